Source: an optimization exercise on an open RTL-to-GDS flow (aim: small area). Production flows keep margins and buffers that such runs may drop.
RTL that was checked went through simulation tests only; none was proved equivalent to the original.
Order is by start time. A run may have started before the one above it ended, and the first run may already hold edits.
Not every run is shown, and edits may drop behaviour that the tests do not exercise.
The RTL of run 7 was laid out without a check of its function.

--- flow/constraint.sdc ---
create_clock -name core_clock -period 12.0 [get_ports {clk}]
set_input_delay 2.4000 -clock core_clock [delete_from_list [all_inputs] [get_ports {clk}]]
set_output_delay 2.4000 -clock core_clock [all_outputs]
set_load 0.01 [all_outputs]
--- flow/run.sh ---
#!/bin/bash
# synth_recipe.tcl (not shown) runs the flow's synth.tcl, then flattens the netlist and writes it again
# the make line also repeats each setting of config.mk as NAME=value (left out here)
make -C /OpenROAD-flow-scripts/flow DESIGN_CONFIG=/design/flow/config.mk WORK_HOME=/design/flow/orfs CLKGATE_MAP_FILE= SYNTH_SCRIPT=/design/flow/synth_recipe.tcl finish
--- flow/design.v ---
module sfte (
    input  wire        clk,
    input  wire        rst,
    input  wire        reg_wr,
    input  wire [7:0]  reg_addr,
    input  wire [31:0] reg_wdata,
    output reg  [31:0] reg_rdata,
    output wire        host_irq,
    output reg         host_en,
    output reg         host_we,
    output reg  [31:0] host_addr,
    output reg  [7:0]  host_wdata,
    input  wire [7:0]  host_rdata,
    output reg         shm_en,
    output reg         shm_we,
    output reg         shm_wide,
    output reg  [14:0] shm_addr,
    output reg  [31:0] shm_wdata,
    input  wire [31:0] shm_rdata,
    input  wire        peer_notify,
    input  wire [15:0] peer_code,
    input  wire        peer_read_out,
    output wire [15:0] mbx_out,
    output wire        peer_irq
);
    localparam [31:0] OFF_BUF         = 32'h0000_0100;
    localparam [31:0] OFF_SIZE        = 32'h0000_0010;
    localparam [31:0] OFF_TAG         = 32'h0000_0014;
    localparam [31:0] OFF_COUNT       = 32'h0000_0018;
    localparam [31:0] UL_REGION_OFF   = 32'h0000_4000;
    localparam [31:0] DLMAP_OFF_BUF   = 32'h0000_2100;
    localparam [31:0] DLMAP_OFF_SIZE  = 32'h0000_2000;
    localparam [31:0] DLMAP_OFF_TAG   = 32'h0000_2004;
    localparam [31:0] DLMAP_OFF_COUNT = 32'h0000_2008;
    localparam [31:0] HDR_MAGIC_OFF   = 32'h0000_0000;
    localparam [31:0] DL_MAGIC        = 32'hAAAA_5555;
    localparam [31:0] CRASH_RX_OFF    = 32'h0000_6000;
    localparam [31:0] CRASH_LEN       = 32'h0000_0100;
    localparam [31:0] BUF_CAP         = 32'h0000_1000;
    localparam [31:0] XFER_BUF_MAX    = 32'h0010_0000;
    localparam [15:0] CODE_DL_READY       = 16'h0A01;
    localparam [15:0] CODE_FRAME_ACK      = 16'h0A02;
    localparam [15:0] CODE_BOOTING        = 16'h0A03;
    localparam [15:0] CODE_UL_READY       = 16'h0B01;
    localparam [15:0] CODE_UL_FRAME_READY = 16'h0B02;
    localparam [15:0] CODE_FRAME_SENT     = 16'h0C01;
    localparam [15:0] CODE_XMIT_SENT      = 16'h0C02;
    localparam [15:0] CODE_START_EXEC     = 16'h0C03;
    localparam [15:0] CODE_INIT_END       = 16'h0C00;
    localparam [15:0] INIT_CAPS           = 16'h0004;
    localparam [15:0] CODE_UL_BEGIN       = 16'h0D01;
    localparam [15:0] CODE_UL_FRAME_ACK   = 16'h0D02;
    localparam [31:0] TAG_BIN    = 32'd1;
    localparam [31:0] TAG_NV     = 32'd2;
    localparam [31:0] TAG_UL_END = 32'hFF;
    localparam [31:0] N_PREPARE  = 32'd1000;
    localparam [31:0] N_WAIT_NV  = 32'd200;
    localparam [31:0] N_WAIT_BIN = 32'd1000;
    localparam [31:0] N_BOOT     = 32'd200;
    localparam [31:0] N_UL_HS    = 32'd200;
    localparam [31:0] N_UL_FRAME = 32'd200;
    localparam F_DL_MAP = 1'b1, F_XMIT = 1'b1, F_IOCTL = 1'b1, F_CRASH_LOG = 1'b1;
    localparam NV_COUNT_INCREMENTS = 1'b1;
    localparam [31:0] CAPS = {27'd0, NV_COUNT_INCREMENTS, F_CRASH_LOG, F_IOCTL, F_XMIT, F_DL_MAP};
    localparam [7:0] OP_MAP_BOOT = 8'h01, OP_MAP_DL = 8'h02, OP_SET_MAGIC = 8'h03,
                     OP_PREPARE = 8'h10, OP_LOAD_BIN = 8'h11, OP_LOAD_NV = 8'h12,
                     OP_XMIT = 8'h13, OP_UL_STEP1 = 8'h20, OP_UL_STEP2 = 8'h21,
                     OP_BOOT_START = 8'h30, OP_CP_START = 8'h31, OP_CRASH_LOG = 8'h40;
    localparam [7:0] R_OK = 8'd1, R_TIMEOUT = 8'd2, R_MISMATCH = 8'd3,
                     R_NOMEM = 8'd4, R_INVALID = 8'd5;
    localparam [2:0] DL_IDLE = 3'd0, DL_AWAIT = 3'd1, DL_PEER_READY = 3'd2,
                     DL_TRANSFERRING = 3'd3, DL_COMPLETE = 3'd4, DL_TIMEOUT = 3'd5;
    localparam [2:0] UL_IDLE = 3'd0, UL_HANDSHAKE = 3'd1, UL_FRAME_LOOP = 3'd2,
                     UL_DONE = 3'd3, UL_TIMEOUT = 3'd4;
    localparam [2:0] BT_NONE = 3'd0, BT_WAIT = 3'd1, BT_BOOTED = 3'd2,
                     BT_INIT_END_SENT = 3'd3, BT_TIMEOUT = 3'd4;
    localparam [5:0] A_CMD = 6'h00, A_STATUS = 6'h01, A_RESULT = 6'h02, A_CTRL = 6'h03,
                     A_IRQ_STATUS = 6'h04, A_IRQ_ENABLE = 6'h05, A_XFER_SRC = 6'h06,
                     A_XFER_TOTAL = 6'h07, A_XFER_FRAME_CAP = 6'h08, A_XFER_COUNT = 6'h09,
                     A_UL_DST = 6'h0A, A_UL_DST_LEN = 6'h0B, A_CRASH_DST = 6'h0C,
                     A_MAP_BUF = 6'h0D, A_MAP_SIZE = 6'h0E, A_MAP_TAG = 6'h0F,
                     A_MAP_COUNT = 6'h10, A_MAP_INFO = 6'h11, A_PROG_TOTAL = 6'h12,
                     A_PROG_REMAIN = 6'h13, A_PROG_SENT = 6'h14, A_CUR_SRC = 6'h15,
                     A_CUR_FRAME = 6'h16, A_CUR_TAG = 6'h17, A_CUR_COUNT = 6'h18,
                     A_UL_LAST_SIZE = 6'h19, A_UL_LAST_TAG = 6'h1A, A_UL_LAST_COUNT = 6'h1B,
                     A_MBX_IN_VIEW = 6'h1C, A_MBX_OUT_VIEW = 6'h1D, A_LAST_UNRECOG = 6'h1E,
                     A_POLL_LEFT = 6'h1F, A_CAPS = 6'h20;
    localparam [4:0] P_IDLE       = 5'd0,
                     P_DECODE     = 5'd1,
                     P_MAGIC      = 5'd2,
                     P_PREP_WAIT  = 5'd3,
                     P_LOAD_FRAME = 5'd4,    
                     P_LOAD_FTW   = 5'd5,    
                     P_LOAD_WAIT  = 5'd6,
                     P_X_COPY     = 5'd7,
                     P_X_SIZE     = 5'd8,
                     P_X_SEND     = 5'd9,
                     P_U1_POLL    = 5'd10,
                     P_U1_LAST    = 5'd11,
                     P_U1_SEND    = 5'd12,
                     P_U2_POLL    = 5'd13,
                     P_U2_RSIZE   = 5'd14,
                     P_U2_RTAG    = 5'd15,
                     P_U2_RCOUNT  = 5'd16,
                     P_U2_CHECK   = 5'd17,
                     P_U2_COPY    = 5'd18,
                     P_U2_SEND    = 5'd19,
                     P_BOOT_SEND  = 5'd20,
                     P_BOOT_WAIT  = 5'd21,
                     P_CP_SEND    = 5'd22,
                     P_CR_COPY    = 5'd23;
    localparam [2:0] FT_IDLE = 3'd0, FT_COPY = 3'd1, FT_SIZE = 3'd2, FT_TAG = 3'd3,
                     FT_COUNT = 3'd4, FT_SEND = 3'd5;
    reg        busy;
    reg [7:0]  cur_op;
    reg [31:0] cmdw;
    reg [4:0]  phase;
    reg [31:0] idx;
    reg [31:0] ops_src, ops_total, ops_cap, ops_count, ops_ul_dst, ops_ul_len, ops_crash_dst;
    reg [31:0] xfer_src, xfer_total, xfer_frame_cap, xfer_count, ul_dst, ul_dst_len, crash_dst;
    reg [7:0]  result_code, result_op;
    reg        notify_en;
    reg [3:0]  irq_status, irq_enable;
    reg [31:0] map_buf, map_size, map_tag, map_count;
    reg        map_dir, map_sel;
    reg [31:0] prog_total, prog_remain, prog_sent;
    reg [31:0] cur_src, cur_frame, cur_tag, cur_count;
    reg [31:0] ul_last_size, ul_last_tag, ul_last_count;
    reg [15:0] mbx_in;
    reg        pend;
    reg [15:0] mbx_out_r;
    reg        peer_irq_r;
    reg [15:0] unrecog_code;
    reg        unrecog_valid;
    reg [31:0] poll_left;
    reg        cont_pending, copy_started, boot_complete;
    reg [2:0]  dl_state, ul_state, boot_state;
    reg [2:0]  ft_state;
    reg [31:0] ft_idx;
    assign mbx_out  = mbx_out_r;
    assign peer_irq = peer_irq_r;
    assign host_irq = |(irq_status & irq_enable);
    wire       reg_wr_ok = reg_wr && (reg_addr[1:0] == 2'b00);
    wire [5:0] wr_word   = reg_addr[7:2];
    wire       host_cmd_wr  = reg_wr_ok && (wr_word == A_CMD);
    wire       host_ctrl_wr = reg_wr_ok && (wr_word == A_CTRL);
    wire       accept       = host_cmd_wr && !busy;
    wire       overrun      = (host_cmd_wr || host_ctrl_wr) && busy;
    wire [7:0] opc = cmdw[7:0];
    reg        op_assigned, op_feature;
    always @(*) begin
        op_assigned = 1'b1;
        op_feature  = 1'b1;
        case (opc)
            OP_MAP_BOOT, OP_SET_MAGIC, OP_CP_START: op_feature = 1'b1;
            OP_MAP_DL:                               op_feature = F_DL_MAP;
            OP_XMIT:                                 op_feature = F_XMIT;
            OP_PREPARE, OP_LOAD_BIN, OP_LOAD_NV,
            OP_UL_STEP1, OP_UL_STEP2, OP_BOOT_START: op_feature = F_IOCTL;
            OP_CRASH_LOG:                            op_feature = F_CRASH_LOG;
            default:                                 op_assigned = 1'b0;
        endcase
    end
    wire cmd_valid = (cmdw[31:9] == 23'd0) && op_assigned &&
                     (!cmdw[8] || opc == OP_MAP_BOOT) && op_feature;
    wire is_nv = (opc == OP_LOAD_NV);
    wire [32:0] src_end   = {1'b0, ops_src} + {1'b0, ops_total};
    wire        src_oob   = src_end > 33'h1_0000_0000;
    wire        load_state_ok = (dl_state == DL_PEER_READY) || (dl_state == DL_COMPLETE);
    wire        cap_bad   = (ops_cap == 32'd0) || (ops_cap > BUF_CAP);
    wire [31:0] first_frame = (ops_cap < ops_total) ? ops_cap : ops_total;
    wire [32:0] crash_end = {1'b0, ops_crash_dst} + {1'b0, CRASH_LEN};
    wire        crash_oob = crash_end > 33'h1_0000_0000;
    wire [32:0] ul_end    = {1'b0, ops_ul_dst} + {1'b0, ul_last_size};
    wire        ul_bad    = (ul_last_size > BUF_CAP) || (ul_last_size > ops_ul_len) ||
                            (ul_end > 33'h1_0000_0000);
    wire [31:0] poll_dec  = poll_left - 32'd1;
    wire cmd_locked = (phase == P_MAGIC) || (phase == P_LOAD_FRAME) ||
                      (phase == P_LOAD_FTW) || (phase == P_X_COPY) ||
                      (phase == P_X_SIZE) || (phase == P_X_SEND) ||
                      (phase == P_U1_SEND) || (phase == P_U2_RSIZE) ||
                      (phase == P_U2_RTAG) || (phase == P_U2_RCOUNT) ||
                      (phase == P_U2_CHECK) || (phase == P_U2_COPY) ||
                      (phase == P_U2_SEND) || (phase == P_BOOT_SEND) ||
                      (phase == P_CP_SEND) || (phase == P_CR_COPY);
    reg  ft_by_cont;    
    wire cont_start  = cont_pending && (ft_state == FT_IDLE) && !cmd_locked;
    wire cont_active = cont_start && (dl_state == DL_TRANSFERRING);
    wire [31:0] c_src    = cur_src + cur_frame;
    wire [31:0] c_remain = prog_remain - cur_frame;
    wire [31:0] c_sent   = prog_sent + cur_frame;
    wire        c_done   = c_sent >= prog_total;
    wire cmd_step = busy && !cont_active && !(ft_state != FT_IDLE && ft_by_cont);
    wire notif_take = notify_en && pend;
    wire [31:0] status_v = {(busy ? cur_op : 8'd0), 5'd0, boot_state, 1'b0, ul_state,
                            1'b0, dl_state, 3'd0, boot_complete, 1'b0, copy_started,
                            cont_pending, busy};
    always @(*) begin
        reg_rdata = 32'd0;
        if (reg_addr[1:0] == 2'b00) begin
            case (reg_addr[7:2])
                A_STATUS:        reg_rdata = status_v;
                A_RESULT:        reg_rdata = {16'd0, result_op, result_code};
                A_CTRL:          reg_rdata = {31'd0, notify_en};
                A_IRQ_STATUS:    reg_rdata = {28'd0, irq_status};
                A_IRQ_ENABLE:    reg_rdata = {28'd0, irq_enable};
                A_XFER_SRC:      reg_rdata = xfer_src;
                A_XFER_TOTAL:    reg_rdata = xfer_total;
                A_XFER_FRAME_CAP:reg_rdata = xfer_frame_cap;
                A_XFER_COUNT:    reg_rdata = xfer_count;
                A_UL_DST:        reg_rdata = ul_dst;
                A_UL_DST_LEN:    reg_rdata = ul_dst_len;
                A_CRASH_DST:     reg_rdata = crash_dst;
                A_MAP_BUF:       reg_rdata = map_buf;
                A_MAP_SIZE:      reg_rdata = map_size;
                A_MAP_TAG:       reg_rdata = map_tag;
                A_MAP_COUNT:     reg_rdata = map_count;
                A_MAP_INFO:      reg_rdata = {30'd0, map_sel, map_dir};
                A_PROG_TOTAL:    reg_rdata = prog_total;
                A_PROG_REMAIN:   reg_rdata = prog_remain;
                A_PROG_SENT:     reg_rdata = prog_sent;
                A_CUR_SRC:       reg_rdata = cur_src;
                A_CUR_FRAME:     reg_rdata = cur_frame;
                A_CUR_TAG:       reg_rdata = cur_tag;
                A_CUR_COUNT:     reg_rdata = cur_count;
                A_UL_LAST_SIZE:  reg_rdata = ul_last_size;
                A_UL_LAST_TAG:   reg_rdata = ul_last_tag;
                A_UL_LAST_COUNT: reg_rdata = ul_last_count;
                A_MBX_IN_VIEW:   reg_rdata = {15'd0, pend, mbx_in};
                A_MBX_OUT_VIEW:  reg_rdata = {15'd0, peer_irq_r, mbx_out_r};
                A_LAST_UNRECOG:  reg_rdata = {15'd0, unrecog_valid, unrecog_code};
                A_POLL_LEFT:     reg_rdata = poll_left;
                A_CAPS:          reg_rdata = CAPS;
                default:         reg_rdata = 32'd0;
            endcase
        end
    end
    wire [31:0] ft_shm_byte = map_buf + ft_idx;
    wire [31:0] x_shm_byte  = map_buf + idx;
    wire [31:0] cr_shm_byte = CRASH_RX_OFF + idx;
    always @(*) begin
        host_en    = 1'b0;
        host_we    = 1'b0;
        host_addr  = 32'd0;
        host_wdata = 8'd0;
        shm_en     = 1'b0;
        shm_we     = 1'b0;
        shm_wide   = 1'b0;
        shm_addr   = 15'd0;
        shm_wdata  = 32'd0;
        case (ft_state)
            FT_COPY: begin
                if (ft_idx < cur_frame) begin
                    host_en   = 1'b1;
                    host_addr = cur_src + ft_idx;
                    shm_en    = 1'b1;
                    shm_we    = 1'b1;
                    shm_addr  = ft_shm_byte[14:0];
                    shm_wdata = {24'd0, host_rdata};
                end
            end
            FT_SIZE: begin
                shm_en = 1'b1; shm_we = 1'b1; shm_wide = 1'b1;
                shm_addr = map_size[14:0]; shm_wdata = cur_frame;
            end
            FT_TAG: begin
                shm_en = 1'b1; shm_we = 1'b1; shm_wide = 1'b1;
                shm_addr = map_tag[14:0]; shm_wdata = cur_tag;
            end
            FT_COUNT: begin
                shm_en = 1'b1; shm_we = 1'b1; shm_wide = 1'b1;
                shm_addr = map_count[14:0]; shm_wdata = cur_count;
            end
            default: ;
        endcase
        if (cmd_step) begin
            case (phase)
                P_MAGIC: begin
                    shm_en = 1'b1; shm_we = 1'b1; shm_wide = 1'b1;
                    shm_addr = HDR_MAGIC_OFF[14:0]; shm_wdata = DL_MAGIC;
                end
                P_X_COPY: begin
                    host_en   = 1'b1;
                    host_addr = ops_src + idx;
                    shm_en    = 1'b1;
                    shm_we    = 1'b1;
                    shm_addr  = x_shm_byte[14:0];
                    shm_wdata = {24'd0, host_rdata};
                end
                P_X_SIZE: begin
                    shm_en = 1'b1; shm_we = 1'b1; shm_wide = 1'b1;
                    shm_addr = map_size[14:0]; shm_wdata = ops_total;
                end
                P_U2_RSIZE: begin
                    shm_en = 1'b1; shm_wide = 1'b1; shm_addr = map_size[14:0];
                end
                P_U2_RTAG: begin
                    shm_en = 1'b1; shm_wide = 1'b1; shm_addr = map_tag[14:0];
                end
                P_U2_RCOUNT: begin
                    shm_en = 1'b1; shm_wide = 1'b1; shm_addr = map_count[14:0];
                end
                P_U2_COPY: begin
                    shm_en     = 1'b1;
                    shm_addr   = x_shm_byte[14:0];
                    host_en    = 1'b1;
                    host_we    = 1'b1;
                    host_addr  = ops_ul_dst + idx;
                    host_wdata = shm_rdata[7:0];
                end
                P_CR_COPY: begin
                    shm_en     = 1'b1;
                    shm_addr   = cr_shm_byte[14:0];
                    host_en    = 1'b1;
                    host_we    = 1'b1;
                    host_addr  = ops_crash_dst + idx;
                    host_wdata = shm_rdata[7:0];
                end
                default: ;
            endcase
        end
    end
    reg        send_en;
    reg [15:0] send_code;
    reg        fin_en;
    reg [7:0]  fin_code;
    reg        ft_start_cmd;
    always @(*) begin
        send_en   = 1'b0;
        send_code = 16'd0;
        if (ft_state == FT_SEND) begin
            send_en = 1'b1; send_code = CODE_FRAME_SENT;
        end
        if (cmd_step) begin
            case (phase)
                P_X_SEND:    begin send_en = 1'b1; send_code = CODE_XMIT_SENT; end
                P_U1_SEND:   begin send_en = 1'b1; send_code = CODE_UL_BEGIN; end
                P_U2_SEND:   begin send_en = 1'b1; send_code = CODE_UL_FRAME_ACK; end
                P_BOOT_SEND: begin send_en = 1'b1; send_code = CODE_START_EXEC; end
                P_CP_SEND:   begin send_en = 1'b1; send_code = CODE_INIT_END | INIT_CAPS; end
                default: ;
            endcase
        end
    end
    always @(posedge clk) begin
        fin_en       = 1'b0;
        fin_code     = 8'd0;
        ft_start_cmd = 1'b0;
        if (rst) begin
            busy          <= 1'b0;
            cur_op        <= 8'd0;
            cmdw          <= 32'd0;
            phase         <= P_IDLE;
            idx           <= 32'd0;
            ops_src       <= 32'd0;
            ops_total     <= 32'd0;
            ops_cap       <= 32'd0;
            ops_count     <= 32'd0;
            ops_ul_dst    <= 32'd0;
            ops_ul_len    <= 32'd0;
            ops_crash_dst <= 32'd0;
            xfer_src      <= 32'd0;
            xfer_total    <= 32'd0;
            xfer_frame_cap<= 32'd0;
            xfer_count    <= 32'd0;
            ul_dst        <= 32'd0;
            ul_dst_len    <= 32'd0;
            crash_dst     <= 32'd0;
            result_code   <= 8'd0;
            result_op     <= 8'd0;
            notify_en     <= 1'b1;
            irq_status    <= 4'd0;
            irq_enable    <= 4'd0;
            map_buf       <= OFF_BUF;
            map_size      <= OFF_SIZE;
            map_tag       <= OFF_TAG;
            map_count     <= OFF_COUNT;
            map_dir       <= 1'b0;
            map_sel       <= 1'b0;
            prog_total    <= 32'd0;
            prog_remain   <= 32'd0;
            prog_sent     <= 32'd0;
            cur_src       <= 32'd0;
            cur_frame     <= 32'd0;
            cur_tag       <= 32'd0;
            cur_count     <= 32'd0;
            ul_last_size  <= 32'd0;
            ul_last_tag   <= 32'd0;
            ul_last_count <= 32'd0;
            mbx_in        <= 16'd0;
            pend          <= 1'b0;
            mbx_out_r     <= 16'd0;
            peer_irq_r    <= 1'b0;
            unrecog_code  <= 16'd0;
            unrecog_valid <= 1'b0;
            poll_left     <= 32'd0;
            cont_pending  <= 1'b0;
            copy_started  <= 1'b0;
            boot_complete <= 1'b0;
            dl_state      <= DL_IDLE;
            ul_state      <= UL_IDLE;
            boot_state    <= BT_NONE;
            ft_state      <= FT_IDLE;
            ft_idx        <= 32'd0;
            ft_by_cont    <= 1'b0;
        end else begin
            if (reg_wr_ok) begin
                case (wr_word)
                    A_CTRL:           if (!busy) notify_en <= reg_wdata[0];
                    A_IRQ_STATUS:     irq_status <= irq_status & ~reg_wdata[3:0];
                    A_IRQ_ENABLE:     irq_enable <= reg_wdata[3:0];
                    A_XFER_SRC:       xfer_src <= reg_wdata;
                    A_XFER_TOTAL:     xfer_total <= reg_wdata;
                    A_XFER_FRAME_CAP: xfer_frame_cap <= reg_wdata;
                    A_XFER_COUNT:     xfer_count <= reg_wdata;
                    A_UL_DST:         ul_dst <= reg_wdata;
                    A_UL_DST_LEN:     ul_dst_len <= reg_wdata;
                    A_CRASH_DST:      crash_dst <= reg_wdata;
                    default: ;
                endcase
            end
            if (accept) begin
                busy          <= 1'b1;
                cur_op        <= reg_wdata[7:0];
                cmdw          <= reg_wdata;
                phase         <= P_DECODE;
                ops_src       <= xfer_src;
                ops_total     <= xfer_total;
                ops_cap       <= xfer_frame_cap;
                ops_count     <= xfer_count;
                ops_ul_dst    <= ul_dst;
                ops_ul_len    <= ul_dst_len;
                ops_crash_dst <= crash_dst;
            end
            if (peer_read_out)
                peer_irq_r <= 1'b0;
            if (send_en) begin
                mbx_out_r  <= send_code;
                peer_irq_r <= 1'b1;
            end
            if (notif_take) begin
                pend <= 1'b0;
                if (mbx_in == CODE_DL_READY)
                    copy_started <= 1'b1;
                else if (mbx_in == CODE_FRAME_ACK)
                    ;  
                else if (mbx_in == CODE_BOOTING)
                    boot_complete <= 1'b1;
                else begin
                    unrecog_code  <= mbx_in;
                    unrecog_valid <= 1'b1;
                end
            end
            if (cont_start) begin
                cont_pending <= 1'b0;
                if (dl_state == DL_TRANSFERRING) begin
                    cur_src     <= c_src;
                    prog_remain <= c_remain;
                    prog_sent   <= c_sent;
                    if (c_remain < cur_frame)
                        cur_frame <= c_remain;
                    if (cur_tag != TAG_NV || NV_COUNT_INCREMENTS)
                        cur_count <= cur_count + 32'd1;
                    if (c_done) begin
                        dl_state <= DL_COMPLETE;
                        cur_tag  <= 32'd0;
                    end else begin
                        ft_state   <= FT_COPY;
                        ft_idx     <= 32'd0;
                        ft_by_cont <= 1'b1;
                    end
                end
            end
            case (ft_state)
                FT_COPY: begin
                    if (ft_idx + 32'd1 >= cur_frame)
                        ft_state <= FT_SIZE;
                    ft_idx <= ft_idx + 32'd1;
                end
                FT_SIZE:  ft_state <= FT_TAG;
                FT_TAG:   ft_state <= FT_COUNT;
                FT_COUNT: ft_state <= FT_SEND;
                FT_SEND:  ft_state <= FT_IDLE;
                default: ;
            endcase
            if (cmd_step) begin
                case (phase)
                    P_DECODE: begin
                        if (!cmd_valid) begin
                            fin_en = 1'b1; fin_code = R_INVALID;
                        end else begin
                            case (opc)
                                OP_MAP_BOOT: begin
                                    map_buf   <= (cmdw[8] ? UL_REGION_OFF : 32'd0) + OFF_BUF;
                                    map_size  <= (cmdw[8] ? UL_REGION_OFF : 32'd0) + OFF_SIZE;
                                    map_tag   <= (cmdw[8] ? UL_REGION_OFF : 32'd0) + OFF_TAG;
                                    map_count <= (cmdw[8] ? UL_REGION_OFF : 32'd0) + OFF_COUNT;
                                    map_dir   <= cmdw[8];
                                    map_sel   <= 1'b0;
                                    fin_en = 1'b1; fin_code = R_OK;
                                end
                                OP_MAP_DL: begin
                                    map_buf   <= DLMAP_OFF_BUF;
                                    map_size  <= DLMAP_OFF_SIZE;
                                    map_tag   <= DLMAP_OFF_TAG;
                                    map_count <= DLMAP_OFF_COUNT;
                                    map_dir   <= 1'b0;
                                    map_sel   <= 1'b1;
                                    fin_en = 1'b1; fin_code = R_OK;
                                end
                                OP_SET_MAGIC: phase <= P_MAGIC;
                                OP_PREPARE: begin
                                    dl_state     <= DL_AWAIT;
                                    prog_total   <= 32'd0;
                                    prog_remain  <= 32'd0;
                                    prog_sent    <= 32'd0;
                                    cur_src      <= 32'd0;
                                    cur_frame    <= 32'd0;
                                    cur_tag      <= 32'd0;
                                    cur_count    <= 32'd0;
                                    cont_pending <= 1'b0;
                                    poll_left    <= N_PREPARE;
                                    phase        <= P_PREP_WAIT;
                                end
                                OP_LOAD_BIN, OP_LOAD_NV: begin
                                    if (!load_state_ok || ops_total == 32'd0 || cap_bad || src_oob) begin
                                        fin_en = 1'b1; fin_code = R_INVALID;
                                    end else if (ops_total > XFER_BUF_MAX) begin
                                        fin_en = 1'b1; fin_code = R_NOMEM;
                                    end else begin
                                        prog_total   <= ops_total;
                                        prog_remain  <= ops_total;
                                        prog_sent    <= 32'd0;
                                        cur_src      <= ops_src;
                                        cur_frame    <= first_frame;
                                        cur_tag      <= is_nv ? TAG_NV : TAG_BIN;
                                        cur_count    <= is_nv ? 32'd1 : ops_count;
                                        cont_pending <= 1'b0;
                                        dl_state     <= DL_TRANSFERRING;
                                        phase        <= P_LOAD_FRAME;
                                    end
                                end
                                OP_XMIT: begin
                                    if (ops_total == 32'd0 || ops_total > BUF_CAP || src_oob) begin
                                        fin_en = 1'b1; fin_code = R_INVALID;
                                    end else begin
                                        idx   <= 32'd0;
                                        phase <= P_X_COPY;
                                    end
                                end
                                OP_UL_STEP1: begin
                                    notify_en <= 1'b0;
                                    ul_state  <= UL_HANDSHAKE;
                                    poll_left <= N_UL_HS;
                                    phase     <= P_U1_POLL;
                                end
                                OP_UL_STEP2: begin
                                    if (ul_state != UL_FRAME_LOOP) begin
                                        fin_en = 1'b1; fin_code = R_INVALID;
                                    end else begin
                                        notify_en <= 1'b0;
                                        poll_left <= N_UL_FRAME;
                                        phase     <= P_U2_POLL;
                                    end
                                end
                                OP_BOOT_START: phase <= P_BOOT_SEND;
                                OP_CP_START:   phase <= P_CP_SEND;
                                OP_CRASH_LOG: begin
                                    if (crash_oob) begin
                                        fin_en = 1'b1; fin_code = R_INVALID;
                                    end else begin
                                        idx   <= 32'd0;
                                        phase <= P_CR_COPY;
                                    end
                                end
                                default: begin
                                    fin_en = 1'b1; fin_code = R_INVALID;
                                end
                            endcase
                        end
                    end
                    P_MAGIC: begin
                        fin_en = 1'b1; fin_code = R_OK;
                    end
                    P_PREP_WAIT: begin
                        if (copy_started) begin
                            copy_started <= 1'b0;
                            dl_state     <= DL_PEER_READY;
                            fin_en = 1'b1; fin_code = R_OK;
                        end else begin
                            poll_left <= poll_dec;
                            if (poll_dec == 32'd0) begin
                                dl_state <= DL_TIMEOUT;
                                fin_en = 1'b1; fin_code = R_TIMEOUT;
                            end
                        end
                    end
                    P_LOAD_FRAME: begin
                        ft_start_cmd = 1'b1;
                        phase <= P_LOAD_FTW;
                    end
                    P_LOAD_FTW: begin
                        if (ft_state == FT_SEND) begin
                            poll_left <= is_nv ? N_WAIT_NV : N_WAIT_BIN;
                            phase     <= P_LOAD_WAIT;
                        end
                    end
                    P_LOAD_WAIT: begin
                        if (prog_sent >= prog_total) begin
                            fin_en = 1'b1; fin_code = R_OK;
                        end else begin
                            poll_left <= poll_dec;
                            if (poll_dec == 32'd0) begin
                                dl_state     <= DL_TIMEOUT;
                                cur_tag      <= 32'd0;
                                cont_pending <= 1'b0;
                                fin_en = 1'b1; fin_code = R_TIMEOUT;
                            end
                        end
                    end
                    P_X_COPY: begin
                        if (idx + 32'd1 >= ops_total)
                            phase <= P_X_SIZE;
                        idx <= idx + 32'd1;
                    end
                    P_X_SIZE: phase <= P_X_SEND;
                    P_X_SEND: begin
                        fin_en = 1'b1; fin_code = R_OK;
                    end
                    P_U1_POLL: begin
                        if (pend) begin
                            pend <= 1'b0;
                            if (mbx_in == CODE_UL_READY) begin
                                phase <= P_U1_SEND;
                            end else begin
                                notify_en <= 1'b1;
                                ul_state  <= UL_TIMEOUT;
                                fin_en = 1'b1; fin_code = R_MISMATCH;
                            end
                        end else begin
                            poll_left <= poll_dec;
                            if (poll_dec == 32'd0)
                                phase <= P_U1_LAST;
                        end
                    end
                    P_U1_LAST: begin
                        if (mbx_in == CODE_UL_READY) begin
                            pend  <= 1'b0;
                            phase <= P_U1_SEND;
                        end else begin
                            notify_en <= 1'b1;
                            ul_state  <= UL_TIMEOUT;
                            fin_en = 1'b1; fin_code = R_TIMEOUT;
                        end
                    end
                    P_U1_SEND: begin
                        ul_state <= UL_FRAME_LOOP;
                        fin_en = 1'b1; fin_code = R_OK;
                    end
                    P_U2_POLL: begin
                        if (pend) begin
                            pend <= 1'b0;
                            if (mbx_in == CODE_UL_FRAME_READY) begin
                                phase <= P_U2_RSIZE;
                            end else begin
                                notify_en <= 1'b1;
                                ul_state  <= UL_TIMEOUT;
                                fin_en = 1'b1; fin_code = R_MISMATCH;
                            end
                        end else begin
                            poll_left <= poll_dec;
                            if (poll_dec == 32'd0) begin
                                notify_en <= 1'b1;
                                ul_state  <= UL_TIMEOUT;
                                fin_en = 1'b1; fin_code = R_TIMEOUT;
                            end
                        end
                    end
                    P_U2_RSIZE: begin
                        ul_last_size <= shm_rdata;
                        phase <= P_U2_RTAG;
                    end
                    P_U2_RTAG: begin
                        ul_last_tag <= shm_rdata;
                        phase <= P_U2_RCOUNT;
                    end
                    P_U2_RCOUNT: begin
                        ul_last_count <= shm_rdata;
                        phase <= P_U2_CHECK;
                    end
                    P_U2_CHECK: begin
                        if (ul_bad) begin
                            notify_en <= 1'b1;
                            ul_state  <= UL_TIMEOUT;
                            fin_en = 1'b1; fin_code = R_INVALID;
                        end else begin
                            idx   <= 32'd0;
                            phase <= (ul_last_size == 32'd0) ? P_U2_SEND : P_U2_COPY;
                        end
                    end
                    P_U2_COPY: begin
                        if (idx + 32'd1 >= ul_last_size)
                            phase <= P_U2_SEND;
                        idx <= idx + 32'd1;
                    end
                    P_U2_SEND: begin
                        if (ul_last_tag == TAG_UL_END) begin
                            notify_en <= 1'b1;
                            ul_state  <= UL_DONE;
                        end
                        fin_en = 1'b1; fin_code = R_OK;
                    end
                    P_BOOT_SEND: begin
                        boot_state <= BT_WAIT;
                        poll_left  <= N_BOOT;
                        phase      <= P_BOOT_WAIT;
                    end
                    P_BOOT_WAIT: begin
                        if (boot_complete) begin
                            boot_complete <= 1'b0;
                            boot_state    <= BT_BOOTED;
                            fin_en = 1'b1; fin_code = R_OK;
                        end else begin
                            poll_left <= poll_dec;
                            if (poll_dec == 32'd0) begin
                                boot_state <= BT_TIMEOUT;
                                fin_en = 1'b1; fin_code = R_TIMEOUT;
                            end
                        end
                    end
                    P_CP_SEND: begin
                        boot_state <= BT_INIT_END_SENT;
                        fin_en = 1'b1; fin_code = R_OK;
                    end
                    P_CR_COPY: begin
                        if (idx + 32'd1 >= CRASH_LEN) begin
                            fin_en = 1'b1; fin_code = R_OK;
                        end
                        idx <= idx + 32'd1;
                    end
                    default: ;
                endcase
            end
            if (ft_start_cmd) begin
                ft_state   <= FT_COPY;
                ft_idx     <= 32'd0;
                ft_by_cont <= 1'b0;
            end
            if (fin_en) begin
                result_code <= fin_code;
                result_op   <= opc;
                busy        <= 1'b0;
                cur_op      <= 8'd0;
                phase       <= P_IDLE;
            end
            if (notif_take && mbx_in == CODE_FRAME_ACK)
                cont_pending <= 1'b1;
            if (peer_notify) begin
                mbx_in <= peer_code;
                pend   <= 1'b1;
            end
            irq_status <= (reg_wr_ok && wr_word == A_IRQ_STATUS ? irq_status & ~reg_wdata[3:0] : irq_status)
                        | {overrun,
                           notif_take && mbx_in != CODE_DL_READY && mbx_in != CODE_FRAME_ACK
                                      && mbx_in != CODE_BOOTING,
                           notif_take,
                           fin_en};
        end
    end
endmodule
--- flow/config.mk ---
export PLATFORM = sky130hd
export DESIGN_NAME = sfte
export DESIGN_NICKNAME = sfte
export VERILOG_FILES = /design/flow/design.v
export SDC_FILE = /design/flow/constraint.sdc
export NUM_CORES = 4
export LEC_CHECK = 0
export CAP_MARGIN = 20
export CORE_MARGIN = 2
export CORE_UTILIZATION = 30
export PLACE_DENSITY = 0.5
export SLEW_MARGIN = 20
==> results.txt, run 1 <==
Clock skew after layout: 0.09121 ns
Clock buffers created by TritonCTS: 132
Clock Pin Slew Worst Setup and Hold Paths: 0.05 ns
Setup slack of the critical path after layout: 1.699 ns
Critical path depth in cells: 24
Critical path's slowest cell: sky130_fd_sc_hd__and3_1
Min-Delay Path Class: reg -> reg
Height of the die: 467.7 um
Cell family with most CP delay: compound AO/OA/AOI/OAI gates
Number of warnings reported in the yosys synthesis log: 1
Crit path capture type: output port
Area inside the core boundary: 0.2142 mm2
Number of max-slew violations in the final report: 0
Number of enable flip-flop cells after synthesis: 0
Resize count post-CTS: 0
IO buf count: 232
Fraction of layout instances using a drive strength above 1: 6.706%
Critical Path AT: 7.90 ns
Slew headroom: 16.03%
Row Count: 170
Number of top-level pins: 243
Cell count after synthesis: 8634
First-pass GRT wire length: 573200 um
Detailed-route via count: 72490
Insertion delay to the later sink of the worst-skew pair: 0.87 ns
Maximum capacitance violations: 0
Number of antenna violations at the first check in global routing: 67
Number of global-route vias before repair: 65020
Clock Sink Count: 989
Number of nets still failing antenna checks after routing: 0
Library cells used by synthesis: 100
Clock tree from TritonCTS: built
Post-DP HPWL: 336500 um
Number of DRC violations after detailed routing: 0
Total Die Area: 0.2187 mm2
Detailed Route Iter0 Violations: 9570
Average via count per standard cell: 6.227
Cell chain of the critical path: buf_4 > nor2b_1 > and3_1 > buf_4 > nor2_2 > buf_4 > nand2_1 > nand2_1 > fa_1 > a21o_1 > a21oi_1 > o21ai_0 > and4b_1 > nor2_1 > a211oi_1 > o41a_1 > o2111ai_1 > nand3_1 > o41a_1 > a21o_1 > a21oi_1 > xor2_1 > o21ai_0 > clkdlybuf4s50_1
Post-DR wirelength/cell: 37.06 um
Synth Area per Inst: 7.471 um2
Total global routing overflow: 0
F_max: 0.09708 GHz
Path type of the worst setup path: reg -> out
Final RePlAce weighted congestion: 1.083
Drt pass-1 iters: 14
Total negative setup slack: 0 ns
Largest net degree at the start of global routing: 199
Highest net fanout along the worst path: 32
Slew at the pin with the worst max-slew slack: 1.260 ns
Design area: 0.07490 mm2
Share of flip-flops with an asynchronous set or reset: 0%
GR Util All Layers: 38.11%
Post-DP Area: 0.07003 mm2
Count of buffers added by post-CTS timing repair for setup: 0
Commonest cells after routing, fill and taps aside: sky130_fd_sc_hd__nand2_1, sky130_fd_sc_hd__a21oi_1, sky130_fd_sc_hd__dfxtp_1
Post-synth top flop: sky130_fd_sc_hd__dfxtp_1
Count of final hold-check violations: 0
Die span in x: 467.7 um
Total detailed-routing wirelength: 431300 um
Final critical path time including I/O delays and setup: 10.30 ns
Hold Path Stages: 2
Number of endpoints failing setup at the final stage: 0
Most common cell on crit path: sky130_fd_sc_hd__buf_4
Filler cells: 22700
Status: complete, no violations
Clock H-tree levels: 4
Maximum clock path buffer count: 3
Layout-stage area growth over the synthesis result: 16.11%
Worst r2r path cells: 27
Commonest non-fill, non-tap cell in the layout: sky130_fd_sc_hd__nand2_1
Count of hold-fix buffers inserted at cts: 0
Post-synthesis register bit count: 989
Worst-case setup slack after placement: 2.722 ns
Summed instance area of the synthesized netlist: 0.06450 mm2
Count of nets after finishing: 9275
Initial standard-cell utilization of the core: 30.12%
Critical path's largest stage delay: 0.87 ns
Unrepaired setup endpoints after global routing: no
Sequential cell area fraction in the yosys report: 30.69%
Critical path startpoint category: flop
Period utilisation layout: 85.84%
Required arrival time at the worst endpoint: 9.60 ns
Total buffers and inverters traversed by the critical path: 4
Root buf cell: sky130_fd_sc_hd__clkbuf_16
## kinds of logic after synthesis
| kind of cell | after synthesis | synth area share, % |
|---|---|---|
| DFF | 989 | 30.69 |
| other | 1 | 0.005814 |
| buffers and inverters | 825 | 5.115 |
| adders and majority gates | 524 | 10.25 |
| muxes | 142 | 2.287 |
| xor gates and xnor gates | 270 | 3.666 |
| AOI/OAI and AO/OA | 2582 | 25.27 |
| and+or+nand+nor | 3301 | 22.72 |
## cell type report
type	count	area [um2]	area share, %
Clock inverter	56	1037	1.385
Antenna cell	48	120.1	0.1604
Clock buffer	182	3691	4.928
Multi-Input combinational cell	6829	41790	55.80
Sequential cell	989	19800	26.44
Timing Repair Buffer	451	3979	5.312
Tap cell	2838	3551	4.741
Inverter	247	927.1	1.238
## Yosys cell counts (20+ instances only)
cell / instances / area [um2]
sky130_fd_sc_hd__a211oi_1: 49 / 367.9
sky130_fd_sc_hd__a21o_1: 163 / 1224
sky130_fd_sc_hd__a21oi_1: 1092 / 5465
sky130_fd_sc_hd__a221oi_1: 127 / 1112
sky130_fd_sc_hd__a222oi_1: 27 / 270.3
sky130_fd_sc_hd__a22o_1: 111 / 972.2
sky130_fd_sc_hd__a22oi_1: 205 / 1539
sky130_fd_sc_hd__a31oi_1: 78 / 488.0
sky130_fd_sc_hd__and2_1: 72 / 450.4
sky130_fd_sc_hd__and3_1: 88 / 550.5
sky130_fd_sc_hd__buf_1: 24 / 90.09
sky130_fd_sc_hd__buf_2: 32 / 160.2
sky130_fd_sc_hd__buf_4: 33 / 247.7
sky130_fd_sc_hd__clkbuf_1: 473 / 1775
sky130_fd_sc_hd__dfxtp_1: 989 / 19800
sky130_fd_sc_hd__ha_1: 517 / 6469
sky130_fd_sc_hd__inv_1: 247 / 927.1
sky130_fd_sc_hd__mux2_2: 43 / 484.2
sky130_fd_sc_hd__mux2i_1: 99 / 991.0
sky130_fd_sc_hd__nand2_1: 1770 / 6644
sky130_fd_sc_hd__nand2b_1: 74 / 462.9
sky130_fd_sc_hd__nand3_1: 201 / 1006
sky130_fd_sc_hd__nand4_1: 116 / 725.7
sky130_fd_sc_hd__nor2_1: 545 / 2046
sky130_fd_sc_hd__nor2b_1: 69 / 431.7
sky130_fd_sc_hd__nor3_1: 133 / 665.6
sky130_fd_sc_hd__nor4_1: 75 / 469.2
sky130_fd_sc_hd__o2111ai_1: 20 / 175.2
sky130_fd_sc_hd__o211ai_1: 23 / 172.7
sky130_fd_sc_hd__o21a_1: 72 / 540.5
sky130_fd_sc_hd__o21ai_0: 354 / 1772
sky130_fd_sc_hd__o21bai_1: 29 / 217.7
sky130_fd_sc_hd__o22ai_1: 47 / 294.0
sky130_fd_sc_hd__or2_2: 22 / 137.6
sky130_fd_sc_hd__or3_1: 38 / 237.7
sky130_fd_sc_hd__xnor2_1: 161 / 1410
sky130_fd_sc_hd__xor2_1: 109 / 954.7
## worst register-to-register path: stages (launching register included)
cell                        delay, ns
sky130_fd_sc_hd__dfxtp_1         0.72
sky130_fd_sc_hd__ha_1            0.42
sky130_fd_sc_hd__a21oi_1         0.17
sky130_fd_sc_hd__o21ai_0         0.14
sky130_fd_sc_hd__a221oi_1        0.32
sky130_fd_sc_hd__nand2_1         0.20
sky130_fd_sc_hd__o311a_1         0.37
sky130_fd_sc_hd__and4_1          0.26
sky130_fd_sc_hd__o31a_1          0.37
sky130_fd_sc_hd__a41oi_1         0.39
sky130_fd_sc_hd__nand2b_1        0.09
sky130_fd_sc_hd__a21oi_1         0.19
sky130_fd_sc_hd__xnor2_1         0.18
sky130_fd_sc_hd__ha_1            0.30
sky130_fd_sc_hd__a21o_1          0.19
sky130_fd_sc_hd__a21o_1          0.17
sky130_fd_sc_hd__a21o_1          0.17
sky130_fd_sc_hd__a21o_1          0.17
sky130_fd_sc_hd__a21o_1          0.17
sky130_fd_sc_hd__a21o_1          0.17
sky130_fd_sc_hd__a21o_1          0.22
sky130_fd_sc_hd__a211oi_1        0.85
sky130_fd_sc_hd__o2111ai_1       0.44
sky130_fd_sc_hd__nand2_1         0.77
sky130_fd_sc_hd__nand2_1         0.50
sky130_fd_sc_hd__nand2b_1        0.21
sky130_fd_sc_hd__o21ai_0         0.11
sky130_fd_sc_hd__nor2_1          0.12
## final timing paths
path | start | to | slack [ns]
worst max register to register | cur_frame[10] | ft_state[0] | 3.56
worst min-delay path | ops_ul_len[2] | ops_ul_len[2] | 0.45
worst max-delay path | phase[4] | host_addr[28] | 1.70
worst min register to register | ops_ul_len[2] | ops_ul_len[2] | 0.45
## stage by stage
step,std cells,hold slack (ns),util (%)
6_report,11640,0.4530,34.97
5_1_grt,11600,0.4633,34.92
4_1_cts,11590,0.4512,34.90
3_5_place_dp,11350,0.4427,32.70
3_3_place_gp,11350,0.4424,32.69
2_1_floorplan,8643,0.4249,-
## per-layer routing
metal	up-vias	part of all wire [%]	track usage [%]
li1	30970	-	-
met2	4669	41	55.24
met3	1197	11	11.55
met4	38	9.3	30.40
met5	-	0.12	0
met1	35610	39	46.57
Power of run 1 is not shown: the default activity estimate is doubtful for this run.
==> run 2, diff against run 1 <==
==> flow/design.v (replaced) <==
module sfte (
    input  wire        clk,
    input  wire        rst,
    input  wire        reg_wr,
    input  wire [7:0]  reg_addr,
    input  wire [31:0] reg_wdata,
    output reg  [31:0] reg_rdata,
    output wire        host_irq,
    output reg         host_en,
    output reg         host_we,
    output reg  [31:0] host_addr,
    output reg  [7:0]  host_wdata,
    input  wire [7:0]  host_rdata,
    output reg         shm_en,
    output reg         shm_we,
    output reg         shm_wide,
    output reg  [14:0] shm_addr,
    output reg  [31:0] shm_wdata,
    input  wire [31:0] shm_rdata,
    input  wire        peer_notify,
    input  wire [15:0] peer_code,
    input  wire        peer_read_out,
    output wire [15:0] mbx_out,
    output wire        peer_irq
);
    localparam [15:0] CODE_DL_READY       = 16'h0A01;
    localparam [15:0] CODE_FRAME_ACK      = 16'h0A02;
    localparam [15:0] CODE_BOOTING        = 16'h0A03;
    localparam [15:0] CODE_UL_READY       = 16'h0B01;
    localparam [15:0] CODE_UL_FRAME_READY = 16'h0B02;
    localparam [7:0] OP_MAP_BOOT = 8'h01, OP_MAP_DL = 8'h02, OP_SET_MAGIC = 8'h03,
                     OP_PREPARE = 8'h10, OP_LOAD_BIN = 8'h11, OP_LOAD_NV = 8'h12,
                     OP_XMIT = 8'h13, OP_UL_STEP1 = 8'h20, OP_UL_STEP2 = 8'h21,
                     OP_BOOT_START = 8'h30, OP_CP_START = 8'h31, OP_CRASH_LOG = 8'h40;
    localparam [2:0] R_OK = 3'd1, R_TIMEOUT = 3'd2, R_MISMATCH = 3'd3,
                     R_NOMEM = 3'd4, R_INVALID = 3'd5;
    localparam [2:0] DL_IDLE = 3'd0, DL_AWAIT = 3'd1, DL_PEER_READY = 3'd2,
                     DL_TRANSFERRING = 3'd3, DL_COMPLETE = 3'd4, DL_TIMEOUT = 3'd5;
    localparam [2:0] UL_IDLE = 3'd0, UL_HANDSHAKE = 3'd1, UL_FRAME_LOOP = 3'd2,
                     UL_DONE = 3'd3, UL_TIMEOUT = 3'd4;
    localparam [2:0] BT_NONE = 3'd0, BT_WAIT = 3'd1, BT_BOOTED = 3'd2,
                     BT_INIT_END_SENT = 3'd3, BT_TIMEOUT = 3'd4;
    localparam [5:0] A_CMD = 6'h00, A_STATUS = 6'h01, A_RESULT = 6'h02, A_CTRL = 6'h03,
                     A_IRQ_STATUS = 6'h04, A_IRQ_ENABLE = 6'h05, A_XFER_SRC = 6'h06,
                     A_XFER_TOTAL = 6'h07, A_XFER_FRAME_CAP = 6'h08, A_XFER_COUNT = 6'h09,
                     A_UL_DST = 6'h0A, A_UL_DST_LEN = 6'h0B, A_CRASH_DST = 6'h0C,
                     A_MAP_BUF = 6'h0D, A_MAP_SIZE = 6'h0E, A_MAP_TAG = 6'h0F,
                     A_MAP_COUNT = 6'h10, A_MAP_INFO = 6'h11, A_PROG_TOTAL = 6'h12,
                     A_PROG_REMAIN = 6'h13, A_PROG_SENT = 6'h14, A_CUR_SRC = 6'h15,
                     A_CUR_FRAME = 6'h16, A_CUR_TAG = 6'h17, A_CUR_COUNT = 6'h18,
                     A_UL_LAST_SIZE = 6'h19, A_UL_LAST_TAG = 6'h1A, A_UL_LAST_COUNT = 6'h1B,
                     A_MBX_IN_VIEW = 6'h1C, A_MBX_OUT_VIEW = 6'h1D, A_LAST_UNRECOG = 6'h1E,
                     A_POLL_LEFT = 6'h1F, A_CAPS = 6'h20;
    localparam [4:0] P_IDLE       = 5'd0,
                     P_DECODE     = 5'd1,
                     P_PREP_WAIT  = 5'd2,
                     P_LOAD_WAIT  = 5'd3,
                     P_U1_POLL    = 5'd4,
                     P_U1_LAST    = 5'd5,
                     P_U2_POLL    = 5'd6,
                     P_BOOT_WAIT  = 5'd7,
                     P_MAGIC      = 5'd8,
                     P_LOAD_FRAME = 5'd9,
                     P_LOAD_FTW   = 5'd10,
                     P_X_COPY     = 5'd11,
                     P_X_SIZE     = 5'd12,
                     P_X_SEND     = 5'd13,
                     P_U1_SEND    = 5'd14,
                     P_U2_RSIZE   = 5'd15,
                     P_U2_RTAG    = 5'd16,
                     P_U2_RCOUNT  = 5'd17,
                     P_U2_CHECK   = 5'd18,
                     P_U2_COPY    = 5'd19,
                     P_U2_SEND    = 5'd20,
                     P_BOOT_SEND  = 5'd21,
                     P_CP_SEND    = 5'd22,
                     P_CR_COPY    = 5'd23;
    localparam [2:0] FT_IDLE = 3'd0, FT_COPY = 3'd1, FT_SIZE = 3'd2, FT_TAG = 3'd3,
                     FT_COUNT = 3'd4, FT_SEND = 3'd5;
    localparam [2:0] MB_NONE = 3'd0, MB_FRAME_SENT = 3'd1, MB_XMIT_SENT = 3'd2,
                     MB_START_EXEC = 3'd3, MB_INIT_END = 3'd4, MB_UL_BEGIN = 3'd5,
                     MB_UL_FRAME_ACK = 3'd6;
    reg        busy;
    reg [7:0]  cur_op;
    reg        cmd_dir, cmd_ok;
    reg [4:0]  phase;
    reg [12:0] idx;         
    reg [31:0] hptr;        
    reg [12:0] lim;         
    reg [31:0] xfer_src, xfer_total, xfer_frame_cap, xfer_count, ul_dst, ul_dst_len, crash_dst;
    reg [2:0]  result_code;
    reg [7:0]  result_op;
    reg        notify_en;
    reg [3:0]  irq_status, irq_enable;
    reg        map_dir, map_sel;
    reg [20:0] prog_total, prog_remain, prog_sent;
    reg [31:0] cur_src;
    reg [12:0] cur_frame;
    reg [1:0]  cur_tag;
    reg [31:0] cur_count;
    reg [31:0] ul_last_size, ul_last_tag, ul_last_count;
    reg [15:0] mbx_in;
    reg        pend;
    reg [2:0]  mbx_c;
    reg        peer_irq_r;
    reg [15:0] unrecog_code;
    reg        unrecog_valid;
    reg [9:0]  poll_left;
    reg        cont_pending, copy_started, boot_complete;
    reg [2:0]  dl_state, ul_state, boot_state;
    reg [2:0]  ft_state;
    wire mb_nz = |mbx_c;
    assign mbx_out  = {4'd0, mb_nz, mb_nz, 1'b0, mbx_c[2] & (mbx_c[1] | mbx_c[0]),
                       5'd0, mbx_c[2] & ~mbx_c[1] & ~mbx_c[0], mbx_c[1], mbx_c[0]};
    assign peer_irq = peer_irq_r;
    assign host_irq = |(irq_status & irq_enable);
    wire       reg_wr_ok = reg_wr && (reg_addr[1:0] == 2'b00);
    wire [5:0] wr_word   = reg_addr[7:2];
    wire       host_cmd_wr  = reg_wr_ok && (wr_word == A_CMD);
    wire       host_ctrl_wr = reg_wr_ok && (wr_word == A_CTRL);
    wire       accept       = host_cmd_wr && !busy;
    wire       overrun      = (host_cmd_wr || host_ctrl_wr) && busy;
    reg w_assigned;
    always @(*) begin
        case (reg_wdata[7:0])
            OP_MAP_BOOT, OP_MAP_DL, OP_SET_MAGIC, OP_PREPARE, OP_LOAD_BIN, OP_LOAD_NV,
            OP_XMIT, OP_UL_STEP1, OP_UL_STEP2, OP_BOOT_START, OP_CP_START,
            OP_CRASH_LOG: w_assigned = 1'b1;
            default:      w_assigned = 1'b0;
        endcase
    end
    wire w_ok = (reg_wdata[31:9] == 23'd0) && w_assigned &&
                (!reg_wdata[8] || reg_wdata[7:0] == OP_MAP_BOOT);
    wire [7:0] opc   = cur_op;
    wire       is_nv = opc[1];       
    wire [32:0] src_end   = {1'b0, xfer_src} + {1'b0, xfer_total};
    wire        src_oob   = src_end > 33'h1_0000_0000;
    wire        tot_zero  = (xfer_total == 32'd0);
    wire        tot_big   = (xfer_total[31:13] != 19'd0) || (xfer_total[12] && xfer_total[11:0] != 12'd0);
    wire        tot_nomem = (xfer_total[31:21] != 11'd0) || (xfer_total[20] && xfer_total[19:0] != 20'd0);
    wire        load_state_ok = (dl_state == DL_PEER_READY) || (dl_state == DL_COMPLETE);
    wire        cap_bad   = (xfer_frame_cap == 32'd0) || (xfer_frame_cap[31:13] != 19'd0) ||
                            (xfer_frame_cap[12] && xfer_frame_cap[11:0] != 12'd0);
    wire        cap_lt_tot = (xfer_total[31:13] != 19'd0) || (xfer_frame_cap[12:0] < xfer_total[12:0]);
    wire [12:0] first_frame = cap_lt_tot ? xfer_frame_cap[12:0] : xfer_total[12:0];
    wire        crash_oob = (&crash_dst[31:8]) && (crash_dst[7:0] != 8'd0);
    wire [12:0] len_sat   = (ul_dst_len[31:12] != 20'd0) ? 13'h1000 : {1'b0, ul_dst_len[11:0]};
    wire        size_big  = (ul_last_size[31:13] != 19'd0) ||
                            (ul_last_size[12] && ul_last_size[11:0] != 12'd0);
    wire [13:0] ul_low    = {1'b0, hptr[12:0]} + {1'b0, ul_last_size[12:0]};
    wire        ul_ovf    = (&hptr[31:13]) && (ul_low > 14'h2000);
    wire        ul_bad    = size_big || (ul_last_size[12:0] > lim) || ul_ovf;
    wire [9:0]  poll_dec  = poll_left - 10'd1;
    wire        poll_end  = (poll_left == 10'd1);
    wire cmd_locked  = phase[4] | phase[3];
    wire ft_idle     = (ft_state == FT_IDLE);
    wire dl_xfer     = (dl_state == DL_TRANSFERRING);
    wire cont_start  = cont_pending && ft_idle && !cmd_locked;
    wire cont_active = cont_start && dl_xfer;
    wire [20:0] c_remain = prog_remain - {8'd0, cur_frame};
    wire [20:0] c_sent   = prog_sent + {8'd0, cur_frame};
    wire        c_done   = (c_remain == 21'd0);
    wire        c_short  = (c_remain[20:13] == 8'd0) && (c_remain[12:0] < cur_frame);
    wire wait_step = ft_idle && !(cont_pending && dl_xfer);
    wire notif_take = notify_en && pend;
    wire in_hi_0a   = (mbx_in[15:8] == 8'h0A);
    wire in_dl_rdy  = in_hi_0a && mbx_in[7:0] == 8'h01;
    wire in_ack     = in_hi_0a && mbx_in[7:0] == 8'h02;
    wire in_boot    = in_hi_0a && mbx_in[7:0] == 8'h03;
    wire in_ul_rdy  = (mbx_in == CODE_UL_READY);
    wire in_ul_frm  = (mbx_in == CODE_UL_FRAME_READY);
    wire [14:0] map_buf   = {map_dir, map_sel, 13'h0100};
    wire [14:0] map_size  = {map_dir, map_sel, 8'h00, ~map_sel, 4'h0};
    wire [14:0] map_tag   = {map_dir, map_sel, 8'h00, ~map_sel, 4'h4};
    wire [14:0] map_count = {map_dir, map_sel, 8'h00, ~map_sel, 4'h8};
    wire [31:0] status_v = {(busy ? cur_op : 8'd0), 5'd0, boot_state, 1'b0, ul_state,
                            1'b0, dl_state, 3'd0, boot_complete, 1'b0, copy_started,
                            cont_pending, busy};
    always @(*) begin
        reg_rdata = 32'd0;
        if (reg_addr[1:0] == 2'b00) begin
            case (reg_addr[7:2])
                A_STATUS:        reg_rdata = status_v;
                A_RESULT:        reg_rdata = {16'd0, result_op, 5'd0, result_code};
                A_CTRL:          reg_rdata = {31'd0, notify_en};
                A_IRQ_STATUS:    reg_rdata = {28'd0, irq_status};
                A_IRQ_ENABLE:    reg_rdata = {28'd0, irq_enable};
                A_XFER_SRC:      reg_rdata = xfer_src;
                A_XFER_TOTAL:    reg_rdata = xfer_total;
                A_XFER_FRAME_CAP:reg_rdata = xfer_frame_cap;
                A_XFER_COUNT:    reg_rdata = xfer_count;
                A_UL_DST:        reg_rdata = ul_dst;
                A_UL_DST_LEN:    reg_rdata = ul_dst_len;
                A_CRASH_DST:     reg_rdata = crash_dst;
                A_MAP_BUF:       reg_rdata = {17'd0, map_buf};
                A_MAP_SIZE:      reg_rdata = {17'd0, map_size};
                A_MAP_TAG:       reg_rdata = {17'd0, map_tag};
                A_MAP_COUNT:     reg_rdata = {17'd0, map_count};
                A_MAP_INFO:      reg_rdata = {30'd0, map_sel, map_dir};
                A_PROG_TOTAL:    reg_rdata = {11'd0, prog_total};
                A_PROG_REMAIN:   reg_rdata = {11'd0, prog_remain};
                A_PROG_SENT:     reg_rdata = {11'd0, prog_sent};
                A_CUR_SRC:       reg_rdata = cur_src;
                A_CUR_FRAME:     reg_rdata = {19'd0, cur_frame};
                A_CUR_TAG:       reg_rdata = {30'd0, cur_tag};
                A_CUR_COUNT:     reg_rdata = cur_count;
                A_UL_LAST_SIZE:  reg_rdata = ul_last_size;
                A_UL_LAST_TAG:   reg_rdata = ul_last_tag;
                A_UL_LAST_COUNT: reg_rdata = ul_last_count;
                A_MBX_IN_VIEW:   reg_rdata = {15'd0, pend, mbx_in};
                A_MBX_OUT_VIEW:  reg_rdata = {15'd0, peer_irq_r, mbx_out};
                A_LAST_UNRECOG:  reg_rdata = {15'd0, unrecog_valid, unrecog_code};
                A_POLL_LEFT:     reg_rdata = {22'd0, poll_left};
                A_CAPS:          reg_rdata = 32'h0000_001F;
                default:         reg_rdata = 32'd0;
            endcase
        end
    end
    wire ft_copy  = (ft_state == FT_COPY);
    wire x_copy   = (phase == P_X_COPY);
    wire u2_copy  = (phase == P_U2_COPY);
    wire cr_copy  = (phase == P_CR_COPY);
    wire copying  = ft_copy || x_copy || u2_copy || cr_copy;
    wire [12:0] idx_inc  = idx + 13'd1;
    wire [12:0] copy_len = ft_copy ? cur_frame : lim;
    wire        copy_last = (idx_inc == copy_len);
    wire [12:0] buf_off  = 13'h0100 + idx;
    always @(*) begin
        host_en    = ft_copy || x_copy || u2_copy || cr_copy;
        host_we    = u2_copy || cr_copy;
        host_addr  = hptr;
        host_wdata = shm_rdata[7:0];
        shm_en     = 1'b0;
        shm_we     = 1'b1;
        shm_wide   = 1'b1;
        shm_addr   = map_buf;
        shm_wdata  = {24'd0, host_rdata};
        case (ft_state)
            FT_COPY: begin
                shm_en = 1'b1; shm_wide = 1'b0;
                shm_addr = {map_dir, map_sel, buf_off};
            end
            FT_SIZE: begin
                shm_en = 1'b1; shm_addr = map_size; shm_wdata = {19'd0, cur_frame};
            end
            FT_TAG: begin
                shm_en = 1'b1; shm_addr = map_tag; shm_wdata = {30'd0, cur_tag};
            end
            FT_COUNT: begin
                shm_en = 1'b1; shm_addr = map_count; shm_wdata = cur_count;
            end
            default: ;
        endcase
        case (phase)
            P_MAGIC: begin
                shm_en = 1'b1; shm_addr = 15'd0; shm_wdata = 32'hAAAA_5555;
            end
            P_X_COPY: begin
                shm_en = 1'b1; shm_wide = 1'b0;
                shm_addr = {map_dir, map_sel, buf_off};
            end
            P_X_SIZE: begin
                shm_en = 1'b1; shm_addr = map_size; shm_wdata = {19'd0, lim};
            end
            P_U2_RSIZE: begin
                shm_en = 1'b1; shm_we = 1'b0; shm_addr = map_size;
            end
            P_U2_RTAG: begin
                shm_en = 1'b1; shm_we = 1'b0; shm_addr = map_tag;
            end
            P_U2_RCOUNT: begin
                shm_en = 1'b1; shm_we = 1'b0; shm_addr = map_count;
            end
            P_U2_COPY: begin
                shm_en = 1'b1; shm_we = 1'b0; shm_wide = 1'b0;
                shm_addr = {map_dir, map_sel, buf_off};
            end
            P_CR_COPY: begin
                shm_en = 1'b1; shm_we = 1'b0; shm_wide = 1'b0;
                shm_addr = {2'b11, 5'd0, idx[7:0]};
            end
            default: ;
        endcase
    end
    reg        send_en;
    reg [2:0]  send_code;
    always @(*) begin
        send_en   = 1'b1;
        send_code = MB_FRAME_SENT;
        case (phase)
            P_X_SEND:    send_code = MB_XMIT_SENT;
            P_U1_SEND:   send_code = MB_UL_BEGIN;
            P_U2_SEND:   send_code = MB_UL_FRAME_ACK;
            P_BOOT_SEND: send_code = MB_START_EXEC;
            P_CP_SEND:   send_code = MB_INIT_END;
            default:     send_en   = (ft_state == FT_SEND);
        endcase
    end
    wire [31:0] wd = rst ? 32'd0 : reg_wdata;
    wire        wr_any = rst | reg_wr_ok;
    always @(posedge clk) begin
        if (wr_any && (rst || wr_word == A_XFER_SRC))       xfer_src       <= wd;
        if (wr_any && (rst || wr_word == A_XFER_TOTAL))     xfer_total     <= wd;
        if (wr_any && (rst || wr_word == A_XFER_FRAME_CAP)) xfer_frame_cap <= wd;
        if (wr_any && (rst || wr_word == A_XFER_COUNT))     xfer_count     <= wd;
        if (wr_any && (rst || wr_word == A_UL_DST))         ul_dst         <= wd;
        if (wr_any && (rst || wr_word == A_UL_DST_LEN))     ul_dst_len     <= wd;
        if (wr_any && (rst || wr_word == A_CRASH_DST))      crash_dst      <= wd;
        if (wr_any && (rst || wr_word == A_IRQ_ENABLE))     irq_enable     <= wd[3:0];
    end
    always @(posedge clk) begin
        idx <= copying ? idx_inc : 13'd0;
        if (copying)
            hptr <= hptr + 32'd1;
        else if (phase == P_DECODE)
            hptr <= (opc == OP_UL_STEP2) ? ul_dst : (opc == OP_CRASH_LOG) ? crash_dst : xfer_src;
        if (phase == P_DECODE)
            lim <= (opc == OP_UL_STEP2) ? len_sat : (opc == OP_CRASH_LOG) ? 13'h0100 : xfer_total[12:0];
        else if (phase == P_U2_CHECK)
            lim <= ul_last_size[12:0];
        if (accept) begin
            cur_op  <= reg_wdata[7:0];
            cmd_dir <= reg_wdata[8];
            cmd_ok  <= w_ok;
        end
    end
    reg       fin_en;
    reg [2:0] fin_code;
    reg       ft_start_cmd;
    always @(posedge clk) begin
        fin_en       = 1'b0;
        fin_code     = 3'd0;
        ft_start_cmd = 1'b0;
        if (rst) begin
            busy          <= 1'b0;
            phase         <= P_IDLE;
            result_code   <= 3'd0;
            result_op     <= 8'd0;
            notify_en     <= 1'b1;
            irq_status    <= 4'd0;
            map_dir       <= 1'b0;
            map_sel       <= 1'b0;
            prog_total    <= 21'd0;
            prog_remain   <= 21'd0;
            prog_sent     <= 21'd0;
            cur_src       <= 32'd0;
            cur_frame     <= 13'd0;
            cur_tag       <= 2'd0;
            cur_count     <= 32'd0;
            ul_last_size  <= 32'd0;
            ul_last_tag   <= 32'd0;
            ul_last_count <= 32'd0;
            mbx_in        <= 16'd0;
            pend          <= 1'b0;
            mbx_c         <= MB_NONE;
            peer_irq_r    <= 1'b0;
            unrecog_code  <= 16'd0;
            unrecog_valid <= 1'b0;
            poll_left     <= 10'd0;
            cont_pending  <= 1'b0;
            copy_started  <= 1'b0;
            boot_complete <= 1'b0;
            dl_state      <= DL_IDLE;
            ul_state      <= UL_IDLE;
            boot_state    <= BT_NONE;
            ft_state      <= FT_IDLE;
        end else begin
            if (host_ctrl_wr && !busy)
                notify_en <= reg_wdata[0];
            if (accept) begin
                busy  <= 1'b1;
                phase <= P_DECODE;
            end
            if (peer_read_out)
                peer_irq_r <= 1'b0;
            if (send_en) begin
                mbx_c      <= send_code;
                peer_irq_r <= 1'b1;
            end
            if (notif_take) begin
                pend <= 1'b0;
                if (in_dl_rdy)
                    copy_started <= 1'b1;
                else if (in_ack)
                    ;  
                else if (in_boot)
                    boot_complete <= 1'b1;
                else begin
                    unrecog_code  <= mbx_in;
                    unrecog_valid <= 1'b1;
                end
            end
            if (cont_start) begin
                cont_pending <= 1'b0;
                if (dl_xfer) begin
                    cur_src     <= hptr;
                    prog_remain <= c_remain;
                    prog_sent   <= c_sent;
                    if (c_short)
                        cur_frame <= c_remain[12:0];
                    cur_count <= cur_count + 32'd1;
                    if (c_done) begin
                        dl_state <= DL_COMPLETE;
                        cur_tag  <= 2'd0;
                    end else begin
                        ft_state <= FT_COPY;
                    end
                end
            end
            case (ft_state)
                FT_COPY:  if (copy_last) ft_state <= FT_SIZE;
                FT_SIZE:  ft_state <= FT_TAG;
                FT_TAG:   ft_state <= FT_COUNT;
                FT_COUNT: ft_state <= FT_SEND;
                FT_SEND:  ft_state <= FT_IDLE;
                default: ;
            endcase
            case (phase)
                P_DECODE: begin
                    if (!cmd_ok) begin
                        fin_en = 1'b1; fin_code = R_INVALID;
                    end else begin
                        case (opc)
                            OP_MAP_BOOT: begin
                                map_dir <= cmd_dir;
                                map_sel <= 1'b0;
                                fin_en = 1'b1; fin_code = R_OK;
                            end
                            OP_MAP_DL: begin
                                map_dir <= 1'b0;
                                map_sel <= 1'b1;
                                fin_en = 1'b1; fin_code = R_OK;
                            end
                            OP_SET_MAGIC: phase <= P_MAGIC;
                            OP_PREPARE: begin
                                dl_state     <= DL_AWAIT;
                                prog_total   <= 21'd0;
                                prog_remain  <= 21'd0;
                                prog_sent    <= 21'd0;
                                cur_src      <= 32'd0;
                                cur_frame    <= 13'd0;
                                cur_tag      <= 2'd0;
                                cur_count    <= 32'd0;
                                cont_pending <= 1'b0;
                                poll_left    <= 10'd1000;
                                phase        <= P_PREP_WAIT;
                            end
                            OP_LOAD_BIN, OP_LOAD_NV: begin
                                if (!load_state_ok || tot_zero || cap_bad || src_oob) begin
                                    fin_en = 1'b1; fin_code = R_INVALID;
                                end else if (tot_nomem) begin
                                    fin_en = 1'b1; fin_code = R_NOMEM;
                                end else begin
                                    prog_total   <= xfer_total[20:0];
                                    prog_remain  <= xfer_total[20:0];
                                    prog_sent    <= 21'd0;
                                    cur_src      <= xfer_src;
                                    cur_frame    <= first_frame;
                                    cur_tag      <= is_nv ? 2'd2 : 2'd1;
                                    cur_count    <= is_nv ? 32'd1 : xfer_count;
                                    cont_pending <= 1'b0;
                                    dl_state     <= DL_TRANSFERRING;
                                    phase        <= P_LOAD_FRAME;
                                end
                            end
                            OP_XMIT: begin
                                if (tot_zero || tot_big || src_oob) begin
                                    fin_en = 1'b1; fin_code = R_INVALID;
                                end else begin
                                    phase <= P_X_COPY;
                                end
                            end
                            OP_UL_STEP1: begin
                                notify_en <= 1'b0;
                                ul_state  <= UL_HANDSHAKE;
                                poll_left <= 10'd200;
                                phase     <= P_U1_POLL;
                            end
                            OP_UL_STEP2: begin
                                if (ul_state != UL_FRAME_LOOP) begin
                                    fin_en = 1'b1; fin_code = R_INVALID;
                                end else begin
                                    notify_en <= 1'b0;
                                    poll_left <= 10'd200;
                                    phase     <= P_U2_POLL;
                                end
                            end
                            OP_BOOT_START: phase <= P_BOOT_SEND;
                            OP_CP_START:   phase <= P_CP_SEND;
                            OP_CRASH_LOG: begin
                                if (crash_oob) begin
                                    fin_en = 1'b1; fin_code = R_INVALID;
                                end else begin
                                    phase <= P_CR_COPY;
                                end
                            end
                            default: begin
                                fin_en = 1'b1; fin_code = R_INVALID;
                            end
                        endcase
                    end
                end
                P_MAGIC: begin
                    fin_en = 1'b1; fin_code = R_OK;
                end
                P_PREP_WAIT: begin
                    if (copy_started) begin
                        copy_started <= 1'b0;
                        dl_state     <= DL_PEER_READY;
                        fin_en = 1'b1; fin_code = R_OK;
                    end else begin
                        poll_left <= poll_dec;
                        if (poll_end) begin
                            dl_state <= DL_TIMEOUT;
                            fin_en = 1'b1; fin_code = R_TIMEOUT;
                        end
                    end
                end
                P_LOAD_FRAME: begin
                    ft_start_cmd = 1'b1;
                    phase <= P_LOAD_FTW;
                end
                P_LOAD_FTW: begin
                    if (ft_state == FT_SEND) begin
                        poll_left <= is_nv ? 10'd200 : 10'd1000;
                        phase     <= P_LOAD_WAIT;
                    end
                end
                P_LOAD_WAIT: begin
                    if (wait_step) begin
                        if (prog_remain == 21'd0) begin
                            fin_en = 1'b1; fin_code = R_OK;
                        end else begin
                            poll_left <= poll_dec;
                            if (poll_end) begin
                                dl_state     <= DL_TIMEOUT;
                                cur_tag      <= 2'd0;
                                cont_pending <= 1'b0;
                                fin_en = 1'b1; fin_code = R_TIMEOUT;
                            end
                        end
                    end
                end
                P_X_COPY: if (copy_last) phase <= P_X_SIZE;
                P_X_SIZE: phase <= P_X_SEND;
                P_X_SEND: begin
                    fin_en = 1'b1; fin_code = R_OK;
                end
                P_U1_POLL: begin
                    if (pend) begin
                        pend <= 1'b0;
                        if (in_ul_rdy) begin
                            phase <= P_U1_SEND;
                        end else begin
                            notify_en <= 1'b1;
                            ul_state  <= UL_TIMEOUT;
                            fin_en = 1'b1; fin_code = R_MISMATCH;
                        end
                    end else begin
                        poll_left <= poll_dec;
                        if (poll_end)
                            phase <= P_U1_LAST;
                    end
                end
                P_U1_LAST: begin
                    if (in_ul_rdy) begin
                        pend  <= 1'b0;
                        phase <= P_U1_SEND;
                    end else begin
                        notify_en <= 1'b1;
                        ul_state  <= UL_TIMEOUT;
                        fin_en = 1'b1; fin_code = R_TIMEOUT;
                    end
                end
                P_U1_SEND: begin
                    ul_state <= UL_FRAME_LOOP;
                    fin_en = 1'b1; fin_code = R_OK;
                end
                P_U2_POLL: begin
                    if (pend) begin
                        pend <= 1'b0;
                        if (in_ul_frm) begin
                            phase <= P_U2_RSIZE;
                        end else begin
                            notify_en <= 1'b1;
                            ul_state  <= UL_TIMEOUT;
                            fin_en = 1'b1; fin_code = R_MISMATCH;
                        end
                    end else begin
                        poll_left <= poll_dec;
                        if (poll_end) begin
                            notify_en <= 1'b1;
                            ul_state  <= UL_TIMEOUT;
                            fin_en = 1'b1; fin_code = R_TIMEOUT;
                        end
                    end
                end
                P_U2_RSIZE: begin
                    ul_last_size <= shm_rdata;
                    phase <= P_U2_RTAG;
                end
                P_U2_RTAG: begin
                    ul_last_tag <= shm_rdata;
                    phase <= P_U2_RCOUNT;
                end
                P_U2_RCOUNT: begin
                    ul_last_count <= shm_rdata;
                    phase <= P_U2_CHECK;
                end
                P_U2_CHECK: begin
                    if (ul_bad) begin
                        notify_en <= 1'b1;
                        ul_state  <= UL_TIMEOUT;
                        fin_en = 1'b1; fin_code = R_INVALID;
                    end else begin
                        phase <= (ul_last_size[12:0] == 13'd0) ? P_U2_SEND : P_U2_COPY;
                    end
                end
                P_U2_COPY: if (copy_last) phase <= P_U2_SEND;
                P_U2_SEND: begin
                    if (ul_last_tag == 32'hFF) begin
                        notify_en <= 1'b1;
                        ul_state  <= UL_DONE;
                    end
                    fin_en = 1'b1; fin_code = R_OK;
                end
                P_BOOT_SEND: begin
                    boot_state <= BT_WAIT;
                    poll_left  <= 10'd200;
                    phase      <= P_BOOT_WAIT;
                end
                P_BOOT_WAIT: begin
                    if (boot_complete) begin
                        boot_complete <= 1'b0;
                        boot_state    <= BT_BOOTED;
                        fin_en = 1'b1; fin_code = R_OK;
                    end else begin
                        poll_left <= poll_dec;
                        if (poll_end) begin
                            boot_state <= BT_TIMEOUT;
                            fin_en = 1'b1; fin_code = R_TIMEOUT;
                        end
                    end
                end
                P_CP_SEND: begin
                    boot_state <= BT_INIT_END_SENT;
                    fin_en = 1'b1; fin_code = R_OK;
                end
                P_CR_COPY: begin
                    if (copy_last) begin
                        fin_en = 1'b1; fin_code = R_OK;
                    end
                end
                default: ;
            endcase
            if (ft_start_cmd)
                ft_state <= FT_COPY;
            if (fin_en) begin
                result_code <= fin_code;
                result_op   <= opc;
                busy        <= 1'b0;
                phase       <= P_IDLE;
            end
            if (notif_take && in_ack)
                cont_pending <= 1'b1;
            if (peer_notify) begin
                mbx_in <= peer_code;
                pend   <= 1'b1;
            end
            irq_status <= (reg_wr_ok && wr_word == A_IRQ_STATUS ? irq_status & ~reg_wdata[3:0] : irq_status)
                        | {overrun,
                           notif_take && !in_dl_rdy && !in_ack && !in_boot,
                           notif_take,
                           fin_en};
        end
    end
endmodule
==> run 2 against run 1 <==
Still clean on timing, DRC and antenna; register-to-register slack improved by 1.6 ns; fmax increased by 13%; global-route usage decreased by 6.9 points; final area decreased by 43%; worst setup slack improved by 1.1 ns; critical path depth decreased by 14; first-iteration DRC count decreased by 51%; via count decreased by 51%.
==> results.txt, run 2 <==
Clock tree from TritonCTS: built
Clock Sink Count: 621 (-37%)
Number of nets still failing antenna checks after routing: 0 (unchanged)
Count of nets after finishing: 4357 (-53%)
Count of hold-fix buffers inserted at cts: 0 (unchanged)
Min-Delay Path Class: reg -> reg
Largest net degree at the start of global routing: 92 (-54%)
Average via count per standard cell: 6.154 (-1.2%)
Post-DP Area: 0.03976 mm2 (-43%)
Number of enable flip-flop cells after synthesis: 283 (+283)
Post-synth top flop: sky130_fd_sc_hd__dfxtp_1
Summed instance area of the synthesized netlist: 0.03569 mm2 (-45%)
Number of endpoints failing setup at the final stage: 0 (unchanged)
Slew headroom: 23.13% (+7.1 points)
Post-DR wirelength/cell: 34.18 um (-7.8%)
First-pass GRT wire length: 267500 um (-53%)
Clock Pin Slew Worst Setup and Hold Paths: 0.06 ns (about the same)
Status: complete, no violations
Fraction of layout instances using a drive strength above 1: 7.306% (+0.60 points)
Count of final hold-check violations: 0 (unchanged)
Post-DP HPWL: 151000 um (-55%)
Setup slack of the critical path after layout: 2.844 ns (+1.146 ns)
Number of top-level pins: 243 (unchanged)
Detailed-route via count: 35350 (-51%)
Path type of the worst setup path: in -> out
Number of antenna violations at the first check in global routing: 15 (-78%)
Maximum capacitance violations: 0 (unchanged)
Final critical path time including I/O delays and setup: 9.156 ns (-1.146 ns)
Crit path capture type: output port
Top cell types by occurrence after synthesis: sky130_fd_sc_hd__nand2_1, sky130_fd_sc_hd__dfxtp_1, sky130_fd_sc_hd__nor2_1
Sequential cell area fraction in the yosys report: 42.77% (+12 points)
Cell with the most instances after synthesis: sky130_fd_sc_hd__nand2_1
Number of DRC violations after detailed routing: 0 (unchanged)
Post-route non-filler standard cell count: 5744 (-51%)
Height of the die: 348.9 um (-25%)
Number of global-route vias before repair: 32880 (-49%)
Drt pass-1 iters: 6 (-8)
Cell count after synthesis: 3983 (-54%)
Resize count post-CTS: 0 (unchanged)
Layout-stage area growth over the synthesis result: 19.28%
Unrepaired setup endpoints after global routing: no
Library cell occupying the most area in the post-synthesis netlist: sky130_fd_sc_hd__edfxtp_1
Critical Path AT: 6.76 ns (-1.14 ns)
Maximum clock path buffer count: 3 (unchanged)
Commonest non-fill, non-tap cell in the layout: sky130_fd_sc_hd__nand2_1
Number of warnings reported in the yosys synthesis log: 1 (unchanged)
Clock H-tree levels: 3 (-1)
GR Util All Layers: 31.18% (-6.9 points)
Worst r2r path cells: 16 (-41%)
F_max: 0.1092 GHz (+13%)
Highest net fanout along the worst path: 24 (-25%)
Hold Path Stages: 2 (unchanged)
Worst-case setup slack after placement: 2.955 ns (+0.2332 ns)
Number of max-slew violations in the final report: 0 (unchanged)
Post-synthesis register bit count: 621 (-37%)
Share of flip-flops with an asynchronous set or reset: 0% (unchanged)
Total global routing overflow: 0 (unchanged)
Die span in x: 348.9 um (-25%)
Final RePlAce weighted congestion: 1.038 (-4.1%)
Synth top area share: 23.81% (-6.9 points)
Clock skew after layout: 0.05131 ns (-0.03989 ns)
Row Count: 126 (-26%)
Detailed Route Iter0 Violations: 4732 (-51%)
Critical path startpoint category: input pin
Commonest cells after routing, fill and taps aside: sky130_fd_sc_hd__nand2_1, sky130_fd_sc_hd__dfxtp_1, sky130_fd_sc_hd__nor2_1
Period utilisation layout: 76.30% (-9.5 points)
Library cells used by synthesis: 94 (-6.0%)
Slew at the pin with the worst max-slew slack: 1.153 ns (-0.1065 ns)
Insertion delay to the later sink of the worst-skew pair: 0.68 ns (-0.19 ns)
Placed insts: 5593 (-51%)
Design area: 0.04257 mm2 (-43%)
Root buf cell: sky130_fd_sc_hd__clkbuf_16
Required arrival time at the worst endpoint: 9.60 ns (about the same)
Initial standard-cell utilization of the core: 30.22% (+0.11 points)
Count of buffers added by post-CTS timing repair for setup: 0 (unchanged)
Synth Area per Inst: 8.960 um2 (+20%)
Total detailed-routing wirelength: 196300 um (-54%)
Cell types occupying the most area after synthesis: sky130_fd_sc_hd__edfxtp_1, sky130_fd_sc_hd__dfxtp_1, sky130_fd_sc_hd__nand2_1
Total Die Area: 0.1217 mm2 (-44%)
Area inside the core boundary: 0.1181 mm2 (-45%)
IO buf count: 232 (unchanged)
Clock buffers created by TritonCTS: 77 (-42%)
Total negative setup slack: 0 ns (unchanged)
## run 2: cell count changes after synthesis, moves of 228 or more
cell / before / now
sky130_fd_sc_hd__edfxtp_1: 0 / 283
sky130_fd_sc_hd__a21oi_1: 1092 / 296
sky130_fd_sc_hd__clkbuf_1: 473 / 196
sky130_fd_sc_hd__dfxtp_1: 989 / 338
sky130_fd_sc_hd__nand2_1: 1770 / 520
sky130_fd_sc_hd__ha_1: 517 / 115
sky130_fd_sc_hd__o21ai_0: 354 / 126
## run 2: kinds of logic (layout without fill, tap and decap cells)
logic type | Yosys count | after routing | synth area share, %
and+or+nand+nor | 1468 | 1468 | 19.41
AOI/OAI and AO/OA | 1147 | 1147 | 22.26
DFF | 621 | 621 | 42.77
other | 1 | 16 | 0.01051
xor gates and xnor gates | 128 | 128 | 3.219
muxes | 138 | 138 | 3.885
buffers and inverters | 361 | 571 | 4.183
adders and majority gates | 119 | 119 | 4.256
## run 2: final timing paths
kind	from	end	slack, ns
max	reg_addr[4]	reg_rdata[13]	2.84
min	unrecog_valid	unrecog_valid	0.46
max reg2reg	xfer_total[0]	cur_frame[12]	5.17
min reg2reg	unrecog_valid	unrecog_valid	0.46
## run 2: critical path, stage by stage
cell	delay (ns)
sky130_fd_sc_hd__clkdlybuf4s50_1	0.66
sky130_fd_sc_hd__nand2b_1	0.56
sky130_fd_sc_hd__nor3_2	0.80
sky130_fd_sc_hd__buf_4	0.51
sky130_fd_sc_hd__a22o_1	0.23
sky130_fd_sc_hd__a221oi_1	0.05
sky130_fd_sc_hd__nand3_1	0.11
sky130_fd_sc_hd__nor2_1	0.06
sky130_fd_sc_hd__a31oi_1	0.65
sky130_fd_sc_hd__clkdlybuf4s50_1	0.68
## run 2: final cells by class
type / instances / area [um2]
antenna: 6 / 15.01
clock buffer: 109 / 2251
timing repair buffer: 333 / 3084
clock inverter: 35 / 525.5
tap: 1536 / 1922
multi-input combinational: 3010 / 19150
fill: 12110 / 75510
sequential: 621 / 15260
inverter: 94 / 352.8
## run 2: routing by layer
metal  track usage [%]  wire length (um)  up-vias
met5                 0                90        -
met4             20.02             14980       14
met3             5.945             16700      522
met2             48.90             87160     2111
met1             39.24             77390    17460
li1                  -                 -    15240
## run 2: metrics by stage
step                      hold WS, ns  utilization (%)
after floorplan                0.4252                -
after global placement         0.4478            33.66
after detailed placement       0.4452            33.67
after CTS                      0.4548            36.02
after global routing           0.4856            36.04
final                          0.4554            36.05
Power of run 2 is not shown: the default activity estimate is doubtful for this run.
==> run 3, diff against run 2 <==
--- a/flow/config.mk
+++ b/flow/config.mk
@@ -8,5 +8,7 @@
 export CAP_MARGIN = 20
 export CORE_MARGIN = 2
 export CORE_UTILIZATION = 30
+export CTS_BUF_LIST = sky130_fd_sc_hd__clkbuf_4
+export CTS_CLUSTER_SIZE = 20
 export PLACE_DENSITY = 0.5
 export SLEW_MARGIN = 20
==> run 3 against run 2 <==
Critical endpoint unchanged; worst hold slack got worse by 0.0011 ns; still clean on timing, DRC and antenna; synthesized area unchanged; utilization down 0.33 points; largest cell class unchanged; via count grew 2.2%; clock skew grew 0.030 ns; routed wire length up 0.61%.
==> results.txt, run 3 <==
Status: complete, no violations
Min-Delay Path Class: reg -> reg
Root buf cell: sky130_fd_sc_hd__clkbuf_4
Required arrival time at the worst endpoint: 9.60 ns (about the same)
Path type of the worst setup path: in -> out
Clock skew after layout: 0.08140 ns (+0.03009 ns)
Worst hold margin: 0.4542 ns (-0.001111 ns)
Number of nets still failing antenna checks after routing: 0 (unchanged)
Initial standard-cell utilization of the core: 30.22% (unchanged)
Crit path capture type: output port
Count of hold-fix buffers inserted at cts: 0 (unchanged)
Summed instance area of the synthesized netlist: 0.03569 mm2 (unchanged)
Cell types occupying the most area after synthesis: sky130_fd_sc_hd__edfxtp_1, sky130_fd_sc_hd__dfxtp_1, sky130_fd_sc_hd__nand2_1
First-pass GRT wire length: 268900 um (+0.55%)
Library cell occupying the most area in the post-synthesis netlist: sky130_fd_sc_hd__edfxtp_1
Number of DRC violations after detailed routing: 0 (unchanged)
Highest net fanout along the worst path: 24 (unchanged)
Count of buffers added by post-CTS timing repair for setup: 0 (unchanged)
Clock Pin Slew Worst Setup and Hold Paths: 0.06 ns (about the same)
Maximum clock path buffer count: 3 (unchanged)
F_max: 0.1086 GHz (-0.54%)
Total detailed-routing wirelength: 197500 um (+0.61%)
Synth top area share: 23.81% (unchanged)
Clock tree from TritonCTS: built
Final critical path time including I/O delays and setup: 9.205 ns (+0.04932 ns)
Cell count after synthesis: 3983 (unchanged)
Total global routing overflow: 0 (unchanged)
Clock Sink Count: 621 (unchanged)
Clock buffers created by TritonCTS: 175 (+130%)
Maximum capacitance violations: 0 (unchanged)
Critical Path AT: 6.80 ns (+0.04 ns)
Total Die Area: 0.1217 mm2 (unchanged)
Number of max-slew violations in the final report: 0 (unchanged)
Synth Area per Inst: 8.960 um2 (unchanged)
Unrepaired setup endpoints after global routing: no
Resize count post-CTS: 0 (unchanged)
Row Count: 126 (unchanged)
Post-synth top flop: sky130_fd_sc_hd__dfxtp_1
Layout-stage area growth over the synthesis result: 18.18%
Post-DP HPWL: 151000 um (unchanged)
Critical path startpoint category: input pin
Commonest non-fill, non-tap cell in the layout: sky130_fd_sc_hd__nand2_1
Number of enable flip-flop cells after synthesis: 283 (unchanged)
Height of the die: 348.9 um (unchanged)
Die span in x: 348.9 um (unchanged)
Fraction of layout instances using a drive strength above 1: 10.82% (+3.5 points)
Share of flip-flops with an asynchronous set or reset: 0% (unchanged)
Design area: 0.04218 mm2 (-0.92%)
Library cells used by synthesis: 94 (unchanged)
Cell with the most instances after synthesis: sky130_fd_sc_hd__nand2_1
Number of global-route vias before repair: 33690 (+2.5%)
Insertion delay to the later sink of the worst-skew pair: 1.14 ns (+0.46 ns)
Number of warnings reported in the yosys synthesis log: 1 (unchanged)
Clock H-tree levels: 4 (+1)
Number of top-level pins: 243 (unchanged)
Area inside the core boundary: 0.1181 mm2 (unchanged)
Slew headroom: 21.35% (-1.8 points)
Final RePlAce weighted congestion: 1.038 (unchanged)
Sequential cell area fraction in the yosys report: 42.77% (unchanged)
Count of nets after finishing: 4455 (+2.2%)
Number of antenna violations at the first check in global routing: 16 (+1)
Detailed-route via count: 36140 (+2.2%)
Period utilisation layout: 76.71% (+0.41 points)
Slew at the pin with the worst max-slew slack: 1.176 ns (+0.02294 ns)
Count of final hold-check violations: 0 (unchanged)
Commonest cells after routing, fill and taps aside: sky130_fd_sc_hd__nand2_1, sky130_fd_sc_hd__dfxtp_1, sky130_fd_sc_hd__nor2_1
Total negative setup slack: 0 ns (unchanged)
Post-synthesis register bit count: 621 (unchanged)
Top cell types by occurrence after synthesis: sky130_fd_sc_hd__nand2_1, sky130_fd_sc_hd__dfxtp_1, sky130_fd_sc_hd__nor2_1
Average via count per standard cell: 6.095 (-0.96%)
Post-DP Area: 0.03976 mm2 (unchanged)
Largest net degree at the start of global routing: 92 (unchanged)
Detailed Route Iter0 Violations: 5059 (+6.9%)
Post-DR wirelength/cell: 33.31 um (-2.5%)
Number of endpoints failing setup at the final stage: 0 (unchanged)
GR Util All Layers: 31.42% (+0.24 points)
IO buf count: 232 (unchanged)
Drt pass-1 iters: 8 (+2)
[run 3: logic make-up after synthesis]
kind of cell / Yosys count / synth area share [%]
buf+inv: 361 / 4.183
mux: 138 / 3.885
flops: 621 / 42.77
other cells: 1 / 0.01051
compound gates: 1147 / 22.26
simple gates: 1468 / 19.41
fa+ha+maj: 119 / 4.256
xor+xnor: 128 / 3.219
[run 3: stage by stage]
stage                     instances  util (%)  setup WS [ns]
after detailed placement       5593     33.67          2.955
final                          5930     35.72          2.795
after floorplan                3992         -          5.156
after global placement         5593     33.66          2.789
after global routing           5924     35.70          2.779
after CTS                      5917     35.68          2.948
[run 3: final timing paths]
check | start | slack (ns) | cells after the start | to
setup / recovery | reg_addr[4] | 2.80 | 10 | reg_rdata[13]
hold / removal | unrecog_valid | 0.45 | 2 | unrecog_valid
setup reg to reg | xfer_total[0] | 5.16 | 16 | cur_frame[12]
hold reg to reg | unrecog_valid | 0.45 | 2 | unrecog_valid
[run 3: metal layers]
layer  vias up  wire, um  GRT usage [%]
met2      2324     86990          48.75
met3       533     17990          6.951
met1     17700     77320          39.19
li1      15570         -              -
met5         -        62              0
met4        10     15160          20.67
[run 3: final cells by class]
| class | instances | area (um2) |
|---|---|---|
| inverters | 94 | 352.8 |
| clock buffers | 271 | 2034 |
| fillers | 12280 | 75910 |
| well taps | 1536 | 1922 |
| repair buffers | 333 | 3084 |
| clock inverters | 53 | 335.3 |
| diodes | 12 | 30.03 |
| multi-input cells | 3010 | 19150 |
| flip-flops and latches | 621 | 15260 |
[run 3: critical path, cell delays in order]
cell	delay [ns]
sky130_fd_sc_hd__clkdlybuf4s50_1	0.69
sky130_fd_sc_hd__nand2b_1	0.55
sky130_fd_sc_hd__nor3_2	0.77
sky130_fd_sc_hd__buf_4	0.52
sky130_fd_sc_hd__a22o_1	0.23
sky130_fd_sc_hd__a221oi_1	0.05
sky130_fd_sc_hd__nand3_1	0.11
sky130_fd_sc_hd__nor2_1	0.05
sky130_fd_sc_hd__a31oi_1	0.70
sky130_fd_sc_hd__clkdlybuf4s50_1	0.69
Power of run 3 is not shown: the default activity estimate is doubtful for this run.
==> run 4, diff against run 3 <==
==> flow/config.mk (replaced) <==
export PLATFORM = sky130hd
export DESIGN_NAME = sfte
export DESIGN_NICKNAME = sfte
export VERILOG_FILES = /design/flow/design.v
export SDC_FILE = /design/flow/constraint.sdc
export NUM_CORES = 4
export LEC_CHECK = 0
export CAP_MARGIN = 20
export CORE_MARGIN = 2
export CORE_UTILIZATION = 55
export CTS_BUF_LIST = sky130_fd_sc_hd__clkbuf_2 sky130_fd_sc_hd__clkbuf_4 sky130_fd_sc_hd__clkbuf_8
export PLACE_DENSITY = 0.7
export SLEW_MARGIN = 20
==> run 4 against run 3 <==
Still clean; synthesized area stayed put; critical path depth is 1 higher; flip-flop and latch count stayed put; first-iteration DRC count is 19% higher; worst hold slack better by 0.022 ns; worst setup slack better by 0.43 ns; final area is 2.6% lower; critical path type unchanged; highest routed layer unchanged.
==> results.txt, run 4 <==
Share of flip-flops with an asynchronous set or reset: 0% (unchanged)
F_max: 0.1140 GHz (+4.9%)
Number of enable flip-flop cells after synthesis: 283 (unchanged)
Clock skew after layout: 0.05023 ns (-0.03117 ns)
Number of DRC violations after detailed routing: 0 (unchanged)
Detailed Route Iter0 Violations: 6010 (+19%)
Fraction of layout instances using a drive strength above 1: 8.282% (-2.5 points)
Post-DP HPWL: 130500 um (-14%)
Crit path capture type: output port
Min-Delay Path Class: reg -> reg
Row Count: 93 (-26%)
Period utilisation layout: 73.10% (-3.6 points)
Insertion delay to the later sink of the worst-skew pair: 0.76 ns (-0.38 ns)
Status: complete, no violations
Required arrival time at the worst endpoint: 9.60 ns (about the same)
Maximum clock path buffer count: 3 (unchanged)
Area inside the core boundary: 0.06435 mm2 (-46%)
Global routing met3 resource utilization: 15.00% (+8.1 points)
Count of nets after finishing: 4374 (-1.8%)
Critical path's largest stage delay: 0.73 ns (-0.04 ns)
Highest net fanout along the worst path: 13 (-46%)
Number of global-route vias before repair: 33520 (-0.51%)
Number of top-level pins: 243 (unchanged)
Clock H-tree levels: 3 (-1)
Main combinational cell family by area after synthesis: compound AO/OA/AOI/OAI gates
Total detailed-routing wirelength: 175700 um (-11%)
Library cell occupying the most area in the post-synthesis netlist: sky130_fd_sc_hd__edfxtp_1
Summed instance area of the synthesized netlist: 0.03569 mm2 (unchanged)
Path type of the worst setup path: in -> out
Largest net degree at the start of global routing: 87 (-5.4%)
Height of the die: 258.7 um (-26%)
Cell chain of the critical path: clkdlybuf4s50_1 > nand2b_1 > or2_2 > nor2_1 > nand2_1 > o311ai_0 > a2111oi_0 > nand4_1 > nor3_1 > nor2_1 > clkdlybuf4s50_1
Critical Path AT: 6.37 ns (-0.43 ns)
Top cell types by occurrence after synthesis: sky130_fd_sc_hd__nand2_1, sky130_fd_sc_hd__dfxtp_1, sky130_fd_sc_hd__nor2_1
Grt peak-use layer: met2
First-pass GRT wire length: 244700 um (-9.0%)
Post-synth top flop: sky130_fd_sc_hd__dfxtp_1
Resize count post-CTS: 0 (unchanged)
Slew at the pin with the worst max-slew slack: 1.315 ns (+0.1389 ns)
Library cells used by synthesis: 94 (unchanged)
Synth top area share: 23.81% (unchanged)
Drt pass-1 iters: 9 (+1)
Clock tree from TritonCTS: built
GR Util All Layers: 51.06% (+20 points)
Final critical path time including I/O delays and setup: 8.772 ns (-0.4333 ns)
Commonest cells after routing, fill and taps aside: sky130_fd_sc_hd__nand2_1, sky130_fd_sc_hd__dfxtp_1, sky130_fd_sc_hd__nor2_1
Post-DR wirelength/cell: 34.49 um (+3.5%)
Number of antenna violations at the first check in global routing: 9 (-7)
Slew headroom: 12.16% (-9.2 points)
Total Die Area: 0.06694 mm2 (-45%)
Number of nets still failing antenna checks after routing: 0 (unchanged)
Multiplexer share of the synthesized area: 3.885% (unchanged)
Cell count after synthesis: 3983 (unchanged)
Clock buffers created by TritonCTS: 104 (-41%)
Total buffers and inverters traversed by the critical path: 2 (-1)
Cell family with most CP delay: simple AND/OR/NAND/NOR gates
Count of final hold-check violations: 0 (unchanged)
Synth Area per Inst: 8.960 um2 (unchanged)
Unrepaired setup endpoints after global routing: no
Commonest non-fill, non-tap cell in the layout: sky130_fd_sc_hd__nand2_1
Count of buffers added by post-CTS timing repair for setup: 0 (unchanged)
Total global routing overflow: 0 (unchanged)
Post-synthesis register bit count: 621 (unchanged)
Clock Sink Count: 621 (unchanged)
Die span in x: 258.7 um (-26%)
Maximum capacitance violations: 0 (unchanged)
XOR/XNOR Fraction of Synth Area: 3.219% (unchanged)
Layout-stage area growth over the synthesis result: 15.16%
Cell types occupying the most area after synthesis: sky130_fd_sc_hd__edfxtp_1, sky130_fd_sc_hd__dfxtp_1, sky130_fd_sc_hd__nand2_1
Number of endpoints failing setup at the final stage: 0 (unchanged)
Area share of fa/ha/maj cells after synthesis: 4.256% (unchanged)
Root buf cell: sky130_fd_sc_hd__clkbuf_8
Number of warnings reported in the yosys synthesis log: 1 (unchanged)
Detailed-route via count: 36690 (+1.5%)
Clock Pin Slew Worst Setup and Hold Paths: 0.06 ns (about the same)
Cell with the most instances after synthesis: sky130_fd_sc_hd__nand2_1
Number of max-slew violations in the final report: 0 (unchanged)
Critical path startpoint category: input pin
Critical path's slowest cell: sky130_fd_sc_hd__nor2_1
Count of hold-fix buffers inserted at cts: 0 (unchanged)
Average via count per standard cell: 7.200 (+18%)
Final RePlAce weighted congestion: 1.102 (+6.2%)
Post-synthesis simple-gate area fraction: 19.41% (unchanged)
Met1 Use GR: 60.43% (+21 points)
Total negative setup slack: 0 ns (unchanged)
Sequential cell area fraction in the yosys report: 42.77% (unchanged)
Synthesized-area fraction occupied by ao, oa, aoi and oai cells: 22.26% (unchanged)
Filler cells: 5441 (-56%)
Initial standard-cell utilization of the core: 55.46% (+25 points)
Met2 Track Usage GR: 75.54% (+27 points)
IO buf count: 232 (unchanged)
run 4: cell counts after synthesis:
Identical to the previous run, type by type.
run 4: metal layers:
layer | vias to the layer above | share of wire [%]
met1 | 17190 | 34
met5 | - | 0.047
li1 | 15280 | -
met4 | 12 | 12
met3 | 926 | 13
met2 | 3282 | 41
run 4: final cells by class:
cell class                 count  area [um2]  area share, %
antenna                        3       7.507        0.01827
clock buffer                 155        1889          4.597
clock inverter                35       369.1         0.8981
inverter                      94       352.8         0.8586
multi-input combinational   3010       19130          46.54
sequential                   621       15260          37.14
tap                          855        1070          2.603
timing repair buffer         323        3017          7.340
run 4: stage by stage:
| stage | utilization, % | hold WS, ns | area, um2 | setup WS, ns | std cells |
|---|---|---|---|---|---|
| 2_1_floorplan | - | 0.4252 | 35720 | 5.156 | 3992 |
| 3_3_place_gp | 60.28 | 0.4547 | 38790 | 3.404 | 4902 |
| 3_5_place_dp | 60.29 | 0.4560 | 38790 | 3.357 | 4902 |
| 4_1_cts | 63.80 | 0.4729 | 41050 | 3.382 | 5092 |
| 5_1_grt | 63.86 | 0.4819 | 41090 | 3.130 | 5094 |
| 6_report | 63.87 | 0.4762 | 41100 | 3.228 | 5096 |
run 4: path summary, 6_finish.rpt:
check | from | end | slack [ns] | depth (start not counted)
worst max-delay path | reg_addr[7] | reg_rdata[0] | 3.23 | 11
worst min-delay path | prog_total[1] | prog_total[1] | 0.48 | 1
worst max register to register | xfer_total[1] | cur_frame[4] | 5.63 | 14
worst min register to register | prog_total[1] | prog_total[1] | 0.48 | 1
run 4: logic make-up after synthesis:
group | count (synthesis)
simple gates | 1468
buf+inv | 361
fa+ha+maj | 119
flops | 621
other cells | 1
mux | 138
xor+xnor | 128
compound gates | 1147
run 4: worst register-to-register path: stages, from the launching register on:
cell	delay, ns
sky130_fd_sc_hd__edfxtp_1	0.75
sky130_fd_sc_hd__fa_1	0.60
sky130_fd_sc_hd__a211oi_2	0.36
sky130_fd_sc_hd__o31a_4	0.24
sky130_fd_sc_hd__o311ai_2	0.19
sky130_fd_sc_hd__and2_1	0.20
sky130_fd_sc_hd__or4_1	0.41
sky130_fd_sc_hd__a2111oi_0	0.44
sky130_fd_sc_hd__and4_1	0.73
sky130_fd_sc_hd__nand2_2	0.17
sky130_fd_sc_hd__o21ai_2	0.61
sky130_fd_sc_hd__nand2_1	0.20
sky130_fd_sc_hd__nand2_2	0.20
sky130_fd_sc_hd__buf_4	0.83
sky130_fd_sc_hd__o22ai_1	0.27
Power of run 4 is not shown: the default activity estimate is doubtful for this run.
==> run 5, diff against run 4 <==
--- a/flow/design.v
+++ b/flow/design.v
@@ -93,7 +93,8 @@
     reg        notify_en;
     reg [3:0]  irq_status, irq_enable;
     reg        map_dir, map_sel;
-    reg [20:0] prog_total, prog_remain, prog_sent;
+    reg [20:0] prog_total, prog_remain;
+    wire [20:0] prog_sent;
     reg [31:0] cur_src;
     reg [12:0] cur_frame;
     reg [1:0]  cur_tag;
@@ -114,6 +115,55 @@
                        5'd0, mbx_c[2] & ~mbx_c[1] & ~mbx_c[0], mbx_c[1], mbx_c[0]};
     assign peer_irq = peer_irq_r;
     assign host_irq = |(irq_status & irq_enable);
+    function [32:0] radd;        
+        input [31:0] a, b;
+        input        ci;
+        integer i;
+        reg c;
+        begin
+            c = ci;
+            for (i = 0; i < 32; i = i + 1) begin
+                radd[i] = a[i] ^ b[i] ^ c;
+                c = (a[i] & b[i]) | (c & (a[i] ^ b[i]));
+            end
+            radd[32] = c;
+        end
+    endfunction
+    function [31:0] rinc;        
+        input [31:0] a;
+        integer i;
+        reg c;
+        begin
+            c = 1'b1;
+            for (i = 0; i < 32; i = i + 1) begin
+                rinc[i] = a[i] ^ c;
+                c = c & a[i];
+            end
+        end
+    endfunction
+    function [31:0] rdec;        
+        input [31:0] a;
+        integer i;
+        reg b;
+        begin
+            b = 1'b1;
+            for (i = 0; i < 32; i = i + 1) begin
+                rdec[i] = a[i] ^ b;
+                b = b & ~a[i];
+            end
+        end
+    endfunction
+    function rlt;                
+        input [31:0] a, b;
+        integer i;
+        reg lt;
+        begin
+            lt = 1'b0;
+            for (i = 0; i < 32; i = i + 1)
+                lt = (~a[i] & b[i]) | (~(a[i] ^ b[i]) & lt);
+            rlt = lt;
+        end
+    endfunction
     wire       reg_wr_ok = reg_wr && (reg_addr[1:0] == 2'b00);
     wire [5:0] wr_word   = reg_addr[7:2];
     wire       host_cmd_wr  = reg_wr_ok && (wr_word == A_CMD);
@@ -133,34 +183,43 @@
                 (!reg_wdata[8] || reg_wdata[7:0] == OP_MAP_BOOT);
     wire [7:0] opc   = cur_op;
     wire       is_nv = opc[1];       
-    wire [32:0] src_end   = {1'b0, xfer_src} + {1'b0, xfer_total};
-    wire        src_oob   = src_end > 33'h1_0000_0000;
+    wire [32:0] src_lo    = radd({16'd0, xfer_src[15:0]}, {16'd0, xfer_total[15:0]}, 1'b0);
+    reg         src_lo_c, src_lo_nz;
+    always @(posedge clk) begin
+        src_lo_c  <= src_lo[16];
+        src_lo_nz <= (src_lo[15:0] != 16'd0);
+    end
+    wire [32:0] src_hi    = radd({16'd0, xfer_src[31:16]}, {16'd0, xfer_total[31:16]}, src_lo_c);
+    wire        src_oob   = src_hi[16] && (src_lo_nz || (src_hi[15:0] != 16'd0));
     wire        tot_zero  = (xfer_total == 32'd0);
     wire        tot_big   = (xfer_total[31:13] != 19'd0) || (xfer_total[12] && xfer_total[11:0] != 12'd0);
     wire        tot_nomem = (xfer_total[31:21] != 11'd0) || (xfer_total[20] && xfer_total[19:0] != 20'd0);
     wire        load_state_ok = (dl_state == DL_PEER_READY) || (dl_state == DL_COMPLETE);
     wire        cap_bad   = (xfer_frame_cap == 32'd0) || (xfer_frame_cap[31:13] != 19'd0) ||
                             (xfer_frame_cap[12] && xfer_frame_cap[11:0] != 12'd0);
-    wire        cap_lt_tot = (xfer_total[31:13] != 19'd0) || (xfer_frame_cap[12:0] < xfer_total[12:0]);
+    wire        cap_lt_tot = (xfer_total[31:13] != 19'd0) || rlt({19'd0, xfer_frame_cap[12:0]}, {19'd0, xfer_total[12:0]});
     wire [12:0] first_frame = cap_lt_tot ? xfer_frame_cap[12:0] : xfer_total[12:0];
     wire        crash_oob = (&crash_dst[31:8]) && (crash_dst[7:0] != 8'd0);
     wire [12:0] len_sat   = (ul_dst_len[31:12] != 20'd0) ? 13'h1000 : {1'b0, ul_dst_len[11:0]};
     wire        size_big  = (ul_last_size[31:13] != 19'd0) ||
                             (ul_last_size[12] && ul_last_size[11:0] != 12'd0);
-    wire [13:0] ul_low    = {1'b0, hptr[12:0]} + {1'b0, ul_last_size[12:0]};
-    wire        ul_ovf    = (&hptr[31:13]) && (ul_low > 14'h2000);
-    wire        ul_bad    = size_big || (ul_last_size[12:0] > lim) || ul_ovf;
-    wire [9:0]  poll_dec  = poll_left - 10'd1;
+    wire [32:0] ul_low    = radd({19'd0, hptr[12:0]}, {19'd0, ul_last_size[12:0]}, 1'b0);
+    wire        ul_ovf    = (&hptr[31:13]) && ul_low[13] && (ul_low[12:0] != 13'd0);
+    wire        ul_bad    = size_big || rlt({19'd0, lim}, {19'd0, ul_last_size[12:0]}) || ul_ovf;
+    wire [31:0] poll_dec32 = rdec({22'd0, poll_left});
+    wire [9:0]  poll_dec  = poll_dec32[9:0];
     wire        poll_end  = (poll_left == 10'd1);
     wire cmd_locked  = phase[4] | phase[3];
     wire ft_idle     = (ft_state == FT_IDLE);
     wire dl_xfer     = (dl_state == DL_TRANSFERRING);
     wire cont_start  = cont_pending && ft_idle && !cmd_locked;
     wire cont_active = cont_start && dl_xfer;
-    wire [20:0] c_remain = prog_remain - {8'd0, cur_frame};
-    wire [20:0] c_sent   = prog_sent + {8'd0, cur_frame};
-    wire        c_done   = (c_remain == 21'd0);
-    wire        c_short  = (c_remain[20:13] == 8'd0) && (c_remain[12:0] < cur_frame);
+    wire [32:0] sent33   = radd({11'd0, prog_total}, ~{11'd0, prog_remain}, 1'b1);
+    assign      prog_sent = sent33[20:0];
+    wire [32:0] c_rem33  = radd({11'd0, prog_remain}, ~{19'd0, cur_frame}, 1'b1);
+    wire [20:0] c_remain = c_rem33[20:0];
+    wire        c_done   = (prog_remain == {8'd0, cur_frame});
+    wire        c_short  = rlt({11'd0, prog_remain}, {18'd0, cur_frame, 1'b0});
     wire wait_step = ft_idle && !(cont_pending && dl_xfer);
     wire notif_take = notify_en && pend;
     wire in_hi_0a   = (mbx_in[15:8] == 8'h0A);
@@ -221,10 +280,14 @@
     wire u2_copy  = (phase == P_U2_COPY);
     wire cr_copy  = (phase == P_CR_COPY);
     wire copying  = ft_copy || x_copy || u2_copy || cr_copy;
-    wire [12:0] idx_inc  = idx + 13'd1;
+    wire [31:0] idx_inc32 = rinc({19'd0, idx});
+    wire [12:0] idx_inc  = idx_inc32[12:0];
+    wire [31:0] hptr_inc = rinc(hptr);
+    wire [31:0] cnt_inc  = rinc(cur_count);
+    wire [31:0] boff32   = rinc({27'd0, idx[12:8]});
     wire [12:0] copy_len = ft_copy ? cur_frame : lim;
     wire        copy_last = (idx_inc == copy_len);
-    wire [12:0] buf_off  = 13'h0100 + idx;
+    wire [12:0] buf_off  = {boff32[4:0], idx[7:0]};
     always @(*) begin
         host_en    = ft_copy || x_copy || u2_copy || cr_copy;
         host_we    = u2_copy || cr_copy;
@@ -308,10 +371,16 @@
         if (wr_any && (rst || wr_word == A_CRASH_DST))      crash_dst      <= wd;
         if (wr_any && (rst || wr_word == A_IRQ_ENABLE))     irq_enable     <= wd[3:0];
     end
+    wire [31:0] rd = rst ? 32'd0 : shm_rdata;
+    always @(posedge clk) begin
+        if (rst || phase == P_U2_RSIZE)  ul_last_size  <= rd;
+        if (rst || phase == P_U2_RTAG)   ul_last_tag   <= rd;
+        if (rst || phase == P_U2_RCOUNT) ul_last_count <= rd;
+    end
     always @(posedge clk) begin
         idx <= copying ? idx_inc : 13'd0;
         if (copying)
-            hptr <= hptr + 32'd1;
+            hptr <= hptr_inc;
         else if (phase == P_DECODE)
             hptr <= (opc == OP_UL_STEP2) ? ul_dst : (opc == OP_CRASH_LOG) ? crash_dst : xfer_src;
         if (phase == P_DECODE)
@@ -342,14 +411,10 @@
             map_sel       <= 1'b0;
             prog_total    <= 21'd0;
             prog_remain   <= 21'd0;
-            prog_sent     <= 21'd0;
             cur_src       <= 32'd0;
             cur_frame     <= 13'd0;
             cur_tag       <= 2'd0;
             cur_count     <= 32'd0;
-            ul_last_size  <= 32'd0;
-            ul_last_tag   <= 32'd0;
-            ul_last_count <= 32'd0;
             mbx_in        <= 16'd0;
             pend          <= 1'b0;
             mbx_c         <= MB_NONE;
@@ -395,10 +460,9 @@
                 if (dl_xfer) begin
                     cur_src     <= hptr;
                     prog_remain <= c_remain;
-                    prog_sent   <= c_sent;
                     if (c_short)
                         cur_frame <= c_remain[12:0];
-                    cur_count <= cur_count + 32'd1;
+                    cur_count <= cnt_inc;
                     if (c_done) begin
                         dl_state <= DL_COMPLETE;
                         cur_tag  <= 2'd0;
@@ -436,7 +500,6 @@
                                 dl_state     <= DL_AWAIT;
                                 prog_total   <= 21'd0;
                                 prog_remain  <= 21'd0;
-                                prog_sent    <= 21'd0;
                                 cur_src      <= 32'd0;
                                 cur_frame    <= 13'd0;
                                 cur_tag      <= 2'd0;
@@ -453,7 +516,6 @@
                                 end else begin
                                     prog_total   <= xfer_total[20:0];
                                     prog_remain  <= xfer_total[20:0];
-                                    prog_sent    <= 21'd0;
                                     cur_src      <= xfer_src;
                                     cur_frame    <= first_frame;
                                     cur_tag      <= is_nv ? 2'd2 : 2'd1;
@@ -596,15 +658,12 @@
                     end
                 end
                 P_U2_RSIZE: begin
-                    ul_last_size <= shm_rdata;
                     phase <= P_U2_RTAG;
                 end
                 P_U2_RTAG: begin
-                    ul_last_tag <= shm_rdata;
                     phase <= P_U2_RCOUNT;
                 end
                 P_U2_RCOUNT: begin
-                    ul_last_count <= shm_rdata;
                     phase <= P_U2_CHECK;
                 end
                 P_U2_CHECK: begin
==> flow/flow/run.sh (new file) <==
#!/bin/bash
# Standard layout, with the port buffers made from the smallest buffer cell
# and the synthesis buffers removed at floorplan.
export BUFFER_PORTS_ARGS="-buffer_cell sky130_fd_sc_hd__buf_1"
export REMOVE_ABC_BUFFERS=1
bash standard.sh > standard.log 2>&1
==> flow/standard.sh (new file) <==
#!/bin/bash
# synth_recipe.tcl (not shown) runs the flow's synth.tcl, then flattens the netlist and writes it again
# the make line also repeats each setting of config.mk as NAME=value (left out here)
make -C /OpenROAD-flow-scripts/flow DESIGN_CONFIG=/design/flow/config.mk WORK_HOME=/design/flow/orfs CLKGATE_MAP_FILE= SYNTH_SCRIPT=/design/flow/synth_recipe.tcl "${@:-finish}"
==> flow/config.mk (replaced) <==
export PLATFORM = sky130hd
export DESIGN_NAME = sfte
export DESIGN_NICKNAME = sfte
export VERILOG_FILES = /design/flow/design.v
export SDC_FILE = /design/flow/constraint.sdc
export NUM_CORES = 4
export LEC_CHECK = 0
export CAP_MARGIN = 20
export CORE_MARGIN = 2
export CORE_UTILIZATION = 30
export CTS_BUF_LIST = sky130_fd_sc_hd__clkbuf_16
export CTS_CLUSTER_DIAMETER = 80
export CTS_CLUSTER_SIZE = 30
export GPL_TIMING_DRIVEN = 0
export PLACE_DENSITY = 0.5
export SLEW_MARGIN = 20
removed: flow/run.sh
==> run 5 against run 4 <==
Clock-buffer cell count shrank 117; routed wire length down 2.3%; final area down 5.5%; still clean; clock skew fell by 0.0036 ns; non-clock buffer count grew 40; global-route usage fell by 22 points; flip-flop and latch count shrank 19; die area rose by 71%; worst setup slack got worse by 2.9 ns.
==> results.txt, run 5 <==
Status: complete, no violations
Number of warnings reported in the yosys synthesis log: 1 (unchanged)
Number of max-slew violations in the final report: 0 (unchanged)
Critical path's largest stage delay: 0.41 ns (-0.32 ns)
Clock buffers created by TritonCTS: 36 (-65%)
Flop-to-flop setup slack: 1.72 ns (-3.91 ns)
Largest net degree at the start of global routing: 73 (-16%)
Number of nets still failing antenna checks after routing: 0 (unchanged)
Unrepaired setup endpoints after global routing: no
Area inside the core boundary: 0.1107 mm2 (+72%)
WHS Endpoint: unrecog_valid
Detailed-route via count: 30700 (-16%)
IO buf count: 232 (unchanged)
Count of final hold-check violations: 0 (unchanged)
Initial standard-cell utilization of the core: 30.23% (-25 points)
Summed instance area of the synthesized netlist: 0.03345 mm2 (-6.3%)
Worst r2r path cells: 26 (+12)
Detailed Route Iter0 Violations: 4632 (-23%)
Clock Pin Slew Worst Setup and Hold Paths: 0.11 ns (+0.05 ns)
Maximum clock path buffer count: 3 (unchanged)
Cell types occupying the most area after synthesis: sky130_fd_sc_hd__edfxtp_1, sky130_fd_sc_hd__dfxtp_1, sky130_fd_sc_hd__nand2_1
Multiplexer share of the synthesized area: 1.810% (-2.1 points)
XOR/XNOR Fraction of Synth Area: 0.7331% (-2.5 points)
Library cells used by synthesis: 88 (-6.4%)
Root buf cell: sky130_fd_sc_hd__clkbuf_16
Slew at the pin with the worst max-slew slack: 1.179 ns (-0.1358 ns)
Clock H-tree levels: 2 (-1)
Cell with the most instances after synthesis: sky130_fd_sc_hd__nand2_1
FF-to-FF Start: xfer_total[16]
Area share of fa/ha/maj cells after synthesis: 9.777% (+5.5 points)
Die span in x: 337.9 um (+31%)
Number of antenna violations at the first check in global routing: 10 (+1)
Number of enable flip-flop cells after synthesis: 379 (+34%)
Main combinational cell family by area after synthesis: compound AO/OA/AOI/OAI gates
Critical path startpoint category: flop
Critical path's slowest cell: sky130_fd_sc_hd__fa_1
Crit path capture type: output port
First-pass GRT wire length: 234700 um (-4.1%)
Layout-stage area growth over the synthesis result: 16.13%
Final RePlAce weighted congestion: 0.9459 (-14%)
Required arrival time at the worst endpoint: 9.60 ns (about the same)
Post-synth top flop: sky130_fd_sc_hd__edfxtp_1
Sequential cell area fraction in the yosys report: 47.37% (+4.6 points)
Height of the die: 337.9 um (+31%)
Synth Area per Inst: 9.950 um2 (+11%)
Synth top area share: 34.02% (+10 points)
Number of top-level pins: 243 (unchanged)
Library cell occupying the most area in the post-synthesis netlist: sky130_fd_sc_hd__edfxtp_1
Min-Delay Path Class: reg -> reg
Drt pass-1 iters: 8 (-1)
Commonest cells after routing, fill and taps aside: sky130_fd_sc_hd__nand2_1, sky130_fd_sc_hd__edfxtp_1, sky130_fd_sc_hd__buf_1
Average via count per standard cell: 6.079 (-16%)
Clock skew after layout: 0.04663 ns (-0.003594 ns)
Number of endpoints failing setup at the final stage: 0 (unchanged)
Path type of the worst setup path: reg -> out
Insertion delay to the later sink of the worst-skew pair: 0.65 ns (-0.11 ns)
Synthesized-area fraction occupied by ao, oa, aoi and oai cells: 18.89% (-3.4 points)
GR Util All Layers: 29.47% (-22 points)
Final critical path time including I/O delays and setup: 11.67 ns (+2.899 ns)
Total negative setup slack: 0 ns (unchanged)
Launch instance of the worst min-delay path: unrecog_valid
Maximum capacitance violations: 0 (unchanged)
Post-DR wirelength/cell: 33.99 um (-1.4%)
Post-DP HPWL: 133000 um (+1.9%)
Capture point of the worst reg-to-reg path: prog_remain[19]
Design area: 0.03885 mm2 (-5.5%)
Post-DP Area: 0.03752 mm2 (-3.3%)
Share of flip-flops with an asynchronous set or reset: 0% (unchanged)
Highest net fanout along the worst path: 5 (-8)
Clock tree from TritonCTS: built
Total global routing overflow: 0 (unchanged)
F_max: 0.08568 GHz (-25%)
Post-route non-filler standard cell count: 5049 (-0.92%)
Fraction of layout instances using a drive strength above 1: 8.713% (+0.43 points)
Core Util, Final: 35.10% (-29 points)
Post-synthesis register bit count: 602 (-3.1%)
Slew headroom: 21.39% (+9.2 points)
Top cell types by occurrence after synthesis: sky130_fd_sc_hd__nand2_1, sky130_fd_sc_hd__edfxtp_1, sky130_fd_sc_hd__nor2_1
Period utilisation layout: 97.26% (+24 points)
Hold Path Stages: 2 (+1)
Most common cell on crit path: sky130_fd_sc_hd__fa_2
Total detailed-routing wirelength: 171600 um (-2.3%)
Cell count after synthesis: 3362 (-16%)
Post-synthesis simple-gate area fraction: 16.85% (-2.6 points)
Clock Sink Count: 602 (-3.1%)
Count of nets after finishing: 3848 (-12%)
Number of DRC violations after detailed routing: 0 (unchanged)
Critical Path AT: 9.27 ns (+2.90 ns)
Commonest non-fill, non-tap cell in the layout: sky130_fd_sc_hd__nand2_1
Placed insts: 4980 (+1.6%)
Row Count: 122 (+31%)
Total Die Area: 0.1142 mm2 (+71%)
Number of global-route vias before repair: 28670 (-14%)
-- run 5: worst max-delay path by stage --
stage	startpoint	end	cells past startpoint
6_report	prog_remain[0]	reg_rdata[20]	29
5_1_grt	prog_total[0]	reg_rdata[20]	30
4_1_cts	prog_remain[0]	reg_rdata[20]	29
3_5_place_dp	prog_remain[1]	reg_rdata[19]	25
3_3_place_gp	rst	ul_last_size[28]	3
2_1_floorplan	prog_remain[0]	reg_rdata[19]	25
-- run 5: critical path, delay by kind of cell (launching register included) --
| family | cells | cell delay [ns] |
|---|---|---|
| compound gates | 3 | 0.41 |
| flops | 1 | 0.39 |
| xor+xnor | 1 | 0.15 |
| fa+ha+maj | 20 | 7.17 |
| buf+inv | 3 | 0.30 |
| simple gates | 2 | 0.18 |
-- run 5: logic make-up after synthesis --
| kind of cell | Yosys count |
|---|---|
| and+or+nand+nor | 1202 |
| DFF | 602 |
| muxes | 60 |
| xor gates and xnor gates | 28 |
| adders and majority gates | 217 |
| buffers and inverters | 357 |
| AOI/OAI and AO/OA | 895 |
| other | 1 |
-- run 5: stage by stage --
stage	hold WS (ns)	worst slack [ns]
floorplan	0.4191	1.248
global placement	0.4370	-13.54
detailed placement	0.4389	0.2170
CTS	0.4609	0.02680
global route	0.5160	0.009253
finish	0.4803	0.3291
-- run 5: layout make-up --
class	count	area, um2
inverter	115	441.7
fill	11310	71820
multi-input combinational	2412	16550
timing repair buffer	363	2845
antenna	3	7.507
tap	1488	1862
clock inverter	28	329.1
clock buffer	38	950.9
sequential	602	15860
-- run 5: routing by layer --
layer	share of wire (%)	up-vias	GRT usage, %
met5	0.059	-	0
met4	5.8	14	14.75
met3	10	408	6.121
met2	45	2142	46.24
li1	-	12850	-
met1	39	15280	38.47
-- run 5: timing repair --
action / CTS / global route
hold buffers: 0 / 0
pin swaps: 1 / 0
resized for setup: 10 / 7
setup buffers: 0 / 0
setup endpoints to repair: 3 / 2
Power of run 5 is not shown: the default activity estimate is doubtful for this run.
==> run 6, diff against run 5 <==
==> flow/flow/run.sh (replaced) <==
#!/bin/bash
# Standard layout, with the port buffers made from the smallest buffer cell.
export BUFFER_PORTS_ARGS="-buffer_cell sky130_fd_sc_hd__buf_1"
bash standard.sh > standard.log 2>&1
--- a/flow/config.mk
+++ b/flow/config.mk
@@ -11,6 +11,5 @@
 export CTS_BUF_LIST = sky130_fd_sc_hd__clkbuf_16
 export CTS_CLUSTER_DIAMETER = 80
 export CTS_CLUSTER_SIZE = 30
-export GPL_TIMING_DRIVEN = 0
 export PLACE_DENSITY = 0.5
 export SLEW_MARGIN = 20
==> run 6 against run 5 <==
Via count shrank 1.4%; synthesized area is the same; synthesized cell count is the same; non-clock buffer count shrank 48; register-to-register slack gained 0.17 ns; clock skew grew 0.024 ns; critical path depth shrank 2; sequential share of layout area grew 1.4 points; utilization shrank 1.2 points; critical endpoint is now reg_rdata[19]; highest routed layer unchanged.
==> results.txt, run 6 <==
Detailed Route Iter0 Violations: 4532 (-2.2%)
Post-DR wirelength/cell: 34.31 um (+0.94%)
Layout-stage area growth over the synthesis result: 12.29%
FF-to-FF Start: xfer_total[16]
Commonest non-fill, non-tap cell in the layout: sky130_fd_sc_hd__nand2_1
Top cell types by occurrence after synthesis: sky130_fd_sc_hd__nand2_1, sky130_fd_sc_hd__edfxtp_1, sky130_fd_sc_hd__nor2_1
Die span in x: 337.9 um (unchanged)
Final RePlAce weighted congestion: 1.020 (+7.8%)
Met2 layer wire length in the routed design: 75580 um (-1.8%)
Total global routing overflow: 0 (unchanged)
Most common cell on crit path: sky130_fd_sc_hd__fa_1
Count of buffers added by post-CTS timing repair for setup: 0 (unchanged)
Crit path capture type: output port
Post-route non-filler standard cell count: 5009 (-0.79%)
Slew at the pin with the worst max-slew slack: 1.265 ns (+0.08612 ns)
Row Count: 122 (unchanged)
Post-synthesis register bit count: 602 (unchanged)
Path type of the worst setup path: reg -> out
Clock skew after layout: 0.07073 ns (+0.02409 ns)
Critical path's slowest cell: sky130_fd_sc_hd__fa_1
Post-DP HPWL: 127300 um (-4.3%)
Commonest cells after routing, fill and taps aside: sky130_fd_sc_hd__nand2_1, sky130_fd_sc_hd__edfxtp_1, sky130_fd_sc_hd__buf_1
Library cells used by synthesis: 88 (unchanged)
Fraction of layout instances using a drive strength above 1: 6.822% (-1.9 points)
F_max: 0.08457 GHz (-1.3%)
Cell types occupying the most area after synthesis: sky130_fd_sc_hd__edfxtp_1, sky130_fd_sc_hd__dfxtp_1, sky130_fd_sc_hd__nand2_1
Number of endpoints failing setup at the final stage: 0 (unchanged)
Length of routed met3 wiring: 16880 um (-5.5%)
GR Util All Layers: 29.41% (-0.062 points)
Average via count per standard cell: 6.044 (-0.58%)
Detailed-route via count: 30280 (-1.4%)
Number of warnings reported in the yosys synthesis log: 1 (unchanged)
Clock Sink Count: 602 (unchanged)
Worst hold margin: 0.4750 ns (-0.005321 ns)
Library cell occupying the most area in the post-synthesis netlist: sky130_fd_sc_hd__edfxtp_1
Required arrival time at the worst endpoint: 9.60 ns (about the same)
Number of enable flip-flop cells after synthesis: 379 (unchanged)
Root buf cell: sky130_fd_sc_hd__clkbuf_16
Clock tree from TritonCTS: built
Slew headroom: 15.34% (-6.1 points)
Synth Area per Inst: 9.950 um2 (unchanged)
Status: complete, no violations
Min-Delay Path Class: reg -> reg
Count of nets after finishing: 3804 (-1.1%)
Filler cells: 11380 (+0.64%)
Clock buffers created by TritonCTS: 40 (+11%)
Critical path's largest stage delay: 0.42 ns (about the same)
Total Die Area: 0.1142 mm2 (unchanged)
Count of hold-fix buffers inserted at cts: 0 (unchanged)
Insertion delay to the later sink of the worst-skew pair: 0.67 ns (+0.02 ns)
Final critical path time including I/O delays and setup: 11.82 ns (+0.1540 ns)
Drt pass-1 iters: 9 (+1)
Sequential cell area fraction in the yosys report: 47.37% (unchanged)
Period utilisation layout: 98.54% (+1.3 points)
Number of global-route vias before repair: 28320 (-1.2%)
Cell with the most instances after synthesis: sky130_fd_sc_hd__nand2_1
Critical Path Sink: reg_rdata[19]
Initial standard-cell utilization of the core: 30.23% (unchanged)
Highest routing layer actually used: met5
Cell count after synthesis: 3362 (unchanged)
Critical path startpoint category: flop
Clock Pin Slew Worst Setup and Hold Paths: 0.10 ns (about the same)
Maximum capacitance violations: 0 (unchanged)
Clock H-tree levels: 2 (unchanged)
Placed insts: 4932 (-0.96%)
Number of antenna violations at the first check in global routing: 7 (-3)
Highest net fanout along the worst path: 3 (-2)
Number of top-level pins: 243 (unchanged)
Number of max-slew violations in the final report: 0 (unchanged)
Height of the die: 337.9 um (unchanged)
Synth top area share: 34.02% (unchanged)
Total detailed-routing wirelength: 171900 um (+0.14%)
Capture point of the worst reg-to-reg path: cur_src[3]
Post-synth top flop: sky130_fd_sc_hd__edfxtp_1
Routed length on met1: 67060 um (+0.32%)
Largest net degree at the start of global routing: 72 (-1.4%)
Worst r2r path cells: 28 (+7.7%)
First-pass GRT wire length: 233700 um (-0.41%)
Number of DRC violations after detailed routing: 0 (unchanged)
IO buf count: 232 (unchanged)
Flop-to-flop setup slack: 1.89 ns (+0.17 ns)
Summed instance area of the synthesized netlist: 0.03345 mm2 (unchanged)
Timing startpoint of the critical path: prog_total[0]
Critical Path AT: 9.42 ns (+0.15 ns)
Maximum clock path buffer count: 3 (unchanged)
Count of final hold-check violations: 0 (unchanged)
Number of nets still failing antenna checks after routing: 0 (unchanged)
Share of flip-flops with an asynchronous set or reset: 0% (unchanged)
Area inside the core boundary: 0.1107 mm2 (unchanged)
-- run 6: worst min-delay path by stage --
stage                   from             to  slack [ns]  cells past startpoint
3_5_place_dp   unrecog_valid  unrecog_valid        0.45                      2
4_1_cts        unrecog_valid  unrecog_valid        0.47                      2
3_3_place_gp   unrecog_valid  unrecog_valid        0.44                      2
6_report       unrecog_valid  unrecog_valid        0.47                      2
2_1_floorplan  unrecog_valid  unrecog_valid        0.43                      2
5_1_grt        unrecog_valid  unrecog_valid        0.49                      2
-- run 6: cell type report --
class / count / area (um2) / area share [%]
Antenna cell: 3 / 7.507 / 0.01999
Clock inverter: 31 / 399.1 / 1.063
Tap cell: 1488 / 1862 / 4.956
Multi-Input combinational cell: 2412 / 16430 / 43.74
Sequential cell: 602 / 15850 / 42.19
Timing Repair Buffer: 315 / 1505 / 4.007
Inverter: 115 / 436.7 / 1.162
Clock buffer: 43 / 1076 / 2.865
-- run 6: metrics by stage --
step	TNS, ns	setup slack (ns)	util [%]	cell area [um2]
floorplan	0	1.311	-	33490
finish	0	0.1751	33.94	37560
global placement	0	0.5444	32.56	36040
detailed placement	0	0.5074	32.58	36050
global route	-0.01384	-0.01384	33.94	37560
CTS	0	0.04531	33.92	37530
-- run 6: cells by family (layout without fill, tap and decap cells) --
logic type / Yosys count / count (layout) / synth area share [%]
mux: 60 / 60 / 1.810
buf+inv: 357 / 504 / 4.559
simple gates: 1202 / 1202 / 16.85
fa+ha+maj: 217 / 217 / 9.777
compound gates: 895 / 895 / 18.89
flops: 602 / 602 / 47.37
other cells: 1 / 13 / 0.01121
xor+xnor: 28 / 28 / 0.7331
-- run 6: per-layer routing --
metal | global-route usage (%) | vias up
li1 | - | 12770
met1 | 38.28 | 14970
met2 | 45.54 | 2097
met3 | 5.440 | 434
met4 | 17.45 | 8
met5 | 0 | -
-- run 6: what timing repair did --
| action | CTS | global route |
|---|---|---|
| pin swaps | 1 | 0 |
| setup endpoints to repair | 2 | 2 |
| resized for setup | 5 | 5 |
-- run 6: critical path: cells and delay by family, from the launching register on --
kind / cells / cell delay [ns]
AOI/OAI and AO/OA: 3 / 0.52
adders and majority gates: 20 / 7.61
buffers and inverters: 4 / 0.38
DFF: 1 / 0.33
Power of run 6 is not shown: the default activity estimate is doubtful for this run.
==> run 7, diff against run 6 <==
--- a/flow/design.v
+++ b/flow/design.v
@@ -381,8 +381,9 @@
         idx <= copying ? idx_inc : 13'd0;
         if (copying)
             hptr <= hptr_inc;
-        else if (phase == P_DECODE)
-            hptr <= (opc == OP_UL_STEP2) ? ul_dst : (opc == OP_CRASH_LOG) ? crash_dst : xfer_src;
+        else if (accept)
+            hptr <= (reg_wdata[7:0] == OP_UL_STEP2) ? ul_dst :
+                    (reg_wdata[7:0] == OP_CRASH_LOG) ? crash_dst : xfer_src;
         if (phase == P_DECODE)
             lim <= (opc == OP_UL_STEP2) ? len_sat : (opc == OP_CRASH_LOG) ? 13'h0100 : xfer_total[12:0];
         else if (phase == P_U2_CHECK)
@@ -516,7 +517,7 @@
                                 end else begin
                                     prog_total   <= xfer_total[20:0];
                                     prog_remain  <= xfer_total[20:0];
-                                    cur_src      <= xfer_src;
+                                    cur_src      <= hptr;
                                     cur_frame    <= first_frame;
                                     cur_tag      <= is_nv ? 2'd2 : 2'd1;
                                     cur_count    <= is_nv ? 32'd1 : xfer_count;
--- a/flow/config.mk
+++ b/flow/config.mk
@@ -5,11 +5,11 @@
 export SDC_FILE = /design/flow/constraint.sdc
 export NUM_CORES = 4
 export LEC_CHECK = 0
-export CAP_MARGIN = 20
+export CAP_MARGIN = 0
 export CORE_MARGIN = 2
 export CORE_UTILIZATION = 30
 export CTS_BUF_LIST = sky130_fd_sc_hd__clkbuf_16
 export CTS_CLUSTER_DIAMETER = 80
 export CTS_CLUSTER_SIZE = 30
 export PLACE_DENSITY = 0.5
-export SLEW_MARGIN = 20
+export SLEW_MARGIN = 0
==> run 7 against run 6 <==
Critical endpoint unchanged; routed wire length is 3.8% lower; final area down 1.8%; final cell count down 5.0%; global-route usage shrank 0.80 points; worst setup slack better by 0.10 ns; worst hold slack improved by 0.0087 ns; still clean; critical path depth is the same.
==> results.txt, run 7 <==
Status: complete, no violations
Unrepaired setup endpoints after global routing: no
Sequential cell area fraction in the yosys report: 48.07% (+0.71 points)
Post-synth top flop: sky130_fd_sc_hd__edfxtp_1
Height of the die: 335.5 um (-0.73%)
Multiplexer share of the synthesized area: 3.530% (+1.7 points)
Initial standard-cell utilization of the core: 30.28% (+0.051 points)
Number of top-level pins: 243 (unchanged)
Count of final hold-check violations: 0 (unchanged)
Area share of fa/ha/maj cells after synthesis: 9.923% (+0.15 points)
Number of DRC violations after detailed routing: 0 (unchanged)
Critical Path AT: 9.32 ns (-0.10 ns)
Number of nets still failing antenna checks after routing: 0 (unchanged)
Clock Sink Count: 602 (unchanged)
Post-DR wirelength/cell: 34.76 um (+1.3%)
Detailed-route via count: 29260 (-3.4%)
First-pass GRT wire length: 225500 um (-3.5%)
Area inside the core boundary: 0.1089 mm2 (-1.6%)
Cell count after synthesis: 3168 (-5.8%)
XOR/XNOR Fraction of Synth Area: 0.7175% (-0.016 points)
Post-synthesis simple-gate area fraction: 14.79% (-2.1 points)
Total Die Area: 0.1125 mm2 (-1.5%)
Path type of the worst setup path: reg -> out
Number of enable flip-flop cells after synthesis: 379 (unchanged)
Fraction of layout instances using a drive strength above 1: 6.914% (+0.092 points)
Count of hold-fix buffers inserted at cts: 0 (unchanged)
GR Util All Layers: 28.61% (-0.80 points)
Maximum clock path buffer count: 3 (unchanged)
IO buf count: 232 (unchanged)
Highest net fanout along the worst path: 3 (unchanged)
Post-DP HPWL: 122400 um (-3.8%)
Largest net degree at the start of global routing: 119 (+65%)
Clock skew after layout: 0.03893 ns (-0.03180 ns)
Number of global-route vias before repair: 27540 (-2.7%)
Die span in x: 335.5 um (-0.73%)
Number of max-slew violations in the final report: 0 (unchanged)
Slew at the pin with the worst max-slew slack: 1.438 ns (+0.1725 ns)
Synthesized-area fraction occupied by ao, oa, aoi and oai cells: 18.38% (-0.51 points)
Period utilisation layout: 97.70% (-0.84 points)
Detailed Route Iter0 Violations: 4299 (-5.1%)
Cell types occupying the most area after synthesis: sky130_fd_sc_hd__edfxtp_1, sky130_fd_sc_hd__dfxtp_1, sky130_fd_sc_hd__ha_1
Number of warnings reported in the yosys synthesis log: 1 (unchanged)
Top cell types by occurrence after synthesis: sky130_fd_sc_hd__edfxtp_1, sky130_fd_sc_hd__nand2_1, sky130_fd_sc_hd__dfxtp_1, sky130_fd_sc_hd__nor2_1, sky130_fd_sc_hd__clkbuf_1
Average via count per standard cell: 6.148 (+1.7%)
Layout-stage area growth over the synthesis result: 11.87%
Row Count: 121 (-0.82%)
Insertion delay to the later sink of the worst-skew pair: 0.64 ns (-0.03 ns)
Clock Pin Slew Worst Setup and Hold Paths: 0.12 ns (+0.02 ns)
Number of antenna violations at the first check in global routing: 10 (+3)
Crit path capture type: output port
Total negative setup slack: 0 ns (unchanged)
Critical path startpoint category: flop
Number of endpoints failing setup at the final stage: 0 (unchanged)
Synth top area share: 34.53% (+0.51 points)
Clock tree from TritonCTS: built
Commonest non-fill, non-tap cell in the layout: sky130_fd_sc_hd__edfxtp_1
Clock buffers created by TritonCTS: 38 (-5.0%)
Library cell occupying the most area in the post-synthesis netlist: sky130_fd_sc_hd__edfxtp_1
Main combinational cell family by area after synthesis: compound AO/OA/AOI/OAI gates
Library cells used by synthesis: 90 (+2.3%)
Drt pass-1 iters: 6 (-3)
Min-Delay Path Class: reg -> reg
Cell with the most instances after synthesis: sky130_fd_sc_hd__edfxtp_1
Slew headroom: 3.796% (-12 points)
Post-synthesis register bit count: 602 (unchanged)
Clock H-tree levels: 2 (unchanged)
Final critical path time including I/O delays and setup: 11.72 ns (-0.1004 ns)
Maximum capacitance violations: 0 (unchanged)
Share of flip-flops with an asynchronous set or reset: 0% (unchanged)
Total global routing overflow: 0 (unchanged)
Final RePlAce weighted congestion: 1.004 (-1.5%)
Required arrival time at the worst endpoint: 9.60 ns (about the same)
Total detailed-routing wirelength: 165400 um (-3.8%)
Count of nets after finishing: 3629 (-4.6%)
Synth Area per Inst: 10.40 um2 (+4.6%)
F_max: 0.08529 GHz (+0.86%)
Count of buffers added by post-CTS timing repair for setup: 0 (unchanged)
Summed instance area of the synthesized netlist: 0.03296 mm2 (-1.5%)
Commonest cells after routing, fill and taps aside: sky130_fd_sc_hd__edfxtp_1, sky130_fd_sc_hd__nand2_1, sky130_fd_sc_hd__buf_1
Root buf cell: sky130_fd_sc_hd__clkbuf_16
-- run 7: layout make-up --
class                           instances  area, um2
Fill cell                           11080      71980
Sequential cell                       602      15850
Multi-Input combinational cell       2216      15820
Tap cell                             1414       1769
Timing Repair Buffer                  315       1510
Clock buffer                           41       1026
Inverter                              138      518.0
Clock inverter                         29      367.9
Antenna cell                            4      10.01
-- run 7: cell families (layout without fill, tap and decap cells) --
kind of cell | count (synthesis) | after routing
AOI/OAI and AO/OA | 839 | 839
xor gates and xnor gates | 27 | 27
adders and majority gates | 217 | 217
buffers and inverters | 359 | 523
DFF | 602 | 602
muxes | 116 | 116
other | 1 | 14
and+or+nand+nor | 1007 | 1007
-- run 7: critical path, cell delays in order (launching register included) --
cell                       delay, ns
sky130_fd_sc_hd__dfxtp_1        0.34
sky130_fd_sc_hd__inv_1          0.06
sky130_fd_sc_hd__ha_1           0.14
sky130_fd_sc_hd__inv_1          0.05
sky130_fd_sc_hd__fa_1           0.41
sky130_fd_sc_hd__fa_2           0.36
sky130_fd_sc_hd__fa_1           0.40
sky130_fd_sc_hd__fa_2           0.35
sky130_fd_sc_hd__fa_1           0.38
sky130_fd_sc_hd__fa_2           0.37
sky130_fd_sc_hd__fa_2           0.39
sky130_fd_sc_hd__fa_1           0.40
sky130_fd_sc_hd__fa_2           0.37
sky130_fd_sc_hd__fa_1           0.40
sky130_fd_sc_hd__fa_1           0.41
sky130_fd_sc_hd__fa_1           0.41
sky130_fd_sc_hd__fa_1           0.41
sky130_fd_sc_hd__fa_1           0.41
sky130_fd_sc_hd__fa_1           0.40
sky130_fd_sc_hd__fa_2           0.38
sky130_fd_sc_hd__fa_2           0.36
sky130_fd_sc_hd__fa_1           0.37
sky130_fd_sc_hd__inv_1          0.07
sky130_fd_sc_hd__fa_1           0.39
sky130_fd_sc_hd__o21ai_0        0.17
sky130_fd_sc_hd__a221oi_1       0.07
sky130_fd_sc_hd__a31oi_1        0.22
sky130_fd_sc_hd__buf_2          0.18
-- run 7: final timing paths --
| path | start | endpoint | slack (ns) | cells after the start |
|---|---|---|---|---|
| max | prog_total[0] | reg_rdata[19] | 0.28 | 27 |
| min | unrecog_valid | unrecog_valid | 0.48 | 2 |
| max reg2reg | xfer_total[16] | cur_count[28] | 1.90 | 28 |
| min reg2reg | unrecog_valid | unrecog_valid | 0.48 | 2 |
-- run 7: per-stage QoR --
step	cell area (um2)	hold WS [ns]	util, %	setup WS (ns)	std cells
6_report	36870	0.4837	33.87	0.2755	4759
5_1_grt	36870	0.4987	33.87	0.05354	4756
4_1_cts	36840	0.4793	33.85	0.006964	4754
3_5_place_dp	35440	0.4590	32.56	0.5572	4684
3_3_place_gp	35440	0.4506	32.56	0.5484	4684
2_1_floorplan	32990	0.4252	-	1.346	3177
-- run 7: repair_timing --
item | 4_1_cts | 5_1_grt
pin swaps | 1 | 1
setup endpoints to repair | 2 | 2
resized for setup | 5 | 6
-- run 7: routing by layer --
layer  global-route usage (%)  vias to the layer above  share of wire [%]
met5                        0                        -              0.021
met4                    11.89                        6                4.7
met3                    7.340                      323                 12
met2                    42.87                     1975                 43
met1                    39.05                    14760                 40
li1                         -                    12200                  -
Power of run 7 is not shown: the default activity estimate is doubtful for this run.
==> run 8, diff against run 7 <==
--- a/flow/design.v
+++ b/flow/design.v
@@ -183,6 +183,11 @@
                 (!reg_wdata[8] || reg_wdata[7:0] == OP_MAP_BOOT);
     wire [7:0] opc   = cur_op;
     wire       is_nv = opc[1];       
+    wire [4:0] opk   = {opc[6:4], opc[1:0]};
+    function [4:0] K;
+        input [7:0] op;
+        K = {op[6:4], op[1:0]};
+    endfunction
     wire [32:0] src_lo    = radd({16'd0, xfer_src[15:0]}, {16'd0, xfer_total[15:0]}, 1'b0);
     reg         src_lo_c, src_lo_nz;
     always @(posedge clk) begin
@@ -382,10 +387,9 @@
         if (copying)
             hptr <= hptr_inc;
         else if (accept)
-            hptr <= (reg_wdata[7:0] == OP_UL_STEP2) ? ul_dst :
-                    (reg_wdata[7:0] == OP_CRASH_LOG) ? crash_dst : xfer_src;
+            hptr <= reg_wdata[6] ? crash_dst : reg_wdata[5] ? ul_dst : xfer_src;
         if (phase == P_DECODE)
-            lim <= (opc == OP_UL_STEP2) ? len_sat : (opc == OP_CRASH_LOG) ? 13'h0100 : xfer_total[12:0];
+            lim <= opc[6] ? 13'h0100 : opc[5] ? len_sat : xfer_total[12:0];
         else if (phase == P_U2_CHECK)
             lim <= ul_last_size[12:0];
         if (accept) begin
@@ -485,19 +489,19 @@
                     if (!cmd_ok) begin
                         fin_en = 1'b1; fin_code = R_INVALID;
                     end else begin
-                        case (opc)
-                            OP_MAP_BOOT: begin
+                        case (opk)     
+                            K(OP_MAP_BOOT): begin
                                 map_dir <= cmd_dir;
                                 map_sel <= 1'b0;
                                 fin_en = 1'b1; fin_code = R_OK;
                             end
-                            OP_MAP_DL: begin
+                            K(OP_MAP_DL): begin
                                 map_dir <= 1'b0;
                                 map_sel <= 1'b1;
                                 fin_en = 1'b1; fin_code = R_OK;
                             end
-                            OP_SET_MAGIC: phase <= P_MAGIC;
-                            OP_PREPARE: begin
+                            K(OP_SET_MAGIC): phase <= P_MAGIC;
+                            K(OP_PREPARE): begin
                                 dl_state     <= DL_AWAIT;
                                 prog_total   <= 21'd0;
                                 prog_remain  <= 21'd0;
@@ -509,7 +513,7 @@
                                 poll_left    <= 10'd1000;
                                 phase        <= P_PREP_WAIT;
                             end
-                            OP_LOAD_BIN, OP_LOAD_NV: begin
+                            K(OP_LOAD_BIN), K(OP_LOAD_NV): begin
                                 if (!load_state_ok || tot_zero || cap_bad || src_oob) begin
                                     fin_en = 1'b1; fin_code = R_INVALID;
                                 end else if (tot_nomem) begin
@@ -526,20 +530,20 @@
                                     phase        <= P_LOAD_FRAME;
                                 end
                             end
-                            OP_XMIT: begin
+                            K(OP_XMIT): begin
                                 if (tot_zero || tot_big || src_oob) begin
                                     fin_en = 1'b1; fin_code = R_INVALID;
                                 end else begin
                                     phase <= P_X_COPY;
                                 end
                             end
-                            OP_UL_STEP1: begin
+                            K(OP_UL_STEP1): begin
                                 notify_en <= 1'b0;
                                 ul_state  <= UL_HANDSHAKE;
                                 poll_left <= 10'd200;
                                 phase     <= P_U1_POLL;
                             end
-                            OP_UL_STEP2: begin
+                            K(OP_UL_STEP2): begin
                                 if (ul_state != UL_FRAME_LOOP) begin
                                     fin_en = 1'b1; fin_code = R_INVALID;
                                 end else begin
@@ -548,9 +552,9 @@
                                     phase     <= P_U2_POLL;
                                 end
                             end
-                            OP_BOOT_START: phase <= P_BOOT_SEND;
-                            OP_CP_START:   phase <= P_CP_SEND;
-                            OP_CRASH_LOG: begin
+                            K(OP_BOOT_START): phase <= P_BOOT_SEND;
+                            K(OP_CP_START):   phase <= P_CP_SEND;
+                            K(OP_CRASH_LOG): begin
                                 if (crash_oob) begin
                                     fin_en = 1'b1; fin_code = R_INVALID;
                                 end else begin
--- a/flow/config.mk
+++ b/flow/config.mk
@@ -9,7 +9,7 @@
 export CORE_MARGIN = 2
 export CORE_UTILIZATION = 30
 export CTS_BUF_LIST = sky130_fd_sc_hd__clkbuf_16
-export CTS_CLUSTER_DIAMETER = 80
-export CTS_CLUSTER_SIZE = 30
+export CTS_CLUSTER_DIAMETER = 150
+export CTS_CLUSTER_SIZE = 24
 export PLACE_DENSITY = 0.5
 export SLEW_MARGIN = 0
==> run 8 against run 7 <==
Largest cell class unchanged; highest routed layer unchanged; global-route usage is 0.24 points lower; final cell count is 2.7% lower; critical path type unchanged; die area is 1.4% lower; worst hold slack worse by 0.028 ns; final area is 2.2% lower; via count is 1.4% lower; synthesized area is 1.4% lower; worst setup slack worse by 0.014 ns; non-clock buffer count is 5 lower; still clean; synthesized cell count is 3.3% lower.
==> results.txt, run 8 <==
Summed instance area of the synthesized netlist: 0.03251 mm2 (-1.4%)
Number of global-route vias before repair: 26540 (-3.7%)
Detailed-route via count: 28860 (-1.4%)
Most common cell on crit path: sky130_fd_sc_hd__fa_1
Commonest non-fill, non-tap cell in the layout: sky130_fd_sc_hd__edfxtp_1
Status: complete, no violations
Count of hold-fix buffers inserted at cts: 0 (unchanged)
Path type of the worst setup path: reg -> out
Clock Pin Slew Worst Setup and Hold Paths: 0.12 ns (about the same)
Die span in x: 333.2 um (-0.68%)
Unrepaired setup endpoints after global routing: no
Clock buffers created by TritonCTS: 29 (-24%)
Crit path capture type: output port
Core Util, Final: 33.62% (-0.25 points)
Clock Sink Count: 602 (unchanged)
Final critical path time including I/O delays and setup: 11.74 ns (+0.01446 ns)
Number of top-level pins: 243 (unchanged)
Maximum capacitance violations: 0 (unchanged)
Highest net fanout along the worst path: 2 (-1)
Number of antenna violations at the first check in global routing: 13 (+3)
Average via count per standard cell: 6.235 (+1.4%)
Critical Path AT: 9.34 ns (+0.02 ns)
Min-Delay Path Class: reg -> reg
Top cell types by occurrence after synthesis: sky130_fd_sc_hd__edfxtp_1, sky130_fd_sc_hd__nand2_1, sky130_fd_sc_hd__nor2_1
Slew headroom: 10.97% (+7.2 points)
Clock H-tree levels: 1 (-1)
Count of nets after finishing: 3520 (-3.0%)
Critical path's slowest cell: sky130_fd_sc_hd__fa_1
Total negative setup slack: 0 ns (unchanged)
Detailed Route Iter0 Violations: 5164 (+20%)
Commonest cells after routing, fill and taps aside: sky130_fd_sc_hd__edfxtp_1, sky130_fd_sc_hd__nand2_1, sky130_fd_sc_hd__buf_1
Maximum clock path buffer count: 3 (unchanged)
Post-DP HPWL: 120400 um (-1.6%)
Row Count: 120 (-0.83%)
Number of nets still failing antenna checks after routing: 0 (unchanged)
Critical path's largest stage delay: 0.43 ns (+0.02 ns)
Period utilisation layout: 97.82% (+0.12 points)
IO buf count: 232 (unchanged)
Height of the die: 333.2 um (-0.68%)
Cell types occupying the most area after synthesis: sky130_fd_sc_hd__edfxtp_1, sky130_fd_sc_hd__dfxtp_1, sky130_fd_sc_hd__ha_1
Number of max-slew violations in the final report: 0 (unchanged)
Synth top area share: 35.01% (+0.48 points)
Layout-stage area growth over the synthesis result: 10.88%
Share of flip-flops with an asynchronous set or reset: 0% (unchanged)
Largest net degree at the start of global routing: 107 (-10%)
Total Die Area: 0.1110 mm2 (-1.4%)
F_max: 0.08519 GHz (-0.12%)
Library cell occupying the most area in the post-synthesis netlist: sky130_fd_sc_hd__edfxtp_1
Number of DRC violations after detailed routing: 0 (unchanged)
Area inside the core boundary: 0.1072 mm2 (-1.5%)
Total detailed-routing wirelength: 163600 um (-1.1%)
Number of endpoints failing setup at the final stage: 0 (unchanged)
Post-DR wirelength/cell: 35.34 um (+1.7%)
Post-synthesis register bit count: 602 (unchanged)
Slew at the pin with the worst max-slew slack: 1.323 ns (-0.1145 ns)
Insertion delay to the later sink of the worst-skew pair: 0.68 ns (+0.04 ns)
Library cells used by synthesis: 87 (-3.3%)
Total global routing overflow: 0 (unchanged)
Initial standard-cell utilization of the core: 30.32% (+0.042 points)
Number of enable flip-flop cells after synthesis: 379 (unchanged)
Cell count after synthesis: 3065 (-3.3%)
Count of final hold-check violations: 0 (unchanged)
Post-synth top flop: sky130_fd_sc_hd__edfxtp_1
Fraction of layout instances using a drive strength above 1: 5.955% (-0.96 points)
Critical path startpoint category: flop
Clock tree from TritonCTS: built
Cell with the most instances after synthesis: sky130_fd_sc_hd__edfxtp_1
Number of warnings reported in the yosys synthesis log: 1 (unchanged)
Sequential cell area fraction in the yosys report: 48.75% (+0.67 points)
First-pass GRT wire length: 221700 um (-1.7%)
Synth Area per Inst: 10.61 um2 (+1.9%)
GR Util All Layers: 28.37% (-0.24 points)
Required arrival time at the worst endpoint: 9.60 ns (about the same)
Drt pass-1 iters: 6 (unchanged)
Clock skew after layout: 0.05153 ns (+0.01260 ns)
Root buf cell: sky130_fd_sc_hd__clkbuf_16
Final RePlAce weighted congestion: 0.9999 (-0.45%)
==> run 8: cell count changes after synthesis, sizes merged, moves of 18 or more <==
cell and delta:
mux2i +35, nand2 -110, a21o -30, a211oi -18
buf -19, a221oi -24
==> run 8: logic make-up (layout without fill, tap and decap cells) <==
| family | Yosys count | count (layout) | share of synthesized area, % |
|---|---|---|---|
| DFF | 602 | 602 | 48.75 |
| adders and majority gates | 217 | 217 | 10.06 |
| xor gates and xnor gates | 25 | 25 | 0.6736 |
| AOI/OAI and AO/OA | 848 | 848 | 18.46 |
| and+or+nand+nor | 882 | 882 | 13.15 |
| buffers and inverters | 339 | 489 | 4.234 |
| other | 1 | 12 | 0.01154 |
| muxes | 151 | 151 | 4.657 |
==> run 8: repair_timing <==
action	CTS	global route
endpoints found under the setup margin	2	2
setup buffers	0	0
pin swaps	2	1
gates resized for setup	8	6
==> run 8: routing by layer <==
layer	vias up	routed length [um]	global-route usage, %
met3	429	19090	6.291
met1	14450	65560	38.92
met4	12	9271	13.32
met2	2118	69600	42.34
met5	-	83	0
li1	11850	-	-
==> run 8: through the flow <==
stage          hold slack, ns  std cells  worst slack, ns  cell area [um2]
2_1_floorplan          0.4252       3074            1.298            32540
3_3_place_gp           0.4413       4574           0.4841            35160
3_5_place_dp           0.4373       4574           0.4489            35160
4_1_cts                0.4532       4627          0.03572            36020
5_1_grt                0.4695       4627          0.03787            36040
6_report               0.4556       4629           0.2610            36040
==> run 8: final timing paths <==
path,startpoint,to,slack [ns],depth (start not counted)
setup reg to reg,xfer_total[16],cur_src[20],1.59,27
hold reg to reg,unrecog_valid,unrecog_valid,0.46,2
setup / recovery,prog_total[0],reg_rdata[19],0.26,27
hold / removal,unrecog_valid,unrecog_valid,0.46,2
==> run 8: area by class of cell <==
type                            instances  area, um2
Fill cell                           11000      71160
Sequential cell                       602      15850
Multi-Input combinational cell       2133      15650
Tap cell                             1403       1755
Timing Repair Buffer                  310       1476
Clock buffer                           29      725.7
Inverter                              126      473.0
Clock inverter                         24      116.4
Antenna cell                            2      5.005
==> run 8: critical path: cells and delay by family, from the launching register on <==
family,cells,cell delay [ns]
compound gates,3,0.52
fa+ha+maj,20,7.39
buf+inv,4,0.40
flops,1,0.34
Power of run 8 is not shown: the default activity estimate is doubtful for this run.
==> run 9, diff against run 8 <==
==> flow/flow/run.sh (replaced) <==
#!/bin/bash
# Standard layout, with the port buffers made from the smallest buffer cell
# and a clock tree of clkbuf_16 without dummy balancing loads.
export BUFFER_PORTS_ARGS="-buffer_cell sky130_fd_sc_hd__buf_1"
export CTS_ARGS="-sink_clustering_enable -repair_clock_nets -sink_clustering_size 30 -sink_clustering_max_diameter 80 -buf_list sky130_fd_sc_hd__clkbuf_16 -dont_use_dummy_load"
bash standard.sh > standard.log 2>&1
--- a/flow/config.mk
+++ b/flow/config.mk
@@ -8,8 +8,5 @@
 export CAP_MARGIN = 0
 export CORE_MARGIN = 2
 export CORE_UTILIZATION = 30
-export CTS_BUF_LIST = sky130_fd_sc_hd__clkbuf_16
-export CTS_CLUSTER_DIAMETER = 150
-export CTS_CLUSTER_SIZE = 24
 export PLACE_DENSITY = 0.5
 export SLEW_MARGIN = 0
==> run 9 against run 8 <==
Still clean on timing, DRC and antenna; fmax about the same; first-iteration DRC count decreased by 6.1%; critical path depth unchanged; utilization increased by 0.13 points; final cell count decreased by 0.24%; synthesized cell count unchanged; routed wire length increased by 0.25%; clock skew increased by 0.052 ns; via count decreased by 0.25%; global-route usage increased by 0.19 points; sequential share of layout area decreased by 0.17 points; worst hold slack about the same; largest cell class unchanged.
==> results.txt, run 9 <==
Total detailed-routing wirelength: 164000 um (+0.25%)
Slew at the pin with the worst max-slew slack: 1.259 ns (-0.06374 ns)
Count of nets after finishing: 3530 (+0.28%)
Clock buffers created by TritonCTS: 39 (+34%)
First-pass GRT wire length: 222300 um (+0.23%)
Number of warnings reported in the yosys synthesis log: 1 (unchanged)
Number of global-route vias before repair: 26520 (-0.053%)
Count of final hold-check violations: 0 (unchanged)
Area inside the core boundary: 0.1072 mm2 (unchanged)
Path type of the worst setup path: reg -> out
Clock Pin Slew Worst Setup and Hold Paths: 0.10 ns (-0.02 ns)
Unrepaired setup endpoints after global routing: no
Clock tree from TritonCTS: built
Cell family with most CP delay: adder cells
Critical path's slowest cell: sky130_fd_sc_hd__fa_1
Critical path startpoint category: flop
Highest net fanout along the worst path: 2 (unchanged)
Maximum clock path buffer count: 3 (unchanged)
Initial standard-cell utilization of the core: 30.32% (unchanged)
Synth top area share: 35.01% (unchanged)
Share of flip-flops with an asynchronous set or reset: 0% (unchanged)
F_max: 0.08518 GHz (about the same)
Largest net degree at the start of global routing: 107 (unchanged)
Post-DR wirelength/cell: 35.52 um (+0.49%)
Library cells used by synthesis: 87 (unchanged)
Total global routing overflow: 0 (unchanged)
Sequential cell area fraction in the yosys report: 48.75% (unchanged)
Total Die Area: 0.1110 mm2 (unchanged)
Clock skew after layout: 0.1038 ns (+0.05229 ns)
Number of nets still failing antenna checks after routing: 0 (unchanged)
Min-Delay Path Class: reg -> reg
Drt pass-1 iters: 7 (+1)
Commonest non-fill, non-tap cell in the layout: sky130_fd_sc_hd__edfxtp_1
Synth Area per Inst: 10.61 um2 (unchanged)
Crit path capture type: output port
Placed insts: 4574 (unchanged)
Number of DRC violations after detailed routing: 0 (unchanged)
Number of top-level pins: 243 (unchanged)
Insertion delay to the later sink of the worst-skew pair: 0.66 ns (-0.02 ns)
Fraction of layout instances using a drive strength above 1: 6.231% (+0.28 points)
Layout-stage area growth over the synthesis result: 11.31%
Commonest cells after routing, fill and taps aside: sky130_fd_sc_hd__edfxtp_1, sky130_fd_sc_hd__nand2_1, sky130_fd_sc_hd__buf_1
GR Util All Layers: 28.56% (+0.19 points)
Number of max-slew violations in the final report: 0 (unchanged)
Status: complete, no violations
Final critical path time including I/O delays and setup: 11.74 ns (+0.0003040 ns)
Summed instance area of the synthesized netlist: 0.03251 mm2 (unchanged)
Clock Sink Count: 602 (unchanged)
Core Util, Final: 33.75% (+0.13 points)
Cell types occupying the most area after synthesis: sky130_fd_sc_hd__edfxtp_1, sky130_fd_sc_hd__dfxtp_1, sky130_fd_sc_hd__ha_1
Post-DP HPWL: 120400 um (unchanged)
Post-synthesis register bit count: 602 (unchanged)
Average via count per standard cell: 6.235 (about the same)
Worst hold margin: 0.4559 ns (+0.0002630 ns)
Top cell types by occurrence after synthesis: sky130_fd_sc_hd__edfxtp_1, sky130_fd_sc_hd__nand2_1, sky130_fd_sc_hd__nor2_1
Count of buffers added by post-CTS timing repair for setup: 0 (unchanged)
Cell count after synthesis: 3065 (unchanged)
Row Count: 120 (unchanged)
Detailed Route Iter0 Violations: 4851 (-6.1%)
Maximum capacitance violations: 0 (unchanged)
Total buffers and inverters traversed by the critical path: 4 (unchanged)
Critical path's largest stage delay: 0.43 ns (about the same)
Clock H-tree levels: 2 (+1)
Number of endpoints failing setup at the final stage: 0 (unchanged)
Library cell occupying the most area in the post-synthesis netlist: sky130_fd_sc_hd__edfxtp_1
Detailed-route via count: 28790 (-0.25%)
Final RePlAce weighted congestion: 0.9999 (unchanged)
Most common cell on crit path: sky130_fd_sc_hd__fa_1
Period utilisation layout: 97.83% (about the same)
Cell with the most instances after synthesis: sky130_fd_sc_hd__edfxtp_1
IO buf count: 232 (unchanged)
Required arrival time at the worst endpoint: 9.60 ns (about the same)
Post-route non-filler standard cell count: 4618 (-0.24%)
Total negative setup slack: 0 ns (unchanged)
Post-synth top flop: sky130_fd_sc_hd__edfxtp_1
Root buf cell: sky130_fd_sc_hd__clkbuf_16
Height of the die: 333.2 um (unchanged)
Slew headroom: 15.26% (+4.3 points)
Critical Path AT: 9.34 ns (about the same)
Number of antenna violations at the first check in global routing: 9 (-4)
Number of enable flip-flop cells after synthesis: 379 (unchanged)
Die span in x: 333.2 um (unchanged)
run 9: cell counts after synthesis:
No cell type changed its count.
run 9: final cells by class:
class	count	area (um2)
antenna	5	12.51
clock buffer	39	975.9
fill	10970	71020
inverter	126	473.0
multi-input combinational	2133	15640
sequential	602	15850
tap	1403	1755
timing repair buffer	310	1476
run 9: stage by stage:
| stage | setup WS [ns] | cell area [um2] |
|---|---|---|
| 2_1_floorplan | 1.298 | 32540 |
| 3_3_place_gp | 0.4841 | 35160 |
| 3_5_place_dp | 0.4489 | 35160 |
| 4_1_cts | 0.01832 | 36150 |
| 5_1_grt | 0.01899 | 36170 |
| 6_report | 0.2607 | 36180 |
run 9: final timing paths:
| check | startpoint | endpoint | slack [ns] | cells after the start |
|---|---|---|---|---|
| worst max-delay path | prog_total[0] | reg_rdata[19] | 0.26 | 27 |
| worst max register to register | xfer_total[16] | cur_frame[10] | 1.60 | 27 |
| worst min-delay path | unrecog_valid | unrecog_valid | 0.46 | 2 |
| worst min register to register | unrecog_valid | unrecog_valid | 0.46 | 2 |
run 9: timing repair:
action | 4_1_cts | 5_1_grt
endpoints found under the hold margin | 0 | 0
pin swaps | 2 | 1
hold buffers | 0 | 0
resized for setup | 6 | 7
endpoints found under the setup margin | 2 | 2
run 9: worst register-to-register path: stages (launching register included):
cell and delay (ns):
sky130_fd_sc_hd__edfxtp_1 0.49, sky130_fd_sc_hd__fa_1 0.47, sky130_fd_sc_hd__fa_1 0.40, sky130_fd_sc_hd__fa_1 0.39, sky130_fd_sc_hd__fa_1 0.44, sky130_fd_sc_hd__fa_1 0.40, sky130_fd_sc_hd__fa_1 0.39, sky130_fd_sc_hd__fa_1 0.41
sky130_fd_sc_hd__fa_1 0.43, sky130_fd_sc_hd__fa_1 0.40, sky130_fd_sc_hd__fa_1 0.39, sky130_fd_sc_hd__fa_1 0.40, sky130_fd_sc_hd__fa_1 0.36, sky130_fd_sc_hd__inv_1 0.07, sky130_fd_sc_hd__fa_1 0.15, sky130_fd_sc_hd__inv_1 0.05
sky130_fd_sc_hd__fa_1 0.37, sky130_fd_sc_hd__fa_1 0.37, sky130_fd_sc_hd__inv_1 0.07, sky130_fd_sc_hd__fa_1 0.15, sky130_fd_sc_hd__nor4b_1 0.24, sky130_fd_sc_hd__nand4_1 0.16, sky130_fd_sc_hd__o41ai_2 0.64, sky130_fd_sc_hd__nand3_1 0.33
sky130_fd_sc_hd__a2111oi_2 0.64, sky130_fd_sc_hd__a211o_2 0.77, sky130_fd_sc_hd__buf_4 0.63, sky130_fd_sc_hd__o22ai_1 0.19
run 9: kinds of logic after synthesis:
group / Yosys count / share of synthesized area (%)
other: 1 / 0.01154
flip-flops: 602 / 48.75
AO/OA/AOI/OAI: 848 / 18.46
XOR/XNOR: 25 / 0.6736
multiplexers: 151 / 4.657
buffers and inverters: 339 / 4.234
adder cells (fa/ha/maj): 217 / 10.06
AND/OR/NAND/NOR: 882 / 13.15
run 9: per-layer routing:
metal,vias up,GRT usage [%],wire length [um]
met5,-,0,33
met2,2129,42.70,70050
met3,414,6.710,19040
met4,6,13.11,9185
li1,11860,-,-
met1,14380,38.98,65710
Power of run 9 is not shown: the default activity estimate is doubtful for this run.
==> run 10, diff against run 9 <==
==> flow/flow/run.sh (replaced) <==
#!/bin/bash
# Standard layout, with the port buffers made from the smallest buffer cell
# and a clock tree of clkbuf_16 without dummy balancing loads.
export BUFFER_PORTS_ARGS="-buffer_cell sky130_fd_sc_hd__buf_1"
export CTS_ARGS="-sink_clustering_enable -repair_clock_nets -sink_clustering_size 24 -sink_clustering_max_diameter 150 -buf_list sky130_fd_sc_hd__clkbuf_16 -dont_use_dummy_load"
bash standard.sh > standard.log 2>&1
==> run 10 against run 9 <==
First-iteration DRC count rose by 3.0%; highest routed layer unchanged; largest cell class unchanged; flip-flop and latch count stayed put; still clean; sequential share of layout area grew 0.31 points; fmax fell by 0.55%; worst hold slack hardly changed; final area decreased by 0.71%; critical path depth stayed put; clock-buffer cell count fell by 10; worst setup slack got worse by 0.065 ns; routed wire length decreased by 0.44%; synthesized cell count unchanged.
==> results.txt, run 10 <==
Status: complete, no violations
Largest net degree at the start of global routing: 107 (unchanged)
Number of endpoints failing setup at the final stage: 0 (unchanged)
Total Die Area: 0.1110 mm2 (unchanged)
Insertion delay to the later sink of the worst-skew pair: 0.67 ns (about the same)
GR Util All Layers: 28.39% (-0.17 points)
Flop-to-flop setup slack: 1.60 ns (about the same)
Die span in x: 333.2 um (unchanged)
Slew headroom: 13.65% (-1.6 points)
Post-DR wirelength/cell: 35.46 um (-0.16%)
Number of enable flip-flop cells after synthesis: 379 (unchanged)
Count of final hold-check violations: 0 (unchanged)
Total buffers and inverters traversed by the critical path: 4 (unchanged)
Area taken by multi-input logic gates: 0.01564 mm2 (unchanged)
IO buf count: 232 (unchanged)
Root buf cell: sky130_fd_sc_hd__clkbuf_16
Post-synthesis register bit count: 602 (unchanged)
Filler cells: 10990 (+0.17%)
Cell types occupying the most area after synthesis: sky130_fd_sc_hd__edfxtp_1, sky130_fd_sc_hd__dfxtp_1, sky130_fd_sc_hd__ha_1
F_max: 0.08472 GHz (-0.55%)
Critical Path AT: 9.40 ns (+0.06 ns)
Grt peak-use layer: met2
Post-DP Area: 0.03516 mm2 (unchanged)
Required arrival time at the worst endpoint: 9.60 ns (about the same)
Number of antenna violations at the first check in global routing: 12 (+3)
Final RePlAce weighted congestion: 0.9999 (unchanged)
Clock tree from TritonCTS: built
Clock Sink Count: 602 (unchanged)
Period utilisation layout: 98.37% (+0.54 points)
Number of nets still failing antenna checks after routing: 0 (unchanged)
Average via count per standard cell: 6.225 (-0.15%)
Critical path startpoint category: flop
Detailed-route via count: 28670 (-0.43%)
Count of buffers added by post-CTS timing repair for setup: 0 (unchanged)
Fraction of layout instances using a drive strength above 1: 5.938% (-0.29 points)
Number of top-level pins: 243 (unchanged)
Sequential cell area fraction in the yosys report: 48.75% (unchanged)
Number of max-slew violations in the final report: 0 (unchanged)
Library cells used by synthesis: 87 (unchanged)
Critical path's largest stage delay: 0.43 ns (about the same)
Count of hold-fix buffers inserted at cts: 0 (unchanged)
Number of DRC violations after detailed routing: 0 (unchanged)
Critical path's slowest cell: sky130_fd_sc_hd__fa_1
Cell count after synthesis: 3065 (unchanged)
Design area: 0.03592 mm2 (-0.71%)
Area taken by flip-flops and latches: 0.01585 mm2 (unchanged)
Number of global-route vias before repair: 26540 (+0.072%)
Top cell types by occurrence after synthesis: sky130_fd_sc_hd__edfxtp_1, sky130_fd_sc_hd__nand2_1, sky130_fd_sc_hd__nor2_1
Post-synth top flop: sky130_fd_sc_hd__edfxtp_1
Count of nets after finishing: 3520 (-0.28%)
Maximum capacitance violations: 0 (unchanged)
Post-DP HPWL: 120400 um (unchanged)
First-pass GRT wire length: 221800 um (-0.21%)
Clock buffers created by TritonCTS: 29 (-26%)
Clock Pin Slew Worst Setup and Hold Paths: 0.12 ns (+0.02 ns)
Commonest cells after routing, fill and taps aside: sky130_fd_sc_hd__edfxtp_1, sky130_fd_sc_hd__nand2_1, sky130_fd_sc_hd__buf_1
Layout-stage area growth over the synthesis result: 10.52%
Met2 Track Usage GR: 42.62% (-0.080 points)
Total negative setup slack: 0 ns (unchanged)
Cell with the most instances after synthesis: sky130_fd_sc_hd__edfxtp_1
Summed instance area of the synthesized netlist: 0.03251 mm2 (unchanged)
Met1 Use GR: 39.04% (+0.055 points)
Area inside the core boundary: 0.1072 mm2 (unchanged)
Share of flip-flops with an asynchronous set or reset: 0% (unchanged)
Maximum clock path buffer count: 3 (unchanged)
Number of warnings reported in the yosys synthesis log: 1 (unchanged)
Clock H-tree levels: 1 (-1)
Global routing met3 resource utilization: 5.902% (-0.81 points)
Synth Area per Inst: 10.61 um2 (unchanged)
Initial standard-cell utilization of the core: 30.32% (unchanged)
Library cell occupying the most area in the post-synthesis netlist: sky130_fd_sc_hd__edfxtp_1
Commonest non-fill, non-tap cell in the layout: sky130_fd_sc_hd__edfxtp_1
Most common cell on crit path: sky130_fd_sc_hd__fa_1
Crit path capture type: output port
Final critical path time including I/O delays and setup: 11.80 ns (+0.06485 ns)
Synth top area share: 35.01% (unchanged)
Detailed Route Iter0 Violations: 4996 (+3.0%)
Path type of the worst setup path: reg -> out
Clock skew after layout: 0.07084 ns (-0.03297 ns)
Highest net fanout along the worst path: 2 (unchanged)
Slew at the pin with the worst max-slew slack: 1.283 ns (+0.02393 ns)
Row Count: 120 (unchanged)
Cell family with most CP delay: adder cells
Drt pass-1 iters: 6 (-1)
Height of the die: 333.2 um (unchanged)
Min-Delay Path Class: reg -> reg
Total global routing overflow: 0 (unchanged)
Total detailed-routing wirelength: 163300 um (-0.44%)
run 10: cell counts after synthesis:
No cell type changed its count.
run 10: cell type report:
cell class                 instances  share of cell area [%]
antenna                            2                 0.01393
timing repair buffer             310                   4.110
clock buffer                      29                   2.020
tap                             1403                   4.886
sequential                       602                   44.11
inverter                         126                   1.317
multi-input combinational       2133                   43.54
run 10: cells by family (layout without fill, tap and decap cells):
family	Yosys count	in the layout	share of synthesized area (%)
AOI/OAI and AO/OA	848	848	18.46
xor gates and xnor gates	25	25	0.6736
adders and majority gates	217	217	10.06
buffers and inverters	339	465	4.234
DFF	602	602	48.75
muxes	151	151	4.657
other	1	12	0.01154
and+or+nand+nor	882	882	13.15
run 10: worst paths after layout:
path                       start             to  cells after the start
hold reg to reg    unrecog_valid  unrecog_valid                      2
setup / recovery   prog_total[0]  reg_rdata[19]                     27
hold / removal     unrecog_valid  unrecog_valid                      2
setup reg to reg  xfer_total[16]  cur_count[10]                     27
run 10: timing repair:
item	in CTS	in global routing
resized for setup	8	5
setup endpoints to repair	2	2
gates cloned	0	0
pin swaps	2	1
run 10: per-stage QoR:
step / hold slack, ns / utilization (%) / std cells / worst slack, ns
after floorplan: 0.4252 / - / 3074 / 1.298
after global placement: 0.4413 / 32.80 / 4574 / 0.4841
after detailed placement: 0.4373 / 32.80 / 4574 / 0.4489
after CTS: 0.4529 / 33.49 / 4603 / 0.04114
after global routing: 0.4689 / 33.51 / 4603 / -0.01173
final: 0.4560 / 33.51 / 4605 / 0.1959
run 10: metal layers:
metal | up-vias | wire length [um]
met5 | - | 56
met4 | 8 | 8991
met3 | 378 | 18950
met2 | 2142 | 69740
met1 | 14310 | 65550
li1 | 11830 | -
run 10: worst reg2reg max path, stage by stage (launching register included):
cell,delay [ns]
sky130_fd_sc_hd__edfxtp_1,0.50
sky130_fd_sc_hd__fa_1,0.47
sky130_fd_sc_hd__fa_1,0.40
sky130_fd_sc_hd__fa_1,0.39
sky130_fd_sc_hd__fa_1,0.43
sky130_fd_sc_hd__fa_1,0.40
sky130_fd_sc_hd__fa_1,0.39
sky130_fd_sc_hd__fa_1,0.41
sky130_fd_sc_hd__fa_1,0.43
sky130_fd_sc_hd__fa_1,0.40
sky130_fd_sc_hd__fa_1,0.39
sky130_fd_sc_hd__fa_1,0.40
sky130_fd_sc_hd__fa_1,0.37
sky130_fd_sc_hd__inv_1,0.07
sky130_fd_sc_hd__fa_1,0.15
sky130_fd_sc_hd__inv_1,0.05
sky130_fd_sc_hd__fa_1,0.37
sky130_fd_sc_hd__fa_1,0.37
sky130_fd_sc_hd__inv_1,0.08
sky130_fd_sc_hd__fa_1,0.16
sky130_fd_sc_hd__nor4b_1,0.24
sky130_fd_sc_hd__nand4_1,0.16
sky130_fd_sc_hd__o41ai_2,0.67
sky130_fd_sc_hd__nand3_1,0.32
sky130_fd_sc_hd__a2111oi_2,0.64
sky130_fd_sc_hd__a211o_2,0.74
sky130_fd_sc_hd__buf_4,0.66
sky130_fd_sc_hd__o21ai_0,0.24
Power of run 10 is not shown: the default activity estimate is doubtful for this run.
==> run 11, diff against run 10 <==
--- a/flow/config.mk
+++ b/flow/config.mk
@@ -8,5 +8,5 @@
 export CAP_MARGIN = 0
 export CORE_MARGIN = 2
 export CORE_UTILIZATION = 30
-export PLACE_DENSITY = 0.5
+export PLACE_DENSITY = 0.7
 export SLEW_MARGIN = 0
==> run 11 against run 10 <==
Still clean on timing, DRC and antenna; final area about the same; clock skew decreased by 0.020 ns; first-iteration DRC count down 4.9%; synthesized area is the same; fmax about the same; final cell count increased by 0.20%; register-to-register slack improved by 0.14 ns; critical path type unchanged.
==> results.txt, run 11 <==
Status: complete, no violations
Commonest cells after routing, fill and taps aside: sky130_fd_sc_hd__edfxtp_1, sky130_fd_sc_hd__nand2_1, sky130_fd_sc_hd__buf_1
Count of hold-fix buffers inserted at cts: 0 (unchanged)
Highest net fanout along the worst path: 2 (unchanged)
Sequential cell area fraction in the yosys report: 48.75% (unchanged)
Number of antenna violations at the first check in global routing: 16 (+4)
Area inside the core boundary: 0.1072 mm2 (unchanged)
Synth Area per Inst: 10.61 um2 (unchanged)
Post-DP HPWL: 120000 um (-0.39%)
Count of buffers added by post-CTS timing repair for setup: 0 (unchanged)
First-pass GRT wire length: 219900 um (-0.86%)
Initial standard-cell utilization of the core: 30.32% (unchanged)
Post-synthesis register bit count: 602 (unchanged)
Number of warnings reported in the yosys synthesis log: 1 (unchanged)
GR Util All Layers: 27.96% (-0.43 points)
Library cell occupying the most area in the post-synthesis netlist: sky130_fd_sc_hd__edfxtp_1
Top cell types by occurrence after synthesis: sky130_fd_sc_hd__edfxtp_1, sky130_fd_sc_hd__nand2_1, sky130_fd_sc_hd__nor2_1
Number of max-slew violations in the final report: 0 (unchanged)
Clock H-tree levels: 1 (unchanged)
Cell types occupying the most area after synthesis: sky130_fd_sc_hd__edfxtp_1, sky130_fd_sc_hd__dfxtp_1, sky130_fd_sc_hd__ha_1
Average via count per standard cell: 6.328 (+1.6%)
Slew at the pin with the worst max-slew slack: 1.393 ns (+0.1100 ns)
Largest net degree at the start of global routing: 68 (-36%)
Slew headroom: 7.003% (-6.6 points)
Maximum clock path buffer count: 3 (unchanged)
Final RePlAce weighted congestion: 1.044 (+4.4%)
Number of global-route vias before repair: 27280 (+2.8%)
Die span in x: 333.2 um (unchanged)
Clock Sink Count: 602 (unchanged)
Layout-stage area growth over the synthesis result: 10.42% (about the same)
Required arrival time at the worst endpoint: 9.60 ns (about the same)
Cell count after synthesis: 3065 (unchanged)
Final critical path time including I/O delays and setup: 11.80 ns (-0.006338 ns)
Unrepaired setup endpoints after global routing: no
Height of the die: 333.2 um (unchanged)
Row Count: 120 (unchanged)
Number of top-level pins: 243 (unchanged)
Filler cells: 10980 (-0.064%)
Crit path capture type: output port
Clock skew after layout: 0.05059 ns (-0.02025 ns)
Clock Pin Slew Worst Setup and Hold Paths: 0.12 ns (about the same)
Share of flip-flops with an asynchronous set or reset: 0% (unchanged)
Setup slack of the critical path after layout: 0.2022 ns (+0.006338 ns)
Number of endpoints failing setup at the final stage: 0 (unchanged)
Cell with the most instances after synthesis: sky130_fd_sc_hd__edfxtp_1
F_max: 0.08476 GHz (about the same)
Worst-case setup slack after placement: 0.3984 ns (-0.05046 ns)
Critical path startpoint category: flop
Library cells used by synthesis: 87 (unchanged)
IO buf count: 232 (unchanged)
Count of final hold-check violations: 0 (unchanged)
Number of nets still failing antenna checks after routing: 0 (unchanged)
Total global routing overflow: 0 (unchanged)
Detailed Route Iter0 Violations: 4751 (-4.9%)
Clock tree from TritonCTS: built
Maximum capacitance violations: 0 (unchanged)
Min-Delay Path Class: reg -> reg
Insertion delay to the later sink of the worst-skew pair: 0.67 ns (about the same)
Detailed-route via count: 29200 (+1.8%)
Critical Path AT: 9.40 ns (about the same)
Number of enable flip-flop cells after synthesis: 379 (unchanged)
Period utilisation layout: 98.31% (about the same)
Synth top area share: 35.01% (unchanged)
Fraction of layout instances using a drive strength above 1: 5.803% (-0.13 points)
Count of nets after finishing: 3525 (+0.14%)
Total negative setup slack: 0 ns (unchanged)
Root buf cell: sky130_fd_sc_hd__clkbuf_16
Total detailed-routing wirelength: 161200 um (-1.3%)
Summed instance area of the synthesized netlist: 0.03251 mm2 (unchanged)
Total Die Area: 0.1110 mm2 (unchanged)
Commonest non-fill, non-tap cell in the layout: sky130_fd_sc_hd__edfxtp_1
Post-DR wirelength/cell: 34.94 um (-1.5%)
Path type of the worst setup path: reg -> out
Post-synth top flop: sky130_fd_sc_hd__edfxtp_1
Number of DRC violations after detailed routing: 0 (unchanged)
Clock buffers created by TritonCTS: 29 (unchanged)
Drt pass-1 iters: 10 (+4)
-- run 11: final cells by class --
class | instances | area (um2) | area share (%)
Sequential cell | 602 | 15850 | 44.15
Inverter | 126 | 473.0 | 1.318
Tap cell | 1403 | 1755 | 4.891
Clock buffer | 29 | 725.7 | 2.022
Timing Repair Buffer | 315 | 1501 | 4.183
Multi-Input combinational cell | 2133 | 15570 | 43.39
Antenna cell | 6 | 15.01 | 0.04183
-- run 11: metrics by stage --
stage	utilization (%)	hold WS (ns)	instance area (um2)	std cells
global placement	32.77	0.4342	35130	4579
detailed placement	32.77	0.4394	35130	4579
CTS	33.46	0.4546	35870	4608
global route	33.47	0.4891	35880	4610
floorplan	-	0.4252	32540	3074
finish	33.48	0.4600	35890	4614
-- run 11: worst paths after layout --
kind | start | end | slack, ns | cells past startpoint
worst min-delay path | unrecog_valid | unrecog_valid | 0.46 | 2
worst max register to register | xfer_total[16] | cur_src[28] | 1.74 | 27
worst min register to register | unrecog_valid | unrecog_valid | 0.46 | 2
worst max-delay path | prog_total[0] | reg_rdata[19] | 0.20 | 27
-- run 11: critical path, cell delays in order (launching register included) --
cell and delay (ns):
sky130_fd_sc_hd__dfxtp_1 0.34, sky130_fd_sc_hd__inv_1 0.07, sky130_fd_sc_hd__ha_1 0.14, sky130_fd_sc_hd__inv_1 0.05, sky130_fd_sc_hd__fa_1 0.39, sky130_fd_sc_hd__fa_2 0.37
sky130_fd_sc_hd__fa_2 0.35, sky130_fd_sc_hd__fa_2 0.36, sky130_fd_sc_hd__fa_2 0.35, sky130_fd_sc_hd__fa_1 0.39, sky130_fd_sc_hd__fa_1 0.40, sky130_fd_sc_hd__fa_1 0.39
sky130_fd_sc_hd__fa_1 0.41, sky130_fd_sc_hd__fa_1 0.40, sky130_fd_sc_hd__fa_2 0.39, sky130_fd_sc_hd__fa_2 0.38, sky130_fd_sc_hd__fa_1 0.41, sky130_fd_sc_hd__fa_1 0.41
sky130_fd_sc_hd__fa_1 0.40, sky130_fd_sc_hd__fa_1 0.41, sky130_fd_sc_hd__fa_2 0.38, sky130_fd_sc_hd__fa_1 0.38, sky130_fd_sc_hd__inv_1 0.08, sky130_fd_sc_hd__fa_1 0.40
sky130_fd_sc_hd__o21ai_1 0.16, sky130_fd_sc_hd__a221oi_1 0.07, sky130_fd_sc_hd__a31oi_1 0.26, sky130_fd_sc_hd__buf_2 0.17
-- run 11: layer usage --
layer	GRT usage [%]	wire length (um)	share of wire, %	vias to the layer above
li1	-	-	-	11850
met1	36.29	60970	38	14340
met2	41.31	67290	42	2452
met3	9.326	22710	14	543
met4	14.31	10160	6.3	16
met5	0	97	0.060	-
-- run 11: cell families (layout without fill, tap and decap cells) --
logic type	Yosys count	in the layout	synth area share, %
buffers and inverters	339	470	4.234
other	1	16	0.01154
AO/OA/AOI/OAI	848	848	18.46
flip-flops	602	602	48.75
XOR/XNOR	25	25	0.6736
AND/OR/NAND/NOR	882	882	13.15
multiplexers	151	151	4.657
adder cells (fa/ha/maj)	217	217	10.06
-- run 11: timing repair --
item,4_1_cts,5_1_grt
resized for setup,8,4
cloned,0,0
endpoints found under the setup margin,2,2
pin swaps,2,1
Power of run 11 is not shown: the default activity estimate is doubtful for this run.
==> run 12, diff against run 11 <==
--- a/flow/flow/run.sh
+++ b/flow/flow/run.sh
@@ -3,4 +3,5 @@
 # and a clock tree of clkbuf_16 without dummy balancing loads.
 export BUFFER_PORTS_ARGS="-buffer_cell sky130_fd_sc_hd__buf_1"
 export CTS_ARGS="-sink_clustering_enable -repair_clock_nets -sink_clustering_size 24 -sink_clustering_max_diameter 150 -buf_list sky130_fd_sc_hd__clkbuf_16 -dont_use_dummy_load"
+export GPL_KEEP_OVERFLOW=0.3
 bash standard.sh > standard.log 2>&1
--- a/flow/config.mk
+++ b/flow/config.mk
@@ -8,5 +8,5 @@
 export CAP_MARGIN = 0
 export CORE_MARGIN = 2
 export CORE_UTILIZATION = 30
-export PLACE_DENSITY = 0.7
+export PLACE_DENSITY = 0.5
 export SLEW_MARGIN = 0
==> run 12 against run 11 <==
Still clean; first-iteration DRC count fell by 6.0%; die area did not move; flip-flop and latch count did not move; worst setup slack improved by 0.080 ns; via count fell by 2.4%; critical path depth fell by 1; routed wire length rose by 1.3%; register-to-register slack improved by 0.08 ns; final cell count fell by 0.15%; synthesized cell count did not move; global-route usage rose by 0.57 points.
==> results.txt, run 12 <==
Status: complete, no violations
Sequential cell area fraction in the yosys report: 48.75% (unchanged)
Clock Sink Count: 602 (unchanged)
Area inside the core boundary: 0.1072 mm2 (unchanged)
Count of buffers added by post-CTS timing repair for setup: 0 (unchanged)
Synth top area share: 35.01% (unchanged)
Number of nets still failing antenna checks after routing: 0 (unchanged)
Post-synthesis register bit count: 602 (unchanged)
Library cell occupying the most area in the post-synthesis netlist: sky130_fd_sc_hd__edfxtp_1
Crit path capture type: output port
Critical path startpoint category: flop
Synth Area per Inst: 10.61 um2 (unchanged)
Largest net degree at the start of global routing: 73 (+7.4%)
Final critical path time including I/O delays and setup: 11.72 ns (-0.07972 ns)
Number of warnings reported in the yosys synthesis log: 1 (unchanged)
IO buf count: 232 (unchanged)
Post-route non-filler standard cell count: 4607 (-0.15%)
Layout-stage area growth over the synthesis result: 10.68%
Commonest non-fill, non-tap cell in the layout: sky130_fd_sc_hd__edfxtp_1
Insertion delay to the later sink of the worst-skew pair: 0.67 ns (about the same)
Clock skew after layout: 0.07191 ns (+0.02132 ns)
Critical path's slowest cell: sky130_fd_sc_hd__fa_1
Number of endpoints failing setup at the final stage: 0 (unchanged)
Initial standard-cell utilization of the core: 30.32% (unchanged)
Count of final hold-check violations: 0 (unchanged)
Post-DP HPWL: 119100 um (-0.70%)
Drt pass-1 iters: 6 (-4)
Cell count after synthesis: 3065 (unchanged)
Post-synth top flop: sky130_fd_sc_hd__edfxtp_1
Cell with the most instances after synthesis: sky130_fd_sc_hd__edfxtp_1
Share of flip-flops with an asynchronous set or reset: 0% (unchanged)
Height of the die: 333.2 um (unchanged)
Cell types occupying the most area after synthesis: sky130_fd_sc_hd__edfxtp_1, sky130_fd_sc_hd__dfxtp_1, sky130_fd_sc_hd__ha_1
Final RePlAce weighted congestion: 0.9795 (-6.2%)
Count of nets after finishing: 3522 (-0.085%)
Commonest cells after routing, fill and taps aside: sky130_fd_sc_hd__edfxtp_1, sky130_fd_sc_hd__nand2_1, sky130_fd_sc_hd__buf_1
Main combinational cell family by area after synthesis: compound AO/OA/AOI/OAI gates
Cell family with most CP delay: adder cells
Filler cells: 10990 (+0.12%)
Maximum clock path buffer count: 3 (unchanged)
Summed instance area of the synthesized netlist: 0.03251 mm2 (unchanged)
Die span in x: 333.2 um (unchanged)
Critical path's largest stage delay: 0.41 ns (about the same)
Number of DRC violations after detailed routing: 0 (unchanged)
Path type of the worst setup path: reg -> out
Total detailed-routing wirelength: 163400 um (+1.3%)
Total negative setup slack: 0 ns (unchanged)
Clock buffers created by TritonCTS: 29 (unchanged)
Post-DR wirelength/cell: 35.46 um (+1.5%)
Library cells used by synthesis: 87 (unchanged)
Synthesized-area fraction occupied by ao, oa, aoi and oai cells: 18.46% (unchanged)
Period utilisation layout: 97.65% (-0.66 points)
Slew headroom: 14.50% (+7.5 points)
Maximum capacitance violations: 0 (unchanged)
Total buffers and inverters traversed by the critical path: 3 (-1)
GR Util All Layers: 28.53% (+0.57 points)
Critical Path AT: 9.32 ns (-0.08 ns)
Area share of fa/ha/maj cells after synthesis: 10.06% (unchanged)
Highest net fanout along the worst path: 5 (+3)
Number of antenna violations at the first check in global routing: 12 (-4)
Core Util, Final: 33.56% (+0.078 points)
Clock H-tree levels: 1 (unchanged)
Top cell types by occurrence after synthesis: sky130_fd_sc_hd__edfxtp_1, sky130_fd_sc_hd__nand2_1, sky130_fd_sc_hd__nor2_1
Required arrival time at the worst endpoint: 9.60 ns (about the same)
Count of hold-fix buffers inserted at cts: 0 (unchanged)
Slew at the pin with the worst max-slew slack: 1.281 ns (-0.1123 ns)
Unrepaired setup endpoints after global routing: no
Number of global-route vias before repair: 26800 (-1.8%)
Min-Delay Path Class: reg -> reg
Most common cell on crit path: sky130_fd_sc_hd__fa_2
XOR/XNOR Fraction of Synth Area: 0.6736% (unchanged)
Post-synthesis simple-gate area fraction: 13.15% (unchanged)
Root buf cell: sky130_fd_sc_hd__clkbuf_16
Number of enable flip-flop cells after synthesis: 379 (unchanged)
Average via count per standard cell: 6.187 (-2.2%)
First-pass GRT wire length: 222800 um (+1.3%)
Detailed-route via count: 28510 (-2.4%)
Number of max-slew violations in the final report: 0 (unchanged)
F_max: 0.08534 GHz (+0.68%)
Clock Pin Slew Worst Setup and Hold Paths: 0.11 ns (about the same)
Fraction of layout instances using a drive strength above 1: 6.277% (+0.47 points)
Total global routing overflow: 0 (unchanged)
Number of top-level pins: 243 (unchanged)
Row Count: 120 (unchanged)
Clock tree from TritonCTS: built
Total Die Area: 0.1110 mm2 (unchanged)
Placed insts: 4576 (-0.066%)
Multiplexer share of the synthesized area: 4.657% (unchanged)
Detailed Route Iter0 Violations: 4468 (-6.0%)
==> run 12: changes by cell type in the layout (fill, tap and decap cells not counted), moves of 3 or more <==
cell                      change
sky130_fd_sc_hd__nor2_4       +9
sky130_fd_sc_hd__nor2_1       -6
sky130_fd_sc_hd__buf_4        -4
sky130_fd_sc_hd__diode_2      -4
sky130_fd_sc_hd__fa_1         -3
sky130_fd_sc_hd__fa_2         +3
sky130_fd_sc_hd__nor2_2       -3
==> run 12: worst min-delay path, cell delays in order, from the launching register on <==
cell,delay (ns)
sky130_fd_sc_hd__dfxtp_1,0.33
sky130_fd_sc_hd__inv_1,0.05
sky130_fd_sc_hd__a21oi_1,0.05
==> run 12: stage by stage <==
stage	setup WS, ns	hold WS, ns	area (um2)
2_1_floorplan	1.298	0.4252	32540
3_3_place_gp	0.3981	0.4392	35210
3_5_place_dp	0.2700	0.4396	35210
4_1_cts	0.04686	0.4541	35960
5_1_grt	0.04412	0.4889	35970
6_report	0.2819	0.4612	35980
==> run 12: cell type report <==
cell class	instances	area [um2]	share of cell area (%)
Sequential cell	602	15850	44.06
Multi-Input combinational cell	2133	15670	43.55
Tap cell	1403	1755	4.879
Timing Repair Buffer	312	1499	4.166
Clock buffer	29	725.7	2.017
Inverter	126	473.0	1.315
Antenna cell	2	5.005	0.01391
==> run 12: what timing repair did <==
action	CTS	global route
hold endpoints to repair	0	0
resized for setup	10	8
setup endpoints to repair	3	2
pin swaps	2	2
==> run 12: path summary, 6_finish.rpt <==
kind / start / to / slack (ns) / depth (start not counted)
worst max-delay path: prog_remain[0] / reg_rdata[19] / 0.28 / 26
worst min-delay path: unrecog_valid / unrecog_valid / 0.46 / 2
worst max register to register: xfer_total[16] / cur_src[19] / 1.82 / 27
worst min register to register: unrecog_valid / unrecog_valid / 0.46 / 2
==> run 12: logic make-up (layout without fill, tap and decap cells) <==
kind of cell / Yosys count / in the layout
buffers and inverters: 339 / 467
xor gates and xnor gates: 25 / 25
other: 1 / 12
AOI/OAI and AO/OA: 848 / 848
DFF: 602 / 602
adders and majority gates: 217 / 217
muxes: 151 / 151
and+or+nand+nor: 882 / 882
==> run 12: layer usage <==
| metal | part of all wire [%] | vias to the layer above | track usage (%) | routed length, um |
|---|---|---|---|---|
| met2 | 42 | 2004 | 42.15 | 68770 |
| met5 | 0.058 | - | 0 | 95 |
| met3 | 12 | 360 | 6.820 | 18940 |
| li1 | - | 11830 | - | - |
| met1 | 40 | 14300 | 38.88 | 65990 |
| met4 | 5.9 | 14 | 14.20 | 9572 |
Power of run 12 is not shown: the default activity estimate is doubtful for this run.

what the ideal ports hide:
In the flow no input, the clock included, has a driving cell. The finished layouts below were timed again as built, in two steps. Step 1, drivers: a clkbuf_16 drives clk and a buf_2 each remaining input, both assumed. Step 2 adds t to the input delays and takes it off the output delays; t is the mean of the earliest and latest rising clock arrival at the registers after step 1. Input paths then give back, and output paths get back, about the clock's delay inside the block. Slacks: no drivers / after step 1 / after step 2; pairs: no drivers / after step 1.
run | shift t [ns] | setup WS [ns] | hold WS [ns]
run 1 | 0.927 | 1.699 / 1.594 / 2.432 | 0.453 / 0.453 / 0.453
run 2 | 0.736 | 2.844 / 2.732 / 2.732 | 0.455 / 0.455 / 0.455
run 3 | 1.173 | 2.795 / 2.689 / 2.689 | 0.454 / 0.454 / 0.454
run 4 | 0.805 | 3.228 / 3.050 / 3.050 | 0.476 / 0.476 / 0.476
run 5 | 0.698 | 0.329 / 0.257 / 0.954 | 0.480 / 0.480 / 0.480
run 6 | 0.704 | 0.175 / 0.104 / 0.808 | 0.475 / 0.475 / 0.475
run 7 | 0.693 | 0.275 / 0.205 / 0.898 | 0.484 / 0.484 / 0.484
run 8 | 0.723 | 0.261 / 0.194 / 0.917 | 0.456 / 0.456 / 0.456
run 9 | 0.679 | 0.261 / 0.186 / 0.865 | 0.456 / 0.456 / 0.456
run 10 | 0.703 | 0.196 / 0.128 / 0.830 | 0.456 / 0.456 / 0.456
run 11 | 0.714 | 0.202 / 0.133 / 0.847 | 0.460 / 0.460 / 0.460
run 12 | 0.703 | 0.282 / 0.214 / 0.917 | 0.461 / 0.461 / 0.461
After both steps every run listed still meets setup and hold. The setup slack of run 4, which loses most, moves by -0.178 ns with the drivers and by -0.178 ns with both steps.
